This is an optimization exercise on Yosys and OpenROAD, whose aim is small area, a short achievable clock period and few clock cycles per item, not a production implementation. RTL that was checked went through simulation tests only; none was proved equivalent to the original. Order is by start time. A run may have started before the one above it ended, and the first run may already hold edits. Some runs may be left out. An edit can pass the tests and still lose a function that they never use. The RTL of runs 1, 3 to 12, 17 to 20 and 29 was laid out without a check of its function.

$ cat design/flow/constraint.sdc
create_clock -name core_clock -period 7.5 [get_ports {clk}]
set_input_delay 1.5000 -clock core_clock [delete_from_list [all_inputs] [get_ports {clk}]]
set_output_delay 1.5000 -clock core_clock [all_outputs]
set_load 0.01 [all_outputs]
$ cat design/flow/run.sh
#!/bin/bash
# synth_recipe.tcl (not shown) runs the flow's synth.tcl, then flattens the netlist and writes it again
# the make line also repeats each setting of config.mk as NAME=value (left out here)
make -C /OpenROAD-flow-scripts/flow DESIGN_CONFIG=/design/flow/config.mk WORK_HOME=/design/flow/orfs CLKGATE_MAP_FILE= SYNTH_SCRIPT=/design/flow/synth_recipe.tcl finish
$ cat design/flow/design.v
module pcmon_decoder (
    input  wire        clk,
    input  wire        rst_n,
    input  wire        byte_valid,
    input  wire [7:0]  byte_in,
    output reg         emit,
    output reg  [1:0]  emit_kind,
    output reg  [5:0]  emit_len,
    output wire [63:0] payload       
);
    localparam [1:0] AWAIT_ID  = 2'b00;
    localparam [1:0] AWAIT_LEN = 2'b01;
    localparam [1:0] ACCUM     = 2'b10;
    reg [1:0] phase;
    reg [1:0] kind;
    reg [5:0] exp_len;
    reg [5:0] cnt;
    reg [7:0] buffer [0:31];
    genvar gi;
    generate
        for (gi = 0; gi < 8; gi = gi + 1) begin : g_view
            assign payload[8*gi+7 : 8*gi] =
                (phase == ACCUM && byte_valid && cnt == gi) ? byte_in : buffer[gi];
        end
    endgenerate
    always @(*) begin
        emit      = 1'b0;
        emit_kind = kind;
        emit_len  = 6'd0;
        if (byte_valid) begin
            case (phase)
                AWAIT_LEN: begin
                    if (byte_in == 8'd0) begin
                        emit     = 1'b1;
                        emit_len = 6'd0;
                    end
                end
                ACCUM: begin
                    if (cnt + 6'd1 == exp_len) begin
                        emit     = 1'b1;
                        emit_len = exp_len;
                    end
                end
                default: ;
            endcase
        end
    end
    always @(posedge clk) begin
        if (!rst_n) begin
            phase <= AWAIT_ID;
        end else if (byte_valid) begin
            case (phase)
                AWAIT_ID: begin
                    if (byte_in[7:2] == 6'd0) begin
                        kind  <= byte_in[1:0];
                        phase <= AWAIT_LEN;
                    end
                end
                AWAIT_LEN: begin
                    if (byte_in > 8'd32) begin
                        phase <= AWAIT_ID;
                    end else if (byte_in == 8'd0) begin
                        phase <= AWAIT_ID;
                    end else begin
                        exp_len <= byte_in[5:0];
                        cnt     <= 6'd0;
                        phase   <= ACCUM;
                    end
                end
                ACCUM: begin
                    buffer[cnt[4:0]] <= byte_in;
                    cnt <= cnt + 6'd1;
                    if (cnt + 6'd1 == exp_len)
                        phase <= AWAIT_ID;
                end
                default: phase <= AWAIT_ID;
            endcase
        end
    end
endmodule
module pcmon_render (
    input  wire        clk,
    input  wire        rst_n,
    input  wire        start,         
    input  wire [63:0] payload,
    output wire        busy,
    output reg         pix_valid,
    output reg  [6:0]  pix_x,
    output reg  [5:0]  pix_y,
    output reg         pix_on,
    output reg         pix_flush,
    input  wire        pix_ready
);
    localparam [2:0] S_IDLE    = 3'd0;
    localparam [2:0] S_STARTUP = 3'd1;
    localparam [2:0] S_GLYPH   = 3'd2;
    localparam [2:0] S_BAR     = 3'd3;
    localparam [2:0] S_FLUSH   = 3'd4;
    localparam [5:0] Y_TOP = 6'd8;
    localparam [5:0] Y_BOT = 6'd62;
    reg [2:0]  state;
    reg        glyph;
    reg [12:0] scan;       
    reg [2:0]  gdx;        
    reg [2:0]  gdy;        
    reg [2:0]  bar;        
    reg [3:0]  col;        
    reg [5:0]  row;        
    assign busy = (state != S_IDLE);
    function is_label;
        input [6:0] x;
        input [5:0] y;
        begin
            is_label = (y == 6'd4) &&
                       ((x >= 7'd6   && x <= 7'd17)  ||
                        (x >= 7'd26  && x <= 7'd37)  ||
                        (x >= 7'd46  && x <= 7'd57)  ||
                        (x >= 7'd66  && x <= 7'd77)  ||
                        (x >= 7'd86  && x <= 7'd101) ||
                        (x >= 7'd106 && x <= 7'd119));
        end
    endfunction
    reg [6:0] bar_x0;
    reg [3:0] bar_w;
    reg [7:0] bar_v;
    always @(*) begin
        case (bar)
            3'd0: begin bar_x0 = 7'd4;   bar_w = 4'd15; bar_v = payload[7:0];   end
            3'd1: begin bar_x0 = 7'd24;  bar_w = 4'd15; bar_v = payload[15:8];  end
            3'd2: begin bar_x0 = 7'd44;  bar_w = 4'd15; bar_v = payload[23:16]; end
            3'd3: begin bar_x0 = 7'd64;  bar_w = 4'd15; bar_v = payload[31:24]; end
            3'd4: begin bar_x0 = 7'd86;  bar_w = 4'd3;  bar_v = payload[39:32]; end
            3'd5: begin bar_x0 = 7'd90;  bar_w = 4'd11; bar_v = payload[55:48]; end
            3'd6: begin bar_x0 = 7'd106; bar_w = 4'd3;  bar_v = payload[47:40]; end
            default: begin bar_x0 = 7'd110; bar_w = 4'd11; bar_v = payload[63:56]; end
        endcase
    end
    wire [5:0] bar_h = (bar_v[7:2] > 6'd54) ? 6'd54 : bar_v[7:2];
    always @(*) begin
        pix_valid = 1'b0;
        pix_x     = 7'd0;
        pix_y     = 6'd0;
        pix_on    = 1'b0;
        pix_flush = 1'b0;
        case (state)
            S_STARTUP: begin
                pix_valid = 1'b1;
                pix_x     = scan[12:6];
                pix_y     = scan[5:0];
                pix_on    = (scan[12:6] == 7'd0) || (scan[12:6] == 7'd127) ||
                            (scan[5:0] == 6'd0)  || (scan[5:0] == 6'd63)   ||
                            is_label(scan[12:6], scan[5:0]);
            end
            S_GLYPH: begin
                pix_valid = 1'b1;
                pix_x     = 7'd121 + {4'd0, gdx};
                pix_y     = 6'd1 + {3'd0, gdy};
                pix_on    = glyph ? (gdy == 3'd3) : (gdx == 3'd2);
            end
            S_BAR: begin
                pix_valid = 1'b1;
                pix_x     = bar_x0 + {3'd0, col};
                pix_y     = row;
                pix_on    = (bar_h != 6'd0) && (row >= Y_BOT - bar_h);
            end
            S_FLUSH: begin
                pix_valid = 1'b1;
                pix_flush = 1'b1;
            end
            default: ;
        endcase
    end
    always @(posedge clk) begin
        if (!rst_n) begin
            state <= S_STARTUP;
            glyph <= 1'b0;
            scan  <= 13'd0;
        end else begin
            case (state)
                S_IDLE: begin
                    if (start) begin
                        glyph <= ~glyph;
                        gdx   <= 3'd0;
                        gdy   <= 3'd0;
                        state <= S_GLYPH;
                    end
                end
                S_STARTUP: begin
                    if (pix_ready) begin
                        scan <= scan + 13'd1;
                        if (scan == 13'h1fff)
                            state <= S_FLUSH;
                    end
                end
                S_GLYPH: begin
                    if (pix_ready) begin
                        if (gdx == 3'd4) begin
                            gdx <= 3'd0;
                            if (gdy == 3'd6) begin
                                bar   <= 3'd0;
                                col   <= 4'd0;
                                row   <= Y_TOP;
                                state <= S_BAR;
                            end else begin
                                gdy <= gdy + 3'd1;
                            end
                        end else begin
                            gdx <= gdx + 3'd1;
                        end
                    end
                end
                S_BAR: begin
                    if (pix_ready) begin
                        if (row == Y_BOT) begin
                            row <= Y_TOP;
                            if (col == bar_w) begin
                                col <= 4'd0;
                                if (bar == 3'd7)
                                    state <= S_FLUSH;
                                else
                                    bar <= bar + 3'd1;
                            end else begin
                                col <= col + 4'd1;
                            end
                        end else begin
                            row <= row + 6'd1;
                        end
                    end
                end
                S_FLUSH: begin
                    if (pix_ready)
                        state <= S_IDLE;
                end
                default: state <= S_IDLE;
            endcase
        end
    end
endmodule
module pcmon_top (
    input  wire       clk,
    input  wire       rst_n,        
    input  wire       rst_in_n,     
    input  wire       rx_valid,
    input  wire       rx_err,
    input  wire [7:0] rx_data,
    output wire       rx_ready,
    output reg  [7:0] duty1,
    output reg  [7:0] duty2,
    output reg  [7:0] duty3,
    output reg  [7:0] duty4,
    output reg        net_tx,
    output reg        net_rx,
    output reg        act,
    output wire       busy,
    output wire       pix_valid,
    output wire [6:0] pix_x,
    output wire [5:0] pix_y,
    output wire       pix_on,
    output wire       pix_flush,
    input  wire       pix_ready
);
    localparam [1:0] K_RESET  = 2'd0;
    localparam [1:0] K_SETIND = 2'd1;
    localparam [1:0] K_NET    = 2'd2;
    localparam [1:0] K_RENDER = 2'd3;
    wire        svc       = ~busy;
    assign      rx_ready  = svc & rst_in_n;
    wire        byte_take = rx_ready & rx_valid & ~rx_err;
    wire        emit;
    wire [1:0]  emit_kind;
    wire [5:0]  emit_len;
    wire [63:0] payload;
    pcmon_decoder u_dec (
        .clk        (clk),
        .rst_n      (rst_n),
        .byte_valid (byte_take),
        .byte_in    (rx_data),
        .emit       (emit),
        .emit_kind  (emit_kind),
        .emit_len   (emit_len),
        .payload    (payload)
    );
    wire render_start = emit && (emit_kind == K_RENDER) && (emit_len == 6'd8);
    pcmon_render u_render (
        .clk       (clk),
        .rst_n     (rst_n),
        .start     (render_start),
        .payload   (payload),
        .busy      (busy),
        .pix_valid (pix_valid),
        .pix_x     (pix_x),
        .pix_y     (pix_y),
        .pix_on    (pix_on),
        .pix_flush (pix_flush),
        .pix_ready (pix_ready)
    );
    always @(posedge clk) begin
        if (!rst_n) begin
            duty1  <= 8'd0;
            duty2  <= 8'd0;
            duty3  <= 8'd0;
            duty4  <= 8'd0;
            net_tx <= 1'b0;
            net_rx <= 1'b0;
            act    <= 1'b0;
        end else if (svc) begin
            if (!rst_in_n) begin
                duty1  <= 8'd0;
                duty2  <= 8'd0;
                duty3  <= 8'd0;
                duty4  <= 8'd0;
                net_tx <= 1'b0;
                net_rx <= 1'b0;
                act    <= 1'b0;
            end else if (byte_take) begin
                act <= 1'b1;
                if (emit) begin
                    case (emit_kind)
                        K_RESET: begin
                            duty1 <= 8'd0;
                            duty2 <= 8'd0;
                            duty3 <= 8'd0;
                            duty4 <= 8'd0;
                        end
                        K_SETIND: begin
                            if (emit_len == 6'd4) begin
                                duty1 <= payload[7:0];
                                duty2 <= payload[15:8];
                                duty3 <= payload[23:16];
                                duty4 <= payload[31:24];
                            end
                        end
                        K_NET: begin
                            if (emit_len == 6'd2) begin
                                net_tx <= (payload[7:0]  != 8'd0);
                                net_rx <= (payload[15:8] != 8'd0);
                            end
                        end
                        default: ;   
                    endcase
                end
            end else begin
                act <= 1'b0;
            end
        end
    end
endmodule
$ cat design/flow/config.mk
export PLATFORM = sky130hd
export DESIGN_NAME = pcmon_top
export DESIGN_NICKNAME = pcmon_top
export VERILOG_FILES = /design/flow/design.v
export SDC_FILE = /design/flow/constraint.sdc
export NUM_CORES = 4
export LEC_CHECK = 0
export CAP_MARGIN = 20
export CORE_MARGIN = 2
export CORE_UTILIZATION = 40
export SLEW_MARGIN = 20
==> results of run 1 <==
through the flow:
step	utilization, %	setup TNS [ns]	instance area (sq um)	worst slack, ns
6_report	49.1	0	10200	0.380
5_1_grt	49.1	0	10200	0.158
4_1_cts	48.8	0	10200	0.0154
3_5_place_dp	46.1	-0.0200	9610	-0.0200
3_3_place_gp	46.1	-0.00451	9610	-0.00451
2_1_floorplan	-	0	8420	1.21
kinds of logic after synthesis:
kind of cell,Yosys count,share of synthesized area [%]
DFF,143,44.6
and+or+nand+nor,319,21.0
buffers and inverters,90,4.40
AOI/OAI and AO/OA,145,12.8
xor gates and xnor gates,36,4.25
muxes,59,7.40
adders and majority gates,37,5.59
critical path, cell delays in order:
cell and delay, ns:
clkdlybuf4s50_1 0.53, or4b_4 0.50, o311a_1 0.40, o41ai_4 0.35, o221a_2 0.28, nand2_2 0.07
and2_1 0.15, a21o_1 0.18, ha_1 0.27, ha_1 0.27, a21o_1 0.16, a21o_1 0.17
a21o_1 0.17, a21o_1 0.17, a21oi_1 0.16, o31ai_1 0.09, dlymetal6s2s_1 0.18
repair_timing:
item                                    4_1_cts  5_1_grt
endpoints found under the setup margin        1        1
gates cloned                                  0        1
pin swaps                                     0        1
gates resized for setup                       1       12
setup buffers                                 0        2
cell type report:
class	instances	area, sq um
Fill cell	1945	10600
Tap cell	275	344
Sequential cell	143	3750
Clock buffer	19	443
Inverter	33	124
Clock inverter	13	100
Multi-Input combinational cell	596	4350
Timing Repair Buffer	126	1110
routing by layer:
metal / vias to the layer above / GRT usage [%]
li1: 3271 / -
met1: 3383 / 29.2
met2: 230 / 38.3
met3: 45 / 3.46
met4: 0 / 6.67
met5: - / 0
worst max path at each step:
stage | to
detailed placement | pix_on
floorplan | pix_on
CTS | pix_on
global route | pix_on
global placement | pix_on
finish | pix_on
registers in the layout, indices dropped and copies added, names as in the netlist, 4 cells and up:
name / count
duty1: 8
duty2: 8
duty3: 8
duty4: 8
u_dec.buffer: 56
u_dec.cnt: 6
u_dec.exp_len: 6
u_render.col: 4
u_render.row: 6
u_render.scan: 13
cell usage in the layout, fill, tap and decap left out, drive strengths merged, types with 12 or more instances in the layout:
cell,n
edfxtp,89
nand3,82
nor2,64
clkdlybuf4s50,64
buf,61
dfxtp,54
nand2,42
inv,41
mux2i,39
ha,36
o31ai,36
a21oi,28
xnor2,23
and2,21
mux2,20
clkbuf,19
nand4,16
o21ai,16
and3,14
nand2b,13
nor2b,12
==> flow_summary.ini, run 1 <==
[run_status]
status = complete, no violations

[routing]
route.met2.wl_microns = 12100
vias = 6929
wirelength_microns = 24600
drcViolationCount = 0
dr.pass1.iters = 5
vias_per_cell = 5.75
ant_nets = 0
wl_met3_microns = 1180
routedWlPerCell_microns = 20.4
top_layer = met4
drt_iter0_drc = 443
wl_met1_microns = 10700

[sta]
fin_crit_sh_pct = 94.9
max_freq_mhz = 140
timing.final.crit_period_ns = 7.12
max_slew_margin_pct = 25.5
setup_viol = 0
maxSlewViolCount = 0
hold_viol = 0
rsz0062_at_grt = no
skew_ns = 0.00976
hold_slack_ns = 0.472
worstMarginPinSlew_ns = 1.11

[final_layout]
antenna_cells = 0
area_delta_synth_final_pct = 21.5
nets = 968
drive_above_1_share_pct = 14.6
fin_cells = 1205

[critical_path]
critPathArrivalTime_ns = 5.62
crit_path_end_kind = output pin
r2r_setup_slack_ns = 4.13
crit_fanout = 3
r2r-end = u_render.gdx[1]$_SDFFCE_PP0P_
path_class = primary input to output pin
startpoint = rx_valid
reg2reg_from = u_render.state[0]$_SDFFE_PN1P_
worstPathRequired_ns = 6.00
rr_worst_depth = 7
worstSetupStartpointType = primary input

[floorplanning]
initial_utilization_pct = 40.4
die_y_microns = 149
core_sq_um = 20800
die_w_microns = 149
placementRows = 53
die-area_sq_um = 22200
ios = 67

[clock_tree]
cts-root-buf = clkbuf_16
cts.clk_slew.worst_paths_ns = 0.07
cts_hold_buf = 0
clkSinkCount = 143
cts_buffers = 17
clk_path_buf_depth = 2
cts_tree = done
h-tree-depth = 4
insertion_delay_ns = 0.43

[synth]
async_flop_share_pct = 0
synth_area_sq_um = 8420
yosys-top-cells-area = edfxtp_1 (32%), dfxtp_1 (13%), ha_1 (5.4%)
yosysSeqAreaShare_pct = 44.6
ys_types = 79
synth_top_area_share_pct = 31.8
synth_area_per_cell_sq_um = 10.2
syn_inst = 829
synth-seq-cells = 143
synth_nets = 880
yosysWarningCount = 3
synthTopCellsByCount = edfxtp_1 (89), nand3_1 (79), nor2_1 (64)
synth_top_area_cell = edfxtp_1
synth_most_common_cell = edfxtp_1
synth_edf_count = 89
synthFlopType = edfxtp_1

[place]
dp.cells = 1170
io_buffers = 66
gp_congestion = 0.909
hpwl_microns = 17900

[worst_hold_path]
hold_depth = 2
min_to = duty1[1]$_SDFFE_PN0P_
hp-start = duty1[1]$_SDFFE_PN0P_
hold_class = flip-flop to flip-flop

[grt]
antenna_found_initial = 0
grt_first_pass_wirelength_microns = 37600
grt_max_degree = 65
overflow = 0
grt_pass1_vias = 6509
grtUsageTotal_pct = 22.3

[run]
max-cap-violations = 0
Power of run 1 is not shown: the default activity estimate is doubtful for this run.
==> inputs of run 2 (changes only) <==
==> design/flow/design.v (replaced) <==
module pcmon_decoder (
    input  wire       clk,
    input  wire       rst_n,
    input  wire       byte_valid,
    input  wire [7:0] byte_in,
    input  wire       shift_ext,
    output wire       emit,          
    output wire [1:0] emit_kind,
    output wire       emit_ok,       
    output wire [5:0] q0,
    output wire [7:0] q5,
    output wire [7:0] q6,
    output wire [7:0] q7
);
    reg       await_len;
    reg [5:0] rem;           
    reg [1:0] kind;
    reg       ok;
    reg [5:0] r0, r1, r2, r3, r4;
    reg [7:0] r5, r6, r7;
    wire accum = |rem;
    assign emit      = byte_valid & (accum ? (rem == 6'd1) : (await_len & (byte_in == 8'd0)));
    assign emit_kind = kind;
    assign emit_ok   = accum ? ok : (kind == 2'd0);
    assign q0 = r0;
    assign q5 = r5;
    assign q6 = r6;
    assign q7 = r7;
    always @(posedge clk) begin
        if ((byte_valid & accum) | shift_ext) begin
            r0 <= r1;
            r1 <= r2;
            r2 <= r3;
            r3 <= r4;
            r4 <= r5[7:2];
            r5 <= r6;
            r6 <= r7;
            r7 <= byte_in;
        end
    end
    always @(posedge clk) begin
        if (!rst_n) begin
            await_len <= 1'b0;
            rem       <= 6'd0;
        end else if (byte_valid) begin
            if (accum) begin
                rem <= rem - 6'd1;
            end else if (await_len) begin
                await_len <= 1'b0;
                if (byte_in <= 8'd32) begin
                    rem <= byte_in[5:0];
                    ok  <= (kind == 2'd0) ||
                           (kind == 2'd1 && byte_in == 8'd4) ||
                           (kind == 2'd2 && byte_in == 8'd2) ||
                           (kind == 2'd3 && byte_in == 8'd8);
                end
            end else if (byte_in[7:2] == 6'd0) begin
                kind      <= byte_in[1:0];
                await_len <= 1'b1;
            end
        end
    end
endmodule
module pcmon_render (
    input  wire        clk,
    input  wire        rst_n,
    input  wire        start,         
    input  wire [5:0]  q0,            
    output wire        qshift,        
    output reg         busy,
    output reg         pix_valid,
    output reg  [6:0]  pix_x,
    output reg  [5:0]  pix_y,
    output reg         pix_on,
    output reg         pix_flush,
    input  wire        pix_ready
);
    localparam [1:0] S_STARTUP = 2'd0;
    localparam [1:0] S_GLYPH   = 2'd1;
    localparam [1:0] S_BAR     = 2'd2;
    reg [1:0] state;
    reg       glyph;       
    reg       blank;       
    reg [3:0] k;           
    reg [5:0] t0, t1, t2, t3, t4, t5, t6, t7;
    function [6:0] bar_x0;
        input [2:0] b;
        case (b)
            3'd0: bar_x0 = 7'd4;
            3'd1: bar_x0 = 7'd24;
            3'd2: bar_x0 = 7'd44;
            3'd3: bar_x0 = 7'd64;
            3'd4: bar_x0 = 7'd86;
            3'd5: bar_x0 = 7'd106;
            3'd6: bar_x0 = 7'd90;
            default: bar_x0 = 7'd110;
        endcase
    endfunction
    function [6:0] bar_x1;
        input [2:0] b;
        case (b)
            3'd0: bar_x1 = 7'd19;
            3'd1: bar_x1 = 7'd39;
            3'd2: bar_x1 = 7'd59;
            3'd3: bar_x1 = 7'd79;
            3'd4: bar_x1 = 7'd89;
            3'd5: bar_x1 = 7'd109;
            3'd6: bar_x1 = 7'd101;
            default: bar_x1 = 7'd121;
        endcase
    endfunction
    function startup_on;
        input [6:0] x;
        input [5:0] y;
        begin
            startup_on = (x == 7'd0) || (x == 7'd127) || (y == 6'd0) || (y == 6'd63) ||
                         ((y == 6'd4) &&
                          ((x >= 7'd6   && x <= 7'd17)  ||
                           (x >= 7'd26  && x <= 7'd37)  ||
                           (x >= 7'd46  && x <= 7'd57)  ||
                           (x >= 7'd66  && x <= 7'd77)  ||
                           (x >= 7'd86  && x <= 7'd101) ||
                           (x >= 7'd106 && x <= 7'd119)));
        end
    endfunction
    wire [5:0] hn   = (q0 > 6'd54) ? 6'd54 : q0;
    wire [5:0] tn   = (hn == 6'd0) ? 6'd63 : 6'd62 - hn;
    wire       grow = tn < t0;
    wire       same = tn == t0;
    wire [2:0] cur  = k[2:0] - 3'd1;       
    wire       adv  = pix_ready | ~pix_valid;
    wire last_col = pix_x == bar_x1(cur);
    wire last_row = pix_on ? (pix_y == t7) : (pix_y + 6'd1 == t7);
    wire gl_col   = (pix_x == 7'd123) && (pix_y != 6'd4);
    wire gl_end   = ~gl_col && (pix_x == 7'd125);
    wire next_bar = busy & adv & ~pix_flush &
                    (((state == S_GLYPH) & gl_end) |
                     ((state == S_BAR) & (~pix_valid | (last_col & last_row))));
    wire rot      = next_bar & ~k[3];
    wire startup  = busy & (state == S_STARTUP);
    assign qshift = rot;
    always @(posedge clk) begin
        if (rot | startup) begin
            t0 <= t1;
            t1 <= t2;
            t2 <= t3;
            t3 <= t4;
            t4 <= t5;
            t5 <= t6;
            t6 <= t7;
            t7 <= startup ? 6'd63 : tn;
        end
    end
    reg [6:0] nx;
    reg [5:0] ny;
    always @(posedge clk) begin
        if (!rst_n) begin
            busy      <= 1'b1;
            state     <= S_STARTUP;
            pix_valid <= 1'b1;
            pix_flush <= 1'b0;
            pix_x     <= 7'd0;
            pix_y     <= 6'd0;
            pix_on    <= 1'b1;
            glyph     <= 1'b0;
            blank     <= 1'b1;
            k         <= 4'd0;
        end else if (!busy) begin
            if (start) begin
                busy      <= 1'b1;
                state     <= S_GLYPH;
                pix_valid <= 1'b1;
                glyph     <= ~glyph;
                k         <= 4'd0;
                if (blank) begin
                    pix_x  <= 7'd121;
                    pix_y  <= 6'd4;
                    pix_on <= 1'b1;
                end else begin
                    pix_x  <= 7'd123;
                    pix_y  <= 6'd1;
                    pix_on <= glyph;
                end
            end
        end else if (adv) begin
            if (pix_flush) begin
                busy      <= 1'b0;
                pix_valid <= 1'b0;
                pix_flush <= 1'b0;
            end else if (next_bar) begin
                blank <= 1'b0;
                state <= S_BAR;
                if (k[3]) begin
                    pix_valid <= 1'b1;
                    pix_flush <= 1'b1;
                end else begin
                    k         <= k + 4'd1;
                    pix_valid <= ~same;
                    pix_x     <= bar_x0(k[2:0]);
                    pix_y     <= grow ? t0 - 6'd1 : t0;
                    pix_on    <= grow;
                end
            end else begin
                case (state)
                    S_STARTUP: begin
                        nx = pix_x;
                        ny = pix_y + 6'd1;
                        if (pix_y == 6'd63)
                            nx = pix_x + 7'd1;
                        if (pix_x == 7'd127 && pix_y == 6'd63)
                            pix_flush <= 1'b1;
                        pix_x  <= nx;
                        pix_y  <= ny;
                        pix_on <= startup_on(nx, ny);
                    end
                    S_GLYPH: begin
                        if (gl_col) begin
                            if (pix_y == 6'd7) begin
                                pix_x  <= 7'd121;
                                pix_y  <= 6'd4;
                                pix_on <= glyph;
                            end else begin
                                pix_y  <= (pix_y == 6'd3) ? 6'd5 : pix_y + 6'd1;
                            end
                        end else begin
                            pix_x <= (pix_x == 7'd122 && !blank) ? 7'd124 : pix_x + 7'd1;
                        end
                    end
                    default: begin
                        if (last_col) begin
                            pix_x <= bar_x0(cur);
                            pix_y <= pix_on ? pix_y - 6'd1 : pix_y + 6'd1;
                        end else begin
                            pix_x <= pix_x + 7'd1;
                        end
                    end
                endcase
            end
        end
    end
endmodule
module pcmon_top (
    input  wire       clk,
    input  wire       rst_n,        
    input  wire       rst_in_n,     
    input  wire       rx_valid,
    input  wire       rx_err,
    input  wire [7:0] rx_data,
    output wire       rx_ready,
    output reg  [7:0] duty1,
    output reg  [7:0] duty2,
    output reg  [7:0] duty3,
    output reg  [7:0] duty4,
    output reg        net_tx,
    output reg        net_rx,
    output reg        act,
    output wire       busy,
    output wire       pix_valid,
    output wire [6:0] pix_x,
    output wire [5:0] pix_y,
    output wire       pix_on,
    output wire       pix_flush,
    input  wire       pix_ready
);
    localparam [1:0] K_RESET  = 2'd0;
    localparam [1:0] K_SETIND = 2'd1;
    localparam [1:0] K_NET    = 2'd2;
    localparam [1:0] K_RENDER = 2'd3;
    wire        svc       = ~busy;
    assign      rx_ready  = svc & rst_in_n;
    wire        byte_take = rx_ready & rx_valid & ~rx_err;
    wire        emit;
    wire [1:0]  emit_kind;
    wire        emit_ok;
    wire        qshift;
    wire [5:0]  q0;
    wire [7:0]  q5, q6, q7;
    pcmon_decoder u_dec (
        .clk       (clk),
        .rst_n     (rst_n),
        .byte_valid(byte_take),
        .byte_in   (rx_data),
        .shift_ext (qshift),
        .emit      (emit),
        .emit_kind (emit_kind),
        .emit_ok   (emit_ok),
        .q0        (q0),
        .q5        (q5),
        .q6        (q6),
        .q7        (q7)
    );
    wire render_start = emit & emit_ok & (emit_kind == K_RENDER);
    pcmon_render u_render (
        .clk       (clk),
        .rst_n     (rst_n),
        .start     (render_start),
        .q0        (q0),
        .qshift    (qshift),
        .busy      (busy),
        .pix_valid (pix_valid),
        .pix_x     (pix_x),
        .pix_y     (pix_y),
        .pix_on    (pix_on),
        .pix_flush (pix_flush),
        .pix_ready (pix_ready)
    );
    wire clr_duty = ~rst_in_n | (emit & (emit_kind == K_RESET));
    wire ld_duty  = emit & emit_ok & (emit_kind == K_SETIND);
    wire clr_net  = ~rst_in_n;
    wire ld_net   = emit & emit_ok & (emit_kind == K_NET);
    always @(posedge clk) begin
        if (!rst_n) begin
            duty1  <= 8'd0;
            duty2  <= 8'd0;
            duty3  <= 8'd0;
            duty4  <= 8'd0;
            net_tx <= 1'b0;
            net_rx <= 1'b0;
            act    <= 1'b0;
        end else if (svc) begin
            act <= byte_take;
            if (clr_duty) begin
                duty1 <= 8'd0;
                duty2 <= 8'd0;
                duty3 <= 8'd0;
                duty4 <= 8'd0;
            end else if (ld_duty) begin
                duty1 <= q5;
                duty2 <= q6;
                duty3 <= q7;
                duty4 <= rx_data;
            end
            if (clr_net) begin
                net_tx <= 1'b0;
                net_rx <= 1'b0;
            end else if (ld_net) begin
                net_tx <= (q7 != 8'd0);
                net_rx <= (rx_data != 8'd0);
            end
        end
    end
endmodule
==> run 2 against run 1 <==
  * Critical path depth fell by 14
  * Cell count is 7.6% lower
  * Setup slack gained 2.8 ns
  * Sequential share of layout area rose by 8.9 points
  * Flip-flop and latch count rose by 29
  * Via count fell by 11%
  * Utilization down 0.83 points
  * Global-route usage fell by 5.0 points
  * Synthesized area shrank 0.30%
  * Count of clock-buffer cells in the layout is 2 lower
  * Critical endpoint is now rx_ready
  * Largest cell class is now flip-flops and latches
==> flow_summary.ini, run 2 <==
[run_status]
status = complete, no violations

[grt]
grtUsageTotal_pct = 17.3
overflow = 0
antenna_found_initial = 0
grt_first_pass_wirelength_microns = 30500
grt_pass1_vias = 5776
grt_max_degree = 61

[clock_tree]
cts-resized-gates = 0
clk_path_buf_depth = 2
cts_hold_buf = 0
cts-root-buf = clkbuf_16
cts_tree = done
insertion_delay_ns = 0.44
postCtsSetupRepairBufs = 0
clkSinkCount = 172
cts.clk_slew.worst_paths_ns = 0.07
cts_buffers = 17
h-tree-depth = 4

[floorplanning]
core_sq_um = 20400
die_y_microns = 149
initial_utilization_pct = 41.1
die-area_sq_um = 22200
ios = 67
die_w_microns = 149
placementRows = 52

[place]
gp_congestion = 0.782
io_buffers = 66
post-place-ws_ns = 2.92
hpwl_microns = 12400

[routing]
routedWlPerCell_microns = 16.8
drcViolationCount = 0
drt_iter0_drc = 513
vias_per_cell = 5.56
wirelength_microns = 18700
ant_nets = 0
dr.pass1.iters = 5
vias = 6185

[critical_path]
crit_path_frequent_cell = clkdlybuf4s50_1
crit_path_end_kind = output pin
critPathArrivalTime_ns = 2.79
cp_cell_sequence = clkdlybuf4s50_1 > nor2b_1 > clkdlybuf4s50_1
crit_fanout = 4
worstPathRequired_ns = 6.00
cp_slowest_cell = clkdlybuf4s50_1
cpPeakStageDelay_ns = 0.58
path_class = primary input to output pin
worstSetupStartpointType = primary input

[synth]
synth-seq-cells = 172
synth_area_per_cell_sq_um = 10.7
yosysWarningCount = 3
synth_most_common_cell = edfxtp_1
synthFlopType = edfxtp_1
synth_top_area_cell = edfxtp_1
synth_edf_count = 105
yosysSeqAreaShare_pct = 53.6
ys_types = 82
synth_top_area_share_pct = 37.6
async_flop_share_pct = 0
synthTopCellsByCount = edfxtp_1 (105), nor2_1 (78), dfxtp_1 (67)
synth_area_sq_um = 8390
synth_nets = 829
syn_inst = 785
yosys-top-cells-area = edfxtp_1 (38%), dfxtp_1 (16%), ha_1 (4.5%)

[sta]
fin_crit_sh_pct = 57.2
timing.final.crit_period_ns = 4.29
max_slew_margin_pct = 33.4
worstMarginPinSlew_ns = 0.974
hold_viol = 0
skew_ns = 0.0152
rsz0062_at_grt = no
maxSlewViolCount = 0
max_freq_mhz = 233
setup_viol = 0
tns_ns = 0
setup_ws_ns = 3.21

[final_layout]
final_common_cell = edfxtp_1
layout_common_cells = edfxtp_1 (105), nor2_1 (78), dfxtp_1 (67)
multi_input_area_sq_um = 3580
area_delta_synth_final_pct = 17.5
seqCellArea_sq_um = 4490
n_fill_cell = 1927
drive_above_1_share_pct = 8.07
antenna_cells = 0
nets = 874
finalCoreUtilization_pct = 48.3

[run]
max-cap-violations = 0

[worst_hold_path]
hold_class = flip-flop to flip-flop
[run 2: final cells by class]
type	instances	area share (%)
Clock buffer	17	4.31
Tap cell	270	3.43
Inverter	28	1.07
Clock inverter	15	2.12
Timing Repair Buffer	73	7.23
Sequential cell	172	45.6
Multi-Input combinational cell	538	36.3
[run 2: worst paths after layout]
kind / end / slack, ns / startpoint / depth (start not counted)
worst max-delay path: rx_ready / 3.21 / rst_in_n / 3
worst min-delay path: u_dec.r3[0]$_DFFE_PP_ / 0.42 / u_dec.r4[0]$_DFFE_PP_ / 0
worst max register to register: u_render.pix_y[5]$_SDFFE_PN0P_ / 3.42 / u_render.k[0]$_SDFFE_PN0P_ / 12
worst min register to register: u_dec.r3[0]$_DFFE_PP_ / 0.42 / u_dec.r4[0]$_DFFE_PP_ / 0
[run 2: critical path, delay by kind of cell]
family	cells	cell delay (ns)
buffers and inverters	2	1.13
and+or+nand+nor	1	0.16
[run 2: cells by family (layout without fill, tap and decap cells)]
group	Yosys count	in the layout	share of synthesized area, %
AOI/OAI and AO/OA	192	192	16.3
buffers and inverters	75	133	4.23
xor gates and xnor gates	32	32	3.34
adders and majority gates	30	30	4.47
and+or+nand+nor	277	277	17.2
DFF	172	172	53.6
muxes	7	7	0.865
[run 2: metal layers]
| layer | GRT usage, % | wire [microns] |
|---|---|---|
| met2 | 27.5 | 8630 |
| met4 | 5.19 | 227 |
| met5 | 0 | 0 |
| met3 | 3.64 | 867 |
| met1 | 23.9 | 9000 |
[run 2: stage by stage]
step	hold WS, ns	area, sq um	std cells
finish	0.416	9860	1113
global route	0.413	9860	1113
CTS	0.414	9860	1113
detailed placement	0.405	9230	1081
global placement	0.402	9230	1081
floorplan	0.400	8390	785
Testbench counts for the RTL of run 2, summed over its fixed seeds: cycles 133,457, frames 384.
Power of run 2 is not shown: the default activity estimate is doubtful for this run.
==> inputs of run 3 (changes only) <==
--- a/design/flow/design.v
+++ b/design/flow/design.v
@@ -71,7 +71,7 @@
     output reg         pix_valid,
     output reg  [6:0]  pix_x,
     output reg  [5:0]  pix_y,
-    output reg         pix_on,
+    output wire        pix_on,
     output reg         pix_flush,
     input  wire        pix_ready
 );
@@ -79,6 +79,8 @@
     localparam [1:0] S_GLYPH   = 2'd1;
     localparam [1:0] S_BAR     = 2'd2;
     reg [1:0] state;
+    reg       on_r;
+    assign pix_on = (state == S_STARTUP) ? startup_on(pix_x, pix_y) : on_r;
     reg       glyph;       
     reg       blank;       
     reg [3:0] k;           
@@ -130,7 +132,7 @@
     wire [2:0] cur  = k[2:0] - 3'd1;       
     wire       adv  = pix_ready | ~pix_valid;
     wire last_col = pix_x == bar_x1(cur);
-    wire last_row = pix_on ? (pix_y == t7) : (pix_y + 6'd1 == t7);
+    wire last_row = on_r ? (pix_y == t7) : (pix_y + 6'd1 == t7);
     wire gl_col   = (pix_x == 7'd123) && (pix_y != 6'd4);
     wire gl_end   = ~gl_col && (pix_x == 7'd125);
     wire next_bar = busy & adv & ~pix_flush &
@@ -161,7 +163,7 @@
             pix_flush <= 1'b0;
             pix_x     <= 7'd0;
             pix_y     <= 6'd0;
-            pix_on    <= 1'b1;
+            on_r      <= 1'b1;
             glyph     <= 1'b0;
             blank     <= 1'b1;
             k         <= 4'd0;
@@ -175,11 +177,11 @@
                 if (blank) begin
                     pix_x  <= 7'd121;
                     pix_y  <= 6'd4;
-                    pix_on <= 1'b1;
+                    on_r <= 1'b1;
                 end else begin
                     pix_x  <= 7'd123;
                     pix_y  <= 6'd1;
-                    pix_on <= glyph;
+                    on_r <= glyph;
                 end
             end
         end else if (adv) begin
@@ -198,7 +200,7 @@
                     pix_valid <= ~same;
                     pix_x     <= bar_x0(k[2:0]);
                     pix_y     <= grow ? t0 - 6'd1 : t0;
-                    pix_on    <= grow;
+                    on_r      <= grow;
                 end
             end else begin
                 case (state)
@@ -211,14 +213,14 @@
                             pix_flush <= 1'b1;
                         pix_x  <= nx;
                         pix_y  <= ny;
-                        pix_on <= startup_on(nx, ny);
+                        on_r <= 1'b0;
                     end
                     S_GLYPH: begin
                         if (gl_col) begin
                             if (pix_y == 6'd7) begin
                                 pix_x  <= 7'd121;
                                 pix_y  <= 6'd4;
-                                pix_on <= glyph;
+                                on_r <= glyph;
                             end else begin
                                 pix_y  <= (pix_y == 6'd3) ? 6'd5 : pix_y + 6'd1;
                             end
@@ -229,7 +231,7 @@
                     default: begin
                         if (last_col) begin
                             pix_x <= bar_x0(cur);
-                            pix_y <= pix_on ? pix_y - 6'd1 : pix_y + 6'd1;
+                            pix_y <= on_r ? pix_y - 6'd1 : pix_y + 6'd1;
                         end else begin
                             pix_x <= pix_x + 7'd1;
                         end
==> design/flow/flow/run.sh (new file) <==
#!/bin/bash
# The standard layout, with every port buffered by a plain sky130 buffer
# (buf_1) instead of the delay buffer buffer_ports picks by itself.
set -euo pipefail
export BUFFER_PORTS_ARGS="-buffer_cell sky130_fd_sc_hd__buf_1"
bash standard.sh > standard.log 2>&1
==> design/flow/standard.sh (new file) <==
#!/bin/bash
# synth_recipe.tcl (not shown) runs the flow's synth.tcl, then flattens the netlist and writes it again
# the make line also repeats each setting of config.mk as NAME=value (left out here)
make -C /OpenROAD-flow-scripts/flow DESIGN_CONFIG=/design/flow/config.mk WORK_HOME=/design/flow/orfs CLKGATE_MAP_FILE= SYNTH_SCRIPT=/design/flow/synth_recipe.tcl "${@:-finish}"
removed: design/flow/run.sh
==> run 3 against run 2 <==
  * Worst hold slack better by 0.0013 ns
  * Register-to-register slack worse by 0.50 ns
  * Die area down 3.2%
  * Synthesized cell count is 1.9% lower
==> flow_summary.ini, run 3 <==
[run_status]
status = complete, no violations

[grt]
grtUsageTotal_pct = 16.8
overflow = 0
antenna_found_initial = 1
grt_max_degree = 56
grt_pass1_vias = 5556
grt_first_pass_wirelength_microns = 28900

[clock_tree]
cts-root-buf = clkbuf_16
cts-resized-gates = 0
cts_tree = done
cts_hold_buf = 0
cts.clk_slew.worst_paths_ns = 0.07
clk_path_buf_depth = 2
insertion_delay_ns = 0.44
clkSinkCount = 172
cts_buffers = 17
h-tree-depth = 4
postCtsSetupRepairBufs = 0

[routing]
routedWlPerCell_microns = 16.2
vias_per_cell = 5.42
drt_iter0_drc = 443
vias = 5980
dr.pass1.iters = 7
drcViolationCount = 0
wirelength_microns = 17900
ant_nets = 0

[synth]
synthTopCellsByCount = edfxtp_1 (105), nand2_1 (81), a21oi_1 (67), dfxtp_1 (67), nand3_1 (55)
synth_top_area_cell = edfxtp_1
synth_area_sq_um = 8120
synth_nets = 814
synthFlopType = edfxtp_1
syn_inst = 770
ys_types = 76
yosysSeqAreaShare_pct = 55.4
yosysWarningCount = 3
yosys-top-cells-area = edfxtp_1 (39%), dfxtp_1 (17%), ha_1 (4.6%)
synth_area_per_cell_sq_um = 10.5
synth-seq-cells = 172
synth_edf_count = 105
async_flop_share_pct = 0
synth_top_area_share_pct = 38.8
synth_most_common_cell = edfxtp_1

[place]
hpwl_microns = 11900
io_buffers = 66
gp_congestion = 0.834

[sta]
rsz0062_at_grt = no
hold_viol = 0
fin_crit_sh_pct = 61.0
tns_ns = 0
maxSlewViolCount = 0
max_slew_margin_pct = 29.0
max_freq_mhz = 219
worstMarginPinSlew_ns = 1.06
skew_ns = 0.0139
timing.final.crit_period_ns = 4.58
setup_viol = 0

[floorplanning]
ios = 67
die_y_microns = 146
initial_utilization_pct = 40.4
core_sq_um = 20100
die_w_microns = 146
die-area_sq_um = 21400
placementRows = 52

[critical_path]
critPathArrivalTime_ns = 4.68
worstSetupStartpointType = flip-flop
crit_fanout = 30
crit_path_end_kind = flip-flop
path_class = flip-flop to flip-flop
worstPathRequired_ns = 7.61

[final_layout]
final_common_cell = edfxtp_1
nets = 864
layout_common_cells = edfxtp_1 (105), nand2_1 (81), a21oi_1 (67), dfxtp_1 (67), buf_1 (66)
drive_above_1_share_pct = 8.16
area_delta_synth_final_pct = 13.5

[worst_hold_path]
hold_class = flip-flop to flip-flop

[run]
max-cap-violations = 0
## run 3: critical path: stages (launching register included)
cell,delay [ns]
dfxtp_1,0.49
inv_1,0.14
ha_1,0.28
ha_1,0.38
nand2b_1,0.17
o32a_1,0.31
or3_4,0.36
a2111oi_4,0.73
a21boi_2,0.17
o21ai_4,0.74
buf_4,0.44
## run 3: area by class of cell
type | instances | area (sq um)
Fill cell | 1879 | 10900
Sequential cell | 172 | 4490
Multi-Input combinational cell | 526 | 3370
Clock buffer | 18 | 429
Tap cell | 270 | 338
Timing Repair Buffer | 75 | 313
Clock inverter | 14 | 168
Inverter | 28 | 105
Antenna cell | 1 | 2.50
## run 3: worst paths after layout
kind	cells past startpoint	endpoint	startpoint	slack, ns
hold reg to reg	0	u_dec.r0[2]$_DFFE_PP_	u_dec.r1[2]$_DFFE_PP_	0.42
hold / removal	0	u_dec.r0[2]$_DFFE_PP_	u_dec.r1[2]$_DFFE_PP_	0.42
setup / recovery	10	u_dec.r4[2]$_DFFE_PP_	u_render.k[0]$_SDFFE_PN0P_	2.92
setup reg to reg	10	u_dec.r4[2]$_DFFE_PP_	u_render.k[0]$_SDFFE_PN0P_	2.92
## run 3: routing by layer
| layer | wire (microns) | track usage, % |
|---|---|---|
| met5 | 0 | 0 |
| met4 | 302 | 6.07 |
| met2 | 8150 | 25.4 |
| met3 | 826 | 3.50 |
| met1 | 8610 | 24.0 |
## run 3: logic make-up (layout without fill, tap and decap cells)
family | after synthesis | count (layout) | synth area share (%)
adders and majority gates | 30 | 30 | 4.62
xor gates and xnor gates | 27 | 27 | 2.91
DFF | 172 | 172 | 55.4
buffers and inverters | 72 | 135 | 3.53
and+or+nand+nor | 267 | 267 | 16.4
AOI/OAI and AO/OA | 193 | 193 | 16.0
muxes | 9 | 9 | 1.17
other | 0 | 1 | 0
## run 3: metrics by stage
step | worst slack (ns) | std cells | instance area (sq um) | hold WS (ns) | utilization [%]
finish | 2.92 | 1104 | 9220 | 0.418 | 45.8
global route | 2.66 | 1103 | 9210 | 0.423 | 45.8
CTS | 2.93 | 1102 | 9210 | 0.420 | 45.8
detailed placement | 2.94 | 1070 | 8610 | 0.405 | 42.8
global placement | 3.01 | 1070 | 8610 | 0.402 | 42.8
floorplan | 0.148 | 770 | 8120 | 0.400 | -
Power of run 3 is not shown: the default activity estimate is doubtful for this run.
==> inputs of run 4 (changes only) <==
--- a/design/flow/design.v
+++ b/design/flow/design.v
@@ -19,6 +19,8 @@
     reg [5:0] r0, r1, r2, r3, r4;
     reg [7:0] r5, r6, r7;
     wire accum = |rem;
+    wire [5:0] h5  = (r5[7:2] > 6'd54) ? 6'd54 : r5[7:2];
+    wire [5:0] top5 = (h5 == 6'd0) ? 6'd63 : 6'd62 - h5;
     assign emit      = byte_valid & (accum ? (rem == 6'd1) : (await_len & (byte_in == 8'd0)));
     assign emit_kind = kind;
     assign emit_ok   = accum ? ok : (kind == 2'd0);
@@ -32,7 +34,7 @@
             r1 <= r2;
             r2 <= r3;
             r3 <= r4;
-            r4 <= r5[7:2];
+            r4 <= top5;
             r5 <= r6;
             r6 <= r7;
             r7 <= byte_in;
@@ -79,38 +81,39 @@
     localparam [1:0] S_GLYPH   = 2'd1;
     localparam [1:0] S_BAR     = 2'd2;
     reg [1:0] state;
-    reg       on_r;
-    assign pix_on = (state == S_STARTUP) ? startup_on(pix_x, pix_y) : on_r;
+    reg       on_r;        
+    reg       lcol;        
+    reg       lpix;        
     reg       glyph;       
     reg       blank;       
     reg [3:0] k;           
     reg [5:0] t0, t1, t2, t3, t4, t5, t6, t7;
-    function [6:0] bar_x0;
-        input [2:0] b;
-        case (b)
-            3'd0: bar_x0 = 7'd4;
-            3'd1: bar_x0 = 7'd24;
-            3'd2: bar_x0 = 7'd44;
-            3'd3: bar_x0 = 7'd64;
-            3'd4: bar_x0 = 7'd86;
-            3'd5: bar_x0 = 7'd106;
-            3'd6: bar_x0 = 7'd90;
-            default: bar_x0 = 7'd110;
+    reg [6:0] x0_nxt;
+    always @(*) begin
+        case (k[2:0])
+            3'd0: x0_nxt = 7'd4;
+            3'd1: x0_nxt = 7'd24;
+            3'd2: x0_nxt = 7'd44;
+            3'd3: x0_nxt = 7'd64;
+            3'd4: x0_nxt = 7'd86;
+            3'd5: x0_nxt = 7'd106;
+            3'd6: x0_nxt = 7'd90;
+            default: x0_nxt = 7'd110;
         endcase
-    endfunction
-    function [6:0] bar_x1;
-        input [2:0] b;
-        case (b)
-            3'd0: bar_x1 = 7'd19;
-            3'd1: bar_x1 = 7'd39;
-            3'd2: bar_x1 = 7'd59;
-            3'd3: bar_x1 = 7'd79;
-            3'd4: bar_x1 = 7'd89;
-            3'd5: bar_x1 = 7'd109;
-            3'd6: bar_x1 = 7'd101;
-            default: bar_x1 = 7'd121;
+    end
+    reg [6:0] x0_cur, xp_cur;
+    always @(*) begin
+        case (k[2:0])
+            3'd1: begin x0_cur = 7'd4;   xp_cur = 7'd18;  end
+            3'd2: begin x0_cur = 7'd24;  xp_cur = 7'd38;  end
+            3'd3: begin x0_cur = 7'd44;  xp_cur = 7'd58;  end
+            3'd4: begin x0_cur = 7'd64;  xp_cur = 7'd78;  end
+            3'd5: begin x0_cur = 7'd86;  xp_cur = 7'd88;  end
+            3'd6: begin x0_cur = 7'd106; xp_cur = 7'd108; end
+            3'd7: begin x0_cur = 7'd90;  xp_cur = 7'd100; end
+            default: begin x0_cur = 7'd110; xp_cur = 7'd120; end
         endcase
-    endfunction
+    end
     function startup_on;
         input [6:0] x;
         input [5:0] y;
@@ -125,19 +128,13 @@
                            (x >= 7'd106 && x <= 7'd119)));
         end
     endfunction
-    wire [5:0] hn   = (q0 > 6'd54) ? 6'd54 : q0;
-    wire [5:0] tn   = (hn == 6'd0) ? 6'd63 : 6'd62 - hn;
-    wire       grow = tn < t0;
-    wire       same = tn == t0;
-    wire [2:0] cur  = k[2:0] - 3'd1;       
-    wire       adv  = pix_ready | ~pix_valid;
-    wire last_col = pix_x == bar_x1(cur);
+    assign pix_on = (state == S_STARTUP) ? startup_on(pix_x, pix_y) : on_r;
+    wire grow = q0 < t0;
+    wire same = q0 == t0;
+    wire adv  = pix_ready | ~pix_valid;
     wire last_row = on_r ? (pix_y == t7) : (pix_y + 6'd1 == t7);
     wire gl_col   = (pix_x == 7'd123) && (pix_y != 6'd4);
-    wire gl_end   = ~gl_col && (pix_x == 7'd125);
-    wire next_bar = busy & adv & ~pix_flush &
-                    (((state == S_GLYPH) & gl_end) |
-                     ((state == S_BAR) & (~pix_valid | (last_col & last_row))));
+    wire next_bar = busy & adv & ~pix_flush & (lpix | ((state == S_BAR) & ~pix_valid));
     wire rot      = next_bar & ~k[3];
     wire startup  = busy & (state == S_STARTUP);
     assign qshift = rot;
@@ -150,11 +147,9 @@
             t4 <= t5;
             t5 <= t6;
             t6 <= t7;
-            t7 <= startup ? 6'd63 : tn;
+            t7 <= startup ? 6'd63 : q0;
         end
     end
-    reg [6:0] nx;
-    reg [5:0] ny;
     always @(posedge clk) begin
         if (!rst_n) begin
             busy      <= 1'b1;
@@ -163,10 +158,9 @@
             pix_flush <= 1'b0;
             pix_x     <= 7'd0;
             pix_y     <= 6'd0;
-            on_r      <= 1'b1;
+            lpix      <= 1'b0;
             glyph     <= 1'b0;
             blank     <= 1'b1;
-            k         <= 4'd0;
         end else if (!busy) begin
             if (start) begin
                 busy      <= 1'b1;
@@ -175,16 +169,18 @@
                 glyph     <= ~glyph;
                 k         <= 4'd0;
                 if (blank) begin
-                    pix_x  <= 7'd121;
-                    pix_y  <= 6'd4;
-                    on_r <= 1'b1;
+                    pix_x <= 7'd121;
+                    pix_y <= 6'd4;
+                    on_r  <= 1'b1;
                 end else begin
-                    pix_x  <= 7'd123;
-                    pix_y  <= 6'd1;
-                    on_r <= glyph;
+                    pix_x <= 7'd123;
+                    pix_y <= 6'd1;
+                    on_r  <= glyph;
                 end
             end
         end else if (adv) begin
+            lpix <= 1'b0;
+            lcol <= 1'b0;
             if (pix_flush) begin
                 busy      <= 1'b0;
                 pix_valid <= 1'b0;
@@ -198,42 +194,42 @@
                 end else begin
                     k         <= k + 4'd1;
                     pix_valid <= ~same;
-                    pix_x     <= bar_x0(k[2:0]);
+                    pix_x     <= x0_nxt;
                     pix_y     <= grow ? t0 - 6'd1 : t0;
                     on_r      <= grow;
                 end
             end else begin
                 case (state)
                     S_STARTUP: begin
-                        nx = pix_x;
-                        ny = pix_y + 6'd1;
-                        if (pix_y == 6'd63)
-                            nx = pix_x + 7'd1;
-                        if (pix_x == 7'd127 && pix_y == 6'd63)
-                            pix_flush <= 1'b1;
-                        pix_x  <= nx;
-                        pix_y  <= ny;
-                        on_r <= 1'b0;
+                        pix_y <= pix_y + 6'd1;
+                        if (pix_y == 6'd63) begin
+                            pix_x <= pix_x + 7'd1;
+                            if (pix_x == 7'd127)
+                                pix_flush <= 1'b1;
+                        end
                     end
                     S_GLYPH: begin
                         if (gl_col) begin
                             if (pix_y == 6'd7) begin
-                                pix_x  <= 7'd121;
-                                pix_y  <= 6'd4;
-                                on_r <= glyph;
+                                pix_x <= 7'd121;
+                                pix_y <= 6'd4;
+                                on_r  <= glyph;
                             end else begin
-                                pix_y  <= (pix_y == 6'd3) ? 6'd5 : pix_y + 6'd1;
+                                pix_y <= (pix_y == 6'd3) ? 6'd5 : pix_y + 6'd1;
                             end
                         end else begin
                             pix_x <= (pix_x == 7'd122 && !blank) ? 7'd124 : pix_x + 7'd1;
+                            lpix  <= pix_x == 7'd124;
                         end
                     end
                     default: begin
-                        if (last_col) begin
-                            pix_x <= bar_x0(cur);
+                        if (lcol) begin
+                            pix_x <= x0_cur;
                             pix_y <= on_r ? pix_y - 6'd1 : pix_y + 6'd1;
                         end else begin
                             pix_x <= pix_x + 7'd1;
+                            lcol  <= pix_x == xp_cur;
+                            lpix  <= (pix_x == xp_cur) & last_row;
                         end
                     end
                 endcase
==> run 4 against run 3 <==
  * Final area is 0.22% lower
  * Flip-flop and latch count up 2
  * Cell count grew 2.3%
  * Utilization is 0.099 points lower
  * Synthesized cell count grew 4.4%
  * Maximum frequency grew 16%
  * Critical path type is now flip-flop to output pin
==> flow_summary.ini, run 4 <==
[run_status]
status = complete, no violations

[place]
io_buffers = 66
place_area_sq_um = 8610
gp_congestion = 0.838
hpwl_microns = 12400

[synth]
synth_area_sq_um = 8130
async_flop_share_pct = 0
synth_top_area_share_pct = 41.0
yosysWarningCount = 3
synthTopCellsByCount = edfxtp_1 (111), nand2_1 (88), o21ai_0 (67)
synth_edf_count = 111
synth-seq-cells = 174
syn_inst = 804
synth_top_area_cell = edfxtp_1
yosys-top-cells-area = edfxtp_1 (41%), dfxtp_1 (16%), ha_1 (4.2%)
synth_nets = 845
synth_most_common_cell = edfxtp_1
synth_area_per_cell_sq_um = 10.1
yosysSeqAreaShare_pct = 56.5
ys_types = 62
synthFlopType = edfxtp_1

[routing]
wirelength_microns = 18700
routedWlPerCell_microns = 16.6
ant_nets = 0
top_layer = met4
vias_per_cell = 5.39
drt_iter0_drc = 566
wl_met3_microns = 1230
dr.pass1.iters = 5
wl_met1_microns = 8990
drcViolationCount = 0
vias = 6085
route.met2.wl_microns = 8260

[critical_path]
cp_slowest_cell = dfxtp_1
cp.depth = 8
cp_cell_sequence = nor2b_1 > nor3_1 > a311oi_1 > o21ai_0 > a21oi_1 > a211oi_1 > o32a_1 > buf_1
path_buf_inv = 1
rr_worst_depth = 9
crit_fanout = 16
reg2reg_from = u_dec.rem[0]$_SDFFE_PN0P_
startpoint = u_render.pix_x[2]$_SDFFE_PN0P_
r2r_setup_slack_ns = 4.14
crit_end = pix_on
worstSetupStartpointType = flip-flop
crit_path_end_kind = output pin
path_class = flip-flop to output pin
critPathArrivalTime_ns = 2.45
cp_top_family = compound AO/OA/AOI/OAI gates
cpPeakStageDelay_ns = 0.66
worstPathRequired_ns = 6.00
r2r-end = u_render.pix_x[0]$_SDFFE_PN0P_

[floorplanning]
ios = 67
core_sq_um = 20100
die_w_microns = 147
die-area_sq_um = 21500
initial_utilization_pct = 40.5
placementRows = 52
die_y_microns = 147

[sta]
setup_viol = 0
hold_slack_ns = 0.412
hold_viol = 0
max_freq_mhz = 253
rsz0062_at_grt = no
skew_ns = 0.0140
maxSlewViolCount = 0
worstMarginPinSlew_ns = 0.981
tns_ns = 0
timing.final.crit_period_ns = 3.95
max_slew_margin_pct = 34.4
fin_crit_sh_pct = 52.7

[final_layout]
multi_input_area_sq_um = 3260
drive_above_1_share_pct = 6.17
final_common_cell = edfxtp_1
finalInstanceArea_sq_um = 9200
antenna_cells = 0
n_fill_cell = 1902
area_delta_synth_final_pct = 13.0
seqCellArea_sq_um = 4590
nets = 887
layout_common_cells = edfxtp_1 (111), nand2_1 (88), o21ai_0 (66)

[grt]
grt_first_pass_wirelength_microns = 30500
antenna_found_initial = 0
overflow = 0
grt_max_degree = 65
grtUsageTotal_pct = 17.7
grt_pass1_vias = 5769

[clock_tree]
cts_hold_buf = 0
h-tree-depth = 4
cts_tree = done
clk_path_buf_depth = 2
cts-resized-gates = 0
cts.clk_slew.worst_paths_ns = 0.07
clkSinkCount = 174
cts_buffers = 17
insertion_delay_ns = 0.43
cts-root-buf = clkbuf_16
postCtsSetupRepairBufs = 0

[worst_hold_path]
hold_class = flip-flop to flip-flop

[run]
max-cap-violations = 0
run 4: area by class of cell:
class	instances	share of cell area (%)
clock buffer	18	4.67
clock inverter	14	1.70
inverter	30	1.22
multi-input combinational	550	35.5
sequential	174	50.0
tap	270	3.67
timing repair buffer	73	3.28
run 4: logic make-up (layout without fill, tap and decap cells):
logic type | Yosys count | count (layout) | synth area share, %
adder cells (fa/ha/maj) | 29 | 29 | 4.40
XOR/XNOR | 24 | 24 | 2.58
buffers and inverters | 80 | 135 | 3.85
flip-flops | 174 | 174 | 56.5
multiplexers | 4 | 4 | 0.508
AND/OR/NAND/NOR | 311 | 311 | 18.8
AO/OA/AOI/OAI | 182 | 182 | 13.4
run 4: through the flow:
| stage | util (%) | cells | setup slack (ns) |
|---|---|---|---|
| floorplan | - | 804 | 1.57 |
| global placement | 42.8 | 1097 | 3.28 |
| detailed placement | 42.8 | 1097 | 3.16 |
| CTS | 45.7 | 1129 | 3.51 |
| global route | 45.7 | 1129 | 3.29 |
| finish | 45.7 | 1129 | 3.55 |
run 4: routing by layer:
metal / vias up / track usage (%)
li1: 3017 / -
met1: 2878 / 25.9
met2: 167 / 26.3
met3: 23 / 4.22
met4: 0 / 5.15
met5: - / 0
run 4: worst min-delay path by stage:
stage / from / end / slack [ns] / depth (start not counted)
after floorplan: u_dec.r1[0]$_DFFE_PP_ / u_dec.r0[0]$_DFFE_PP_ / 0.40 / 0
after CTS: u_render.t6[4]$_DFFE_PP_ / u_render.t5[4]$_DFFE_PP_ / 0.41 / 0
final: u_render.t6[5]$_DFFE_PP_ / u_render.t5[5]$_DFFE_PP_ / 0.41 / 0
after detailed placement: u_dec.r1[1]$_DFFE_PP_ / u_dec.r0[1]$_DFFE_PP_ / 0.40 / 0
after global placement: u_dec.r1[1]$_DFFE_PP_ / u_dec.r0[1]$_DFFE_PP_ / 0.40 / 0
after global routing: u_render.t6[5]$_DFFE_PP_ / u_render.t5[5]$_DFFE_PP_ / 0.42 / 0
Power of run 4 is not shown: the default activity estimate is doubtful for this run.
==> inputs of run 5 (changes only) <==
--- a/design/flow/design.v
+++ b/design/flow/design.v
@@ -4,9 +4,10 @@
     input  wire       byte_valid,
     input  wire [7:0] byte_in,
     input  wire       shift_ext,
-    output wire       emit,          
-    output wire [1:0] emit_kind,
-    output wire       emit_ok,       
+    output wire       fin,           
+    output wire       len0,          
+    output wire [1:0] kind_o,
+    output wire       ok_o,          
     output wire [5:0] q0,
     output wire [7:0] q5,
     output wire [7:0] q6,
@@ -21,9 +22,10 @@
     wire accum = |rem;
     wire [5:0] h5  = (r5[7:2] > 6'd54) ? 6'd54 : r5[7:2];
     wire [5:0] top5 = (h5 == 6'd0) ? 6'd63 : 6'd62 - h5;
-    assign emit      = byte_valid & (accum ? (rem == 6'd1) : (await_len & (byte_in == 8'd0)));
-    assign emit_kind = kind;
-    assign emit_ok   = accum ? ok : (kind == 2'd0);
+    assign fin    = rem == 6'd1;
+    assign len0   = await_len & (byte_in == 8'd0);
+    assign kind_o = kind;
+    assign ok_o   = ok;
     assign q0 = r0;
     assign q5 = r5;
     assign q6 = r6;
@@ -73,7 +75,7 @@
     output reg         pix_valid,
     output reg  [6:0]  pix_x,
     output reg  [5:0]  pix_y,
-    output wire        pix_on,
+    output reg         pix_on,
     output reg         pix_flush,
     input  wire        pix_ready
 );
@@ -81,7 +83,6 @@
     localparam [1:0] S_GLYPH   = 2'd1;
     localparam [1:0] S_BAR     = 2'd2;
     reg [1:0] state;
-    reg       on_r;        
     reg       lcol;        
     reg       lpix;        
     reg       glyph;       
@@ -114,25 +115,19 @@
             default: begin x0_cur = 7'd110; xp_cur = 7'd120; end
         endcase
     end
-    function startup_on;
-        input [6:0] x;
-        input [5:0] y;
-        begin
-            startup_on = (x == 7'd0) || (x == 7'd127) || (y == 6'd0) || (y == 6'd63) ||
-                         ((y == 6'd4) &&
-                          ((x >= 7'd6   && x <= 7'd17)  ||
-                           (x >= 7'd26  && x <= 7'd37)  ||
-                           (x >= 7'd46  && x <= 7'd57)  ||
-                           (x >= 7'd66  && x <= 7'd77)  ||
-                           (x >= 7'd86  && x <= 7'd101) ||
-                           (x >= 7'd106 && x <= 7'd119)));
-        end
-    endfunction
-    assign pix_on = (state == S_STARTUP) ? startup_on(pix_x, pix_y) : on_r;
+    wire label_x = (pix_x >= 7'd6   && pix_x <= 7'd17)  ||
+                   (pix_x >= 7'd26  && pix_x <= 7'd37)  ||
+                   (pix_x >= 7'd46  && pix_x <= 7'd57)  ||
+                   (pix_x >= 7'd66  && pix_x <= 7'd77)  ||
+                   (pix_x >= 7'd86  && pix_x <= 7'd101) ||
+                   (pix_x >= 7'd106 && pix_x <= 7'd119);
+    wire startup_on_next = (pix_x == 7'd0) || (pix_x == 7'd127) ||
+                           (pix_y == 6'd62) || (pix_y == 6'd63) ||
+                           ((pix_y == 6'd3) && label_x);
     wire grow = q0 < t0;
     wire same = q0 == t0;
     wire adv  = pix_ready | ~pix_valid;
-    wire last_row = on_r ? (pix_y == t7) : (pix_y + 6'd1 == t7);
+    wire last_row = pix_on ? (pix_y == t7) : (pix_y + 6'd1 == t7);
     wire gl_col   = (pix_x == 7'd123) && (pix_y != 6'd4);
     wire next_bar = busy & adv & ~pix_flush & (lpix | ((state == S_BAR) & ~pix_valid));
     wire rot      = next_bar & ~k[3];
@@ -158,6 +153,7 @@
             pix_flush <= 1'b0;
             pix_x     <= 7'd0;
             pix_y     <= 6'd0;
+            pix_on    <= 1'b1;
             lpix      <= 1'b0;
             glyph     <= 1'b0;
             blank     <= 1'b1;
@@ -171,11 +167,11 @@
                 if (blank) begin
                     pix_x <= 7'd121;
                     pix_y <= 6'd4;
-                    on_r  <= 1'b1;
+                    pix_on <= 1'b1;
                 end else begin
                     pix_x <= 7'd123;
                     pix_y <= 6'd1;
-                    on_r  <= glyph;
+                    pix_on <= glyph;
                 end
             end
         end else if (adv) begin
@@ -196,11 +192,12 @@
                     pix_valid <= ~same;
                     pix_x     <= x0_nxt;
                     pix_y     <= grow ? t0 - 6'd1 : t0;
-                    on_r      <= grow;
+                    pix_on    <= grow;
                 end
             end else begin
                 case (state)
                     S_STARTUP: begin
+                        pix_on <= startup_on_next;
                         pix_y <= pix_y + 6'd1;
                         if (pix_y == 6'd63) begin
                             pix_x <= pix_x + 7'd1;
@@ -213,7 +210,7 @@
                             if (pix_y == 6'd7) begin
                                 pix_x <= 7'd121;
                                 pix_y <= 6'd4;
-                                on_r  <= glyph;
+                                pix_on <= glyph;
                             end else begin
                                 pix_y <= (pix_y == 6'd3) ? 6'd5 : pix_y + 6'd1;
                             end
@@ -225,7 +222,7 @@
                     default: begin
                         if (lcol) begin
                             pix_x <= x0_cur;
-                            pix_y <= on_r ? pix_y - 6'd1 : pix_y + 6'd1;
+                            pix_y <= pix_on ? pix_y - 6'd1 : pix_y + 6'd1;
                         end else begin
                             pix_x <= pix_x + 7'd1;
                             lcol  <= pix_x == xp_cur;
@@ -267,9 +264,8 @@
     wire        svc       = ~busy;
     assign      rx_ready  = svc & rst_in_n;
     wire        byte_take = rx_ready & rx_valid & ~rx_err;
-    wire        emit;
-    wire [1:0]  emit_kind;
-    wire        emit_ok;
+    wire        fin, len0, ok;
+    wire [1:0]  kind;
     wire        qshift;
     wire [5:0]  q0;
     wire [7:0]  q5, q6, q7;
@@ -279,15 +275,20 @@
         .byte_valid(byte_take),
         .byte_in   (rx_data),
         .shift_ext (qshift),
-        .emit      (emit),
-        .emit_kind (emit_kind),
-        .emit_ok   (emit_ok),
+        .fin       (fin),
+        .len0      (len0),
+        .kind_o    (kind),
+        .ok_o      (ok),
         .q0        (q0),
         .q5        (q5),
         .q6        (q6),
         .q7        (q7)
     );
-    wire render_start = emit & emit_ok & (emit_kind == K_RENDER);
+    wire fin_render = fin & ok & (kind == K_RENDER);
+    wire fin_setind = fin & ok & (kind == K_SETIND);
+    wire fin_net    = fin & ok & (kind == K_NET);
+    wire fin_reset  = (fin | len0) & (kind == K_RESET);
+    wire render_start = byte_take & fin_render;
     pcmon_render u_render (
         .clk       (clk),
         .rst_n     (rst_n),
@@ -302,10 +303,10 @@
         .pix_flush (pix_flush),
         .pix_ready (pix_ready)
     );
-    wire clr_duty = ~rst_in_n | (emit & (emit_kind == K_RESET));
-    wire ld_duty  = emit & emit_ok & (emit_kind == K_SETIND);
+    wire clr_duty = ~rst_in_n | (rx_valid & ~rx_err & fin_reset);
+    wire ld_duty  = byte_take & fin_setind;
     wire clr_net  = ~rst_in_n;
-    wire ld_net   = emit & emit_ok & (emit_kind == K_NET);
+    wire ld_net   = byte_take & fin_net;
     always @(posedge clk) begin
         if (!rst_n) begin
             duty1  <= 8'd0;
==> run 5 against run 4 <==
  * Still clean
  * Non-clock buffer count rose by 2
  * Sequential share of layout area shrank 0.90 points
  * Via count is 0.33% higher
  * Maximum frequency rose by 9.3%
  * Global-route usage rose by 0.24 points
  * First-iteration DRC count is 6.9% lower
  * Critical path type is now primary input to output pin
  * Largest cell class unchanged
  * Highest routed layer unchanged
==> flow_summary.ini, run 5 <==
[final_layout]
nets = 853
drive_above_1_share_pct = 8.50
seqCellArea_sq_um = 4580
n_fill_cell = 1929
area_delta_synth_final_pct = 12.8
multi_input_area_sq_um = 3380
layout_common_cells = edfxtp_1 (110), nor2_1 (80), buf_1 (66)
antenna_cells = 0
final_common_cell = edfxtp_1

[synth]
ys_types = 79
synthFlopType = edfxtp_1
yosys-top-cells-area = edfxtp_1 (40%), dfxtp_1 (15%), ha_1 (4.2%)
synthTopCellsByCount = edfxtp_1 (110), nor2_1 (80), dfxtp_1 (64)
synth_edf_count = 110
synth-seq-cells = 174
synth_nets = 806
yosysWarningCount = 3
synth_area_per_cell_sq_um = 10.8
synth_area_sq_um = 8280
synth_top_area_cell = edfxtp_1
async_flop_share_pct = 0
synth_top_area_share_pct = 39.9
synth_most_common_cell = edfxtp_1
syn_inst = 764
yosysSeqAreaShare_pct = 55.3

[critical_path]
worstPathRequired_ns = 6.00
critPathArrivalTime_ns = 2.12
reg2reg_from = u_render.busy$_SDFF_PN1_
path_class = primary input to output pin
startpoint = rst_in_n
crit_fanout = 3
crit_path_end_kind = output pin
cpPeakStageDelay_ns = 0.19
crit_path_frequent_cell = buf_1
cp_cell_sequence = buf_1 > inv_1 > nor2_1 > buf_1
cp_slowest_cell = buf_1
worstSetupStartpointType = primary input

[clock_tree]
cts_buffers = 17
clkSinkCount = 174
cts.clk_slew.worst_paths_ns = 0.07
cts-root-buf = clkbuf_16
postCtsSetupRepairBufs = 0
cts_hold_buf = 0
insertion_delay_ns = 0.43
h-tree-depth = 4
cts_tree = done
clk_path_buf_depth = 2
cts-resized-gates = 0

[floorplanning]
initial_utilization_pct = 40.8
placementRows = 52
die_y_microns = 148
ios = 67
die_w_microns = 148
core_sq_um = 20300
die-area_sq_um = 21900

[sta]
worstMarginPinSlew_ns = 0.788
max_slew_margin_pct = 47.5
tns_ns = 0
max_freq_mhz = 277
skew_ns = 0.00745
timing.final.crit_period_ns = 3.62
maxSlewViolCount = 0
fin_crit_sh_pct = 48.2
rsz0062_at_grt = no
hold_slack_ns = 0.419
hold_viol = 0
setup_ws_ns = 3.88
setup_viol = 0

[place]
gp_congestion = 0.851
io_buffers = 66
post-place-ws_ns = 3.83
hpwl_microns = 12700

[grt]
grtUsageTotal_pct = 18.0
grt_max_degree = 55
overflow = 0
antenna_found_initial = 0
grt_pass1_vias = 5873
grt_first_pass_wirelength_microns = 31300

[run_status]
status = complete, no violations

[routing]
ant_nets = 0
drcViolationCount = 0
drt_iter0_drc = 527
routedWlPerCell_microns = 17.3
dr.pass1.iters = 5
vias_per_cell = 5.58
vias = 6105
wirelength_microns = 18900

[run]
max-cap-violations = 0

[worst_hold_path]
hold_class = flip-flop to flip-flop
hp-start = u_render.t4[4]$_DFFE_PP_
## run 5: path summary, 6_finish.rpt
| check | to | slack [ns] | depth (start not counted) |
|---|---|---|---|
| max | rx_ready | 3.88 | 4 |
| min | u_render.t3[4]$_DFFE_PP_ | 0.42 | 0 |
| max reg2reg | u_render.t3[1]$_DFFE_PP_ | 4.67 | 5 |
| min reg2reg | u_render.t3[4]$_DFFE_PP_ | 0.42 | 0 |
## run 5: cell type report
class                           instances  share of cell area (%)
Timing Repair Buffer                   75                    3.37
Clock buffer                           19                    4.97
Inverter                               40                    1.61
Tap cell                              270                    3.62
Clock inverter                         13                    1.22
Multi-Input combinational cell        503                    36.2
Sequential cell                       174                    49.1
## run 5: kinds of logic after synthesis
kind of cell,Yosys count,share of synthesized area (%)
AO/OA/AOI/OAI,187,16.2
XOR/XNOR,26,2.75
adder cells (fa/ha/maj),28,4.23
buffers and inverters,87,4.29
flip-flops,174,55.3
multiplexers,10,1.22
AND/OR/NAND/NOR,252,15.9
## run 5: layer usage
| metal | vias to the layer above | GRT usage [%] | routed length, microns | part of all wire [%] |
|---|---|---|---|---|
| met5 | - | 0 | 0 | 0 |
| met4 | 0 | 5.33 | 235 | 1.2 |
| met3 | 19 | 4.17 | 1210 | 6.4 |
| met2 | 195 | 26.6 | 8370 | 44 |
| met1 | 2949 | 26.4 | 9070 | 48 |
| li1 | 2942 | - | - | - |
## run 5: worst max-delay path: cells and delay by family
kind / cells / cell delay (ns)
buffers and inverters: 3 / 0.46
AND/OR/NAND/NOR: 1 / 0.17
## run 5: stage by stage
| step | utilization (%) | area, sq um | std cells |
|---|---|---|---|
| after detailed placement | 43.2 | 8770 | 1062 |
| after global placement | 43.2 | 8770 | 1062 |
| after CTS | 46.0 | 9340 | 1094 |
| final | 46.0 | 9340 | 1094 |
| after global routing | 46.0 | 9340 | 1094 |
| after floorplan | - | 8280 | 764 |
Power of run 5 is not shown: the default activity estimate is doubtful for this run.
==> inputs of run 6 (changes only) <==
--- a/design/flow/config.mk
+++ b/design/flow/config.mk
@@ -8,4 +8,5 @@
 export CAP_MARGIN = 20
 export CORE_MARGIN = 2
 export CORE_UTILIZATION = 40
+export SETUP_SLACK_MARGIN = 4.0
 export SLEW_MARGIN = 20
==> run 6 against run 5 <==
  * Setup slack improved by 0.22 ns
  * Count of clock-buffer cells in the layout down 2
  * Flip-flop and latch count unchanged
  * Maximum frequency rose by 6.4%
  * First-iteration DRC count rose by 5.9%
  * Clock skew up 0.0019 ns
  * Synthesized area did not move
  * Non-clock buffer count fell by 1
  * Global-route usage rose by 0.087 points
  * Cell count is essentially flat
  * Largest cell class unchanged
  * Critical path depth stayed put
==> flow_summary.ini, run 6 <==
[critical_path]
critPathArrivalTime_ns = 1.90
reg2reg_from = u_render.k[2]$_SDFFCE_PN0P_
crit_fanout = 3
path_buf_inv = 3
cp_cell_sequence = clkbuf_2 > inv_2 > nor2_2 > buf_2
worstPathRequired_ns = 6.00
path_class = primary input to output pin
worstSetupStartpointType = primary input
cp_slowest_cell = buf_2
crit_path_end_kind = output pin
rr_worst_depth = 7
cpPeakStageDelay_ns = 0.14
r2r_setup_slack_ns = 4.78
cp_top_family = buffers and inverters
r2r-end = u_render.lcol$_SDFFCE_PP0P_

[clock_tree]
clkSinkCount = 174
postCtsSetupRepairBufs = 0
clk_path_buf_depth = 2
cts-root-buf = clkbuf_16
cts_buffers = 17
insertion_delay_ns = 0.43
cts_tree = done
cts_hold_buf = 0
h-tree-depth = 4
cts.clk_slew.worst_paths_ns = 0.07

[grt]
grt_first_pass_wirelength_microns = 31600
grt_pass1_vias = 5907
grtUsageTotal_pct = 18.1
antenna_found_initial = 0
grt_max_degree = 55
overflow = 0

[synth]
synth_area_per_cell_sq_um = 10.8
synthFlopType = edfxtp_1
synth_nets = 806
yosysWarningCount = 3
synth-seq-cells = 174
async_flop_share_pct = 0
synth_top_area_cell = edfxtp_1
ys_types = 79
synth_top_area_share_pct = 39.9
synth_most_common_cell = edfxtp_1
yosys-top-cells-area = edfxtp_1 (40%), dfxtp_1 (15%), ha_1 (4.2%)
syn_inst = 764
yosysSeqAreaShare_pct = 55.3
synth_area_sq_um = 8280
synthTopCellsByCount = edfxtp_1 (110), nor2_1 (80), dfxtp_1 (64)
synth_edf_count = 110

[routing]
drt_iter0_drc = 558
wirelength_microns = 19200
vias = 6187
dr.pass1.iters = 5
vias_per_cell = 5.66
ant_nets = 0
drcViolationCount = 0
routedWlPerCell_microns = 17.6

[final_layout]
n_fill_cell = 1929
area_delta_synth_final_pct = 13.2
antenna_cells = 0
seqCellArea_sq_um = 4580
layout_common_cells = edfxtp_1 (110), nor2_1 (79), dfxtp_1 (64), buf_1 (64), nand2_1 (46)
nets = 852
multi_input_area_sq_um = 3400
drive_above_1_share_pct = 9.23
final_common_cell = edfxtp_1

[sta]
tns_ns = 0
skew_ns = 0.00936
setup_ws_ns = 4.10
maxSlewViolCount = 0
timing.final.crit_period_ns = 3.40
hold_viol = 0
worstMarginPinSlew_ns = 0.721
max_slew_margin_pct = 50.7
fin_crit_sh_pct = 45.3
setup_viol = 0
rsz0062_at_grt = no
max_freq_mhz = 294

[run_status]
status = complete, no violations

[place]
gp_congestion = 0.835
hpwl_microns = 12800
post-place-ws_ns = 3.61
io_buffers = 66

[worst_hold_path]
hold_depth = 0
hp-start = u_dec.r2[5]$_DFFE_PP_
min_to = u_dec.r1[5]$_DFFE_PP_
hold_class = flip-flop to flip-flop

[floorplanning]
ios = 67
placementRows = 52
die_y_microns = 148
die-area_sq_um = 21900
initial_utilization_pct = 40.8
core_sq_um = 20300
die_w_microns = 148

[run]
max-cap-violations = 0
-- run 6: final cells by class --
| cell class | count | share of cell area, % |
|---|---|---|
| Clock buffer | 17 | 4.54 |
| Tap cell | 270 | 3.60 |
| Timing Repair Buffer | 74 | 3.31 |
| Multi-Input combinational cell | 503 | 36.2 |
| Clock inverter | 15 | 1.84 |
| Sequential cell | 174 | 48.9 |
| Inverter | 40 | 1.60 |
-- run 6: through the flow --
| stage | cells | hold WS [ns] | util, % | instance area [sq um] |
|---|---|---|---|---|
| after floorplan | 764 | 0.400 | - | 8330 |
| final | 1093 | 0.417 | 46.2 | 9380 |
| after detailed placement | 1061 | 0.405 | 43.2 | 8770 |
| after global placement | 1061 | 0.400 | 43.2 | 8770 |
| after global routing | 1093 | 0.424 | 46.2 | 9380 |
| after CTS | 1093 | 0.417 | 46.1 | 9370 |
-- run 6: worst max path at each step --
| stage | start | end | slack [ns] | cells after the start |
|---|---|---|---|---|
| finish | rst_in_n | rx_ready | 4.10 | 4 |
| CTS | rst_in_n | rx_ready | 4.01 | 4 |
| global route | rst_in_n | duty1[6]$_SDFFE_PN0P_ | 4.05 | 9 |
| detailed placement | rst_in_n | u_render.pix_x[1]$_SDFFE_PN0P_ | 3.61 | 7 |
| floorplan | pix_ready | u_dec.r0[0]$_DFFE_PP_ | 4.07 | 4 |
| global placement | rst_in_n | u_render.pix_x[1]$_SDFFE_PN0P_ | 3.65 | 7 |
-- run 6: cells by family (layout without fill, tap and decap cells) --
family	Yosys count	count (layout)	synth area share [%]
AOI/OAI and AO/OA	187	187	16.2
xor gates and xnor gates	26	26	2.75
adders and majority gates	28	28	4.23
buffers and inverters	87	146	4.29
DFF	174	174	55.3
muxes	10	10	1.22
and+or+nand+nor	252	252	15.9
-- run 6: what timing repair did --
item                                    4_1_cts  5_1_grt
gates resized for setup                       1        5
pin swaps                                     0        0
endpoints found under the setup margin        1       12
cloned                                        0        0
-- run 6: metal layers --
| layer | vias to the layer above | global-route usage, % | share of wire [%] |
|---|---|---|---|
| li1 | 2938 | - | - |
| met1 | 3009 | 26.3 | 47 |
| met2 | 220 | 27.3 | 45 |
| met3 | 20 | 3.98 | 6.1 |
| met4 | 0 | 5.05 | 1.1 |
| met5 | - | 0 | 0 |
Power of run 6 is not shown: the default activity estimate is doubtful for this run.
==> inputs of run 7 (changes only) <==
--- a/design/flow/design.v
+++ b/design/flow/design.v
@@ -307,35 +307,18 @@
     wire ld_duty  = byte_take & fin_setind;
     wire clr_net  = ~rst_in_n;
     wire ld_net   = byte_take & fin_net;
+    wire svc_on  = rst_n & svc;
+    wire d_ld    = svc_on & ld_duty;
+    wire d_hold  = ~(svc_on & (clr_duty | ld_duty)) & rst_n;
+    wire n_ld    = svc_on & ld_net;
+    wire n_hold  = ~(svc_on & (clr_net | ld_net)) & rst_n;
     always @(posedge clk) begin
-        if (!rst_n) begin
-            duty1  <= 8'd0;
-            duty2  <= 8'd0;
-            duty3  <= 8'd0;
-            duty4  <= 8'd0;
-            net_tx <= 1'b0;
-            net_rx <= 1'b0;
-            act    <= 1'b0;
-        end else if (svc) begin
-            act <= byte_take;
-            if (clr_duty) begin
-                duty1 <= 8'd0;
-                duty2 <= 8'd0;
-                duty3 <= 8'd0;
-                duty4 <= 8'd0;
-            end else if (ld_duty) begin
-                duty1 <= q5;
-                duty2 <= q6;
-                duty3 <= q7;
-                duty4 <= rx_data;
-            end
-            if (clr_net) begin
-                net_tx <= 1'b0;
-                net_rx <= 1'b0;
-            end else if (ld_net) begin
-                net_tx <= (q7 != 8'd0);
-                net_rx <= (rx_data != 8'd0);
-            end
-        end
+        duty1  <= ({8{d_ld}} & q5)      | ({8{d_hold}} & duty1);
+        duty2  <= ({8{d_ld}} & q6)      | ({8{d_hold}} & duty2);
+        duty3  <= ({8{d_ld}} & q7)      | ({8{d_hold}} & duty3);
+        duty4  <= ({8{d_ld}} & rx_data) | ({8{d_hold}} & duty4);
+        net_tx <= (n_ld & (q7 != 8'd0))      | (n_hold & net_tx);
+        net_rx <= (n_ld & (rx_data != 8'd0)) | (n_hold & net_rx);
+        act    <= rst_n & (svc ? byte_take : act);
     end
 endmodule
--- a/design/flow/config.mk
+++ b/design/flow/config.mk
@@ -8,5 +8,7 @@
 export CAP_MARGIN = 20
 export CORE_MARGIN = 2
 export CORE_UTILIZATION = 40
+export CTS_BUF_LIST = sky130_fd_sc_hd__clkbuf_4 sky130_fd_sc_hd__clkbuf_8
+export CTS_CLUSTER_SIZE = 40
 export SETUP_SLACK_MARGIN = 4.0
 export SLEW_MARGIN = 20
==> run 7 against run 6 <==
  * Worst hold slack lost 0.0016 ns
  * Die area down 2.0%
  * Synthesized area is 2.1% lower
  * First-iteration DRC count increased by 11%
  * Critical path depth shrank 1
  * Maximum frequency down 1.1%
  * Register-to-register slack got worse by 0.23 ns
  * Utilization fell by 1.1 points
  * Count of clock-buffer cells in the layout rose by 4
  * Via count decreased by 5.4%
  * Sequential share of layout area is 1.8 points higher
  * Critical path type unchanged
  * Largest cell class unchanged
  * Highest routed layer unchanged
==> flow_summary.ini, run 7 <==
[place]
gp_congestion = 0.841
dp.cells = 1025
io_buffers = 66
post-place-ws_ns = 2.33
hpwl_microns = 12400

[routing]
wirelength_microns = 18200
vias_per_cell = 5.54
drt_iter0_drc = 619
vias = 5855
ant_nets = 0
drcViolationCount = 0
routedWlPerCell_microns = 17.3
dr.pass1.iters = 5

[synth]
synth_top_area_cell = edfxtp_1
synth_most_common_cell = edfxtp_1
yosysWarningCount = 3
syn_inst = 723
yosysSeqAreaShare_pct = 56.5
synth_top_area_share_pct = 40.7
synth-seq-cells = 174
synth_area_per_cell_sq_um = 11.2
yosys-top-cells-area = edfxtp_1 (41%), dfxtp_1 (16%), ha_1 (4.3%)
synth_area_sq_um = 8110
synth_edf_count = 110
synth_nets = 765
synthFlopType = edfxtp_1
synthTopCellsByCount = edfxtp_1 (110), dfxtp_1 (64), nand2_1 (59)
ys_types = 73
async_flop_share_pct = 0

[clock_tree]
postCtsSetupRepairBufs = 0
cts_tree = done
cts-root-buf = clkbuf_8
cts_buffers = 17
clkSinkCount = 174
insertion_delay_ns = 0.46
cts.clk_slew.worst_paths_ns = 0.09
clk_path_buf_depth = 2
h-tree-depth = 4

[critical_path]
cp_slowest_cell = buf_1
crit_fanout = 3
rr_worst_depth = 6
path_class = primary input to output pin
cp_top_family = buffers and inverters
r2r-end = u_render.pix_x[4]$_SDFFE_PN0P_
cp_cell_sequence = buf_2 > nor2b_1 > buf_1
cpPeakStageDelay_ns = 0.17
crit_path_end_kind = output pin
worstPathRequired_ns = 6.00
critPathArrivalTime_ns = 1.94
cp.depth = 3
worstSetupStartpointType = primary input
path_buf_inv = 2
r2r_setup_slack_ns = 4.55
reg2reg_from = u_render.busy$_SDFF_PN1_

[grt]
grt_pass1_vias = 5539
antenna_found_initial = 0
grt_first_pass_wirelength_microns = 29800
overflow = 0
grt_max_degree = 55
grtUsageTotal_pct = 17.4

[final_layout]
antenna_cells = 0
layout_common_cells = edfxtp_1 (110), dfxtp_1 (64), buf_1 (64)
fin_cells = 1057
final_common_cell = edfxtp_1
nets = 816
area_delta_synth_final_pct = 11.4
n_fill_cell = 1941
drive_above_1_share_pct = 8.39

[sta]
setup_ws_ns = 4.06
worstMarginPinSlew_ns = 0.924
timing.final.crit_period_ns = 3.44
setup_viol = 0
maxSlewViolCount = 0
skew_ns = 0.0144
rsz0062_at_grt = no
max_freq_mhz = 291
tns_ns = 0
max_slew_margin_pct = 38.3
fin_crit_sh_pct = 45.8
hold_viol = 0

[run_status]
status = complete, no violations

[floorplanning]
initial_utilization_pct = 40.5
placementRows = 52
die_y_microns = 146
ios = 67
die_w_microns = 146
die-area_sq_um = 21400
core_sq_um = 20000

[run]
max-cap-violations = 0

[worst_hold_path]
min_to = u_render.t1[4]$_DFFE_PP_
hold_depth = 0
hp-start = u_render.t2[4]$_DFFE_PP_
hold_class = flip-flop to flip-flop
[run 7: worst max-delay path by stage]
stage	startpoint	slack, ns	end
2_1_floorplan	pix_ready	3.93	u_dec.r0[0]$_DFFE_PP_
3_3_place_gp	rst_n	2.37	duty1[7]$_DFF_P_
3_5_place_dp	rst_n	2.33	duty2[6]$_DFF_P_
4_1_cts	rst_in_n	4.05	rx_ready
5_1_grt	rst_in_n	4.03	rx_ready
6_report	rst_in_n	4.06	rx_ready
[run 7: final cells by class]
cell class,instances,area (sq um),share of cell area (%)
flip-flops and latches,174,4580,50.7
clock inverters,11,178,1.97
inverters,29,114,1.26
clock buffers,21,277,3.06
repair buffers,71,294,3.25
well taps,270,338,3.74
multi-input cells,481,3260,36.0
[run 7: kinds of logic after synthesis]
kind of cell / after synthesis / synth area share, %
compound gates: 188 / 16.3
buf+inv: 68 / 3.90
flops: 174 / 56.5
mux: 6 / 0.771
simple gates: 230 / 15.1
xor+xnor: 28 / 3.02
fa+ha+maj: 29 / 4.44
[run 7: metal layers]
metal  up-vias  routed length, microns  global-route usage [%]
met5         -                       0                       0
met4         0                     189                    4.85
met3        12                    1170                    4.31
met2       185                    8260                    26.3
met1      2833                    8620                    25.1
li1       2825                       -                       -
[run 7: repair_timing]
action / in CTS / in global routing
setup endpoints to repair: 40 / 33
hold buffers: 0 / 0
gates resized for setup: 8 / 2
[run 7: stage by stage]
stage               utilization [%]  area, sq um  hold WS, ns
floorplan                         -         8170        0.400
global placement               42.8         8570        0.401
detailed placement             42.8         8570        0.405
CTS                            45.1         9030        0.418
global route                   45.1         9040        0.420
finish                         45.1         9040        0.415
Power of run 7 is not shown: the default activity estimate is doubtful for this run.
==> inputs of run 8 (changes only) <==
--- a/design/flow/config.mk
+++ b/design/flow/config.mk
@@ -8,7 +8,5 @@
 export CAP_MARGIN = 20
 export CORE_MARGIN = 2
 export CORE_UTILIZATION = 40
-export CTS_BUF_LIST = sky130_fd_sc_hd__clkbuf_4 sky130_fd_sc_hd__clkbuf_8
-export CTS_CLUSTER_SIZE = 40
-export SETUP_SLACK_MARGIN = 4.0
+export SETUP_SLACK_MARGIN = 4.3
 export SLEW_MARGIN = 20
==> run 8 against run 7 <==
  * First-iteration DRC count is 6.1% lower
  * Maximum frequency grew 2.8%
  * Synthesized cell count unchanged
  * Flip-flop and latch count is the same
  * Cell count is 0.38% higher
  * Count of clock-buffer cells in the layout shrank 2
  * Still clean on timing, DRC and antenna
  * Largest cell class unchanged
  * Critical endpoint unchanged
==> flow_summary.ini, run 8 <==
[synth]
synthTopCellsByCount = edfxtp_1 (110), dfxtp_1 (64), nand2_1 (59)
synth_nets = 765
synth_edf_count = 110
yosys-top-cells-area = edfxtp_1 (41%), dfxtp_1 (16%), ha_1 (4.3%)
synth_top_area_cell = edfxtp_1
yosysSeqAreaShare_pct = 56.5
synth-seq-cells = 174
synth_area_per_cell_sq_um = 11.2
syn_inst = 723
synth_top_area_share_pct = 40.7
synth_area_sq_um = 8110
yosysWarningCount = 3
ys_types = 73
synthFlopType = edfxtp_1
synth_most_common_cell = edfxtp_1
async_flop_share_pct = 0

[final_layout]
layout_common_cells = edfxtp_1 (110), dfxtp_1 (64), buf_1 (63)
fin_cells = 1061
drive_above_1_share_pct = 9.48
n_fill_cell = 1892
finalInstanceArea_sq_um = 9290
final_common_cell = edfxtp_1
antenna_cells = 0
nets = 820
area_delta_synth_final_pct = 14.5

[sta]
worstMarginPinSlew_ns = 0.965
hold_slack_ns = 0.418
max_freq_mhz = 299
max_slew_margin_pct = 35.2
tns_ns = 0
maxSlewViolCount = 0
setup_viol = 0
timing.final.crit_period_ns = 3.34
hold_viol = 0
rsz0062_at_grt = yes
skew_ns = 0.0119
fin_crit_sh_pct = 44.6

[floorplanning]
die_y_microns = 146
die-area_sq_um = 21400
initial_utilization_pct = 40.5
core_sq_um = 20000
placementRows = 52
ios = 67
die_w_microns = 146

[grt]
grtUsageTotal_pct = 17.3
use_met1_pct = 25.5
antenna_found_initial = 0
grt_pass1_vias = 5451
overflow = 0
use_met3_pct = 3.97
grt_max_degree = 55
top_usage_layer = met1
grt_util_met2_pct = 25.3
grt_first_pass_wirelength_microns = 29600

[critical_path]
cp_top_family = buffers and inverters
crit_path_end_kind = output pin
cp_cell_sequence = buf_8 > nor2b_1 > buf_2
r2r-end = u_render.pix_x[4]$_SDFFE_PN0P_
cp.depth = 3
critPathArrivalTime_ns = 1.84
worstSetupStartpointType = primary input
cp_slowest_cell = buf_2
crit_fanout = 2
reg2reg_from = u_render.state[1]$_SDFFE_PN0P_
rr_worst_depth = 7
path_class = primary input to output pin
cpPeakStageDelay_ns = 0.14
r2r_setup_slack_ns = 4.57
startpoint = rst_in_n
crit_end = rx_ready
worstPathRequired_ns = 6.00
path_buf_inv = 2

[routing]
vias_per_cell = 5.59
drt_iter0_drc = 581
dr.pass1.iters = 7
vias = 5935
ant_nets = 0
drcViolationCount = 0
routedWlPerCell_microns = 17.6
wirelength_microns = 18600

[clock_tree]
clkSinkCount = 174
clk_path_buf_depth = 2
cts-root-buf = clkbuf_16
insertion_delay_ns = 0.43
cts_tree = done
cts_buffers = 17
cts.clk_slew.worst_paths_ns = 0.07
h-tree-depth = 4
cts_hold_buf = 0

[worst_hold_path]
hold_class = flip-flop to flip-flop

[place]
io_buffers = 66
gp_congestion = 0.830
dp.cells = 1026
place_area_sq_um = 8580
hpwl_microns = 12400

[run_status]
status = complete, no violations

[run]
max-cap-violations = 0
run 8: layout make-up:
cell class,count,area (sq um),area share (%)
Sequential cell,174,4580,49.4
Clock inverter,13,151,1.63
Timing Repair Buffer,75,369,3.97
Inverter,29,121,1.31
Tap cell,270,338,3.64
Clock buffer,19,447,4.81
Multi-Input combinational cell,481,3280,35.3
run 8: how the worst min path moves through the flow:
stage | startpoint | end | slack (ns) | cells after the start
2_1_floorplan | u_dec.r1[0]$_DFFE_PP_ | u_dec.r0[0]$_DFFE_PP_ | 0.40 | 0
3_3_place_gp | u_dec.r3[5]$_DFFE_PP_ | u_dec.r2[5]$_DFFE_PP_ | 0.40 | 0
3_5_place_dp | u_dec.r1[1]$_DFFE_PP_ | u_dec.r0[1]$_DFFE_PP_ | 0.40 | 0
4_1_cts | u_render.t6[3]$_DFFE_PP_ | u_render.t5[3]$_DFFE_PP_ | 0.42 | 0
5_1_grt | u_render.t6[3]$_DFFE_PP_ | u_render.t5[3]$_DFFE_PP_ | 0.42 | 0
6_report | u_dec.r3[5]$_DFFE_PP_ | u_dec.r2[5]$_DFFE_PP_ | 0.42 | 0
run 8: kinds of logic after synthesis:
family | share of synthesized area [%]
compound gates | 16.3
xor+xnor | 3.02
fa+ha+maj | 4.44
buf+inv | 3.90
flops | 56.5
mux | 0.771
simple gates | 15.1
run 8: worst register-to-register path: cells and delay by family (launching register included):
kind                   cells  cell delay (ns)
AND/OR/NAND/NOR            2             0.68
buffers and inverters      1             0.26
flip-flops                 1             0.72
AO/OA/AOI/OAI              4             1.19
run 8: timing repair:
item | in CTS | in global routing
hold endpoints to repair | 0 | 0
setup buffers | 1 | 1
setup endpoints to repair | 49 | 42
resized for setup | 18 | 6
cloned | 0 | 1
pin swaps | 0 | 2
run 8: stage by stage:
step	setup slack, ns	utilization (%)
3_5_place_dp	2.26	42.8
2_1_floorplan	3.93	-
6_report	4.16	46.3
4_1_cts	4.16	46.1
5_1_grt	4.14	46.3
3_3_place_gp	2.37	42.8
run 8: metal layers:
metal,up-vias,routed length [microns]
met2,194,8270
met3,25,1150
met4,0,313
met5,-,0
met1,2878,8900
li1,2838,-
Power of run 8 is not shown: the default activity estimate is doubtful for this run.
==> inputs of run 9 (changes only) <==
--- a/design/flow/design.v
+++ b/design/flow/design.v
@@ -86,7 +86,6 @@
     reg       lcol;        
     reg       lpix;        
     reg       glyph;       
-    reg       blank;       
     reg [3:0] k;           
     reg [5:0] t0, t1, t2, t3, t4, t5, t6, t7;
     reg [6:0] x0_nxt;
@@ -128,10 +127,29 @@
     wire same = q0 == t0;
     wire adv  = pix_ready | ~pix_valid;
     wire last_row = pix_on ? (pix_y == t7) : (pix_y + 6'd1 == t7);
-    wire gl_col   = (pix_x == 7'd123) && (pix_y != 6'd4);
-    wire next_bar = busy & adv & ~pix_flush & (lpix | ((state == S_BAR) & ~pix_valid));
-    wire rot      = next_bar & ~k[3];
-    wire startup  = busy & (state == S_STARTUP);
+    wire gl_col   = pix_x == 7'd123;
+    wire [6:0] x_inc = pix_x + 7'd1;
+    wire st_su  = state == S_STARTUP;
+    wire st_gl  = state == S_GLYPH;
+    wire st_bar = state == S_BAR;
+    wire go     = busy & adv & ~pix_flush;                
+    wire c_go   = ~busy & start;                          
+    wire c_end  = busy & adv & pix_flush;                 
+    wire c_nb   = go & (lpix | (st_bar & ~pix_valid));    
+    wire c_fl   = c_nb & k[3];                            
+    wire c_bs   = c_nb & ~k[3];                           
+    wire c_su   = go & st_su;                             
+    wire c_sux  = c_su & (pix_y == 6'd63);                
+    wire c_gl   = go & st_gl & ~lpix;
+    wire c_glc  = c_gl & gl_col & (pix_y != 6'd7);        
+    wire c_glt  = c_gl & gl_col & (pix_y == 6'd7);        
+    wire c_glr  = c_gl & ~gl_col;                         
+    wire [6:0] x_gl = (pix_x == 7'd122) ? 7'd124 : x_inc;   
+    wire c_bar  = go & st_bar & pix_valid & ~lpix;
+    wire c_row  = c_bar & lcol;                           
+    wire c_col  = c_bar & ~lcol;                          
+    wire rot     = c_bs;
+    wire startup = busy & st_su;
     assign qshift = rot;
     always @(posedge clk) begin
         if (rot | startup) begin
@@ -145,91 +163,70 @@
             t7 <= startup ? 6'd63 : q0;
         end
     end
+    wire [5:0] y_inc = pix_y + 6'd1;
+    wire [5:0] y_dec = pix_y - 6'd1;
+    wire [5:0] y_bs  = grow ? t0 - 6'd1 : t0;
+    wire x_hold = ~(c_go | c_bs | c_sux | c_glt | c_glr | c_row | c_col);
+    wire y_hold = ~(c_go | c_bs | c_su | c_glc | c_glt | c_row);
+    always @(posedge clk) begin
+        if (!rst_n) begin
+            pix_x <= 7'd0;
+            pix_y <= 6'd0;
+        end else begin
+            pix_x <= ({7{c_sux | c_col}} & x_inc) |
+                     ({7{c_glr}} & x_gl) |
+                     ({7{c_go}}  & 7'd123) |
+                     ({7{c_glt}} & 7'd121) |
+                     ({7{c_bs}}  & x0_nxt) |
+                     ({7{c_row}} & x0_cur) |
+                     ({7{x_hold}} & pix_x);
+            pix_y <= ({6{c_su | c_glc | (c_row & ~pix_on)}} & y_inc) |
+                     ({6{c_row & pix_on}} & y_dec) |
+                     ({6{c_go}}  & 6'd1) |
+                     ({6{c_glt}} & 6'd4) |
+                     ({6{c_bs}}  & y_bs) |
+                     ({6{y_hold}} & pix_y);
+        end
+    end
     always @(posedge clk) begin
         if (!rst_n) begin
             busy      <= 1'b1;
             state     <= S_STARTUP;
             pix_valid <= 1'b1;
             pix_flush <= 1'b0;
-            pix_x     <= 7'd0;
-            pix_y     <= 6'd0;
             pix_on    <= 1'b1;
             lpix      <= 1'b0;
             glyph     <= 1'b0;
-            blank     <= 1'b1;
-        end else if (!busy) begin
-            if (start) begin
-                busy      <= 1'b1;
-                state     <= S_GLYPH;
-                pix_valid <= 1'b1;
-                glyph     <= ~glyph;
-                k         <= 4'd0;
-                if (blank) begin
-                    pix_x <= 7'd121;
-                    pix_y <= 6'd4;
-                    pix_on <= 1'b1;
-                end else begin
-                    pix_x <= 7'd123;
-                    pix_y <= 6'd1;
-                    pix_on <= glyph;
-                end
-            end
-        end else if (adv) begin
-            lpix <= 1'b0;
-            lcol <= 1'b0;
-            if (pix_flush) begin
-                busy      <= 1'b0;
-                pix_valid <= 1'b0;
-                pix_flush <= 1'b0;
-            end else if (next_bar) begin
-                blank <= 1'b0;
+        end else begin
+            if (c_go)
+                glyph <= ~glyph;
+            if (c_go | c_end)
+                busy <= c_go;
+            if (c_go)
+                state <= S_GLYPH;
+            else if (c_nb)
                 state <= S_BAR;
-                if (k[3]) begin
-                    pix_valid <= 1'b1;
-                    pix_flush <= 1'b1;
-                end else begin
-                    k         <= k + 4'd1;
-                    pix_valid <= ~same;
-                    pix_x     <= x0_nxt;
-                    pix_y     <= grow ? t0 - 6'd1 : t0;
-                    pix_on    <= grow;
-                end
-            end else begin
-                case (state)
-                    S_STARTUP: begin
-                        pix_on <= startup_on_next;
-                        pix_y <= pix_y + 6'd1;
-                        if (pix_y == 6'd63) begin
-                            pix_x <= pix_x + 7'd1;
-                            if (pix_x == 7'd127)
-                                pix_flush <= 1'b1;
-                        end
-                    end
-                    S_GLYPH: begin
-                        if (gl_col) begin
-                            if (pix_y == 6'd7) begin
-                                pix_x <= 7'd121;
-                                pix_y <= 6'd4;
-                                pix_on <= glyph;
-                            end else begin
-                                pix_y <= (pix_y == 6'd3) ? 6'd5 : pix_y + 6'd1;
-                            end
-                        end else begin
-                            pix_x <= (pix_x == 7'd122 && !blank) ? 7'd124 : pix_x + 7'd1;
-                            lpix  <= pix_x == 7'd124;
-                        end
-                    end
-                    default: begin
-                        if (lcol) begin
-                            pix_x <= x0_cur;
-                            pix_y <= pix_on ? pix_y - 6'd1 : pix_y + 6'd1;
-                        end else begin
-                            pix_x <= pix_x + 7'd1;
-                            lcol  <= pix_x == xp_cur;
-                            lpix  <= (pix_x == xp_cur) & last_row;
-                        end
-                    end
-                endcase
+            if (c_go | c_end | c_nb)
+                pix_valid <= c_go | c_fl | (c_bs & ~same);
+            if (c_end | c_fl | c_sux)
+                pix_flush <= c_fl | (c_sux & (pix_x == 7'd127));
+            if (c_go)
+                k <= 4'd0;
+            else if (c_bs)
+                k <= k + 4'd1;
+            if (c_go)
+                pix_on <= glyph;
+            else if (c_su)
+                pix_on <= startup_on_next;
+            else if (c_glc)
+                pix_on <= ~glyph | (pix_y == 6'd3);
+            else if (c_glt)
+                pix_on <= glyph;
+            else if (c_bs)
+                pix_on <= grow;
+            if (go) begin
+                lcol <= c_col & (pix_x == xp_cur);
+                lpix <= (c_col & (pix_x == xp_cur) & last_row) | (c_glr & (pix_x == 7'd124));
             end
         end
     end
--- a/design/flow/config.mk
+++ b/design/flow/config.mk
@@ -8,5 +8,7 @@
 export CAP_MARGIN = 20
 export CORE_MARGIN = 2
 export CORE_UTILIZATION = 40
+export CTS_BUF_LIST = sky130_fd_sc_hd__clkbuf_4 sky130_fd_sc_hd__clkbuf_8
+export CTS_CLUSTER_SIZE = 40
 export SETUP_SLACK_MARGIN = 4.3
 export SLEW_MARGIN = 20
==> run 9 against run 8 <==
  * Setup slack got worse by 0.017 ns
  * Sequential share of layout area rose by 1.1 points
  * Die area fell by 0.97%
  * Clock skew barely moved
  * Non-clock buffer count rose by 2
==> flow_summary.ini, run 9 <==
[run_status]
status = complete, no violations

[sta]
setup_viol = 0
max_freq_mhz = 298
timing.final.crit_period_ns = 3.36
max_slew_margin_pct = 51.9
tns_ns = 0
skew_ns = 0.0118
maxSlewViolCount = 0
fin_crit_sh_pct = 44.8
rsz0062_at_grt = yes
hold_viol = 0
worstMarginPinSlew_ns = 0.720

[grt]
antenna_found_initial = 0
grt_max_degree = 55
grt_pass1_vias = 5682
grt_first_pass_wirelength_microns = 29300
overflow = 0
grtUsageTotal_pct = 17.1

[routing]
dr.pass1.iters = 8
drt_iter0_drc = 442
drcViolationCount = 0
ant_nets = 0
vias_per_cell = 5.62
wirelength_microns = 18300
routedWlPerCell_microns = 17.4
vias = 5916

[worst_hold_path]
hp-start = u_render.t6[4]$_DFFE_PP_
hold_class = flip-flop to flip-flop

[floorplanning]
die_y_microns = 146
placementRows = 51
die_w_microns = 146
ios = 67
initial_utilization_pct = 41.0
die-area_sq_um = 21200
core_sq_um = 19600

[place]
gp_congestion = 0.874
io_buffers = 66
hpwl_microns = 12200

[clock_tree]
cts_tree = done
clkSinkCount = 173
cts-root-buf = clkbuf_8
cts_buffers = 17
h-tree-depth = 4
clk_path_buf_depth = 2
cts.clk_slew.worst_paths_ns = 0.08
insertion_delay_ns = 0.45

[synth]
synth_nets = 757
synth_area_per_cell_sq_um = 11.2
synth_top_area_cell = edfxtp_1
ys_types = 74
synth_area_sq_um = 8030
yosysSeqAreaShare_pct = 56.8
yosysWarningCount = 3
synth_edf_count = 110
syn_inst = 718
async_flop_share_pct = 0
yosys-top-cells-area = edfxtp_1 (41%), dfxtp_1 (16%), ha_1 (3.9%)
synth-seq-cells = 173
synthFlopType = edfxtp_1
synth_top_area_share_pct = 41.1
synth_most_common_cell = edfxtp_1
synthTopCellsByCount = edfxtp_1 (110), dfxtp_1 (63), nor2_1 (52)

[final_layout]
nets = 813
layout_common_cells = edfxtp_1 (110), dfxtp_1 (63), buf_1 (63)
drive_above_1_share_pct = 10.2
area_delta_synth_final_pct = 12.7
final_common_cell = edfxtp_1
antenna_cells = 0

[critical_path]
critPathArrivalTime_ns = 1.86
path_class = primary input to output pin
worstSetupStartpointType = primary input
r2r_setup_slack_ns = 4.67
startpoint = rst_in_n
reg2reg_from = u_render.pix_y[1]$_SDFF_PN0_
crit_fanout = 2
crit_path_end_kind = output pin
worstPathRequired_ns = 6.00

[run]
max-cap-violations = 0
-- run 9: worst max-delay path: stages --
cell     delay [ns]
buf_8          0.09
nor2b_1        0.11
buf_2          0.16
-- run 9: layer usage --
| metal | routed length (microns) | part of all wire [%] | up-vias | global-route usage [%] |
|---|---|---|---|---|
| li1 | - | - | 2827 | - |
| met1 | 8350 | 46 | 2856 | 23.4 |
| met2 | 8410 | 46 | 211 | 26.3 |
| met3 | 1220 | 6.7 | 22 | 4.48 |
| met4 | 306 | 1.7 | 0 | 5.93 |
| met5 | 0 | 0 | - | 0 |
-- run 9: through the flow --
step	setup slack [ns]	utilization (%)	std cells	instance area, sq um	hold WS [ns]
2_1_floorplan	3.84	-	718	8060	0.400
3_3_place_gp	3.48	43.5	1015	8530	0.400
3_5_place_dp	3.40	43.5	1015	8530	0.405
4_1_cts	4.14	45.8	1048	8970	0.416
5_1_grt	4.12	46.2	1052	9050	0.424
6_report	4.14	46.2	1052	9050	0.418
-- run 9: timing repair --
action,4_1_cts,5_1_grt
gates cloned,0,1
setup endpoints to repair,35,43
pin swaps,0,1
hold buffers,0,0
gates resized for setup,11,6
setup buffers,1,3
-- run 9: area by class of cell --
cell class / count / area (sq um)
clock buffer: 20 / 269
clock inverter: 12 / 134
fill: 1845 / 10500
inverter: 33 / 124
multi-input combinational: 472 / 3250
sequential: 173 / 4560
tap: 265 / 332
timing repair buffer: 77 / 382
-- run 9: final timing paths --
path / to / cells after the start
worst max register to register: u_render.pix_x[1]$_SDFF_PN0_ / 7
worst max-delay path: rx_ready / 3
worst min-delay path: u_render.t5[4]$_DFFE_PP_ / 0
worst min register to register: u_render.t5[4]$_DFFE_PP_ / 0
-- run 9: cell families after synthesis --
family,Yosys count,synth area share (%)
compound gates,174,15.6
xor+xnor,26,2.84
fa+ha+maj,25,3.89
buf+inv,73,3.71
flops,173,56.8
mux,6,0.795
simple gates,241,16.3
Power of run 9 is not shown: the default activity estimate is doubtful for this run.
==> inputs of run 10 (changes only) <==
--- a/design/flow/design.v
+++ b/design/flow/design.v
@@ -71,7 +71,7 @@
     input  wire        start,         
     input  wire [5:0]  q0,            
     output wire        qshift,        
-    output reg         busy,
+    output reg         idle,          
     output reg         pix_valid,
     output reg  [6:0]  pix_x,
     output reg  [5:0]  pix_y,
@@ -132,9 +132,9 @@
     wire st_su  = state == S_STARTUP;
     wire st_gl  = state == S_GLYPH;
     wire st_bar = state == S_BAR;
-    wire go     = busy & adv & ~pix_flush;                
-    wire c_go   = ~busy & start;                          
-    wire c_end  = busy & adv & pix_flush;                 
+    wire go     = ~idle & adv & ~pix_flush;                
+    wire c_go   = idle & start;                           
+    wire c_end  = ~idle & adv & pix_flush;                 
     wire c_nb   = go & (lpix | (st_bar & ~pix_valid));    
     wire c_fl   = c_nb & k[3];                            
     wire c_bs   = c_nb & ~k[3];                           
@@ -149,7 +149,7 @@
     wire c_row  = c_bar & lcol;                           
     wire c_col  = c_bar & ~lcol;                          
     wire rot     = c_bs;
-    wire startup = busy & st_su;
+    wire startup = ~idle & st_su;
     assign qshift = rot;
     always @(posedge clk) begin
         if (rot | startup) begin
@@ -190,7 +190,7 @@
     end
     always @(posedge clk) begin
         if (!rst_n) begin
-            busy      <= 1'b1;
+            idle      <= 1'b0;
             state     <= S_STARTUP;
             pix_valid <= 1'b1;
             pix_flush <= 1'b0;
@@ -201,7 +201,7 @@
             if (c_go)
                 glyph <= ~glyph;
             if (c_go | c_end)
-                busy <= c_go;
+                idle <= c_end;
             if (c_go)
                 state <= S_GLYPH;
             else if (c_nb)
@@ -258,7 +258,9 @@
     localparam [1:0] K_SETIND = 2'd1;
     localparam [1:0] K_NET    = 2'd2;
     localparam [1:0] K_RENDER = 2'd3;
-    wire        svc       = ~busy;
+    wire        idle;
+    wire        svc       = idle;
+    assign      busy      = ~idle;
     assign      rx_ready  = svc & rst_in_n;
     wire        byte_take = rx_ready & rx_valid & ~rx_err;
     wire        fin, len0, ok;
@@ -292,7 +294,7 @@
         .start     (render_start),
         .q0        (q0),
         .qshift    (qshift),
-        .busy      (busy),
+        .idle      (idle),
         .pix_valid (pix_valid),
         .pix_x     (pix_x),
         .pix_y     (pix_y),
--- a/design/flow/config.mk
+++ b/design/flow/config.mk
@@ -7,7 +7,7 @@
 export LEC_CHECK = 0
 export CAP_MARGIN = 20
 export CORE_MARGIN = 2
-export CORE_UTILIZATION = 40
+export CORE_UTILIZATION = 65
 export CTS_BUF_LIST = sky130_fd_sc_hd__clkbuf_4 sky130_fd_sc_hd__clkbuf_8
 export CTS_CLUSTER_SIZE = 40
 export SETUP_SLACK_MARGIN = 4.3
==> run 10 against run 9 <==
  * Still clean
  * Clock skew fell by 0.0026 ns
  * Non-clock buffer count is 6 lower
  * Synthesized area increased by 0.87%
  * Global-route usage up 11 points
  * Maximum frequency grew 0.19%
  * Routed wire length rose by 1.3%
  * Critical endpoint unchanged
==> flow_summary.ini, run 10 <==
[sta]
max_slew_margin_pct = 28.7
maxSlewViolCount = 0
tns_ns = 0
hold_viol = 0
max_freq_mhz = 298
setup_viol = 0
skew_ns = 0.00918
rsz0062_at_grt = yes
timing.final.crit_period_ns = 3.35
worstMarginPinSlew_ns = 1.06
fin_crit_sh_pct = 44.7

[clock_tree]
clk_path_buf_depth = 2
h-tree-depth = 4
clkSinkCount = 173
cts_buffers = 17
insertion_delay_ns = 0.45
cts.clk_slew.worst_paths_ns = 0.08
cts_tree = done
cts-root-buf = clkbuf_8

[synth]
synth_area_per_cell_sq_um = 11.2
yosys-top-cells-area = edfxtp_1 (41%), dfxtp_1 (16%), ha_1 (3.9%)
yosysSeqAreaShare_pct = 56.3
synth_top_area_share_pct = 40.8
synth_top_area_cell = edfxtp_1
async_flop_share_pct = 0
syn_inst = 724
synth_area_sq_um = 8100
yosysWarningCount = 3
synthTopCellsByCount = edfxtp_1 (110), dfxtp_1 (63), nor2_1 (56)
synth_most_common_cell = edfxtp_1
synth_edf_count = 110
ys_types = 78
synthFlopType = edfxtp_1
synth-seq-cells = 173
synth_nets = 763

[place]
hpwl_microns = 12300
gp_congestion = 0.931
io_buffers = 66

[floorplanning]
die_y_microns = 116
die-area_sq_um = 13400
core_sq_um = 12100
placementRows = 40
ios = 67
initial_utilization_pct = 66.9
die_w_microns = 116

[critical_path]
worstPathRequired_ns = 6.00
crit_path_end_kind = output pin
critPathArrivalTime_ns = 1.85
worstSetupStartpointType = primary input
path_class = primary input to output pin
crit_fanout = 2

[routing]
wirelength_microns = 18500
dr.pass1.iters = 6
drcViolationCount = 0
vias_per_cell = 6.34
vias = 6102
routedWlPerCell_microns = 19.2
drt_iter0_drc = 598
ant_nets = 0

[final_layout]
area_delta_synth_final_pct = 10.3
drive_above_1_share_pct = 11.2
final_common_cell = edfxtp_1
nets = 821
antenna_cells = 0
layout_common_cells = edfxtp_1 (110), dfxtp_1 (63), buf_1 (63)

[run]
max-cap-violations = 0

[grt]
antenna_found_initial = 0
grt_first_pass_wirelength_microns = 29400
overflow = 0
grtUsageTotal_pct = 28.4
grt_max_degree = 55
grt_pass1_vias = 5813

[worst_hold_path]
hold_class = flip-flop to flip-flop

[run_status]
status = complete, no violations
## run 10: changes by cell type after synthesis, sizes merged, moves of 5 or more
cell    before  now
clkbuf      26   18
nand3       20   25
o21ai       30   38
o22ai       11    3
a21oi       31   41
nor3        33   28
inv         32   27
## run 10: timing repair
| item | in CTS | in global routing |
|---|---|---|
| setup endpoints to repair | 92 | 94 |
| resized for setup | 10 | 13 |
| hold buffers | 0 | 0 |
| setup buffers | 3 | 0 |
| hold endpoints to repair | 0 | 0 |
| gates cloned | 2 | 2 |
| pin swaps | 3 | 3 |
## run 10: stage by stage
step	util [%]	instance area (sq um)	setup WS, ns	cells	hold slack [ns]
finish	73.8	8930	4.15	963	0.420
global route	73.8	8930	4.13	963	0.425
CTS	73.0	8840	4.14	961	0.421
detailed placement	69.2	8380	2.96	924	0.405
global placement	69.2	8380	3.10	924	0.402
floorplan	-	8120	4.25	724	0.400
## run 10: cell type report
cell class / instances / area (sq um)
flip-flops and latches: 173 / 4560
multi-input cells: 490 / 3340
fillers: 876 / 3180
repair buffers: 71 / 307
clock buffers: 21 / 264
well taps: 168 / 210
clock inverters: 11 / 131
inverters: 29 / 116
## run 10: kinds of logic (layout without fill, tap and decap cells)
| logic type | count (synthesis) | in the layout | share of synthesized area (%) |
|---|---|---|---|
| compound gates | 178 | 181 | 15.4 |
| simple gates | 251 | 252 | 16.8 |
| flops | 173 | 173 | 56.3 |
| xor+xnor | 25 | 25 | 2.70 |
| mux | 7 | 7 | 0.896 |
| fa+ha+maj | 25 | 25 | 3.86 |
| buf+inv | 65 | 132 | 4.00 |
## run 10: layer usage
layer / vias up / wire [microns] / GRT usage [%]
li1: 2857 / - / -
met1: 2930 / 8110 / 39.4
met2: 286 / 8720 / 44.9
met3: 29 / 1390 / 6.90
met4: 0 / 311 / 8.57
met5: - / 0 / 0
## run 10: path summary, 6_finish.rpt
path | from | to | slack, ns | depth (start not counted)
setup / recovery | rst_in_n | rx_ready | 4.15 | 4
hold reg to reg | u_render.t6[4]$_DFFE_PP_ | u_render.t5[4]$_DFFE_PP_ | 0.42 | 0
setup reg to reg | u_render.pix_y[1]$_SDFF_PN0_ | u_render.pix_x[6]$_SDFF_PN0_ | 4.65 | 7
hold / removal | u_render.t6[4]$_DFFE_PP_ | u_render.t5[4]$_DFFE_PP_ | 0.42 | 0
## run 10: critical path: stages
cell,delay (ns)
buf_6,0.08
inv_2,0.04
nor2_2,0.08
buf_2,0.15
Power of run 10 is not shown: the default activity estimate is doubtful for this run.
==> inputs of run 11 (changes only) <==
--- a/design/flow/config.mk
+++ b/design/flow/config.mk
@@ -7,7 +7,7 @@
 export LEC_CHECK = 0
 export CAP_MARGIN = 20
 export CORE_MARGIN = 2
-export CORE_UTILIZATION = 65
+export CORE_UTILIZATION = 40
 export CTS_BUF_LIST = sky130_fd_sc_hd__clkbuf_4 sky130_fd_sc_hd__clkbuf_8
 export CTS_CLUSTER_SIZE = 40
 export SETUP_SLACK_MARGIN = 4.3
==> run 11 against run 10 <==
  * Final area increased by 0.74%
  * Count of clock-buffer cells in the layout shrank 1
  * Setup slack improved by 0.043 ns
  * Clock skew grew 0.0061 ns
  * Register-to-register slack got worse by 0.08 ns
  * Highest routed layer unchanged
  * Utilization shrank 29 points
  * Synthesized area is the same
  * Flip-flop and latch count stayed put
  * Global-route usage down 11 points
  * Still clean
  * Synthesized cell count stayed put
  * First-iteration DRC count fell by 19%
==> flow_summary.ini, run 11 <==
[grt]
grt_max_degree = 55
overflow = 0
top_usage_layer = met2
use_met3_pct = 5.09
use_met1_pct = 25.4
grtUsageTotal_pct = 17.6
grt_first_pass_wirelength_microns = 29800
grt_util_met2_pct = 26.3
antenna_found_initial = 0
grt_pass1_vias = 5552

[synth]
yosys-top-cells-area = edfxtp_1 (41%), dfxtp_1 (16%), ha_1 (3.9%)
synthTopCellsByCount = edfxtp_1 (110), dfxtp_1 (63), nor2_1 (56)
synth_area_sq_um = 8100
synth_area_per_cell_sq_um = 11.2
synth_nets = 763
yosysWarningCount = 3
syn_inst = 724
synth-seq-cells = 173
yosysSeqAreaShare_pct = 56.3
synth_most_common_cell = edfxtp_1
synth_edf_count = 110
synth_top_area_share_pct = 40.8
ys_types = 78
synth_top_area_cell = edfxtp_1
async_flop_share_pct = 0
synthFlopType = edfxtp_1

[critical_path]
crit_fanout = 2
path_class = primary input to output pin
critPathArrivalTime_ns = 1.81
worstSetupStartpointType = primary input
crit_path_end_kind = output pin
worstPathRequired_ns = 6.00

[worst_hold_path]
hold_class = flip-flop to flip-flop

[final_layout]
antenna_cells = 0
nets = 824
drive_above_1_share_pct = 11.2
fin_cells = 1068
layout_common_cells = edfxtp_1 (110), dfxtp_1 (63), buf_1 (63)
area_delta_synth_final_pct = 11.1
final_common_cell = edfxtp_1

[sta]
skew_ns = 0.0152
maxSlewViolCount = 0
fin_crit_sh_pct = 44.1
setup_viol = 0
hold_viol = 0
timing.final.crit_period_ns = 3.31
max_freq_mhz = 302
worstMarginPinSlew_ns = 0.927
rsz0062_at_grt = yes
max_slew_margin_pct = 37.7
tns_ns = 0

[routing]
vias_per_cell = 5.51
dr.pass1.iters = 5
wirelength_microns = 18800
drcViolationCount = 0
ant_nets = 0
vias = 5887
drt_iter0_drc = 482
routedWlPerCell_microns = 17.6

[floorplanning]
placementRows = 52
ios = 67
die_w_microns = 146
die-area_sq_um = 21400
initial_utilization_pct = 40.4
core_sq_um = 20000
die_y_microns = 146

[clock_tree]
cts-root-buf = clkbuf_8
clkSinkCount = 173
cts_tree = done
cts.clk_slew.worst_paths_ns = 0.10
insertion_delay_ns = 0.46
clk_path_buf_depth = 2
h-tree-depth = 4
cts_hold_buf = 0
cts_buffers = 17

[place]
io_buffers = 66
gp_congestion = 0.847
dp.cells = 1027
hpwl_microns = 12500

[run]
max-cap-violations = 0

[run_status]
status = complete, no violations
## run 11: cell types whose count changed in the layout (fill, tap and decap cells not counted), moves of 2 or more
cell | previous run | this run
clkinv_1 | 1 | 3
buf_4 | 3 | 7
bufinv_16 | 2 | 0
clkinv_4 | 0 | 3
inv_6 | 5 | 2
clkbuf_4 | 4 | 2
## run 11: layout make-up
cell class              count  area (sq um)
clock inverters            12          87.6
repair buffers             74           322
fillers                  1945         11000
multi-input cells         490          3320
well taps                 270           338
clock buffers              20           263
inverters                  29           109
flip-flops and latches    173          4560
## run 11: worst paths after layout
kind | start | end | slack, ns | cells past startpoint
hold reg to reg | u_render.t6[0]$_DFFE_PP_ | u_render.t5[0]$_DFFE_PP_ | 0.41 | 0
hold / removal | u_render.t6[0]$_DFFE_PP_ | u_render.t5[0]$_DFFE_PP_ | 0.41 | 0
setup / recovery | rst_in_n | rx_ready | 4.19 | 4
setup reg to reg | u_render.pix_y[1]$_SDFF_PN0_ | u_render.pix_x[6]$_SDFF_PN0_ | 4.57 | 7
## run 11: timing repair
item	in CTS	in global routing
resized for setup	9	5
setup endpoints to repair	34	75
setup buffers	4	1
pin swaps	0	2
cloned	1	3
## run 11: worst max-delay path, stage by stage
cell and delay [ns]:
buf_6 0.09, inv_2 0.05, nor2_1 0.03, buf_2 0.14
## run 11: stage by stage
stage	worst slack, ns	utilization (%)	hold WS [ns]	instance area (sq um)
2_1_floorplan	4.25	-	0.400	8120
3_3_place_gp	3.56	42.5	0.401	8510
3_5_place_dp	3.62	42.5	0.406	8510
4_1_cts	4.19	44.6	0.406	8940
5_1_grt	4.18	44.9	0.408	9000
6_report	4.19	44.9	0.407	9000
## run 11: kinds of logic after synthesis
kind of cell | Yosys count | synth area share (%)
compound gates | 178 | 15.4
fa+ha+maj | 25 | 3.86
buf+inv | 65 | 4.00
flops | 173 | 56.3
mux | 7 | 0.896
xor+xnor | 25 | 2.70
simple gates | 251 | 16.8
## run 11: routing by layer
metal	wire, microns	up-vias
li1	-	2851
met1	9150	2859
met2	8360	164
met3	1180	13
met4	137	0
met5	0	-
Power of run 11 is not shown: the default activity estimate is doubtful for this run.
==> inputs of run 12 (changes only) <==
--- a/design/flow/design.v
+++ b/design/flow/design.v
@@ -76,17 +76,18 @@
     output reg  [6:0]  pix_x,
     output reg  [5:0]  pix_y,
     output reg         pix_on,
-    output reg         pix_flush,
+    output wire        pix_flush,
     input  wire        pix_ready
 );
     localparam [1:0] S_STARTUP = 2'd0;
     localparam [1:0] S_GLYPH   = 2'd1;
     localparam [1:0] S_BAR     = 2'd2;
+    localparam [1:0] S_FLUSH   = 2'd3;
     reg [1:0] state;
     reg       lcol;        
     reg       lpix;        
     reg       glyph;       
-    reg [3:0] k;           
+    reg [2:0] k;           
     reg [5:0] t0, t1, t2, t3, t4, t5, t6, t7;
     reg [6:0] x0_nxt;
     always @(*) begin
@@ -132,12 +133,13 @@
     wire st_su  = state == S_STARTUP;
     wire st_gl  = state == S_GLYPH;
     wire st_bar = state == S_BAR;
+    assign pix_flush = state == S_FLUSH;
     wire go     = ~idle & adv & ~pix_flush;                
     wire c_go   = idle & start;                           
     wire c_end  = ~idle & adv & pix_flush;                 
     wire c_nb   = go & (lpix | (st_bar & ~pix_valid));    
-    wire c_fl   = c_nb & k[3];                            
-    wire c_bs   = c_nb & ~k[3];                           
+    wire c_fl   = c_nb & st_bar & (k == 3'd0);            
+    wire c_bs   = c_nb & ~c_fl;                           
     wire c_su   = go & st_su;                             
     wire c_sux  = c_su & (pix_y == 6'd63);                
     wire c_gl   = go & st_gl & ~lpix;
@@ -193,8 +195,8 @@
             idle      <= 1'b0;
             state     <= S_STARTUP;
             pix_valid <= 1'b1;
-            pix_flush <= 1'b0;
             pix_on    <= 1'b1;
+            k         <= 3'd0;
             lpix      <= 1'b0;
             glyph     <= 1'b0;
         end else begin
@@ -202,18 +204,16 @@
                 glyph <= ~glyph;
             if (c_go | c_end)
                 idle <= c_end;
-            if (c_go)
+            if (c_go | c_end)
                 state <= S_GLYPH;
+            else if (c_fl | (c_sux & (pix_x == 7'd127)))
+                state <= S_FLUSH;
             else if (c_nb)
                 state <= S_BAR;
             if (c_go | c_end | c_nb)
                 pix_valid <= c_go | c_fl | (c_bs & ~same);
-            if (c_end | c_fl | c_sux)
-                pix_flush <= c_fl | (c_sux & (pix_x == 7'd127));
-            if (c_go)
-                k <= 4'd0;
-            else if (c_bs)
-                k <= k + 4'd1;
+            if (c_bs)
+                k <= k + 3'd1;
             if (c_go)
                 pix_on <= glyph;
             else if (c_su)
==> design/flow/flow/run.sh (replaced) <==
#!/bin/bash
# The standard layout, with every port buffered by a plain sky130 buffer
# (buf_1) instead of the delay buffer buffer_ports picks by itself, and a
# clock tree of clkbuf_4/clkbuf_8 cells without dummy loads.
set -euo pipefail
export BUFFER_PORTS_ARGS="-buffer_cell sky130_fd_sc_hd__buf_1"
export CTS_ARGS="-sink_clustering_enable -repair_clock_nets -sink_clustering_size 40 -buf_list {sky130_fd_sc_hd__clkbuf_4 sky130_fd_sc_hd__clkbuf_8} -root_buf sky130_fd_sc_hd__clkbuf_8 -dont_use_dummy_load"
bash standard.sh > standard.log 2>&1
==> run 12 against run 11 <==
  * Global-route usage fell by 0.37 points
  * First-iteration DRC count increased by 27%
  * Count of clock-buffer cells in the layout is 3 lower
  * Flip-flop and latch count fell by 2
==> flow_summary.ini, run 12 <==
[clock_tree]
h-tree-depth = 4
cts_tree = done
cts_buffers = 17
insertion_delay_ns = 0.45
clk_path_buf_depth = 2
cts-root-buf = clkbuf_8
clkSinkCount = 171
cts.clk_slew.worst_paths_ns = 0.09

[routing]
routedWlPerCell_microns = 17.5
vias_per_cell = 5.69
vias = 5986
dr.pass1.iters = 5
wirelength_microns = 18400
drt_iter0_drc = 611
ant_nets = 0
drcViolationCount = 0

[synth]
yosys-top-cells-area = edfxtp_1 (40%), dfxtp_1 (16%), ha_1 (3.9%)
synthTopCellsByCount = edfxtp_1 (106), dfxtp_1 (65), nand2_1 (46)
yosysSeqAreaShare_pct = 56.0
synth_area_sq_um = 8010
syn_inst = 720
synth_edf_count = 106
synthFlopType = edfxtp_1
ys_types = 74
synth_area_per_cell_sq_um = 11.1
synth_top_area_share_pct = 39.7
synth_most_common_cell = edfxtp_1
yosysWarningCount = 3
synth_nets = 759
async_flop_share_pct = 0
synth_top_area_cell = edfxtp_1
synth-seq-cells = 171

[final_layout]
n_fill_cell = 1824
finalInstanceArea_sq_um = 8940
nets = 828
final_common_cell = edfxtp_1
layout_common_cells = edfxtp_1 (106), dfxtp_1 (63), buf_1 (63)
antenna_cells = 0
drive_above_1_share_pct = 10.0
area_delta_synth_final_pct = 11.6

[grt]
grtUsageTotal_pct = 17.2
grt_pass1_vias = 5667
grt_max_degree = 55
grt_util_met2_pct = 25.8
overflow = 0
grt_first_pass_wirelength_microns = 29500
top_usage_layer = met2
antenna_found_initial = 0
use_met3_pct = 4.61
use_met1_pct = 24.5

[floorplanning]
ios = 67
die_y_microns = 146
initial_utilization_pct = 40.9
core_sq_um = 19600
die_w_microns = 146
placementRows = 51
die-area_sq_um = 21200

[worst_hold_path]
min_to = u_render.t5[5]$_DFFE_PP_
hp-start = u_render.t6[5]$_DFFE_PP_
hold_depth = 0
hold_class = flip-flop to flip-flop

[sta]
worstMarginPinSlew_ns = 0.695
maxSlewViolCount = 0
fin_crit_sh_pct = 44.4
tns_ns = 0
skew_ns = 0.0323
hold_viol = 0
rsz0062_at_grt = yes
setup_viol = 0
max_freq_mhz = 301
timing.final.crit_period_ns = 3.33
max_slew_margin_pct = 53.6

[place]
hpwl_microns = 12200
gp_congestion = 0.888
io_buffers = 66
place_area_sq_um = 8460

[critical_path]
cp_slowest_cell = buf_2
rr_worst_depth = 8
reg2reg_from = u_render.k[0]$_SDFFE_PN0P_
r2r_setup_slack_ns = 4.66
critPathArrivalTime_ns = 1.83
worstSetupStartpointType = primary input
path_class = primary input to output pin
r2r-end = u_render.lpix$_SDFFE_PN0N_
cpPeakStageDelay_ns = 0.14
worstPathRequired_ns = 6.00
cp_cell_sequence = buf_8 > inv_4 > nor2_1 > buf_2
crit_path_end_kind = output pin
crit_fanout = 2

[run]
max-cap-violations = 0

[run_status]
status = complete, no violations
[run 12: cell count changes in the layout (fill, tap and decap cells not counted), moves of 7 or more]
| cell | previous run | this run |
|---|---|---|
| buf_4 | 7 | 26 |
| nor2_1 | 55 | 42 |
| or2_2 | 11 | 2 |
| a21oi_1 | 40 | 32 |
| a221oi_1 | 2 | 9 |
[run 12: per-stage QoR]
stage                     util, %  setup slack [ns]  hold slack, ns  std cells
final                        45.7              4.17           0.402       1052
after floorplan                 -              4.23           0.400        720
after detailed placement     43.2              3.07           0.405       1010
after global placement       43.2              3.23           0.401       1010
after CTS                    45.3              4.15           0.403       1047
after global routing         45.7              4.16           0.417       1052
[run 12: cell type report]
type	count	area (sq um)	share of cell area, %
Sequential cell	171	4490	50.2
Tap cell	265	332	3.71
Inverter	31	128	1.43
Timing Repair Buffer	94	479	5.36
Clock buffer	17	234	2.62
Multi-Input combinational cell	474	3280	36.7
[run 12: how the worst max path moves through the flow]
| stage | start | endpoint | slack, ns | cells past startpoint |
|---|---|---|---|---|
| floorplan | rx_err | u_dec.r0[0]$_DFFE_PP_ | 4.23 | 2 |
| finish | rst_in_n | rx_ready | 4.17 | 4 |
| global placement | rst_n | duty1[5]$_DFF_P_ | 3.23 | 6 |
| global route | rst_in_n | rx_ready | 4.16 | 4 |
| detailed placement | rst_n | duty2[7]$_DFF_P_ | 3.07 | 6 |
| CTS | rst_in_n | rx_ready | 4.15 | 4 |
[run 12: cell families after synthesis]
family / synth area share (%)
flip-flops: 56.0
buffers and inverters: 3.92
multiplexers: 0.765
AND/OR/NAND/NOR: 16.1
adder cells (fa/ha/maj): 3.90
XOR/XNOR: 2.19
AO/OA/AOI/OAI: 17.2
[run 12: routing by layer]
metal	vias to the layer above	part of all wire [%]
met3	23	7.7
met5	-	0
li1	2871	-
met4	0	1.7
met2	238	45
met1	2854	46
[run 12: repair_timing]
| action | CTS | global route |
|---|---|---|
| setup buffers | 20 | 5 |
| gates resized for setup | 9 | 11 |
| pin swaps | 2 | 2 |
| hold buffers | 0 | 0 |
| endpoints found under the setup margin | 140 | 44 |
[run 12: worst max-delay path: cells and delay by family]
family	cells	cell delay, ns
and+or+nand+nor	1	0.08
buffers and inverters	3	0.25
Power of run 12 is not shown: the default activity estimate is doubtful for this run.
==> inputs of run 13 (changes only) <==
--- a/design/flow/design.v
+++ b/design/flow/design.v
@@ -42,26 +42,29 @@
             r7 <= byte_in;
         end
     end
+    wire take_len = byte_valid & ~accum & await_len & (byte_in <= 8'd32);
     always @(posedge clk) begin
         if (!rst_n) begin
             await_len <= 1'b0;
             rem       <= 6'd0;
-        end else if (byte_valid) begin
-            if (accum) begin
-                rem <= rem - 6'd1;
-            end else if (await_len) begin
-                await_len <= 1'b0;
-                if (byte_in <= 8'd32) begin
-                    rem <= byte_in[5:0];
-                    ok  <= (kind == 2'd0) ||
-                           (kind == 2'd1 && byte_in == 8'd4) ||
-                           (kind == 2'd2 && byte_in == 8'd2) ||
-                           (kind == 2'd3 && byte_in == 8'd8);
-                end
-            end else if (byte_in[7:2] == 6'd0) begin
-                kind      <= byte_in[1:0];
-                await_len <= 1'b1;
-            end
+        end else begin
+            if (accum)
+                rem <= byte_valid ? rem - 6'd1 : rem;
+            else
+                rem <= take_len ? byte_in[5:0] : 6'd0;
+            if (byte_valid & ~accum)
+                await_len <= ~await_len & (byte_in[7:2] == 6'd0);
+        end
+    end
+    always @(posedge clk) begin
+        if (byte_valid & ~accum) begin
+            if (await_len)
+                ok   <= (kind == 2'd0) ||
+                        (kind == 2'd1 && byte_in == 8'd4) ||
+                        (kind == 2'd2 && byte_in == 8'd2) ||
+                        (kind == 2'd3 && byte_in == 8'd8);
+            else
+                kind <= byte_in[1:0];
         end
     end
 endmodule
==> design/flow/flow/run.sh (replaced) <==
#!/bin/bash
# The standard layout, with every port buffered by a plain sky130 buffer
# (buf_1) instead of the delay buffer buffer_ports picks by itself, and a
# clock tree of clkbuf_4/clkbuf_8 cells without dummy loads.
set -euo pipefail
export BUFFER_PORTS_ARGS="-buffer_cell sky130_fd_sc_hd__buf_1"
export CTS_ARGS="-sink_clustering_enable -repair_clock_nets -sink_clustering_size 25 -sink_clustering_max_diameter 60 -buf_list {sky130_fd_sc_hd__clkbuf_4 sky130_fd_sc_hd__clkbuf_8} -root_buf sky130_fd_sc_hd__clkbuf_8 -dont_use_dummy_load"
bash standard.sh > standard.log 2>&1
==> run 13 against run 12 <==
  * First-iteration DRC count down 12%
  * Die area fell by 2.3%
  * Flip-flop and latch count unchanged
  * Via count shrank 5.2%
  * Clock skew fell by 0.0059 ns
  * Critical path type unchanged
  * Count of clock-buffer cells in the layout stayed put
  * Maximum frequency shrank 0.75%
  * Still clean on timing, DRC and antenna
==> flow_summary.ini, run 13 <==
[grt]
antenna_found_initial = 1
overflow = 0
grtUsageTotal_pct = 17.3
grt_pass1_vias = 5389
grt_first_pass_wirelength_microns = 27700
grt_max_degree = 55

[sta]
worstMarginPinSlew_ns = 0.734
max_slew_margin_pct = 51.0
tns_ns = 0
rsz0062_at_grt = yes
skew_ns = 0.0264
setup_viol = 0
fin_crit_sh_pct = 44.7
hold_viol = 0
timing.final.crit_period_ns = 3.35
maxSlewViolCount = 0
max_freq_mhz = 298

[routing]
vias = 5675
ant_nets = 0
dr.pass1.iters = 5
drt_iter0_drc = 539
wirelength_microns = 17100
routedWlPerCell_microns = 17.0
vias_per_cell = 5.63
drcViolationCount = 0

[worst_hold_path]
hold_class = flip-flop to flip-flop
hp-start = u_render.t6[5]$_DFFE_PP_

[clock_tree]
clkSinkCount = 171
clk_path_buf_depth = 2
insertion_delay_ns = 0.46
cts_hold_buf = 0
cts_tree = done
cts-root-buf = clkbuf_8
cts.clk_slew.worst_paths_ns = 0.09
h-tree-depth = 4
cts_buffers = 17

[synth]
syn_inst = 696
yosys.area_share.simple_pct = 16.5
yosysWarningCount = 3
yosys.area_share.xor_xnor_pct = 3.80
muxShareOfSynthArea_pct = 0.655
synthFlopType = edfxtp_1
synth_top_area_share_pct = 40.7
yosysSeqAreaShare_pct = 57.3
yosys-top-cells-area = edfxtp_1 (41%), dfxtp_1 (17%), ha_1 (4.0%)
synth_top_area_cell = edfxtp_1
synth_most_common_cell = edfxtp_1
synth_area_sq_um = 7830
synthTopCellsByCount = edfxtp_1 (106), dfxtp_1 (65), nor2_1 (60)
synth_compound_area_share_pct = 14.4
synth_comb_area_leader = simple AND/OR/NAND/NOR gates
ys_types = 70
async_flop_share_pct = 0
synth_edf_count = 106
synth_area_per_cell_sq_um = 11.2
synthAdderAreaFrac_pct = 4.00
synth_nets = 735
synth-seq-cells = 171

[place]
io_buffers = 66
place_area_sq_um = 8300
gp_congestion = 0.863
hpwl_microns = 11800

[critical_path]
critPathArrivalTime_ns = 1.85
crit_path_end_kind = output pin
cpPeakStageDelay_ns = 0.15
cp_cell_sequence = buf_8 > and2_4 > buf_6
worstSetupStartpointType = primary input
reg2reg_from = u_render.k[0]$_SDFFE_PN0P_
startpoint = rst_in_n
path_class = primary input to output pin
path_buf_inv = 2
cp_top_family = buffers and inverters
crit_fanout = 2
cp_slowest_cell = and2_4
worstPathRequired_ns = 6.00

[floorplanning]
core_sq_um = 19300
die_y_microns = 144
die-area_sq_um = 20700
ios = 67
initial_utilization_pct = 40.5
die_w_microns = 144
placementRows = 51

[run_status]
status = complete, no violations

[final_layout]
nets = 784
layout_common_cells = edfxtp_1 (106), dfxtp_1 (65), buf_1 (64)
area_delta_synth_final_pct = 9.88
finalCoreUtilization_pct = 44.5
final_common_cell = edfxtp_1
drive_above_1_share_pct = 6.19
antenna_cells = 0
finalInstanceArea_sq_um = 8600
n_fill_cell = 1823

[run]
max-cap-violations = 0
-- run 13: kinds of logic (layout without fill, tap and decap cells) --
family,after synthesis,in the layout
flops,171,171
fa+ha+maj,25,25
xor+xnor,34,34
simple gates,234,234
compound gates,158,158
mux,5,5
buf+inv,69,116
-- run 13: what timing repair did --
action / CTS / global route
endpoints found under the setup margin: 2 / 64
setup buffers: 1 / 0
gates cloned: 0 / 0
resized for setup: 8 / 6
-- run 13: final timing paths --
path	cells past startpoint	end	slack (ns)
max	3	rx_ready	4.15
min	0	u_render.t5[5]$_DFFE_PP_	0.40
max reg2reg	8	u_render.pix_y[2]$_SDFF_PN0_	4.53
min reg2reg	0	u_render.t5[5]$_DFFE_PP_	0.40
-- run 13: layer usage --
layer / GRT usage (%) / share of wire, % / vias up
li1: - / - / 2680
met1: 22.8 / 45 / 2733
met2: 26.8 / 46 / 232
met3: 5.10 / 7.3 / 30
met4: 6.40 / 1.6 / 0
met5: 0 / 0 / -
-- run 13: final cells by class --
cell class                 count  area [sq um]  share of cell area [%]
sequential                   171          4480                    52.1
multi-input combinational    456          3130                    36.4
tap                          265           332                    3.86
timing repair buffer          71           308                    3.58
clock buffer                  17           234                    2.72
inverter                      28           109                    1.27
-- run 13: stage by stage --
| step | hold WS, ns | setup slack (ns) | cells |
|---|---|---|---|
| 2_1_floorplan | 0.400 | 4.30 | 696 |
| 3_3_place_gp | 0.400 | 4.00 | 990 |
| 3_5_place_dp | 0.405 | 3.81 | 990 |
| 4_1_cts | 0.404 | 4.15 | 1008 |
| 5_1_grt | 0.414 | 4.14 | 1008 |
| 6_report | 0.400 | 4.15 | 1008 |
Testbench counts for the RTL of run 13, summed over its fixed seeds: cycles 133,748, frames 384.
Power of run 13 is not shown: the default activity estimate is doubtful for this run.
==> inputs of run 14 (changes only) <==
==> design/flow/flow/run.sh (replaced) <==
#!/bin/bash
# The standard layout, with every port buffered by a plain sky130 buffer
# (buf_1) instead of the delay buffer buffer_ports picks by itself, and a
# clock tree of clkbuf_4/clkbuf_8 cells without dummy loads.
set -euo pipefail
export BUFFER_PORTS_ARGS="-buffer_cell sky130_fd_sc_hd__buf_1"
export CTS_ARGS="-sink_clustering_enable -repair_clock_nets -sink_clustering_size 30 -sink_clustering_max_diameter 100 -buf_list {sky130_fd_sc_hd__clkbuf_8} -root_buf sky130_fd_sc_hd__clkbuf_8 -dont_use_dummy_load"
bash standard.sh > standard.log 2>&1
==> run 14 against run 13 <==
  * Synthesized cell count is the same
  * Global-route usage is the same
  * First-iteration DRC count unchanged
  * Maximum frequency unchanged
  * Final area did not move
  * Critical endpoint unchanged
  * Largest cell class unchanged
==> flow_summary.ini, run 14 <==
[run_status]
status = complete, no violations

[synth]
synth_nets = 735
synth-seq-cells = 171
synth_most_common_cell = edfxtp_1
synth_comb_area_leader = simple AND/OR/NAND/NOR gates
yosysWarningCount = 3
yosys-top-cells-area = edfxtp_1 (41%), dfxtp_1 (17%), ha_1 (4.0%)
ys_types = 70
syn_inst = 696
yosys.area_share.xor_xnor_pct = 3.80
synthAdderAreaFrac_pct = 4.00
synth_top_area_cell = edfxtp_1
yosys.area_share.simple_pct = 16.5
synth_area_sq_um = 7830
synthFlopType = edfxtp_1
synth_area_per_cell_sq_um = 11.2
synth_top_area_share_pct = 40.7
synth_edf_count = 106
muxShareOfSynthArea_pct = 0.655
async_flop_share_pct = 0
synthTopCellsByCount = edfxtp_1 (106), dfxtp_1 (65), nor2_1 (60)
synth_compound_area_share_pct = 14.4
yosysSeqAreaShare_pct = 57.3

[clock_tree]
cts_hold_buf = 0
insertion_delay_ns = 0.46
clk_path_buf_depth = 2
cts-root-buf = clkbuf_8
cts_buffers = 17
h-tree-depth = 4
cts_tree = done
clkSinkCount = 171
cts.clk_slew.worst_paths_ns = 0.09

[sta]
max_slew_margin_pct = 51.0
skew_ns = 0.0264
max_freq_mhz = 298
hold_viol = 0
setup_viol = 0
worstMarginPinSlew_ns = 0.734
tns_ns = 0
rsz0062_at_grt = yes
fin_crit_sh_pct = 44.7
maxSlewViolCount = 0
timing.final.crit_period_ns = 3.35

[floorplanning]
die_y_microns = 144
die-area_sq_um = 20700
initial_utilization_pct = 40.5
die_w_microns = 144
core_sq_um = 19300
ios = 67
placementRows = 51

[critical_path]
path_buf_inv = 2
crit_path_end_kind = output pin
crit_fanout = 2
cpPeakStageDelay_ns = 0.15
cp_cell_sequence = buf_8 > and2_4 > buf_6
rr_worst_depth = 8
critPathArrivalTime_ns = 1.85
worstPathRequired_ns = 6.00
cp.depth = 3
worstSetupStartpointType = primary input
cp_top_family = buffers and inverters
path_class = primary input to output pin
r2r_setup_slack_ns = 4.53
r2r-end = u_render.pix_y[2]$_SDFF_PN0_
reg2reg_from = u_render.k[0]$_SDFFE_PN0P_
cp_slowest_cell = and2_4

[worst_hold_path]
min_to = u_render.t5[5]$_DFFE_PP_
hp-start = u_render.t6[5]$_DFFE_PP_
hold_depth = 0
hold_class = flip-flop to flip-flop

[grt]
grt_max_degree = 55
grt_first_pass_wirelength_microns = 27700
overflow = 0
grtUsageTotal_pct = 17.3
grt_pass1_vias = 5389
antenna_found_initial = 1

[routing]
drt_iter0_drc = 539
wl_met1_microns = 7780
vias = 5675
ant_nets = 0
top_layer = met4
vias_per_cell = 5.63
wirelength_microns = 17100
route.met2.wl_microns = 7840
dr.pass1.iters = 5
routedWlPerCell_microns = 17.0
drcViolationCount = 0
wl_met3_microns = 1250

[final_layout]
n_fill_cell = 1823
nets = 784
area_delta_synth_final_pct = 9.88
drive_above_1_share_pct = 6.19
layout_common_cells = edfxtp_1 (106), dfxtp_1 (65), buf_1 (64)
antenna_cells = 0
final_common_cell = edfxtp_1

[place]
hpwl_microns = 11800
io_buffers = 66
gp_congestion = 0.863

[run]
max-cap-violations = 0
==> run 14: cell counts after synthesis <==
Identical to the previous run, type by type.
==> run 14: how the worst max path moves through the flow <==
stage / start / to / slack, ns
2_1_floorplan: pix_ready / u_dec.r0[0]$_DFFE_PP_ / 4.30
3_3_place_gp: rx_data[4] / duty1[7]$_DFF_P_ / 4.00
3_5_place_dp: rx_data[4] / duty4[5]$_DFF_P_ / 3.81
4_1_cts: rst_in_n / rx_ready / 4.15
5_1_grt: rst_in_n / rx_ready / 4.14
6_report: rst_in_n / rx_ready / 4.15
==> run 14: routing by layer <==
| layer | GRT usage, % | up-vias |
|---|---|---|
| li1 | - | 2680 |
| met1 | 22.8 | 2733 |
| met2 | 26.8 | 232 |
| met3 | 5.10 | 30 |
| met4 | 6.40 | 0 |
| met5 | 0 | - |
==> run 14: kinds of logic (layout without fill, tap and decap cells) <==
family / Yosys count / in the layout
adder cells (fa/ha/maj): 25 / 25
flip-flops: 171 / 171
AO/OA/AOI/OAI: 158 / 158
buffers and inverters: 69 / 116
AND/OR/NAND/NOR: 234 / 234
XOR/XNOR: 34 / 34
multiplexers: 5 / 5
==> run 14: repair_timing <==
item / in CTS / in global routing
endpoints found under the setup margin: 2 / 64
pin swaps: 0 / 0
setup buffers: 1 / 0
gates resized for setup: 8 / 6
==> run 14: final cells by class <==
| class | count | area (sq um) | share of cell area [%] |
|---|---|---|---|
| sequential | 171 | 4480 | 52.1 |
| multi-input combinational | 456 | 3130 | 36.4 |
| tap | 265 | 332 | 3.86 |
| timing repair buffer | 71 | 308 | 3.58 |
| clock buffer | 17 | 234 | 2.72 |
| inverter | 28 | 109 | 1.27 |
==> run 14: metrics by stage <==
step	cells	hold slack (ns)	cell area, sq um	setup slack [ns]	util [%]
6_report	1008	0.400	8600	4.15	44.5
3_5_place_dp	990	0.405	8300	3.81	42.9
2_1_floorplan	696	0.400	7850	4.30	-
4_1_cts	1008	0.404	8570	4.15	44.3
3_3_place_gp	990	0.400	8300	4.00	42.9
5_1_grt	1008	0.414	8600	4.14	44.5
Power of run 14 is not shown: the default activity estimate is doubtful for this run.
==> inputs of run 15 (changes only) <==
==> design/flow/config.mk (replaced) <==
export PLATFORM = sky130hd
export DESIGN_NAME = pcmon_top
export DESIGN_NICKNAME = pcmon_top
export VERILOG_FILES = /design/flow/design.v
export SDC_FILE = /design/flow/constraint.sdc
export NUM_CORES = 4
export LEC_CHECK = 0
export CAP_MARGIN = 5
export CORE_MARGIN = 2
export CORE_UTILIZATION = 40
export SETUP_SLACK_MARGIN = 4.3
export SLEW_MARGIN = 5
==> run 15 against run 14 <==
  * Global-route usage stayed put
  * First-iteration DRC count stayed put
  * Still clean
  * Count of clock-buffer cells in the layout unchanged
  * Worst hold slack unchanged
==> flow_summary.ini, run 15 <==
[grt]
overflow = 0
grt_first_pass_wirelength_microns = 27700
grt_max_degree = 55
grt_pass1_vias = 5389
grtUsageTotal_pct = 17.3
antenna_found_initial = 1

[critical_path]
path_class = primary input to output pin
cp_cell_sequence = buf_8 > and2_4 > buf_6
r2r_setup_slack_ns = 4.53
worstSetupStartpointType = primary input
crit_path_end_kind = output pin
cp_slowest_cell = and2_4
crit_fanout = 2
critPathArrivalTime_ns = 1.85
worstPathRequired_ns = 6.00
cpPeakStageDelay_ns = 0.15

[final_layout]
final_common_cell = edfxtp_1
nets = 784
area_delta_synth_final_pct = 9.88
n_fill_cell = 1823
layout_common_cells = edfxtp_1 (106), dfxtp_1 (65), buf_1 (64)
fin_cells = 1008
drive_above_1_share_pct = 6.19
finalInstanceArea_sq_um = 8600
antenna_cells = 0

[routing]
drcViolationCount = 0
routedWlPerCell_microns = 17.0
drt_iter0_drc = 539
ant_nets = 0
dr.pass1.iters = 5
vias_per_cell = 5.63
vias = 5675
wirelength_microns = 17100

[sta]
skew_ns = 0.0264
setup_viol = 0
fin_crit_sh_pct = 44.7
max_slew_margin_pct = 51.0
timing.final.crit_period_ns = 3.35
max_freq_mhz = 298
tns_ns = 0
rsz0062_at_grt = yes
worstMarginPinSlew_ns = 0.734
setup_ws_ns = 4.15
hold_viol = 0
maxSlewViolCount = 0

[floorplanning]
ios = 67
die_w_microns = 144
die_y_microns = 144
placementRows = 51
die-area_sq_um = 20700
core_sq_um = 19300
initial_utilization_pct = 40.5

[place]
hpwl_microns = 11800
io_buffers = 66
place_area_sq_um = 8300
post-place-ws_ns = 3.81
dp.cells = 990
gp_congestion = 0.863

[synth]
async_flop_share_pct = 0
syn_inst = 696
synth_most_common_cell = edfxtp_1
yosysSeqAreaShare_pct = 57.3
synth_top_area_cell = edfxtp_1
synthFlopType = edfxtp_1
yosys-top-cells-area = edfxtp_1 (41%), dfxtp_1 (17%), ha_1 (4.0%)
ys_types = 70
synth_nets = 735
synthTopCellsByCount = edfxtp_1 (106), dfxtp_1 (65), nor2_1 (60)
synth-seq-cells = 171
synth_area_sq_um = 7830
yosysWarningCount = 3
synth_top_area_share_pct = 40.7
synth_area_per_cell_sq_um = 11.2
synth_edf_count = 106

[run_status]
status = complete, no violations

[clock_tree]
cts_tree = done
clk_path_buf_depth = 2
insertion_delay_ns = 0.46
cts_buffers = 17
cts.clk_slew.worst_paths_ns = 0.09
h-tree-depth = 4
cts-root-buf = clkbuf_8
clkSinkCount = 171
cts_hold_buf = 0

[run]
max-cap-violations = 0

[worst_hold_path]
hold_class = flip-flop to flip-flop
## run 15: logic make-up (layout without fill, tap and decap cells)
| logic type | Yosys count | in the layout | synth area share, % |
|---|---|---|---|
| AND/OR/NAND/NOR | 234 | 234 | 16.5 |
| buffers and inverters | 69 | 116 | 3.44 |
| flip-flops | 171 | 171 | 57.3 |
| AO/OA/AOI/OAI | 158 | 158 | 14.4 |
| adder cells (fa/ha/maj) | 25 | 25 | 4.00 |
| XOR/XNOR | 34 | 34 | 3.81 |
| multiplexers | 5 | 5 | 0.655 |
## run 15: final cells by class
type | count | area (sq um) | share of cell area, %
Sequential cell | 171 | 4480 | 52.1
Multi-Input combinational cell | 456 | 3130 | 36.4
Tap cell | 265 | 332 | 3.86
Timing Repair Buffer | 71 | 308 | 3.58
Clock buffer | 17 | 234 | 2.72
Inverter | 28 | 109 | 1.27
## run 15: path summary, 6_finish.rpt
| path | depth (start not counted) | from | to |
|---|---|---|---|
| worst min register to register | 0 | u_render.t6[5]$_DFFE_PP_ | u_render.t5[5]$_DFFE_PP_ |
| worst max register to register | 8 | u_render.k[0]$_SDFFE_PN0P_ | u_render.pix_y[2]$_SDFF_PN0_ |
| worst max-delay path | 3 | rst_in_n | rx_ready |
| worst min-delay path | 0 | u_render.t6[5]$_DFFE_PP_ | u_render.t5[5]$_DFFE_PP_ |
## run 15: what timing repair did
item                                   in CTS  in global routing
setup buffers                               1                  0
setup endpoints to repair                   2                 64
endpoints found under the hold margin       0                  0
gates resized for setup                     8                  6
## run 15: routing by layer
layer,up-vias,routed length [microns],global-route usage [%]
met3,30,1250,5.10
met5,-,0,0
met2,232,7840,26.8
met4,0,281,6.40
met1,2733,7780,22.8
li1,2680,-,-
## run 15: worst max-delay path, delay by kind of cell
family | cells | cell delay (ns)
buffers and inverters | 2 | 0.20
and+or+nand+nor | 1 | 0.15
## run 15: stage by stage
| step | util, % | hold slack, ns |
|---|---|---|
| final | 44.5 | 0.400 |
| after global routing | 44.5 | 0.414 |
| after CTS | 44.3 | 0.404 |
| after detailed placement | 42.9 | 0.405 |
| after global placement | 42.9 | 0.400 |
| after floorplan | - | 0.400 |
Power of run 15 is not shown: the default activity estimate is doubtful for this run.
==> inputs of run 16 (changes only) <==
==> design/flow/config.mk (replaced) <==
export PLATFORM = sky130hd
export DESIGN_NAME = pcmon_top
export DESIGN_NICKNAME = pcmon_top
export VERILOG_FILES = /design/flow/design.v
export SDC_FILE = /design/flow/constraint.sdc
export NUM_CORES = 4
export LEC_CHECK = 0
export CAP_MARGIN = 20
export CORE_MARGIN = 2
export CORE_UTILIZATION = 40
export SETUP_SLACK_MARGIN = 4.15
export SLEW_MARGIN = 20
==> run 16 against run 15 <==
  * Critical path depth is the same
  * Register-to-register slack improved by 0.06 ns
  * Synthesized area unchanged
  * Non-clock buffer count is 1 lower
  * Sequential share of layout area up 0.084 points
  * Count of clock-buffer cells in the layout unchanged
  * Die area unchanged
  * Critical path type unchanged
  * Critical endpoint unchanged
  * First-iteration DRC count down 12%
==> flow_summary.ini, run 16 <==
[critical_path]
worstSetupStartpointType = primary input
worstPathRequired_ns = 6.00
cp_slowest_cell = and2_4
crit_end = rx_ready
r2r-end = u_dec.r0[0]$_DFFE_PP_
rr_worst_depth = 6
path_buf_inv = 2
crit_fanout = 3
cp.depth = 3
crit_path_end_kind = output pin
cp_top_family = buffers and inverters
cp_cell_sequence = buf_8 > and2_4 > buf_6
startpoint = rst_in_n
r2r_setup_slack_ns = 4.59
cpPeakStageDelay_ns = 0.15
reg2reg_from = u_render.k[0]$_SDFFE_PN0P_
path_class = primary input to output pin
critPathArrivalTime_ns = 1.86

[sta]
max_freq_mhz = 297
setup_viol = 0
fin_crit_sh_pct = 44.8
tns_ns = 0
hold_slack_ns = 0.397
rsz0062_at_grt = yes
worstMarginPinSlew_ns = 0.733
hold_viol = 0
timing.final.crit_period_ns = 3.36
skew_ns = 0.0288
max_slew_margin_pct = 51.1
maxSlewViolCount = 0

[final_layout]
multi_input_area_sq_um = 3130
antenna_cells = 0
drive_above_1_share_pct = 5.93
seqCellArea_sq_um = 4480
area_delta_synth_final_pct = 9.70
n_fill_cell = 1817
final_common_cell = edfxtp_1
layout_common_cells = edfxtp_1 (106), dfxtp_1 (65), buf_1 (64)
nets = 783

[floorplanning]
placementRows = 51
ios = 67
die_y_microns = 144
core_sq_um = 19300
die_w_microns = 144
initial_utilization_pct = 40.5
die-area_sq_um = 20700

[grt]
antenna_found_initial = 0
grt_max_degree = 55
grt_first_pass_wirelength_microns = 26900
grtUsageTotal_pct = 16.7
grt_pass1_vias = 5270
overflow = 0

[routing]
wirelength_microns = 17000
routedWlPerCell_microns = 16.9
dr.pass1.iters = 6
vias_per_cell = 5.51
drcViolationCount = 0
drt_iter0_drc = 477
ant_nets = 0
vias = 5547

[synth]
syn_inst = 696
ys_types = 70
synth_top_area_cell = edfxtp_1
async_flop_share_pct = 0
synth_top_area_share_pct = 40.7
yosysWarningCount = 3
synth_edf_count = 106
synth-seq-cells = 171
synthTopCellsByCount = edfxtp_1 (106), dfxtp_1 (65), nor2_1 (60)
yosys-top-cells-area = edfxtp_1 (41%), dfxtp_1 (17%), ha_1 (4.0%)
synth_area_sq_um = 7830
synth_most_common_cell = edfxtp_1
synthFlopType = edfxtp_1
synth_nets = 735
yosysSeqAreaShare_pct = 57.3
synth_area_per_cell_sq_um = 11.2

[clock_tree]
cts-root-buf = clkbuf_8
insertion_delay_ns = 0.45
cts_buffers = 17
cts.clk_slew.worst_paths_ns = 0.09
clkSinkCount = 171
cts_hold_buf = 0
clk_path_buf_depth = 2
h-tree-depth = 4
cts_tree = done

[run_status]
status = complete, no violations

[run]
max-cap-violations = 0

[place]
gp_congestion = 0.842
hpwl_microns = 11700
io_buffers = 66

[worst_hold_path]
hold_class = flip-flop to flip-flop
==> run 16: cell counts after synthesis <==
No cell type changed its count.
==> run 16: final cells by class <==
cell class	count	area share (%)
clock buffer	17	2.73
inverter	28	1.27
multi-input combinational	456	36.4
sequential	171	52.2
tap	265	3.86
timing repair buffer	70	3.50
==> run 16: worst min-delay path by stage <==
stage          slack (ns)                        to  cells past startpoint                      from
6_report             0.40  u_render.t2[4]$_DFFE_PP_                      0  u_render.t3[4]$_DFFE_PP_
5_1_grt              0.41  u_render.t0[0]$_DFFE_PP_                      0  u_render.t1[0]$_DFFE_PP_
4_1_cts              0.40  u_render.t2[4]$_DFFE_PP_                      0  u_render.t3[4]$_DFFE_PP_
3_5_place_dp         0.40     u_dec.r2[1]$_DFFE_PP_                      0     u_dec.r3[1]$_DFFE_PP_
3_3_place_gp         0.40     u_dec.r2[5]$_DFFE_PP_                      0     u_dec.r3[5]$_DFFE_PP_
2_1_floorplan        0.40     u_dec.r0[0]$_DFFE_PP_                      0     u_dec.r1[0]$_DFFE_PP_
==> run 16: metal layers <==
layer  up-vias  routed length, microns  global-route usage [%]
met5         -                       0                       0
met4         0                     295                    6.30
met1      2679                    8070                    22.3
met3        21                     913                    4.23
li1       2683                       -                       -
met2       164                    7690                    26.2
==> run 16: what timing repair did <==
action | CTS | global route
gates resized for setup | 6 | 6
setup buffers | 0 | 1
endpoints found under the setup margin | 55 | 143
cloned | 0 | 0
==> run 16: cell families (layout without fill, tap and decap cells) <==
group	after synthesis	in the layout	synth area share, %
AO/OA/AOI/OAI	158	158	14.4
multiplexers	5	5	0.655
XOR/XNOR	34	34	3.81
adder cells (fa/ha/maj)	25	25	4.00
buffers and inverters	69	115	3.44
flip-flops	171	171	57.3
AND/OR/NAND/NOR	234	234	16.5
==> run 16: worst reg2reg max path, cell delays in order (launching register included) <==
cell,delay (ns)
dfxtp_1,0.46
inv_1,0.13
ha_1,0.36
and4bb_2,0.32
or4_4,0.71
o21ai_4,0.12
buf_6,0.41
==> run 16: stage by stage <==
| stage | cells | utilization [%] | setup slack (ns) | cell area, sq um |
|---|---|---|---|---|
| 5_1_grt | 1007 | 44.4 | 4.13 | 8590 |
| 6_report | 1007 | 44.4 | 4.14 | 8590 |
| 2_1_floorplan | 696 | - | 4.16 | 7850 |
| 4_1_cts | 1006 | 44.2 | 4.13 | 8550 |
| 3_3_place_gp | 989 | 42.9 | 3.74 | 8300 |
| 3_5_place_dp | 989 | 42.9 | 3.66 | 8300 |
Power of run 16 is not shown: the default activity estimate is doubtful for this run.
==> inputs of run 17 (changes only) <==
--- a/design/flow/design.v
+++ b/design/flow/design.v
@@ -105,17 +105,18 @@
             default: x0_nxt = 7'd110;
         endcase
     end
-    reg [6:0] x0_cur, xp_cur;
+    reg [6:0] x0_cur;
+    reg       xp_cur;
     always @(*) begin
         case (k[2:0])
-            3'd1: begin x0_cur = 7'd4;   xp_cur = 7'd18;  end
-            3'd2: begin x0_cur = 7'd24;  xp_cur = 7'd38;  end
-            3'd3: begin x0_cur = 7'd44;  xp_cur = 7'd58;  end
-            3'd4: begin x0_cur = 7'd64;  xp_cur = 7'd78;  end
-            3'd5: begin x0_cur = 7'd86;  xp_cur = 7'd88;  end
-            3'd6: begin x0_cur = 7'd106; xp_cur = 7'd108; end
-            3'd7: begin x0_cur = 7'd90;  xp_cur = 7'd100; end
-            default: begin x0_cur = 7'd110; xp_cur = 7'd120; end
+            3'd1: begin x0_cur = 7'd4;   xp_cur = pix_x[4] & pix_x[1] & ~pix_x[0];            end  
+            3'd2: begin x0_cur = 7'd24;  xp_cur = pix_x[5] & pix_x[2] & pix_x[1] & ~pix_x[0]; end  
+            3'd3: begin x0_cur = 7'd44;  xp_cur = pix_x[4] & pix_x[3] & pix_x[1] & ~pix_x[0]; end  
+            3'd4: begin x0_cur = 7'd64;  xp_cur = pix_x[3] & pix_x[2] & pix_x[1] & ~pix_x[0]; end  
+            3'd5: begin x0_cur = 7'd86;  xp_cur = pix_x[3] & ~pix_x[0];                       end  
+            3'd6: begin x0_cur = 7'd106; xp_cur = pix_x[2] & ~pix_x[0];                       end  
+            3'd7: begin x0_cur = 7'd90;  xp_cur = pix_x[5] & pix_x[2] & ~pix_x[0];            end  
+            default: begin x0_cur = 7'd110; xp_cur = pix_x[4] & pix_x[3] & ~pix_x[0];         end  
         endcase
     end
     wire label_x = (pix_x >= 7'd6   && pix_x <= 7'd17)  ||
@@ -131,7 +132,7 @@
     wire same = q0 == t0;
     wire adv  = pix_ready | ~pix_valid;
     wire last_row = pix_on ? (pix_y == t7) : (pix_y + 6'd1 == t7);
-    wire gl_col   = pix_x == 7'd123;
+    wire gl_col   = pix_x[1] & pix_x[0];                   
     wire [6:0] x_inc = pix_x + 7'd1;
     wire st_su  = state == S_STARTUP;
     wire st_gl  = state == S_GLYPH;
@@ -146,10 +147,10 @@
     wire c_su   = go & st_su;                             
     wire c_sux  = c_su & (pix_y == 6'd63);                
     wire c_gl   = go & st_gl & ~lpix;
-    wire c_glc  = c_gl & gl_col & (pix_y != 6'd7);        
-    wire c_glt  = c_gl & gl_col & (pix_y == 6'd7);        
+    wire c_glc  = c_gl & gl_col & ~(&pix_y[2:0]);           
+    wire c_glt  = c_gl & gl_col & (&pix_y[2:0]);            
     wire c_glr  = c_gl & ~gl_col;                         
-    wire [6:0] x_gl = (pix_x == 7'd122) ? 7'd124 : x_inc;   
+    wire [6:0] x_gl = pix_x[1] ? 7'd124 : x_inc;          
     wire c_bar  = go & st_bar & pix_valid & ~lpix;
     wire c_row  = c_bar & lcol;                           
     wire c_col  = c_bar & ~lcol;                          
@@ -222,14 +223,14 @@
             else if (c_su)
                 pix_on <= startup_on_next;
             else if (c_glc)
-                pix_on <= ~glyph | (pix_y == 6'd3);
+                pix_on <= ~glyph | (~pix_y[2] & pix_y[1] & pix_y[0]);    
             else if (c_glt)
                 pix_on <= glyph;
             else if (c_bs)
                 pix_on <= grow;
             if (go) begin
-                lcol <= c_col & (pix_x == xp_cur);
-                lpix <= (c_col & (pix_x == xp_cur) & last_row) | (c_glr & (pix_x == 7'd124));
+                lcol <= c_col & xp_cur;
+                lpix <= (c_col & xp_cur & last_row) | (c_glr & pix_x[2] & ~pix_x[0]);    
             end
         end
     end
--- a/design/flow/config.mk
+++ b/design/flow/config.mk
@@ -8,5 +8,5 @@
 export CAP_MARGIN = 20
 export CORE_MARGIN = 2
 export CORE_UTILIZATION = 40
-export SETUP_SLACK_MARGIN = 4.15
+export SETUP_SLACK_MARGIN = 4.2
 export SLEW_MARGIN = 20
==> run 17 against run 16 <==
  * Non-clock buffer count rose by 5
  * Count of clock-buffer cells in the layout did not move
  * Synthesized cell count rose by 0.14%
  * Critical path type unchanged
==> flow_summary.ini, run 17 <==
[synth]
yosys-top-cells-area = edfxtp_1 (41%), dfxtp_1 (17%), ha_1 (4.1%)
synth_area_sq_um = 7850
async_flop_share_pct = 0
yosysWarningCount = 3
synth_most_common_cell = edfxtp_1
synth_area_per_cell_sq_um = 11.3
yosysSeqAreaShare_pct = 57.1
ys_types = 80
synth_top_area_cell = edfxtp_1
synth_nets = 737
synthTopCellsByCount = edfxtp_1 (106), dfxtp_1 (65), nor2_1 (59)
synth_edf_count = 106
synthFlopType = edfxtp_1
syn_inst = 697
synth_top_area_share_pct = 40.5
synth-seq-cells = 171

[sta]
setup_viol = 0
max_slew_margin_pct = 44.0
hold_viol = 0
timing.final.crit_period_ns = 3.36
fin_crit_sh_pct = 44.8
skew_ns = 0.0376
rsz0062_at_grt = yes
max_freq_mhz = 298
tns_ns = 0
worstMarginPinSlew_ns = 0.839
maxSlewViolCount = 0

[routing]
dr.pass1.iters = 6
routedWlPerCell_microns = 17.7
drt_iter0_drc = 675
vias = 5704
wirelength_microns = 18000
drcViolationCount = 0
vias_per_cell = 5.61
ant_nets = 0

[floorplanning]
core_sq_um = 19300
die-area_sq_um = 20800
placementRows = 51
initial_utilization_pct = 40.6
ios = 67
die_y_microns = 144
die_w_microns = 144

[clock_tree]
cts_tree = done
h-tree-depth = 4
clkSinkCount = 171
cts_hold_buf = 0
cts-root-buf = clkbuf_8
cts_buffers = 17
cts.clk_slew.worst_paths_ns = 0.08
insertion_delay_ns = 0.45
clk_path_buf_depth = 2

[grt]
grt_first_pass_wirelength_microns = 28500
grtUsageTotal_pct = 17.7
overflow = 0
grt_max_degree = 55
grt_pass1_vias = 5515
antenna_found_initial = 0

[place]
gp_congestion = 0.893
hpwl_microns = 12200
io_buffers = 66

[final_layout]
area_delta_synth_final_pct = 9.86
n_fill_cell = 1788
layout_common_cells = edfxtp_1 (106), dfxtp_1 (65), buf_1 (64)
antenna_cells = 0
drive_above_1_share_pct = 7.45
final_common_cell = edfxtp_1
nets = 794

[critical_path]
crit_fanout = 3
reg2reg_from = u_render.pix_x[1]$_SDFF_PN0_
critPathArrivalTime_ns = 1.86
startpoint = rst_in_n
worstPathRequired_ns = 6.00
worstSetupStartpointType = primary input
crit_path_end_kind = output pin
path_class = primary input to output pin

[run]
max-cap-violations = 0

[worst_hold_path]
hold_class = flip-flop to flip-flop
hp-start = u_render.t3[5]$_DFFE_PP_

[run_status]
status = complete, no violations
==> run 17: cell type report <==
class / count / area, sq um / area share [%]
Sequential cell: 171 / 4480 / 52.0
Clock buffer: 17 / 234 / 2.71
Inverter: 27 / 101 / 1.17
Multi-Input combinational cell: 462 / 3140 / 36.4
Timing Repair Buffer: 75 / 334 / 3.87
Tap cell: 265 / 332 / 3.84
==> run 17: logic make-up (layout without fill, tap and decap cells) <==
group           count (synthesis)  after routing  synth area share [%]
compound gates                168            168                  15.3
xor+xnor                       25             25                  2.79
fa+ha+maj                      26             26                  4.14
buf+inv                        64            119                  3.31
flops                         171            171                  57.1
mux                             6              6                 0.781
simple gates                  237            237                  16.6
==> run 17: worst max-delay path, stage by stage <==
cell    delay, ns
buf_6        0.10
and2_4       0.15
buf_6        0.11
==> run 17: through the flow <==
step	hold WS (ns)	util [%]	instance area, sq um	std cells	setup WS, ns
2_1_floorplan	0.400	-	7870	697	4.31
3_3_place_gp	0.401	43.1	8330	995	3.79
6_report	0.412	44.6	8630	1017	4.14
3_5_place_dp	0.405	43.1	8330	995	3.63
4_1_cts	0.405	44.4	8590	1013	4.14
5_1_grt	0.405	44.6	8630	1017	4.13
==> run 17: layer usage <==
| layer | global-route usage, % | vias up | wire [microns] |
|---|---|---|---|
| met1 | 24.1 | 2775 | 8240 |
| met5 | 0 | - | 0 |
| met2 | 27.9 | 196 | 8360 |
| met4 | 4.70 | 0 | 131 |
| met3 | 4.93 | 13 | 1230 |
| li1 | - | 2720 | - |
==> run 17: what timing repair did <==
action,CTS,global route
setup buffers,1,4
resized for setup,6,1
endpoints found under the setup margin,49,115
==> run 17: path summary, 6_finish.rpt <==
path / slack [ns] / endpoint / cells past startpoint
worst max-delay path: 4.14 / rx_ready / 3
worst min-delay path: 0.41 / u_render.t2[5]$_DFFE_PP_ / 0
worst max register to register: 4.62 / u_render.pix_x[3]$_SDFF_PN0_ / 7
worst min register to register: 0.41 / u_render.t2[5]$_DFFE_PP_ / 0
Power of run 17 is not shown: the default activity estimate is doubtful for this run.
==> inputs of run 18 (changes only) <==
--- a/design/flow/config.mk
+++ b/design/flow/config.mk
@@ -8,5 +8,5 @@
 export CAP_MARGIN = 20
 export CORE_MARGIN = 2
 export CORE_UTILIZATION = 40
-export SETUP_SLACK_MARGIN = 4.2
+export SETUP_SLACK_MARGIN = 4.3
 export SLEW_MARGIN = 20
==> run 18 against run 17 <==
  * First-iteration DRC count fell by 7.7%
  * Count of clock-buffer cells in the layout did not move
  * Via count rose by 0.54%
  * Non-clock buffer count did not move
  * Highest routed layer unchanged
  * Largest cell class unchanged
  * Flip-flop and latch count did not move
==> flow_summary.ini, run 18 <==
[routing]
vias = 5735
drcViolationCount = 0
drt_iter0_drc = 623
routedWlPerCell_microns = 17.7
ant_nets = 0
dr.pass1.iters = 7
wirelength_microns = 18000
vias_per_cell = 5.64

[grt]
grt_first_pass_wirelength_microns = 28500
use_met3_pct = 4.93
grt_pass1_vias = 5521
top_usage_layer = met2
grt_max_degree = 55
grtUsageTotal_pct = 17.7
overflow = 0
grt_util_met2_pct = 27.9
antenna_found_initial = 0
use_met1_pct = 24.1

[critical_path]
crit_fanout = 3
reg2reg_from = u_render.pix_x[1]$_SDFF_PN0_
rr_worst_depth = 7
critPathArrivalTime_ns = 1.86
worstPathRequired_ns = 6.00
r2r-end = u_render.pix_x[3]$_SDFF_PN0_
startpoint = rst_in_n
path_class = primary input to output pin
worstSetupStartpointType = primary input
crit_path_end_kind = output pin
r2r_setup_slack_ns = 4.57

[synth]
syn_inst = 697
synth_top_area_cell = edfxtp_1
synthFlopType = edfxtp_1
async_flop_share_pct = 0
yosysWarningCount = 3
synth-seq-cells = 171
synth_area_sq_um = 7850
synth_edf_count = 106
yosysSeqAreaShare_pct = 57.1
synthTopCellsByCount = edfxtp_1 (106), dfxtp_1 (65), nor2_1 (59)
synth_nets = 737
synth_top_area_share_pct = 40.5
synth_area_per_cell_sq_um = 11.3
ys_types = 80
synth_most_common_cell = edfxtp_1
yosys-top-cells-area = edfxtp_1 (41%), dfxtp_1 (17%), ha_1 (4.1%)

[clock_tree]
cts_hold_buf = 0
insertion_delay_ns = 0.45
clk_path_buf_depth = 2
clkSinkCount = 171
cts.clk_slew.worst_paths_ns = 0.08
cts_tree = done
cts-root-buf = clkbuf_8
h-tree-depth = 4
cts_buffers = 17

[sta]
worstMarginPinSlew_ns = 0.815
fin_crit_sh_pct = 44.8
hold_viol = 0
max_slew_margin_pct = 45.6
tns_ns = 0
timing.final.crit_period_ns = 3.36
max_freq_mhz = 298
skew_ns = 0.0388
setup_viol = 0
maxSlewViolCount = 0
rsz0062_at_grt = yes

[final_layout]
finalCoreUtilization_pct = 44.7
layout_common_cells = edfxtp_1 (106), dfxtp_1 (65), buf_1 (64)
seqCellArea_sq_um = 4480
nets = 794
final_common_cell = edfxtp_1
n_fill_cell = 1785
drive_above_1_share_pct = 7.71
multi_input_area_sq_um = 3160
antenna_cells = 0
area_delta_synth_final_pct = 10.2

[floorplanning]
placementRows = 51
die-area_sq_um = 20800
ios = 67
die_y_microns = 144
core_sq_um = 19300
die_w_microns = 144
initial_utilization_pct = 40.6

[worst_hold_path]
min_to = u_render.t2[5]$_DFFE_PP_
hp-start = u_render.t3[5]$_DFFE_PP_
hold_class = flip-flop to flip-flop
hold_depth = 0

[place]
gp_congestion = 0.893
hpwl_microns = 12200
io_buffers = 66

[run]
max-cap-violations = 0

[run_status]
status = complete, no violations
## run 18: cell families (layout without fill, tap and decap cells)
group                    count (synthesis)  after routing  synth area share, %
AO/OA/AOI/OAI                          168            168                 15.3
XOR/XNOR                                25             25                 2.79
adder cells (fa/ha/maj)                 26             26                 4.14
buffers and inverters                   64            119                 3.31
flip-flops                             171            171                 57.1
multiplexers                             6              6                0.781
AND/OR/NAND/NOR                        237            237                 16.6
## run 18: critical path, stage by stage
cell    delay (ns)
buf_6         0.10
and2_4        0.15
buf_6         0.11
## run 18: what timing repair did
item                                   4_1_cts  5_1_grt
resized for setup                            7        6
pin swaps                                    0        0
cloned                                       0        0
setup endpoints to repair                   81      143
endpoints found under the hold margin        0        0
setup buffers                                1        4
## run 18: through the flow
step	hold slack (ns)	setup WS, ns	cell area, sq um	cells
3_5_place_dp	0.405	3.63	8330	995
2_1_floorplan	0.400	4.31	7870	697
3_3_place_gp	0.401	3.79	8330	995
5_1_grt	0.405	4.13	8650	1017
4_1_cts	0.405	4.14	8600	1013
6_report	0.412	4.14	8650	1017
## run 18: how the worst max path moves through the flow
stage / endpoint
global placement: u_render.t0[4]$_DFFE_PP_
global route: rx_ready
floorplan: u_dec.r0[0]$_DFFE_PP_
finish: rx_ready
CTS: rx_ready
detailed placement: u_render.t2[3]$_DFFE_PP_
## run 18: layout make-up
| class | instances | area share (%) |
|---|---|---|
| Sequential cell | 171 | 51.8 |
| Multi-Input combinational cell | 462 | 36.6 |
| Clock buffer | 17 | 2.70 |
| Timing Repair Buffer | 75 | 3.90 |
| Inverter | 27 | 1.17 |
| Tap cell | 265 | 3.83 |
## run 18: metal layers
layer / up-vias / part of all wire, %
met1: 2784 / 45
li1: 2715 / -
met5: - / 0
met4: 0 / 0.85
met3: 18 / 7.2
met2: 218 / 47
Power of run 18 is not shown: the default activity estimate is doubtful for this run.
==> inputs of run 19 (changes only) <==
--- a/design/flow/design.v
+++ b/design/flow/design.v
@@ -48,10 +48,8 @@
             await_len <= 1'b0;
             rem       <= 6'd0;
         end else begin
-            if (accum)
-                rem <= byte_valid ? rem - 6'd1 : rem;
-            else
-                rem <= take_len ? byte_in[5:0] : 6'd0;
+            if (byte_valid)
+                rem <= accum ? rem - 6'd1 : (take_len ? byte_in[5:0] : 6'd0);
             if (byte_valid & ~accum)
                 await_len <= ~await_len & (byte_in[7:2] == 6'd0);
         end
==> design/flow/flow/run.sh (replaced) <==
#!/bin/bash
# The standard layout, with every port buffered by a plain sky130 buffer
# (buf_1) instead of the delay buffer buffer_ports picks by itself, and a
# clock tree of clkbuf_4/clkbuf_8 cells without dummy loads.
set -euo pipefail
export BUFFER_PORTS_ARGS="-buffer_cell sky130_fd_sc_hd__buf_1"
export CTS_ARGS="-repair_clock_nets -buf_list {sky130_fd_sc_hd__clkbuf_8} -root_buf sky130_fd_sc_hd__clkbuf_8 -dont_use_dummy_load"
bash standard.sh > standard.log 2>&1
==> run 19 against run 18 <==
  * Sequential share of layout area up 0.85 points
  * Flip-flop and latch count unchanged
  * Die area down 1.3%
  * Utilization up 0.45 points
  * Critical endpoint unchanged
  * First-iteration DRC count down 15%
  * Via count down 1.1%
  * Global-route usage up 0.18 points
  * Synthesized cell count down 0.43%
  * Largest cell class unchanged
  * Clock skew down 0.0085 ns
  * Register-to-register slack better by 0.05 ns
  * Non-clock buffer count down 6
==> flow_summary.ini, run 19 <==
[critical_path]
worstSetupStartpointType = primary input
cp_top_family = buffers and inverters
path_buf_inv = 2
crit_path_end_kind = output pin
path_class = primary input to output pin
worstPathRequired_ns = 6.00
critPathArrivalTime_ns = 1.86
cpPeakStageDelay_ns = 0.15
cp_cell_sequence = buf_8 > and2_4 > buf_6
cp_slowest_cell = and2_4
crit_fanout = 2

[grt]
overflow = 0
grt_first_pass_wirelength_microns = 28700
grtUsageTotal_pct = 17.9
antenna_found_initial = 0
grt_pass1_vias = 5416
grt_max_degree = 55

[run_status]
status = complete, no violations

[sta]
rsz0062_at_grt = yes
hold_viol = 0
fin_crit_sh_pct = 44.7
max_slew_margin_pct = 42.7
setup_viol = 0
hold_slack_ns = 0.405
max_freq_mhz = 298
timing.final.crit_period_ns = 3.36
tns_ns = 0
maxSlewViolCount = 0
worstMarginPinSlew_ns = 0.852
skew_ns = 0.0302

[clock_tree]
insertion_delay_ns = 0.45
clkSinkCount = 171
cts-root-buf = clkbuf_8
clk_path_buf_depth = 2
cts_buffers = 17
cts.clk_slew.worst_paths_ns = 0.08
cts_tree = done
cts_hold_buf = 0
h-tree-depth = 4

[synth]
synth_area_per_cell_sq_um = 11.2
synth_nets = 734
yosys.area_share.xor_xnor_pct = 2.71
ys_types = 77
synth_edf_count = 106
synth_compound_area_share_pct = 16.2
yosys.area_share.simple_pct = 14.9
synthFlopType = edfxtp_1
async_flop_share_pct = 0
synthTopCellsByCount = edfxtp_1 (106), dfxtp_1 (65), nor2_1 (53)
synth_top_area_cell = edfxtp_1
yosysSeqAreaShare_pct = 57.9
synth_area_sq_um = 7750
syn_inst = 694
synth_top_area_share_pct = 41.1
yosysWarningCount = 3
synth_most_common_cell = edfxtp_1
yosys-top-cells-area = edfxtp_1 (41%), dfxtp_1 (17%), ha_1 (4.2%)
synth_comb_area_leader = compound AO/OA/AOI/OAI gates
synthAdderAreaFrac_pct = 4.20
muxShareOfSynthArea_pct = 0.517
synth-seq-cells = 171

[place]
dp.cells = 984
io_buffers = 66
gp_congestion = 0.903
hpwl_microns = 12100

[routing]
vias = 5670
wl_met1_microns = 8370
vias_per_cell = 5.66
routedWlPerCell_microns = 17.8
wirelength_microns = 17800
route.met2.wl_microns = 7950
top_layer = met4
drcViolationCount = 0
ant_nets = 0
wl_met3_microns = 1200
drt_iter0_drc = 527
dr.pass1.iters = 5

[final_layout]
layout_common_cells = edfxtp_1 (106), dfxtp_1 (65), buf_1 (64)
drive_above_1_share_pct = 5.66
fin_cells = 1002
final_common_cell = edfxtp_1
antenna_cells = 0
area_delta_synth_final_pct = 9.83
nets = 784

[floorplanning]
placementRows = 50
ios = 67
initial_utilization_pct = 41.2
die_w_microns = 143
core_sq_um = 18800
die-area_sq_um = 20500
die_y_microns = 143

[run]
max-cap-violations = 0

[worst_hold_path]
hold_class = flip-flop to flip-flop
[run 19: logic make-up (layout without fill, tap and decap cells)]
family | after synthesis | count (layout)
AOI/OAI and AO/OA | 181 | 181
xor gates and xnor gates | 24 | 24
adders and majority gates | 26 | 26
buffers and inverters | 70 | 118
DFF | 171 | 171
muxes | 4 | 4
and+or+nand+nor | 218 | 218
[run 19: path summary, 6_finish.rpt]
check	start	to	slack, ns	depth (start not counted)
worst max-delay path	rst_in_n	rx_ready	4.14	3
worst min-delay path	u_render.t6[2]$_DFFE_PP_	u_render.t5[2]$_DFFE_PP_	0.41	0
worst min register to register	u_render.t6[2]$_DFFE_PP_	u_render.t5[2]$_DFFE_PP_	0.41	0
worst max register to register	u_render.k[0]$_SDFFE_PN0P_	u_render.pix_y[2]$_SDFF_PN0_	4.62	8
[run 19: final cells by class]
class                   count  area [sq um]
inverters                  32           121
repair buffers             69           297
well taps                 260           325
clock buffers              17           234
multi-input cells         453          3050
flip-flops and latches    171          4480
fillers                  1778         10300
[run 19: metrics by stage]
stage / instance area [sq um] / setup slack [ns] / utilization [%]
2_1_floorplan: 7770 / 4.18 / -
3_3_place_gp: 8210 / 3.70 / 43.6
3_5_place_dp: 8210 / 3.61 / 43.6
4_1_cts: 8470 / 4.08 / 45.0
5_1_grt: 8510 / 4.14 / 45.2
6_report: 8510 / 4.14 / 45.2
[run 19: repair_timing]
action                                  in CTS  in global routing
endpoints found under the hold margin        0                  0
endpoints found under the setup margin     137                 35
setup buffers                                0                  1
gates resized for setup                      7                  8
[run 19: worst reg2reg max path, cell delays in order, from the launching register on]
cell and delay, ns:
dfxtp_1 0.45, inv_1 0.15, ha_1 0.35, and4bb_1 0.30, or4b_4 0.73, nand4_1 0.23
nor2_1 0.12, a221oi_1 0.30, a21oi_1 0.10
[run 19: routing by layer]
metal,track usage (%),vias up
met3,4.86,22
met5,0,-
met1,24.8,2748
li1,-,2691
met4,6.04,0
met2,27.1,209
Power of run 19 is not shown: the default activity estimate is doubtful for this run.
==> inputs of run 20 (changes only) <==
==> design/flow/flow/run.sh (replaced) <==
#!/bin/bash
# The standard layout, with every port buffered by a plain sky130 buffer
# (buf_1) instead of the delay buffer buffer_ports picks by itself, and a
# clock tree of clkbuf_4/clkbuf_8 cells without dummy loads.
set -euo pipefail
export BUFFER_PORTS_ARGS="-buffer_cell sky130_fd_sc_hd__buf_1"
export CTS_ARGS="-sink_clustering_enable -repair_clock_nets -sink_clustering_size 30 -sink_clustering_max_diameter 100 -buf_list {sky130_fd_sc_hd__clkbuf_8} -root_buf sky130_fd_sc_hd__clkbuf_8 -dont_use_dummy_load"
bash standard.sh > standard.log 2>&1
==> run 20 against run 19 <==
  * Clock skew unchanged
  * Non-clock buffer count unchanged
  * Synthesized area unchanged
  * Via count unchanged
  * Synthesized cell count unchanged
  * First-iteration DRC count unchanged
  * Final area unchanged
  * Cell count unchanged
  * Register-to-register slack about the same
  * Routed wire length unchanged
  * Critical path type unchanged
  * Highest routed layer unchanged
==> flow_summary.ini, run 20 <==
[run_status]
status = complete, no violations

[synth]
async_flop_share_pct = 0
synth_top_area_share_pct = 41.1
synth_most_common_cell = edfxtp_1
synth_nets = 734
synth_top_area_cell = edfxtp_1
syn_inst = 694
synth_area_per_cell_sq_um = 11.2
synth-seq-cells = 171
synth_edf_count = 106
yosys-top-cells-area = edfxtp_1 (41%), dfxtp_1 (17%), ha_1 (4.2%)
synthFlopType = edfxtp_1
synthTopCellsByCount = edfxtp_1 (106), dfxtp_1 (65), nor2_1 (53)
ys_types = 77
yosysWarningCount = 3
synth_area_sq_um = 7750
yosysSeqAreaShare_pct = 57.9

[grt]
grt_first_pass_wirelength_microns = 28700
grt_max_degree = 55
grtUsageTotal_pct = 17.9
antenna_found_initial = 0
overflow = 0
grt_pass1_vias = 5416

[final_layout]
n_fill_cell = 1778
antenna_cells = 0
layout_common_cells = edfxtp_1 (106), dfxtp_1 (65), buf_1 (64)
drive_above_1_share_pct = 5.66
nets = 784
final_common_cell = edfxtp_1
seqCellArea_sq_um = 4480
multi_input_area_sq_um = 3050
area_delta_synth_final_pct = 9.83

[place]
post-place-ws_ns = 3.61
hpwl_microns = 12100
gp_congestion = 0.903
io_buffers = 66

[floorplanning]
die_w_microns = 143
core_sq_um = 18800
die-area_sq_um = 20500
die_y_microns = 143
initial_utilization_pct = 41.2
ios = 67
placementRows = 50

[sta]
skew_ns = 0.0302
hold_viol = 0
setup_ws_ns = 4.14
timing.final.crit_period_ns = 3.36
max_freq_mhz = 298
fin_crit_sh_pct = 44.7
rsz0062_at_grt = yes
worstMarginPinSlew_ns = 0.852
tns_ns = 0
setup_viol = 0
max_slew_margin_pct = 42.7
maxSlewViolCount = 0

[routing]
wirelength_microns = 17800
ant_nets = 0
drt_iter0_drc = 527
dr.pass1.iters = 5
vias_per_cell = 5.66
vias = 5670
routedWlPerCell_microns = 17.8
drcViolationCount = 0

[run]
max-cap-violations = 0

[critical_path]
worstPathRequired_ns = 6.00
critPathArrivalTime_ns = 1.86
worstSetupStartpointType = primary input
crit_fanout = 2
r2r_setup_slack_ns = 4.62
path_class = primary input to output pin
crit_path_end_kind = output pin

[clock_tree]
cts_tree = done
insertion_delay_ns = 0.45
clk_path_buf_depth = 2
h-tree-depth = 4
cts_buffers = 17
cts.clk_slew.worst_paths_ns = 0.08
cts_hold_buf = 0
cts-root-buf = clkbuf_8
clkSinkCount = 171

[worst_hold_path]
hold_class = flip-flop to flip-flop
## run 20: cell counts after synthesis
Identical to the previous run, type by type.
## run 20: kinds of logic after synthesis
| family | Yosys count | share of synthesized area (%) |
|---|---|---|
| buffers and inverters | 70 | 3.54 |
| and+or+nand+nor | 218 | 15.0 |
| muxes | 4 | 0.517 |
| xor gates and xnor gates | 24 | 2.71 |
| DFF | 171 | 57.9 |
| AOI/OAI and AO/OA | 181 | 16.2 |
| adders and majority gates | 26 | 4.20 |
## run 20: what timing repair did
action,4_1_cts,5_1_grt
resized for setup,7,8
setup buffers,0,1
endpoints found under the setup margin,137,35
hold endpoints to repair,0,0
pin swaps,0,0
## run 20: area by class of cell
| type | instances | share of cell area [%] |
|---|---|---|
| repair buffers | 69 | 3.48 |
| flip-flops and latches | 171 | 52.7 |
| clock buffers | 17 | 2.75 |
| well taps | 260 | 3.82 |
| multi-input cells | 453 | 35.8 |
| inverters | 32 | 1.43 |
## run 20: metal layers
layer  GRT usage, %  part of all wire [%]
met5              0                     0
met4           6.04                   1.5
met3           4.86                   6.7
met2           27.1                    45
met1           24.8                    47
## run 20: worst paths after layout
check | to | start | depth (start not counted)
setup / recovery | rx_ready | rst_in_n | 3
hold / removal | u_render.t5[2]$_DFFE_PP_ | u_render.t6[2]$_DFFE_PP_ | 0
setup reg to reg | u_render.pix_y[2]$_SDFF_PN0_ | u_render.k[0]$_SDFFE_PN0P_ | 8
hold reg to reg | u_render.t5[2]$_DFFE_PP_ | u_render.t6[2]$_DFFE_PP_ | 0
## run 20: through the flow
stage	hold slack, ns	utilization [%]	area [sq um]	cells
after global routing	0.406	45.2	8510	1002
after floorplan	0.400	-	7770	694
final	0.405	45.2	8510	1002
after CTS	0.405	45.0	8470	1001
after detailed placement	0.405	43.6	8210	984
after global placement	0.401	43.6	8210	984
## run 20: critical path: stages
cell    delay (ns)
buf_8         0.09
and2_4        0.15
buf_6         0.11
Power of run 20 is not shown: the default activity estimate is doubtful for this run.
==> inputs of run 21 (changes only) <==
--- a/design/flow/design.v
+++ b/design/flow/design.v
@@ -58,9 +58,7 @@
         if (byte_valid & ~accum) begin
             if (await_len)
                 ok   <= (kind == 2'd0) ||
-                        (kind == 2'd1 && byte_in == 8'd4) ||
-                        (kind == 2'd2 && byte_in == 8'd2) ||
-                        (kind == 2'd3 && byte_in == 8'd8);
+                        (byte_in == {4'd0, kind == 2'd3, kind == 2'd1, kind == 2'd2, 1'b0});
             else
                 kind <= byte_in[1:0];
         end
@@ -117,12 +115,8 @@
             default: begin x0_cur = 7'd110; xp_cur = pix_x[4] & pix_x[3] & ~pix_x[0];         end  
         endcase
     end
-    wire label_x = (pix_x >= 7'd6   && pix_x <= 7'd17)  ||
-                   (pix_x >= 7'd26  && pix_x <= 7'd37)  ||
-                   (pix_x >= 7'd46  && pix_x <= 7'd57)  ||
-                   (pix_x >= 7'd66  && pix_x <= 7'd77)  ||
-                   (pix_x >= 7'd86  && pix_x <= 7'd101) ||
-                   (pix_x >= 7'd106 && pix_x <= 7'd119);
+    localparam [127:0] LABEL = 128'h00fffc3fffc03ffc03ffc03ffc03ffc0;
+    wire label_x = LABEL[pix_x];
     wire startup_on_next = (pix_x == 7'd0) || (pix_x == 7'd127) ||
                            (pix_y == 6'd62) || (pix_y == 6'd63) ||
                            ((pix_y == 6'd3) && label_x);
==> run 21 against run 20 <==
  * Routed wire length is 1.4% lower
  * Largest cell class unchanged
  * Still clean
  * Via count is 1.2% lower
  * Global-route usage fell by 0.24 points
  * Highest routed layer unchanged
  * Non-clock buffer count up 2
  * First-iteration DRC count shrank 0.76%
  * Cell count fell by 3.5%
  * Synthesized cell count down 2.4%
==> flow_summary.ini, run 21 <==
[floorplanning]
ios = 67
die-area_sq_um = 20200
placementRows = 50
die_w_microns = 142
die_y_microns = 142
core_sq_um = 18700
initial_utilization_pct = 40.8

[sta]
fin_crit_sh_pct = 44.7
rsz0062_at_grt = yes
tns_ns = 0
maxSlewViolCount = 0
timing.final.crit_period_ns = 3.36
hold_viol = 0
max_slew_margin_pct = 52.4
worstMarginPinSlew_ns = 0.714
max_freq_mhz = 298
setup_viol = 0
skew_ns = 0.0251

[worst_hold_path]
hold_class = flip-flop to flip-flop
min_to = u_render.t0[2]$_DFFE_PP_
hold_depth = 0
hp-start = u_render.t1[2]$_DFFE_PP_

[synth]
synth_nets = 716
yosys-top-cells-area = edfxtp_1 (42%), dfxtp_1 (17%), ha_1 (4.1%)
syn_inst = 677
async_flop_share_pct = 0
synth_top_area_cell = edfxtp_1
ys_types = 66
synth_area_per_cell_sq_um = 11.3
synth_edf_count = 106
yosysSeqAreaShare_pct = 58.7
synthTopCellsByCount = edfxtp_1 (106), dfxtp_1 (65), nor2_1 (49)
synth-seq-cells = 171
synthFlopType = edfxtp_1
synth_area_sq_um = 7640
synth_top_area_share_pct = 41.7
synth_most_common_cell = edfxtp_1
yosysWarningCount = 3

[critical_path]
rr_worst_depth = 6
worstPathRequired_ns = 6.00
r2r-end = u_render.lpix$_SDFFE_PN0N_
worstSetupStartpointType = primary input
cp_slowest_cell = and2_4
reg2reg_from = u_render.k[2]$_SDFFE_PN0P_
crit_fanout = 2
cpPeakStageDelay_ns = 0.15
startpoint = rst_in_n
r2r_setup_slack_ns = 4.70
crit_path_frequent_cell = buf_6
cp_cell_sequence = buf_6 > and2_4 > buf_6
path_class = primary input to output pin
crit_path_end_kind = output pin
critPathArrivalTime_ns = 1.86

[grt]
use_met3_pct = 5.25
grt_pass1_vias = 5448
grtUsageTotal_pct = 17.7
grt_max_degree = 55
overflow = 0
top_usage_layer = met2
grt_util_met2_pct = 27.0
use_met1_pct = 24.5
grt_first_pass_wirelength_microns = 28000
antenna_found_initial = 0

[final_layout]
antenna_cells = 0
fin_cells = 967
layout_common_cells = edfxtp_1 (106), dfxtp_1 (65), buf_1 (63)
nets = 774
finalInstanceArea_sq_um = 8370
final_common_cell = edfxtp_1
area_delta_synth_final_pct = 9.53
drive_above_1_share_pct = 6.00

[clock_tree]
cts-root-buf = clkbuf_8
cts_hold_buf = 0
cts_tree = done
clkSinkCount = 171
cts.clk_slew.worst_paths_ns = 0.07
cts_buffers = 17
h-tree-depth = 4
insertion_delay_ns = 0.45
clk_path_buf_depth = 2

[routing]
vias_per_cell = 5.79
drcViolationCount = 0
wirelength_microns = 17500
dr.pass1.iters = 5
drt_iter0_drc = 523
routedWlPerCell_microns = 18.1
vias = 5601
ant_nets = 0

[run]
max-cap-violations = 0

[place]
gp_congestion = 0.858
place_area_sq_um = 8090
dp.cells = 947
io_buffers = 66
hpwl_microns = 12000

[run_status]
status = complete, no violations
-- run 21: cell types whose count changed after synthesis, sizes merged, moves of 5 or more --
cell    before  now
clkbuf      33   18
nand3       16   27
buf          5   14
o21ai       34   27
nor3        23   29
a31oi        8   13
nor2        54   49
or2b         5    0
-- run 21: final cells by class --
class / instances / area, sq um
fill: 1737 / 10300
sequential: 171 / 4480
multi-input combinational: 446 / 2950
timing repair buffer: 71 / 305
tap: 234 / 293
clock buffer: 17 / 234
inverter: 28 / 105
-- run 21: logic make-up (layout without fill, tap and decap cells) --
kind of cell / count (synthesis) / in the layout / synth area share (%)
AND/OR/NAND/NOR: 231 / 231 / 16.3
buffers and inverters: 60 / 116 / 3.13
XOR/XNOR: 23 / 23 / 2.64
flip-flops: 171 / 171 / 58.7
adder cells (fa/ha/maj): 25 / 25 / 4.09
multiplexers: 7 / 7 / 0.950
AO/OA/AOI/OAI: 160 / 160 / 14.2
-- run 21: worst max-delay path: cells and delay by family --
kind / cells / cell delay, ns
buffers and inverters: 2 / 0.20
and+or+nand+nor: 1 / 0.15
-- run 21: worst max-delay path by stage --
stage / end / slack, ns / depth (start not counted)
after floorplan: rx_ready / 4.33 / 1
after global placement: duty4[7]$_DFF_P_ / 3.42 / 8
after detailed placement: duty4[2]$_DFF_P_ / 3.85 / 6
after CTS: rx_ready / 4.15 / 3
after global routing: rx_ready / 4.13 / 3
final: rx_ready / 4.14 / 3
-- run 21: metrics by stage --
stage | hold slack [ns] | utilization [%] | setup slack [ns]
2_1_floorplan | 0.400 | - | 4.33
3_3_place_gp | 0.401 | 43.2 | 3.42
3_5_place_dp | 0.405 | 43.3 | 3.85
4_1_cts | 0.411 | 44.7 | 4.15
5_1_grt | 0.425 | 44.7 | 4.13
6_report | 0.411 | 44.7 | 4.14
-- run 21: routing by layer --
layer	wire length, microns	part of all wire (%)
met1	8080	46
met2	7990	46
met3	1270	7.2
met4	197	1.1
met5	0	0
-- run 21: what timing repair did --
item                       CTS  global route
cloned                       0             0
gates resized for setup      5             1
pin swaps                    0             1
setup endpoints to repair    1            33
setup buffers                2             1
Testbench counts for the RTL of run 21, summed over its fixed seeds: cycles 133,748, frames 384.
Power of run 21 is not shown: the default activity estimate is doubtful for this run.
==> inputs of run 22 (changes only) <==
--- a/design/flow/config.mk
+++ b/design/flow/config.mk
@@ -8,5 +8,5 @@
 export CAP_MARGIN = 20
 export CORE_MARGIN = 2
 export CORE_UTILIZATION = 40
-export SETUP_SLACK_MARGIN = 4.3
+export SETUP_SLACK_MARGIN = 4.5
 export SLEW_MARGIN = 20
==> run 22 against run 21 <==
  * Via count shrank 0.91%
  * Critical path depth stayed put
  * Global-route usage increased by 0.077 points
  * Clock skew fell by 0.0060 ns
  * Die area unchanged
  * Synthesized cell count stayed put
  * Final area increased by 0.57%
  * Register-to-register slack barely moved
  * Critical endpoint unchanged
==> flow_summary.ini, run 22 <==
[routing]
drt_iter0_drc = 511
dr.pass1.iters = 5
wirelength_microns = 17300
vias_per_cell = 5.74
drcViolationCount = 0
routedWlPerCell_microns = 17.9
ant_nets = 0
vias = 5550

[synth]
synth-seq-cells = 171
synth_nets = 716
synthFlopType = edfxtp_1
synth_area_sq_um = 7640
synthTopCellsByCount = edfxtp_1 (106), dfxtp_1 (65), nor2_1 (49)
synth_edf_count = 106
yosysWarningCount = 3
syn_inst = 677
yosysSeqAreaShare_pct = 58.7
async_flop_share_pct = 0
ys_types = 66
synth_top_area_share_pct = 41.7
synth_area_per_cell_sq_um = 11.3
synth_top_area_cell = edfxtp_1
yosys-top-cells-area = edfxtp_1 (42%), dfxtp_1 (17%), ha_1 (4.1%)
synth_most_common_cell = edfxtp_1

[critical_path]
worstPathRequired_ns = 6.00
worstSetupStartpointType = primary input
path_class = primary input to output pin
r2r-end = u_render.pix_x[5]$_SDFF_PN0_
startpoint = rst_in_n
critPathArrivalTime_ns = 1.85
reg2reg_from = u_render.k[0]$_SDFFE_PN0P_
crit_fanout = 2
r2r_setup_slack_ns = 4.71
crit_path_end_kind = output pin
rr_worst_depth = 8

[floorplanning]
ios = 67
die-area_sq_um = 20200
die_y_microns = 142
die_w_microns = 142
core_sq_um = 18700
placementRows = 50
initial_utilization_pct = 40.8

[grt]
grt_max_degree = 55
overflow = 0
grt_first_pass_wirelength_microns = 28100
grtUsageTotal_pct = 17.7
grt_pass1_vias = 5364
antenna_found_initial = 0

[place]
hpwl_microns = 11800
io_buffers = 66
gp_congestion = 0.854

[clock_tree]
h-tree-depth = 4
cts_tree = done
cts.clk_slew.worst_paths_ns = 0.08
insertion_delay_ns = 0.45
cts-root-buf = clkbuf_8
clkSinkCount = 171
cts_buffers = 17
clk_path_buf_depth = 2
cts_hold_buf = 0

[worst_hold_path]
hp-start = u_dec.r2[3]$_DFFE_PP_
hold_depth = 0
min_to = u_dec.r1[3]$_DFFE_PP_
hold_class = flip-flop to flip-flop

[sta]
timing.final.crit_period_ns = 3.35
max_freq_mhz = 298
fin_crit_sh_pct = 44.7
skew_ns = 0.0191
worstMarginPinSlew_ns = 0.624
tns_ns = 0
max_slew_margin_pct = 58.1
hold_viol = 0
rsz0062_at_grt = yes
setup_viol = 0
maxSlewViolCount = 0

[final_layout]
final_common_cell = edfxtp_1
area_delta_synth_final_pct = 10.2
antenna_cells = 0
nets = 774
drive_above_1_share_pct = 6.68
n_fill_cell = 1720
layout_common_cells = edfxtp_1 (106), dfxtp_1 (63), buf_1 (63)

[run]
max-cap-violations = 0

[run_status]
status = complete, no violations
-- run 22: cell counts after synthesis --
No cell type changed its count.
-- run 22: final cells by class --
cell class / instances / area, sq um / area share, %
sequential: 171 / 4490 / 53.3
tap: 234 / 293 / 3.48
inverter: 28 / 105 / 1.25
timing repair buffer: 71 / 309 / 3.67
clock buffer: 17 / 234 / 2.78
multi-input combinational: 446 / 2990 / 35.5
-- run 22: per-layer routing --
layer,share of wire [%],GRT usage (%),vias up,wire [microns]
met5,0,0,-,0
met4,1.2,5.21,0,203
met3,6.7,4.78,20,1170
met2,45,27.0,198,7870
met1,47,24.9,2695,8080
li1,-,-,2637,-
-- run 22: per-stage QoR --
stage          setup slack (ns)  cells  hold WS [ns]  area [sq um]  utilization, %
6_report                   4.15    967         0.410          8420            45.0
5_1_grt                    4.14    967         0.421          8420            45.0
4_1_cts                    4.15    966         0.412          8390            44.9
3_5_place_dp               3.87    947         0.405          8130            43.4
3_3_place_gp               3.43    946         0.401          8110            43.4
2_1_floorplan              4.35    677         0.400          7690               -
-- run 22: worst max-delay path by stage --
stage                                   to  cells past startpoint
final                             rx_ready                      3
after global routing              rx_ready                      3
after CTS                         rx_ready                      3
after detailed placement  duty1[4]$_DFF_P_                      6
after global placement    duty3[0]$_DFF_P_                      8
after floorplan                   rx_ready                      1
-- run 22: logic make-up (layout without fill, tap and decap cells) --
family                   count (synthesis)  after routing  share of synthesized area (%)
adder cells (fa/ha/maj)                 25             25                           4.09
flip-flops                             171            171                           58.7
XOR/XNOR                                23             23                           2.64
AO/OA/AOI/OAI                          160            160                           14.2
buffers and inverters                   60            116                           3.13
AND/OR/NAND/NOR                        231            231                           16.3
multiplexers                             7              7                          0.950
-- run 22: worst max-delay path, stage by stage --
cell and delay [ns]:
buf_6 0.09, and2_4 0.15, buf_6 0.11
-- run 22: what timing repair did --
item                       4_1_cts  5_1_grt
hold endpoints to repair         0        0
setup endpoints to repair       33       36
resized for setup                5        6
pin swaps                        1        0
setup buffers                    2        1
Power of run 22 is not shown: the default activity estimate is doubtful for this run.
==> inputs of run 23 (changes only) <==
--- a/design/flow/design.v
+++ b/design/flow/design.v
@@ -88,31 +88,18 @@
     reg       glyph;       
     reg [2:0] k;           
     reg [5:0] t0, t1, t2, t3, t4, t5, t6, t7;
-    reg [6:0] x0_nxt;
-    always @(*) begin
-        case (k[2:0])
-            3'd0: x0_nxt = 7'd4;
-            3'd1: x0_nxt = 7'd24;
-            3'd2: x0_nxt = 7'd44;
-            3'd3: x0_nxt = 7'd64;
-            3'd4: x0_nxt = 7'd86;
-            3'd5: x0_nxt = 7'd106;
-            3'd6: x0_nxt = 7'd90;
-            default: x0_nxt = 7'd110;
-        endcase
-    end
-    reg [6:0] x0_cur;
+    reg [6:0] x0;
     reg       xp_cur;
     always @(*) begin
         case (k[2:0])
-            3'd1: begin x0_cur = 7'd4;   xp_cur = pix_x[4] & pix_x[1] & ~pix_x[0];            end  
-            3'd2: begin x0_cur = 7'd24;  xp_cur = pix_x[5] & pix_x[2] & pix_x[1] & ~pix_x[0]; end  
-            3'd3: begin x0_cur = 7'd44;  xp_cur = pix_x[4] & pix_x[3] & pix_x[1] & ~pix_x[0]; end  
-            3'd4: begin x0_cur = 7'd64;  xp_cur = pix_x[3] & pix_x[2] & pix_x[1] & ~pix_x[0]; end  
-            3'd5: begin x0_cur = 7'd86;  xp_cur = pix_x[3] & ~pix_x[0];                       end  
-            3'd6: begin x0_cur = 7'd106; xp_cur = pix_x[2] & ~pix_x[0];                       end  
-            3'd7: begin x0_cur = 7'd90;  xp_cur = pix_x[5] & pix_x[2] & ~pix_x[0];            end  
-            default: begin x0_cur = 7'd110; xp_cur = pix_x[4] & pix_x[3] & ~pix_x[0];         end  
+            3'd0: begin x0 = 7'd4;   xp_cur = pix_x[4] & pix_x[1] & ~pix_x[0];            end  
+            3'd1: begin x0 = 7'd24;  xp_cur = pix_x[5] & pix_x[2] & pix_x[1] & ~pix_x[0]; end  
+            3'd2: begin x0 = 7'd44;  xp_cur = pix_x[4] & pix_x[3] & pix_x[1] & ~pix_x[0]; end  
+            3'd3: begin x0 = 7'd64;  xp_cur = pix_x[3] & pix_x[2] & pix_x[1] & ~pix_x[0]; end  
+            3'd4: begin x0 = 7'd86;  xp_cur = pix_x[3] & ~pix_x[0];                       end  
+            3'd5: begin x0 = 7'd106; xp_cur = pix_x[2] & ~pix_x[0];                       end  
+            3'd6: begin x0 = 7'd90;  xp_cur = pix_x[5] & pix_x[2] & ~pix_x[0];            end  
+            default: begin x0 = 7'd110; xp_cur = pix_x[4] & pix_x[3] & ~pix_x[0];         end  
         endcase
     end
     localparam [127:0] LABEL = 128'h00fffc3fffc03ffc03ffc03ffc03ffc0;
@@ -175,8 +162,7 @@
                      ({7{c_glr}} & x_gl) |
                      ({7{c_go}}  & 7'd123) |
                      ({7{c_glt}} & 7'd121) |
-                     ({7{c_bs}}  & x0_nxt) |
-                     ({7{c_row}} & x0_cur) |
+                     ({7{c_bs | c_row}} & x0) |
                      ({7{x_hold}} & pix_x);
             pix_y <= ({6{c_su | c_glc | (c_row & ~pix_on)}} & y_inc) |
                      ({6{c_row & pix_on}} & y_dec) |
@@ -208,7 +194,7 @@
                 state <= S_BAR;
             if (c_go | c_end | c_nb)
                 pix_valid <= c_go | c_fl | (c_bs & ~same);
-            if (c_bs)
+            if ((c_bs & same) | (c_col & xp_cur & last_row))
                 k <= k + 3'd1;
             if (c_go)
                 pix_on <= glyph;
--- a/design/flow/config.mk
+++ b/design/flow/config.mk
@@ -8,5 +8,5 @@
 export CAP_MARGIN = 20
 export CORE_MARGIN = 2
 export CORE_UTILIZATION = 40
-export SETUP_SLACK_MARGIN = 4.5
+export SETUP_SLACK_MARGIN = 4.3
 export SLEW_MARGIN = 20
==> run 23 against run 22 <==
  * Count of clock-buffer cells in the layout stayed put
  * Synthesized cell count is 4.6% lower
  * Utilization is 0.49 points lower
  * Non-clock buffer count is 2 higher
  * First-iteration DRC count is 27% higher
  * Die area is 0.87% lower
  * Flip-flop and latch count stayed put
  * Cell count is 2.9% lower
  * Still clean
  * Maximum frequency is 0.30% lower
  * Routed wire length is 2.3% lower
==> flow_summary.ini, run 23 <==
[synth]
synth_top_area_cell = edfxtp_1
synth_area_per_cell_sq_um = 11.7
synth-seq-cells = 171
async_flop_share_pct = 0
muxShareOfSynthArea_pct = 0.793
ys_types = 80
yosysWarningCount = 3
yosys.area_share.xor_xnor_pct = 1.97
synthTopCellsByCount = edfxtp_1 (106), dfxtp_1 (65), nand2_1 (48)
yosys-top-cells-area = edfxtp_1 (42%), dfxtp_1 (17%), ha_1 (4.0%)
synth_area_sq_um = 7570
yosysSeqAreaShare_pct = 59.2
yosys.area_share.simple_pct = 15.4
synthFlopType = edfxtp_1
synth_most_common_cell = edfxtp_1
syn_inst = 646
synthAdderAreaFrac_pct = 4.23
synth_top_area_share_pct = 42.0
synth_comb_area_leader = simple AND/OR/NAND/NOR gates
synth_nets = 684
synth_edf_count = 106
synth_compound_area_share_pct = 14.8

[critical_path]
cp_slowest_cell = and2_4
startpoint = rst_in_n
worstSetupStartpointType = primary input
crit_path_frequent_cell = buf_6
cpPeakStageDelay_ns = 0.15
rr_worst_depth = 8
reg2reg_from = u_render.pix_y[1]$_SDFF_PN0_
cp_cell_sequence = buf_6 > and2_4 > buf_6
crit_path_end_kind = output pin
cp_top_family = buffers and inverters
crit_end = rx_ready
critPathArrivalTime_ns = 1.86
cp.depth = 3
r2r_setup_slack_ns = 4.83
r2r-end = u_render.k[2]$_SDFFE_PN0P_
crit_fanout = 3
path_class = primary input to output pin
path_buf_inv = 2
worstPathRequired_ns = 6.00

[sta]
fin_crit_sh_pct = 44.8
maxSlewViolCount = 0
max_slew_margin_pct = 50.4
max_freq_mhz = 297
skew_ns = 0.0369
tns_ns = 0
worstMarginPinSlew_ns = 0.736
timing.final.crit_period_ns = 3.36
setup_ws_ns = 4.14
setup_viol = 0
hold_viol = 0
rsz0062_at_grt = yes

[final_layout]
seqCellArea_sq_um = 4480
area_delta_synth_final_pct = 9.57
antenna_cells = 0
layout_common_cells = edfxtp_1 (106), dfxtp_1 (65), buf_1 (64)
multi_input_area_sq_um = 2830
n_fill_cell = 1720
drive_above_1_share_pct = 8.51
nets = 745
final_common_cell = edfxtp_1

[floorplanning]
die_y_microns = 142
die-area_sq_um = 20000
placementRows = 50
core_sq_um = 18600
initial_utilization_pct = 40.6
die_w_microns = 142
ios = 67

[routing]
vias_per_cell = 5.71
ant_nets = 0
routedWlPerCell_microns = 18.0
drt_iter0_drc = 651
vias = 5359
dr.pass1.iters = 6
drcViolationCount = 0
wirelength_microns = 16900

[place]
post-place-ws_ns = 3.77
io_buffers = 66
hpwl_microns = 11500
gp_congestion = 0.850

[clock_tree]
clk_path_buf_depth = 2
cts-root-buf = clkbuf_8
cts_buffers = 17
insertion_delay_ns = 0.45
cts_hold_buf = 0
h-tree-depth = 4
clkSinkCount = 171
cts_tree = done
cts.clk_slew.worst_paths_ns = 0.07

[grt]
antenna_found_initial = 0
grt_max_degree = 55
grt_pass1_vias = 5191
overflow = 0
grt_first_pass_wirelength_microns = 27200
grtUsageTotal_pct = 17.3

[run_status]
status = complete, no violations

[worst_hold_path]
hold_class = flip-flop to flip-flop

[run]
max-cap-violations = 0
run 23: cell types whose count changed after synthesis, moves of 6 or more:
| cell | delta |
|---|---|
| nor2_1 | -10 |
| nor3_1 | -9 |
| o21a_1 | -7 |
| buf_2 | -9 |
| nand3_1 | -9 |
| xnor2_1 | -10 |
| clkbuf_1 | +6 |
run 23: cell type report:
class,count,share of cell area [%]
flip-flops and latches,171,54.0
multi-input cells,414,34.1
repair buffers,73,4.04
well taps,234,3.53
clock buffers,17,2.82
inverters,29,1.36
repair inverters,1,0.0603
run 23: what timing repair did:
| item | 4_1_cts | 5_1_grt |
|---|---|---|
| setup endpoints to repair | 33 | 34 |
| hold endpoints to repair | 0 | 0 |
| gates resized for setup | 7 | 2 |
| setup buffers | 0 | 2 |
| gates cloned | 1 | 0 |
run 23: how the worst min path moves through the flow:
| stage | start | endpoint | slack (ns) | depth (start not counted) |
|---|---|---|---|---|
| 2_1_floorplan | u_dec.r1[0]$_DFFE_PP_ | u_dec.r0[0]$_DFFE_PP_ | 0.40 | 0 |
| 3_3_place_gp | u_dec.r2[0]$_DFFE_PP_ | u_dec.r1[0]$_DFFE_PP_ | 0.40 | 0 |
| 3_5_place_dp | u_dec.r4[5]$_SDFFCE_PN1P_ | u_dec.r3[5]$_DFFE_PP_ | 0.40 | 0 |
| 4_1_cts | u_dec.r2[1]$_DFFE_PP_ | u_dec.r1[1]$_DFFE_PP_ | 0.42 | 0 |
| 5_1_grt | u_dec.r2[1]$_DFFE_PP_ | u_dec.r1[1]$_DFFE_PP_ | 0.42 | 0 |
| 6_report | u_render.t5[2]$_DFFE_PP_ | u_render.t4[2]$_DFFE_PP_ | 0.42 | 0 |
run 23: logic make-up (layout without fill, tap and decap cells):
group                      count (synthesis)  in the layout
buffers and inverters                     61            120
adders and majority gates                 26             26
DFF                                      171            171
muxes                                      6              6
AOI/OAI and AO/OA                        157            157
and+or+nand+nor                          208            208
xor gates and xnor gates                  17             17
run 23: through the flow:
stage	util, %	instance area, sq um	hold WS (ns)	std cells
final	44.5	8300	0.417	939
after global routing	44.5	8300	0.421	939
after CTS	44.3	8260	0.420	936
after detailed placement	42.9	7990	0.405	918
after global placement	42.9	7990	0.402	918
after floorplan	-	7580	0.400	646
run 23: routing by layer:
metal / global-route usage [%] / part of all wire (%) / vias up
li1: - / - / 2527
met5: 0 / 0 / -
met4: 7.42 / 2.0 / 0
met2: 26.1 / 45 / 226
met1: 23.7 / 46 / 2578
met3: 4.25 / 6.6 / 28
Testbench counts for the RTL of run 23, summed over its fixed seeds: cycles 133,748, frames 384.
Power of run 23 is not shown: the default activity estimate is doubtful for this run.
==> inputs of run 24 (changes only) <==
--- a/design/flow/design.v
+++ b/design/flow/design.v
@@ -149,8 +149,7 @@
         end
     end
     wire [5:0] y_inc = pix_y + 6'd1;
-    wire [5:0] y_dec = pix_y - 6'd1;
-    wire [5:0] y_bs  = grow ? t0 - 6'd1 : t0;
+    wire [5:0] y_dec = (c_bs ? t0 : pix_y) - 6'd1;
     wire x_hold = ~(c_go | c_bs | c_sux | c_glt | c_glr | c_row | c_col);
     wire y_hold = ~(c_go | c_bs | c_su | c_glc | c_glt | c_row);
     always @(posedge clk) begin
@@ -165,10 +164,10 @@
                      ({7{c_bs | c_row}} & x0) |
                      ({7{x_hold}} & pix_x);
             pix_y <= ({6{c_su | c_glc | (c_row & ~pix_on)}} & y_inc) |
-                     ({6{c_row & pix_on}} & y_dec) |
+                     ({6{(c_row & pix_on) | (c_bs & grow)}} & y_dec) |
                      ({6{c_go}}  & 6'd1) |
                      ({6{c_glt}} & 6'd4) |
-                     ({6{c_bs}}  & y_bs) |
+                     ({6{c_bs & ~grow}} & t0) |
                      ({6{y_hold}} & pix_y);
         end
     end
==> run 24 against run 23 <==
  * Cell count is 1.1% lower
  * Clock skew rose by 0.0047 ns
  * Sequential share of layout area up 0.29 points
  * First-iteration DRC count fell by 41%
  * Flip-flop and latch count unchanged
  * Die area is 0.80% lower
  * Non-clock buffer count fell by 2
  * Setup slack improved by 0.0045 ns
  * Synthesized area fell by 0.83%
  * Largest cell class unchanged
==> flow_summary.ini, run 24 <==
[floorplanning]
core_sq_um = 18600
ios = 67
die_w_microns = 141
die-area_sq_um = 19900
initial_utilization_pct = 40.4
placementRows = 50
die_y_microns = 141

[synth]
yosysSeqAreaShare_pct = 59.7
synth_area_per_cell_sq_um = 11.8
synth_area_sq_um = 7510
synth_comb_area_leader = compound AO/OA/AOI/OAI gates
synth-seq-cells = 171
muxShareOfSynthArea_pct = 0.550
yosys.area_share.xor_xnor_pct = 2.33
yosys.area_share.simple_pct = 15.3
synth_compound_area_share_pct = 15.3
synth_nets = 673
synth_edf_count = 106
synthFlopType = edfxtp_1
async_flop_share_pct = 0
ys_types = 70
synthTopCellsByCount = edfxtp_1 (106), dfxtp_1 (65), nor2_1 (43)
synth_most_common_cell = edfxtp_1
yosys-top-cells-area = edfxtp_1 (42%), dfxtp_1 (17%), a22o_1 (4.1%)
synth_top_area_cell = edfxtp_1
synthAdderAreaFrac_pct = 3.67
syn_inst = 637
synth_top_area_share_pct = 42.4
yosysWarningCount = 3

[worst_hold_path]
hold_depth = 0
hp-start = u_dec.r4[1]$_SDFFCE_PN1P_
hold_class = flip-flop to flip-flop
min_to = u_dec.r3[1]$_DFFE_PP_

[critical_path]
startpoint = rst_in_n
crit_fanout = 2
r2r-end = u_dec.r0[5]$_DFFE_PP_
rr_worst_depth = 6
cp_slowest_cell = and2_4
reg2reg_from = u_render.k[0]$_SDFFE_PN0P_
cp_cell_sequence = buf_6 > and2_4 > buf_6
crit_path_end_kind = output pin
crit_path_frequent_cell = buf_6
critPathArrivalTime_ns = 1.86
path_class = primary input to output pin
r2r_setup_slack_ns = 4.87
worstSetupStartpointType = primary input
cpPeakStageDelay_ns = 0.15
worstPathRequired_ns = 6.00

[clock_tree]
cts-root-buf = clkbuf_8
cts.clk_slew.worst_paths_ns = 0.10
clk_path_buf_depth = 2
cts_buffers = 17
cts_hold_buf = 0
clkSinkCount = 171
h-tree-depth = 4
cts_tree = done
insertion_delay_ns = 0.46

[final_layout]
seqCellArea_sq_um = 4480
area_delta_synth_final_pct = 9.90
nets = 733
antenna_cells = 0
n_fill_cell = 1757
layout_common_cells = edfxtp_1 (106), dfxtp_1 (65), buf_1 (64)
drive_above_1_share_pct = 8.20
final_common_cell = edfxtp_1
multi_input_area_sq_um = 2820

[sta]
rsz0062_at_grt = yes
max_slew_margin_pct = 53.3
tns_ns = 0
skew_ns = 0.0416
max_freq_mhz = 298
maxSlewViolCount = 0
fin_crit_sh_pct = 44.8
worstMarginPinSlew_ns = 0.700
hold_viol = 0
setup_viol = 0
timing.final.crit_period_ns = 3.36

[routing]
vias = 5293
vias_per_cell = 5.70
drt_iter0_drc = 387
routedWlPerCell_microns = 18.0
dr.pass1.iters = 5
drcViolationCount = 0
ant_nets = 0
wirelength_microns = 16800

[place]
gp_congestion = 0.821
io_buffers = 66
hpwl_microns = 11500

[grt]
grtUsageTotal_pct = 17.3
grt_pass1_vias = 5199
overflow = 0
grt_first_pass_wirelength_microns = 26900
antenna_found_initial = 0
grt_max_degree = 55

[run_status]
status = complete, no violations

[run]
max-cap-violations = 0
[run 24: metal layers]
layer	track usage, %	up-vias	wire (microns)
met3	4.76	21	1060
met4	6.37	0	207
met2	26.6	181	7790
met5	0	-	0
met1	23.5	2569	7710
li1	-	2522	-
[run 24: through the flow]
| stage | utilization (%) | cells | setup WS, ns | hold slack (ns) | instance area, sq um |
|---|---|---|---|---|---|
| 3_5_place_dp | 42.9 | 911 | 3.88 | 0.405 | 7980 |
| 2_1_floorplan | - | 637 | 4.24 | 0.400 | 7520 |
| 4_1_cts | 44.3 | 929 | 4.15 | 0.404 | 8240 |
| 6_report | 44.4 | 929 | 4.14 | 0.400 | 8250 |
| 5_1_grt | 44.4 | 929 | 4.14 | 0.413 | 8250 |
| 3_3_place_gp | 42.8 | 909 | 3.40 | 0.401 | 7950 |
[run 24: critical path, delay by kind of cell]
family	cells	cell delay (ns)
buf+inv	2	0.20
simple gates	1	0.15
[run 24: cell type report]
| class | instances | area share, % |
|---|---|---|
| inverter | 28 | 1.30 |
| timing repair buffer | 71 | 3.78 |
| tap | 234 | 3.55 |
| multi-input combinational | 408 | 34.2 |
| sequential | 171 | 54.3 |
| clock buffer | 17 | 2.84 |
[run 24: cell families after synthesis]
group                    after synthesis
AO/OA/AOI/OAI                        162
XOR/XNOR                              20
adder cells (fa/ha/maj)               22
buffers and inverters                 58
flip-flops                           171
multiplexers                           4
AND/OR/NAND/NOR                      200
[run 24: how the worst max path moves through the flow]
| stage | end | slack [ns] | cells after the start |
|---|---|---|---|
| global route | rx_ready | 4.14 | 3 |
| detailed placement | u_render.k[2]$_SDFFE_PN0P_ | 3.88 | 6 |
| floorplan | u_dec.r0[0]$_DFFE_PP_ | 4.24 | 3 |
| finish | rx_ready | 4.14 | 3 |
| CTS | rx_ready | 4.15 | 3 |
| global placement | duty3[3]$_DFF_P_ | 3.40 | 8 |
[run 24: timing repair]
item                       4_1_cts  5_1_grt
resized for setup                4        5
setup endpoints to repair        1       47
setup buffers                    1        0
cloned                           0        0
Testbench counts for the RTL of run 24, summed over its fixed seeds: cycles 133,748, frames 384.
Power of run 24 is not shown: the default activity estimate is doubtful for this run.
==> inputs of run 25 (changes only) <==
--- a/design/flow/design.v
+++ b/design/flow/design.v
@@ -1,37 +1,21 @@
 module pcmon_decoder (
     input  wire       clk,
-    input  wire       rst_n,
-    input  wire       byte_valid,
+    input  wire       shift,         
     input  wire [7:0] byte_in,
-    input  wire       shift_ext,
-    output wire       fin,           
-    output wire       len0,          
-    output wire [1:0] kind_o,
-    output wire       ok_o,          
     output wire [5:0] q0,
-    output wire [7:0] q5,
-    output wire [7:0] q6,
-    output wire [7:0] q7
+    output wire [5:0] q5,
+    output wire [5:0] q6,
+    output wire [5:0] q7
 );
-    reg       await_len;
-    reg [5:0] rem;           
-    reg [1:0] kind;
-    reg       ok;
-    reg [5:0] r0, r1, r2, r3, r4;
-    reg [7:0] r5, r6, r7;
-    wire accum = |rem;
-    wire [5:0] h5  = (r5[7:2] > 6'd54) ? 6'd54 : r5[7:2];
+    reg [5:0] r0, r1, r2, r3, r4, r5, r6, r7;
+    wire [5:0] h5   = (r5 > 6'd54) ? 6'd54 : r5;
     wire [5:0] top5 = (h5 == 6'd0) ? 6'd63 : 6'd62 - h5;
-    assign fin    = rem == 6'd1;
-    assign len0   = await_len & (byte_in == 8'd0);
-    assign kind_o = kind;
-    assign ok_o   = ok;
     assign q0 = r0;
     assign q5 = r5;
     assign q6 = r6;
     assign q7 = r7;
     always @(posedge clk) begin
-        if ((byte_valid & accum) | shift_ext) begin
+        if (shift) begin
             r0 <= r1;
             r1 <= r2;
             r2 <= r3;
@@ -39,37 +23,22 @@
             r4 <= top5;
             r5 <= r6;
             r6 <= r7;
-            r7 <= byte_in;
-        end
-    end
-    wire take_len = byte_valid & ~accum & await_len & (byte_in <= 8'd32);
-    always @(posedge clk) begin
-        if (!rst_n) begin
-            await_len <= 1'b0;
-            rem       <= 6'd0;
-        end else begin
-            if (byte_valid)
-                rem <= accum ? rem - 6'd1 : (take_len ? byte_in[5:0] : 6'd0);
-            if (byte_valid & ~accum)
-                await_len <= ~await_len & (byte_in[7:2] == 6'd0);
-        end
-    end
-    always @(posedge clk) begin
-        if (byte_valid & ~accum) begin
-            if (await_len)
-                ok   <= (kind == 2'd0) ||
-                        (byte_in == {4'd0, kind == 2'd3, kind == 2'd1, kind == 2'd2, 1'b0});
-            else
-                kind <= byte_in[1:0];
+            r7 <= byte_in[7:2];
         end
     end
 endmodule
 module pcmon_render (
     input  wire        clk,
     input  wire        rst_n,
-    input  wire        start,         
+    input  wire        byte_valid,    
+    input  wire [7:0]  byte_in,
     input  wire [5:0]  q0,            
     output wire        qshift,        
+    output wire        fin,           
+    output wire        len0,          
+    output wire [1:0]  kind,
+    output wire        ok,
+    output wire [5:0]  low_bits,      
     output reg         idle,          
     output reg         pix_valid,
     output reg  [6:0]  pix_x,
@@ -110,6 +79,20 @@
     wire grow = q0 < t0;
     wire same = q0 == t0;
     wire adv  = pix_ready | ~pix_valid;
+    wire accum     = |pix_y;
+    wire await_len = pix_x[6];
+    assign fin      = pix_y == 6'd1;
+    assign len0     = await_len & (byte_in == 8'd0);
+    assign kind     = k[1:0];
+    assign ok       = lcol;
+    assign low_bits = pix_x[5:0];
+    wire start = byte_valid & fin & ok & (kind == 2'd3);    
+    wire dv    = idle & byte_valid & ~start;                
+    wire d_acc = dv & accum;                                
+    wire d_len = dv & ~accum & await_len;                   
+    wire d_id  = dv & ~accum & ~await_len;                  
+    wire len_ok = byte_in <= 8'd32;
+    assign qshift = rot | (byte_valid & accum);
     wire last_row = pix_on ? (pix_y == t7) : (pix_y + 6'd1 == t7);
     wire gl_col   = pix_x[1] & pix_x[0];                   
     wire [6:0] x_inc = pix_x + 7'd1;
@@ -135,7 +118,6 @@
     wire c_col  = c_bar & ~lcol;                          
     wire rot     = c_bs;
     wire startup = ~idle & st_su;
-    assign qshift = rot;
     always @(posedge clk) begin
         if (rot | startup) begin
             t0 <= t1;
@@ -150,24 +132,34 @@
     end
     wire [5:0] y_inc = pix_y + 6'd1;
     wire [5:0] y_dec = (c_bs ? t0 : pix_y) - 6'd1;
-    wire x_hold = ~(c_go | c_bs | c_sux | c_glt | c_glr | c_row | c_col);
-    wire y_hold = ~(c_go | c_bs | c_su | c_glc | c_glt | c_row);
+    wire x_hold = ~(c_go | c_bs | c_sux | c_glt | c_glr | c_row | c_col | c_fl | d_acc);
+    wire w_hold = ~(c_go | c_bs | c_sux | c_glt | c_glr | c_row | c_col | c_fl | d_len | d_id);
+    wire y_hold = ~(c_go | c_bs | c_su | c_glc | c_glt | c_row | c_fl | d_acc | d_len);
     always @(posedge clk) begin
         if (!rst_n) begin
             pix_x <= 7'd0;
             pix_y <= 6'd0;
         end else begin
-            pix_x <= ({7{c_sux | c_col}} & x_inc) |
-                     ({7{c_glr}} & x_gl) |
-                     ({7{c_go}}  & 7'd123) |
-                     ({7{c_glt}} & 7'd121) |
-                     ({7{c_bs | c_row}} & x0) |
-                     ({7{x_hold}} & pix_x);
+            pix_x[5:0] <= ({6{c_sux | c_col}} & x_inc[5:0]) |
+                          ({6{c_glr}} & x_gl[5:0]) |
+                          ({6{c_go}}  & 6'd59) |
+                          ({6{c_glt}} & 6'd57) |
+                          ({6{c_bs | c_row}} & x0[5:0]) |
+                          ({6{d_acc}} & {pix_x[3:0], byte_in[1:0]}) |
+                          ({6{x_hold}} & pix_x[5:0]);
+            pix_x[6]   <= ((c_sux | c_col) & x_inc[6]) |
+                          (c_glr & x_gl[6]) |
+                          c_go | c_glt |
+                          ((c_bs | c_row) & x0[6]) |
+                          (d_id & (byte_in[7:2] == 6'd0)) |
+                          (w_hold & pix_x[6]);
             pix_y <= ({6{c_su | c_glc | (c_row & ~pix_on)}} & y_inc) |
                      ({6{(c_row & pix_on) | (c_bs & grow)}} & y_dec) |
                      ({6{c_go}}  & 6'd1) |
                      ({6{c_glt}} & 6'd4) |
                      ({6{c_bs & ~grow}} & t0) |
+                     ({6{d_acc}} & y_dec) |
+                     ({6{d_len & len_ok}} & byte_in[5:0]) |
                      ({6{y_hold}} & pix_y);
         end
     end
@@ -193,8 +185,12 @@
                 state <= S_BAR;
             if (c_go | c_end | c_nb)
                 pix_valid <= c_go | c_fl | (c_bs & ~same);
-            if ((c_bs & same) | (c_col & xp_cur & last_row))
+            if (c_go)
+                k <= 3'd0;
+            else if ((c_bs & same) | (c_col & xp_cur & last_row))
                 k <= k + 3'd1;
+            else if (d_id)
+                k[1:0] <= byte_in[1:0];
             if (c_go)
                 pix_on <= glyph;
             else if (c_su)
@@ -205,6 +201,9 @@
                 pix_on <= glyph;
             else if (c_bs)
                 pix_on <= grow;
+            if (d_len)
+                lcol <= (k[1:0] == 2'd0) ||
+                        (byte_in == {4'd0, k[1:0] == 2'd3, k[1:0] == 2'd1, k[1:0] == 2'd2, 1'b0});
             if (go) begin
                 lcol <= c_col & xp_cur;
                 lpix <= (c_col & xp_cur & last_row) | (c_glr & pix_x[2] & ~pix_x[0]);    
@@ -246,35 +245,33 @@
     wire        byte_take = rx_ready & rx_valid & ~rx_err;
     wire        fin, len0, ok;
     wire [1:0]  kind;
+    wire [5:0]  low;
     wire        qshift;
-    wire [5:0]  q0;
-    wire [7:0]  q5, q6, q7;
+    wire [5:0]  q0, q5, q6, q7;
     pcmon_decoder u_dec (
         .clk       (clk),
-        .rst_n     (rst_n),
-        .byte_valid(byte_take),
+        .shift     (qshift),
         .byte_in   (rx_data),
-        .shift_ext (qshift),
-        .fin       (fin),
-        .len0      (len0),
-        .kind_o    (kind),
-        .ok_o      (ok),
         .q0        (q0),
         .q5        (q5),
         .q6        (q6),
         .q7        (q7)
     );
-    wire fin_render = fin & ok & (kind == K_RENDER);
     wire fin_setind = fin & ok & (kind == K_SETIND);
     wire fin_net    = fin & ok & (kind == K_NET);
     wire fin_reset  = (fin | len0) & (kind == K_RESET);
-    wire render_start = byte_take & fin_render;
     pcmon_render u_render (
         .clk       (clk),
         .rst_n     (rst_n),
-        .start     (render_start),
+        .byte_valid(byte_take),
+        .byte_in   (rx_data),
         .q0        (q0),
         .qshift    (qshift),
+        .fin       (fin),
+        .len0      (len0),
+        .kind      (kind),
+        .ok        (ok),
+        .low_bits  (low),
         .idle      (idle),
         .pix_valid (pix_valid),
         .pix_x     (pix_x),
@@ -293,11 +290,11 @@
     wire n_ld    = svc_on & ld_net;
     wire n_hold  = ~(svc_on & (clr_net | ld_net)) & rst_n;
     always @(posedge clk) begin
-        duty1  <= ({8{d_ld}} & q5)      | ({8{d_hold}} & duty1);
-        duty2  <= ({8{d_ld}} & q6)      | ({8{d_hold}} & duty2);
-        duty3  <= ({8{d_ld}} & q7)      | ({8{d_hold}} & duty3);
+        duty1  <= ({8{d_ld}} & {q5, low[5:4]}) | ({8{d_hold}} & duty1);
+        duty2  <= ({8{d_ld}} & {q6, low[3:2]}) | ({8{d_hold}} & duty2);
+        duty3  <= ({8{d_ld}} & {q7, low[1:0]}) | ({8{d_hold}} & duty3);
         duty4  <= ({8{d_ld}} & rx_data) | ({8{d_hold}} & duty4);
-        net_tx <= (n_ld & (q7 != 8'd0))      | (n_hold & net_tx);
+        net_tx <= (n_ld & ({q7, low[1:0]} != 8'd0)) | (n_hold & net_tx);
         net_rx <= (n_ld & (rx_data != 8'd0)) | (n_hold & net_rx);
         act    <= rst_n & (svc ? byte_take : act);
     end
==> run 25 against run 24 <==
  * Still clean
  * First-iteration DRC count grew 39%
  * Cell count shrank 3.9%
  * Synthesized cell count shrank 4.7%
  * Global-route usage grew 2.2 points
  * Via count shrank 1.2%
  * Clock skew shrank 0.018 ns
  * Maximum frequency grew 1.5%
==> flow_summary.ini, run 25 <==
[run_status]
status = complete, no violations

[place]
gp_congestion = 0.898
place_area_sq_um = 7500
dp.cells = 867
io_buffers = 66
hpwl_microns = 12400

[grt]
grt_max_degree = 49
antenna_found_initial = 0
grt_first_pass_wirelength_microns = 27500
grtUsageTotal_pct = 19.5
grt_pass1_vias = 4931
overflow = 0

[clock_tree]
h-tree-depth = 4
insertion_delay_ns = 0.45
clk_path_buf_depth = 2
clkSinkCount = 155
cts_buffers = 17
cts_tree = done
cts.clk_slew.worst_paths_ns = 0.08
cts-root-buf = clkbuf_8

[final_layout]
drive_above_1_share_pct = 10.8
finalInstanceArea_sq_um = 7900
layout_common_cells = edfxtp_1 (97), buf_1 (63), dfxtp_1 (58)
nets = 705
antenna_cells = 0
n_fill_cell = 1602
final_common_cell = edfxtp_1
fin_cells = 893
area_delta_synth_final_pct = 10.5

[worst_hold_path]
hold_class = flip-flop to flip-flop

[routing]
wirelength_microns = 18000
ant_nets = 0
routedWlPerCell_microns = 20.1
drcViolationCount = 0
vias = 5229
vias_per_cell = 5.86
dr.pass1.iters = 6
drt_iter0_drc = 536

[critical_path]
crit_path_end_kind = output pin
critPathArrivalTime_ns = 1.81
crit_fanout = 2
worstPathRequired_ns = 6.00
worstSetupStartpointType = primary input
path_class = primary input to output pin

[floorplanning]
initial_utilization_pct = 41.2
placementRows = 48
die_w_microns = 138
die-area_sq_um = 18900
core_sq_um = 17400
ios = 67
die_y_microns = 138

[synth]
synth_area_per_cell_sq_um = 11.8
synthTopCellsByCount = edfxtp_1 (97), dfxtp_1 (58), a21oi_1 (40), nor2_1 (40), a22o_1 (33)
async_flop_share_pct = 0
synth-seq-cells = 155
yosys-top-cells-area = edfxtp_1 (41%), dfxtp_1 (16%), a22o_1 (4.0%)
yosysSeqAreaShare_pct = 57.0
yosysWarningCount = 3
synth_top_area_share_pct = 40.8
synth_top_area_cell = edfxtp_1
synthFlopType = edfxtp_1
ys_types = 76
synth_edf_count = 97
synth_area_sq_um = 7150
synth_most_common_cell = edfxtp_1
syn_inst = 607
synth_nets = 642

[sta]
setup_viol = 0
fin_crit_sh_pct = 44.1
skew_ns = 0.0238
hold_viol = 0
timing.final.crit_period_ns = 3.31
rsz0062_at_grt = yes
worstMarginPinSlew_ns = 0.740
maxSlewViolCount = 0
max_slew_margin_pct = 50.2
tns_ns = 0
max_freq_mhz = 302

[run]
max-cap-violations = 0
==> run 25: worst max-delay path: stages <==
cell and delay, ns:
buf_8 0.10, inv_4 0.04, nor2_2 0.02, buf_2 0.14
==> run 25: repair_timing <==
action | CTS | global route
pin swaps | 0 | 3
gates resized for setup | 11 | 10
gates cloned | 0 | 1
hold buffers | 0 | 0
endpoints found under the setup margin | 129 | 124
setup buffers | 2 | 5
==> run 25: area by class of cell <==
type | instances | area, sq um | share of cell area (%)
timing repair buffer | 76 | 349 | 4.42
sequential | 155 | 4070 | 51.6
clock buffer | 17 | 234 | 2.96
multi-input combinational | 396 | 2860 | 36.2
tap | 225 | 282 | 3.56
inverter | 24 | 97.6 | 1.24
==> run 25: stage by stage <==
stage                     setup WS, ns  utilization (%)  hold WS [ns]
after floorplan                   4.31                -         0.400
after global placement            2.92             43.1         0.400
after detailed placement          3.20             43.2         0.405
after CTS                         4.20             44.8         0.406
after global routing              4.17             45.5         0.412
final                             4.19             45.5         0.402
==> run 25: routing by layer <==
metal / track usage [%] / wire length (microns) / vias up
met1: 27.5 / 8350 / 2540
met3: 5.37 / 1420 / 23
met4: 7.90 / 286 / 0
met2: 28.3 / 7910 / 239
li1: - / - / 2427
met5: 0 / 0 / -
==> run 25: worst paths after layout <==
| path | start | end | slack [ns] | cells past startpoint |
|---|---|---|---|---|
| worst min-delay path | u_render.t4[3]$_DFFE_PP_ | u_render.t3[3]$_DFFE_PP_ | 0.40 | 0 |
| worst min register to register | u_render.t4[3]$_DFFE_PP_ | u_render.t3[3]$_DFFE_PP_ | 0.40 | 0 |
| worst max-delay path | rst_in_n | rx_ready | 4.19 | 4 |
| worst max register to register | u_render.pix_y[1]$_SDFF_PN0_ | u_render.k[1]$_SDFFE_PP0P_ | 4.45 | 7 |
==> run 25: logic make-up (layout without fill, tap and decap cells) <==
logic type,Yosys count,after routing,share of synthesized area [%]
flip-flops,155,155,57.0
multiplexers,5,5,0.700
XOR/XNOR,30,30,3.68
buffers and inverters,57,117,4.29
adder cells (fa/ha/maj),21,21,3.68
AO/OA/AOI/OAI,156,156,16.1
AND/OR/NAND/NOR,183,184,14.5
Testbench counts for the RTL of run 25, summed over its fixed seeds: cycles 133,748, frames 384.
Power of run 25 is not shown: the default activity estimate is doubtful for this run.
==> inputs of run 26 (changes only) <==
--- a/design/flow/config.mk
+++ b/design/flow/config.mk
@@ -8,5 +8,5 @@
 export CAP_MARGIN = 20
 export CORE_MARGIN = 2
 export CORE_UTILIZATION = 40
-export SETUP_SLACK_MARGIN = 4.3
+export SETUP_SLACK_MARGIN = 4.2
 export SLEW_MARGIN = 20
==> run 26 against run 25 <==
  * Synthesized cell count stayed put
  * Sequential share of layout area grew 0.58 points
  * Worst hold slack got worse by 0.0050 ns
  * Critical path depth did not move
  * Routed wire length decreased by 2.4%
  * Synthesized area unchanged
  * Global-route usage fell by 0.22 points
  * Die area unchanged
  * Count of clock-buffer cells in the layout unchanged
  * Final area down 1.1%
  * Register-to-register slack got worse by 0.08 ns
  * Flip-flop and latch count unchanged
  * Highest routed layer unchanged
==> flow_summary.ini, run 26 <==
[run_status]
status = complete, no violations

[place]
hpwl_microns = 12200
post-place-ws_ns = 3.42
place_area_sq_um = 7500
gp_congestion = 0.959
io_buffers = 66

[sta]
max_freq_mhz = 301
maxSlewViolCount = 0
tns_ns = 0
max_slew_margin_pct = 42.2
setup_ws_ns = 4.18
setup_viol = 0
rsz0062_at_grt = yes
skew_ns = 0.0374
timing.final.crit_period_ns = 3.32
worstMarginPinSlew_ns = 0.860
fin_crit_sh_pct = 44.3
hold_viol = 0

[synth]
async_flop_share_pct = 0
synth_nets = 642
yosys-top-cells-area = edfxtp_1 (41%), dfxtp_1 (16%), a22o_1 (4.0%)
synthFlopType = edfxtp_1
yosysSeqAreaShare_pct = 57.0
ys_types = 76
synth_top_area_share_pct = 40.8
synth_area_sq_um = 7150
syn_inst = 607
synthTopCellsByCount = edfxtp_1 (97), dfxtp_1 (58), a21oi_1 (40), nor2_1 (40), a22o_1 (33)
synth_top_area_cell = edfxtp_1
synth_area_per_cell_sq_um = 11.8
synth-seq-cells = 155
synth_edf_count = 97
synth_most_common_cell = edfxtp_1
yosysWarningCount = 3

[grt]
grt_first_pass_wirelength_microns = 27600
grtUsageTotal_pct = 19.3
overflow = 0
grt_pass1_vias = 5027
grt_max_degree = 49
antenna_found_initial = 0

[worst_hold_path]
hold_class = flip-flop to flip-flop

[clock_tree]
cts_buffers = 17
cts.clk_slew.worst_paths_ns = 0.09
h-tree-depth = 4
cts_tree = done
insertion_delay_ns = 0.45
clkSinkCount = 155
clk_path_buf_depth = 2
cts-root-buf = clkbuf_8

[routing]
dr.pass1.iters = 5
drt_iter0_drc = 644
routedWlPerCell_microns = 19.7
drcViolationCount = 0
wirelength_microns = 17500
vias_per_cell = 5.88
vias = 5228
ant_nets = 0

[critical_path]
startpoint = rst_in_n
crit_fanout = 3
worstPathRequired_ns = 6.00
rr_worst_depth = 8
crit_path_end_kind = output pin
path_class = primary input to output pin
crit_end = rx_ready
critPathArrivalTime_ns = 1.82
reg2reg_from = u_render.k[2]$_SDFFE_PP0N_
worstSetupStartpointType = primary input
r2r-end = u_render.k[0]$_SDFFE_PP0P_
r2r_setup_slack_ns = 4.37

[floorplanning]
initial_utilization_pct = 41.2
placementRows = 48
die-area_sq_um = 18900
ios = 67
die_w_microns = 138
die_y_microns = 138
core_sq_um = 17400

[final_layout]
drive_above_1_share_pct = 9.64
layout_common_cells = edfxtp_1 (97), buf_1 (63), dfxtp_1 (58)
antenna_cells = 0
final_common_cell = edfxtp_1
finalInstanceArea_sq_um = 7810
area_delta_synth_final_pct = 9.32
nets = 701

[run]
max-cap-violations = 0
run 26: cell counts after synthesis:
No cell type changed its count.
run 26: repair_timing:
| item | in CTS | in global routing |
|---|---|---|
| setup buffers | 1 | 3 |
| hold buffers | 0 | 0 |
| endpoints found under the setup margin | 129 | 118 |
| gates resized for setup | 7 | 5 |
| pin swaps | 0 | 2 |
run 26: critical path, cell delays in order:
cell and delay [ns]:
buf_8 0.08, inv_4 0.03, nor2_2 0.08, buf_2 0.14
run 26: per-layer routing:
metal  part of all wire (%)  GRT usage, %  vias to the layer above  wire length [microns]
li1                       -             -                     2421                      -
met1                     45          27.8                     2518                   7870
met2                     44          27.2                      263                   7720
met3                    9.5          6.00                       26                   1670
met4                    1.7          7.10                        0                    291
met5                      0             0                        -                      0
run 26: kinds of logic after synthesis:
logic type / share of synthesized area (%)
AO/OA/AOI/OAI: 16.1
XOR/XNOR: 3.68
adder cells (fa/ha/maj): 3.68
buffers and inverters: 4.29
flip-flops: 57.0
multiplexers: 0.700
AND/OR/NAND/NOR: 14.5
run 26: worst min path at each step:
stage | slack, ns | cells past startpoint | from | endpoint
6_report | 0.40 | 0 | u_render.t2[2]$_DFFE_PP_ | u_render.t1[2]$_DFFE_PP_
5_1_grt | 0.41 | 0 | u_render.t2[2]$_DFFE_PP_ | u_render.t1[2]$_DFFE_PP_
4_1_cts | 0.40 | 0 | u_render.t2[2]$_DFFE_PP_ | u_render.t1[2]$_DFFE_PP_
3_5_place_dp | 0.41 | 0 | u_dec.r4[3]$_SDFFCE_PN1P_ | u_dec.r3[3]$_DFFE_PP_
3_3_place_gp | 0.40 | 0 | u_dec.r2[2]$_DFFE_PP_ | u_dec.r1[2]$_DFFE_PP_
2_1_floorplan | 0.40 | 0 | u_dec.r1[0]$_DFFE_PP_ | u_dec.r0[0]$_DFFE_PP_
run 26: area by class of cell:
type,instances,area [sq um]
Sequential cell,155,4070
Tap cell,225,282
Multi-Input combinational cell,395,2800
Fill cell,1595,9550
Inverter,24,97.6
Clock buffer,17,234
Timing Repair Buffer,73,322
run 26: stage by stage:
step           utilization (%)  hold slack [ns]  cells
4_1_cts                   44.7            0.401    886
6_report                  45.0            0.397    889
2_1_floorplan                -            0.400    607
3_5_place_dp              43.2            0.405    868
3_3_place_gp              43.1            0.401    867
5_1_grt                   45.0            0.410    889
Power of run 26 is not shown: the default activity estimate is doubtful for this run.
==> inputs of run 27 (changes only) <==
--- a/design/flow/config.mk
+++ b/design/flow/config.mk
@@ -8,5 +8,5 @@
 export CAP_MARGIN = 20
 export CORE_MARGIN = 2
 export CORE_UTILIZATION = 40
-export SETUP_SLACK_MARGIN = 4.2
+export SETUP_SLACK_MARGIN = 4.4
 export SLEW_MARGIN = 20
==> run 27 against run 26 <==
  * Clock skew down 0.012 ns
  * Sequential share of layout area down 0.67 points
  * Maximum frequency up 0.64%
==> flow_summary.ini, run 27 <==
[run_status]
status = complete, no violations

[sta]
worstMarginPinSlew_ns = 0.908
setup_viol = 0
tns_ns = 0
skew_ns = 0.0256
max_freq_mhz = 303
maxSlewViolCount = 0
timing.final.crit_period_ns = 3.30
fin_crit_sh_pct = 44.0
max_slew_margin_pct = 39.3
hold_viol = 0
rsz0062_at_grt = yes

[grt]
use_met3_pct = 5.89
grt_max_degree = 49
use_met1_pct = 27.6
grt_pass1_vias = 5057
grtUsageTotal_pct = 19.8
antenna_found_initial = 1
top_usage_layer = met2
grt_util_met2_pct = 28.7
overflow = 0
grt_first_pass_wirelength_microns = 28100

[final_layout]
area_delta_synth_final_pct = 10.8
final_common_cell = edfxtp_1
multi_input_area_sq_um = 2880
drive_above_1_share_pct = 11.3
antenna_cells = 0
nets = 703
n_fill_cell = 1567
fin_cells = 891
seqCellArea_sq_um = 4080
layout_common_cells = edfxtp_1 (97), buf_1 (63), dfxtp_1 (56)

[floorplanning]
die-area_sq_um = 18900
die_y_microns = 138
placementRows = 48
core_sq_um = 17400
ios = 67
die_w_microns = 138
initial_utilization_pct = 41.2

[synth]
synth_top_area_share_pct = 40.8
synth_area_per_cell_sq_um = 11.8
muxShareOfSynthArea_pct = 0.700
synth_most_common_cell = edfxtp_1
yosysWarningCount = 3
synth-seq-cells = 155
synth_area_sq_um = 7150
syn_inst = 607
yosysSeqAreaShare_pct = 57.0
synth_comb_area_leader = compound AO/OA/AOI/OAI gates
synth_top_area_cell = edfxtp_1
ys_types = 76
yosys.area_share.xor_xnor_pct = 3.68
synth_compound_area_share_pct = 16.1
async_flop_share_pct = 0
synth_nets = 642
yosys.area_share.simple_pct = 14.5
synthTopCellsByCount = edfxtp_1 (97), dfxtp_1 (58), a21oi_1 (40), nor2_1 (40), a22o_1 (33)
synth_edf_count = 97
synthFlopType = edfxtp_1
yosys-top-cells-area = edfxtp_1 (41%), dfxtp_1 (16%), a22o_1 (4.0%)
synthAdderAreaFrac_pct = 3.68

[critical_path]
startpoint = rst_in_n
critPathArrivalTime_ns = 1.80
crit_fanout = 2
path_class = primary input to output pin
cp_slowest_cell = buf_6
worstPathRequired_ns = 6.00
worstSetupStartpointType = primary input
reg2reg_from = u_render.k[2]$_SDFFE_PP0N_
cp_cell_sequence = buf_12 > inv_12 > nor2_4 > buf_6
cpPeakStageDelay_ns = 0.12
crit_path_end_kind = output pin

[place]
io_buffers = 66
dp.cells = 868
gp_congestion = 0.877
hpwl_microns = 12400

[routing]
vias_per_cell = 5.88
wirelength_microns = 17900
drt_iter0_drc = 436
dr.pass1.iters = 5
vias = 5241
ant_nets = 0
drcViolationCount = 0
routedWlPerCell_microns = 20.1

[clock_tree]
cts_buffers = 17
cts.clk_slew.worst_paths_ns = 0.08
insertion_delay_ns = 0.45
cts-root-buf = clkbuf_8
h-tree-depth = 4
cts_tree = done
clkSinkCount = 155
clk_path_buf_depth = 2

[worst_hold_path]
hold_class = flip-flop to flip-flop
hp-start = u_render.t6[0]$_DFFE_PP_

[run]
max-cap-violations = 0
[run 27: cell counts after synthesis]
No cell type changed its count.
[run 27: metal layers]
metal | vias up | share of wire (%)
met1 | 2556 | 46
met5 | - | 0
met4 | 0 | 2.3
met3 | 37 | 8.3
li1 | 2426 | -
met2 | 222 | 43
[run 27: layout make-up]
type | count | area share, %
timing repair buffer | 74 | 4.25
multi-input combinational | 396 | 36.4
clock buffer | 17 | 2.96
inverter | 24 | 1.36
sequential | 155 | 51.5
tap | 225 | 3.56
[run 27: through the flow]
stage               utilization (%)  hold WS (ns)  area, sq um  setup WS (ns)
floorplan                         -         0.400         7200           4.38
global placement               43.4         0.401         7530           3.36
detailed placement             43.4         0.405         7540           3.46
CTS                            45.3         0.396         7870           4.20
global route                   45.6         0.403         7920           4.19
finish                         45.6         0.396         7920           4.20
[run 27: critical path: cells and delay by family]
family        cells  cell delay [ns]
buf+inv           3             0.27
simple gates      1             0.02
[run 27: what timing repair did]
action	CTS	global route
pin swaps	2	2
cloned	1	0
setup endpoints to repair	136	117
setup buffers	3	2
gates resized for setup	15	8
hold buffers	0	0
[run 27: logic make-up after synthesis]
group / Yosys count
AO/OA/AOI/OAI: 156
XOR/XNOR: 30
adder cells (fa/ha/maj): 21
buffers and inverters: 57
flip-flops: 155
multiplexers: 5
AND/OR/NAND/NOR: 183
[run 27: worst paths after layout]
check | to | slack (ns) | cells past startpoint
setup / recovery | rx_ready | 4.20 | 4
hold / removal | u_render.t5[0]$_DFFE_PP_ | 0.40 | 0
setup reg to reg | u_render.k[1]$_SDFFE_PP0P_ | 4.49 | 8
hold reg to reg | u_render.t5[0]$_DFFE_PP_ | 0.40 | 0
Power of run 27 is not shown: the default activity estimate is doubtful for this run.
==> inputs of run 28 (changes only) <==
--- a/design/flow/config.mk
+++ b/design/flow/config.mk
@@ -7,6 +7,6 @@
 export LEC_CHECK = 0
 export CAP_MARGIN = 20
 export CORE_MARGIN = 2
-export CORE_UTILIZATION = 40
-export SETUP_SLACK_MARGIN = 4.4
+export CORE_UTILIZATION = 50
+export SETUP_SLACK_MARGIN = 4.3
 export SLEW_MARGIN = 20
==> run 28 against run 27 <==
  * Via count is 1.8% lower
  * Die area down 19%
  * Final area fell by 1.2%
  * Critical path depth did not move
==> flow_summary.ini, run 28 <==
[run_status]
status = complete, no violations

[grt]
grt_max_degree = 49
grt_first_pass_wirelength_microns = 26100
grt_pass1_vias = 4846
antenna_found_initial = 0
overflow = 0
grtUsageTotal_pct = 23.0

[clock_tree]
clkSinkCount = 155
cts_buffers = 17
cts_hold_buf = 0
h-tree-depth = 4
clk_path_buf_depth = 2
cts_tree = done
insertion_delay_ns = 0.45
cts.clk_slew.worst_paths_ns = 0.07
cts-root-buf = clkbuf_8

[critical_path]
worstSetupStartpointType = primary input
startpoint = rst_in_n
cp_top_family = buffers and inverters
cp_cell_sequence = buf_8 > inv_4 > nor2_4 > buf_6
worstPathRequired_ns = 6.00
crit_fanout = 3
critPathArrivalTime_ns = 1.81
reg2reg_from = u_render.pix_y[1]$_SDFF_PN0_
crit_path_end_kind = output pin
cpPeakStageDelay_ns = 0.13
cp_slowest_cell = buf_6
path_class = primary input to output pin
path_buf_inv = 3

[sta]
tns_ns = 0
setup_ws_ns = 4.19
rsz0062_at_grt = yes
setup_viol = 0
maxSlewViolCount = 0
max_slew_margin_pct = 33.7
hold_viol = 0
skew_ns = 0.0311
worstMarginPinSlew_ns = 0.970
timing.final.crit_period_ns = 3.31
fin_crit_sh_pct = 44.2
max_freq_mhz = 302

[synth]
synth_area_sq_um = 7150
synth_top_area_cell = edfxtp_1
synth_nets = 642
yosys-top-cells-area = edfxtp_1 (41%), dfxtp_1 (16%), a22o_1 (4.0%)
ys_types = 76
syn_inst = 607
synthTopCellsByCount = edfxtp_1 (97), dfxtp_1 (58), a21oi_1 (40), nor2_1 (40), a22o_1 (33)
synth_top_area_share_pct = 40.8
yosysWarningCount = 3
synthFlopType = edfxtp_1
synth-seq-cells = 155
synth_area_per_cell_sq_um = 11.8
yosysSeqAreaShare_pct = 57.0
async_flop_share_pct = 0
synth_most_common_cell = edfxtp_1
synth_edf_count = 97

[place]
dp.cells = 823
hpwl_microns = 11800
io_buffers = 66
gp_congestion = 0.930
post-place-ws_ns = 3.40

[floorplanning]
placementRows = 43
initial_utilization_pct = 51.3
die_w_microns = 124
core_sq_um = 13900
ios = 67
die_y_microns = 124
die-area_sq_um = 15300

[final_layout]
drive_above_1_share_pct = 10.1
layout_common_cells = edfxtp_1 (97), buf_1 (63), dfxtp_1 (58)
antenna_cells = 0
seqCellArea_sq_um = 4070
multi_input_area_sq_um = 2870
finalCoreUtilization_pct = 56.1
n_fill_cell = 1196
area_delta_synth_final_pct = 9.46
final_common_cell = edfxtp_1
nets = 702
fin_cells = 845

[run]
max-cap-violations = 0

[routing]
vias = 5146
wirelength_microns = 16900
vias_per_cell = 6.09
dr.pass1.iters = 5
ant_nets = 0
drcViolationCount = 0
drt_iter0_drc = 456
routedWlPerCell_microns = 20.0

[worst_hold_path]
hold_class = flip-flop to flip-flop
hp-start = u_render.t6[0]$_DFFE_PP_
==> run 28: cell types whose count changed in the layout (fill, tap and decap cells not counted), moves of 2 or more <==
| cell | delta |
|---|---|
| nor4_2 | -2 |
| buf_4 | -2 |
| dfxtp_1 | +2 |
| dfxtp_2 | -2 |
| nor4_1 | +2 |
==> run 28: cells by family (layout without fill, tap and decap cells) <==
| logic type | Yosys count | count (layout) | synth area share, % |
|---|---|---|---|
| xor gates and xnor gates | 30 | 30 | 3.68 |
| muxes | 5 | 5 | 0.700 |
| AOI/OAI and AO/OA | 156 | 156 | 16.1 |
| adders and majority gates | 21 | 21 | 3.68 |
| DFF | 155 | 155 | 57.0 |
| and+or+nand+nor | 183 | 185 | 14.5 |
| buffers and inverters | 57 | 113 | 4.29 |
==> run 28: path summary, 6_finish.rpt <==
path | slack [ns] | endpoint | depth (start not counted)
hold reg to reg | 0.40 | u_render.t5[0]$_DFFE_PP_ | 0
hold / removal | 0.40 | u_render.t5[0]$_DFFE_PP_ | 0
setup / recovery | 4.19 | rx_ready | 4
setup reg to reg | 4.51 | u_render.k[1]$_SDFFE_PP0P_ | 7
==> run 28: layer usage <==
metal / global-route usage [%] / up-vias / routed length (microns)
li1: - / 2412 / -
met4: 7.32 / 0 / 220
met1: 32.8 / 2503 / 7700
met3: 7.01 / 21 / 1370
met5: 0 / - / 0
met2: 33.8 / 210 / 7610
==> run 28: worst register-to-register path, stage by stage, from the launching register on <==
cell     delay (ns)
dfxtp_1        0.63
ha_1           0.44
ha_1           0.33
xor2_1         0.17
o31ai_1        0.27
or4b_2         0.68
o21ai_2        0.20
mux2i_1        0.19
==> run 28: what timing repair did <==
| item | CTS | global route |
|---|---|---|
| setup buffers | 1 | 2 |
| pin swaps | 0 | 1 |
| resized for setup | 10 | 11 |
| endpoints found under the setup margin | 129 | 118 |
| gates cloned | 2 | 0 |
==> run 28: layout make-up <==
class,instances,share of cell area (%)
Tap cell,180,2.88
Timing Repair Buffer,72,4.05
Clock buffer,17,2.99
Multi-Input combinational cell,397,36.7
Inverter,24,1.25
Sequential cell,155,52.1
==> run 28: per-stage QoR <==
step / cell area [sq um] / hold WS [ns]
after floorplan: 7160 / 0.400
after global placement: 7440 / 0.400
after detailed placement: 7450 / 0.405
after CTS: 7750 / 0.402
after global routing: 7820 / 0.407
final: 7820 / 0.401
Power of run 28 is not shown: the default activity estimate is doubtful for this run.
==> inputs of run 29 (changes only) <==
--- a/design/flow/design.v
+++ b/design/flow/design.v
@@ -40,7 +40,7 @@
     output wire        ok,
     output wire [5:0]  low_bits,      
     output reg         idle,          
-    output reg         pix_valid,
+    output wire        pix_valid,
     output reg  [6:0]  pix_x,
     output reg  [5:0]  pix_y,
     output reg         pix_on,
@@ -78,6 +78,7 @@
                            ((pix_y == 6'd3) && label_x);
     wire grow = q0 < t0;
     wire same = q0 == t0;
+    assign pix_valid = ~idle & ~(st_bar & lpix & ~lcol);
     wire adv  = pix_ready | ~pix_valid;
     wire accum     = |pix_y;
     wire await_len = pix_x[6];
@@ -103,7 +104,7 @@
     wire go     = ~idle & adv & ~pix_flush;                
     wire c_go   = idle & start;                           
     wire c_end  = ~idle & adv & pix_flush;                 
-    wire c_nb   = go & (lpix | (st_bar & ~pix_valid));    
+    wire c_nb   = go & lpix;                              
     wire c_fl   = c_nb & st_bar & (k == 3'd0);            
     wire c_bs   = c_nb & ~c_fl;                           
     wire c_su   = go & st_su;                             
@@ -113,7 +114,7 @@
     wire c_glt  = c_gl & gl_col & (&pix_y[2:0]);            
     wire c_glr  = c_gl & ~gl_col;                         
     wire [6:0] x_gl = pix_x[1] ? 7'd124 : x_inc;          
-    wire c_bar  = go & st_bar & pix_valid & ~lpix;
+    wire c_bar  = go & st_bar & ~lpix;
     wire c_row  = c_bar & lcol;                           
     wire c_col  = c_bar & ~lcol;                          
     wire rot     = c_bs;
@@ -167,7 +168,6 @@
         if (!rst_n) begin
             idle      <= 1'b0;
             state     <= S_STARTUP;
-            pix_valid <= 1'b1;
             pix_on    <= 1'b1;
             k         <= 3'd0;
             lpix      <= 1'b0;
@@ -183,8 +183,6 @@
                 state <= S_FLUSH;
             else if (c_nb)
                 state <= S_BAR;
-            if (c_go | c_end | c_nb)
-                pix_valid <= c_go | c_fl | (c_bs & ~same);
             if (c_go)
                 k <= 3'd0;
             else if ((c_bs & same) | (c_col & xp_cur & last_row))
@@ -206,7 +204,8 @@
                         (byte_in == {4'd0, k[1:0] == 2'd3, k[1:0] == 2'd1, k[1:0] == 2'd2, 1'b0});
             if (go) begin
                 lcol <= c_col & xp_cur;
-                lpix <= (c_col & xp_cur & last_row) | (c_glr & pix_x[2] & ~pix_x[0]);    
+                lpix <= (c_col & xp_cur & last_row) | (c_glr & pix_x[2] & ~pix_x[0]) |    
+                        (c_bs & same);                    
             end
         end
     end
--- a/design/flow/config.mk
+++ b/design/flow/config.mk
@@ -7,6 +7,6 @@
 export LEC_CHECK = 0
 export CAP_MARGIN = 20
 export CORE_MARGIN = 2
-export CORE_UTILIZATION = 50
+export CORE_UTILIZATION = 40
 export SETUP_SLACK_MARGIN = 4.3
 export SLEW_MARGIN = 20
==> run 29 against run 28 <==
  * Still clean
  * Synthesized cell count is 1.3% higher
  * Via count is 1.1% higher
  * Global-route usage is 3.8 points lower
  * Routed wire length is 3.7% higher
  * Maximum frequency is 1.4% lower
  * Die area is 24% higher
==> flow_summary.ini, run 29 <==
[run_status]
status = complete, no violations

[synth]
syn_inst = 615
synth_edf_count = 97
synthTopCellsByCount = edfxtp_1 (97), dfxtp_1 (57), nor2_1 (36)
yosysWarningCount = 3
synth_top_area_cell = edfxtp_1
yosysSeqAreaShare_pct = 56.6
ys_types = 80
synth-seq-cells = 154
yosys-top-cells-area = edfxtp_1 (41%), dfxtp_1 (16%), a22o_1 (4.0%)
synth_nets = 650
synth_area_sq_um = 7170
async_flop_share_pct = 0
synth_area_per_cell_sq_um = 11.7
synth_top_area_share_pct = 40.6
synthFlopType = edfxtp_1
synth_most_common_cell = edfxtp_1

[final_layout]
layout_common_cells = edfxtp_1 (97), buf_1 (63), dfxtp_1 (56)
n_fill_cell = 1663
antenna_cells = 0
drive_above_1_share_pct = 9.31
nets = 703
area_delta_synth_final_pct = 9.38
final_common_cell = edfxtp_1
finalInstanceArea_sq_um = 7840
finalCoreUtilization_pct = 45.0

[critical_path]
path_class = primary input to output pin
worstPathRequired_ns = 6.00
critPathArrivalTime_ns = 1.86
cpPeakStageDelay_ns = 0.15
worstSetupStartpointType = primary input
rr_worst_depth = 7
cp_slowest_cell = and2_4
reg2reg_from = u_render.pix_x[1]$_SDFF_PN0_
crit_fanout = 2
startpoint = rst_in_n
cp_cell_sequence = buf_6 > and2_4 > buf_6
crit_path_end_kind = output pin
cp_top_family = buffers and inverters
r2r-end = u_render.pix_x[3]$_SDFF_PN0_
r2r_setup_slack_ns = 4.63
path_buf_inv = 2
crit_path_frequent_cell = buf_6

[floorplanning]
die_w_microns = 138
die_y_microns = 138
die-area_sq_um = 19000
placementRows = 48
initial_utilization_pct = 41.1
ios = 67
core_sq_um = 17400

[clock_tree]
cts.clk_slew.worst_paths_ns = 0.06
h-tree-depth = 4
clk_path_buf_depth = 2
insertion_delay_ns = 0.45
cts_hold_buf = 0
clkSinkCount = 154
cts_buffers = 17
cts-root-buf = clkbuf_8
cts_tree = done

[worst_hold_path]
hp-start = u_render.t5[2]$_DFFE_PP_
hold_class = flip-flop to flip-flop
min_to = u_render.t4[2]$_DFFE_PP_
hold_depth = 0

[sta]
max_freq_mhz = 298
setup_viol = 0
hold_viol = 0
rsz0062_at_grt = yes
fin_crit_sh_pct = 44.8
timing.final.crit_period_ns = 3.36
maxSlewViolCount = 0
setup_ws_ns = 4.14
skew_ns = 0.0315
worstMarginPinSlew_ns = 0.780
max_slew_margin_pct = 47.5
tns_ns = 0

[routing]
routedWlPerCell_microns = 19.7
vias = 5202
drt_iter0_drc = 476
dr.pass1.iters = 5
wirelength_microns = 17500
ant_nets = 0
drcViolationCount = 0
vias_per_cell = 5.84

[place]
post-place-ws_ns = 3.87
gp_congestion = 0.916
hpwl_microns = 12100
io_buffers = 66
place_area_sq_um = 7530

[grt]
grtUsageTotal_pct = 19.2
overflow = 0
antenna_found_initial = 0
grt_max_degree = 49
grt_first_pass_wirelength_microns = 27600
grt_pass1_vias = 5009

[run]
max-cap-violations = 0
[run 29: metrics by stage]
step / hold slack [ns] / instances
after detailed placement: 0.405 / 868
after floorplan: 0.400 / 615
after global routing: 0.416 / 891
final: 0.409 / 891
after global placement: 0.402 / 868
after CTS: 0.408 / 887
[run 29: repair_timing]
item	in CTS	in global routing
endpoints found under the hold margin	0	0
setup buffers	2	4
endpoints found under the setup margin	1	43
pin swaps	0	1
resized for setup	5	3
[run 29: worst register-to-register path, delay by kind of cell, from the launching register on]
kind	cells	cell delay [ns]
AND/OR/NAND/NOR	3	0.60
AO/OA/AOI/OAI	3	0.95
adder cells (fa/ha/maj)	1	0.49
flip-flops	1	0.71
[run 29: final cells by class]
cell class | count | area (sq um) | share of cell area, %
flip-flops and latches | 154 | 4060 | 51.7
repair buffers | 76 | 339 | 4.33
inverters | 23 | 86.3 | 1.10
well taps | 225 | 282 | 3.59
multi-input cells | 396 | 2840 | 36.3
clock buffers | 17 | 234 | 2.99
[run 29: worst max-delay path by stage]
stage | slack [ns] | to | cells after the start
final | 4.14 | rx_ready | 3
after detailed placement | 3.87 | u_render.k[2]$_SDFFE_PP0P_ | 7
after CTS | 4.15 | rx_ready | 3
after global routing | 4.13 | rx_ready | 3
after floorplan | 4.32 | u_dec.r0[0]$_DFFE_PP_ | 3
after global placement | 3.64 | duty2[3]$_DFF_P_ | 7
[run 29: cell families (layout without fill, tap and decap cells)]
kind of cell,Yosys count,after routing,share of synthesized area [%]
flops,154,154,56.6
fa+ha+maj,21,21,3.67
mux,6,6,0.943
xor+xnor,24,24,2.93
buf+inv,65,116,4.21
simple gates,175,175,14.6
compound gates,170,170,17.1
[run 29: per-layer routing]
layer,track usage (%),vias up,wire (microns)
met4,6.35,0,240
li1,-,2447,-
met3,6.18,18,1330
met5,0,-,0
met1,26.5,2519,8060
met2,28.5,218,7890
Power of run 29 is not shown: the default activity estimate is doubtful for this run.
==> inputs of run 30 (changes only) <==
==> design/flow/design.v: back to that of run 25 <==
==> design/flow/flow/run.sh (replaced) <==
#!/bin/bash
# The standard layout, with every port buffered by a plain sky130 buffer
# (buf_1) instead of the delay buffer buffer_ports picks by itself, and a
# clock tree of clkbuf_4/clkbuf_8 cells without dummy loads.
set -euo pipefail
export BUFFER_PORTS_ARGS="-buffer_cell sky130_fd_sc_hd__buf_1"
export CTS_ARGS="-buf_list {sky130_fd_sc_hd__clkbuf_8 sky130_fd_sc_hd__clkbuf_16} -root_buf sky130_fd_sc_hd__clkbuf_16 -repair_clock_nets -dont_use_dummy_load -distance_between_buffers 100"
bash standard.sh > standard.log 2>&1
==> run 30 against run 29 <==
  * Critical path depth rose by 1
  * Maximum frequency rose by 1.7%
  * Critical endpoint unchanged
  * Synthesized cell count fell by 1.3%
  * Synthesized area fell by 0.28%
  * Utilization rose by 1.6 points
  * Routed wire length rose by 3.7%
  * Register-to-register slack got worse by 0.18 ns
==> flow_summary.ini, run 30 <==
[grt]
antenna_found_initial = 0
grt_first_pass_wirelength_microns = 27500
grt_max_degree = 49
grtUsageTotal_pct = 19.6
grt_pass1_vias = 4876
overflow = 0

[critical_path]
startpoint = rst_in_n
r2r-end = u_render.k[1]$_SDFFE_PP0P_
worstPathRequired_ns = 6.00
crit_end = rx_ready
reg2reg_from = u_render.pix_y[1]$_SDFF_PN0_
path_class = primary input to output pin
crit_fanout = 2
r2r_setup_slack_ns = 4.45
rr_worst_depth = 7
critPathArrivalTime_ns = 1.80
worstSetupStartpointType = primary input
crit_path_end_kind = output pin

[synth]
synth_top_area_share_pct = 40.8
synthTopCellsByCount = edfxtp_1 (97), dfxtp_1 (58), a21oi_1 (40), nor2_1 (40), a22o_1 (33)
synth_most_common_cell = edfxtp_1
synth_top_area_cell = edfxtp_1
yosysSeqAreaShare_pct = 57.0
synthFlopType = edfxtp_1
yosys-top-cells-area = edfxtp_1 (41%), dfxtp_1 (16%), a22o_1 (4.0%)
synth-seq-cells = 155
synth_area_sq_um = 7150
synth_edf_count = 97
syn_inst = 607
synth_nets = 642
yosysWarningCount = 3
ys_types = 76
async_flop_share_pct = 0
synth_area_per_cell_sq_um = 11.8

[final_layout]
final_common_cell = edfxtp_1
antenna_cells = 0
layout_common_cells = edfxtp_1 (97), buf_1 (63), dfxtp_1 (58)
nets = 705
drive_above_1_share_pct = 10.8
multi_input_area_sq_um = 2860
n_fill_cell = 1573
seqCellArea_sq_um = 4070
area_delta_synth_final_pct = 13.2

[sta]
tns_ns = 0
rsz0062_at_grt = yes
max_slew_margin_pct = 51.4
maxSlewViolCount = 0
timing.final.crit_period_ns = 3.30
skew_ns = 0.0197
fin_crit_sh_pct = 44.1
worstMarginPinSlew_ns = 0.723
hold_viol = 0
setup_viol = 0
max_freq_mhz = 303

[clock_tree]
cts.clk_slew.worst_paths_ns = 0.06
clk_path_buf_depth = 2
h-tree-depth = 4
clkSinkCount = 155
cts_buffers = 17
cts_tree = done
cts-root-buf = clkbuf_16
insertion_delay_ns = 0.43

[routing]
routedWlPerCell_microns = 20.4
drt_iter0_drc = 485
wirelength_microns = 18200
vias = 5263
drcViolationCount = 0
vias_per_cell = 5.89
dr.pass1.iters = 7
ant_nets = 0

[worst_hold_path]
hold_class = flip-flop to flip-flop
hold_depth = 0

[floorplanning]
core_sq_um = 17400
die_y_microns = 138
die_w_microns = 138
die-area_sq_um = 18900
initial_utilization_pct = 41.2
placementRows = 48
ios = 67

[run]
max-cap-violations = 0

[place]
hpwl_microns = 12400
gp_congestion = 0.898
io_buffers = 66

[run_status]
status = complete, no violations
-- run 30: routing by layer --
metal	global-route usage [%]	vias up	wire length, microns
li1	-	2428	-
met1	27.6	2581	8420
met2	28.2	218	7940
met3	6.62	36	1440
met4	6.99	0	395
met5	0	-	0
-- run 30: layout make-up --
class | instances | area share, %
sequential | 155 | 50.4
timing repair buffer | 76 | 4.31
clock buffer | 17 | 5.26
tap | 225 | 3.48
inverter | 24 | 1.21
multi-input combinational | 396 | 35.4
-- run 30: worst max-delay path: stages --
cell,delay (ns)
buf_8,0.10
inv_4,0.04
nor2_2,0.02
buf_2,0.14
-- run 30: how the worst min path moves through the flow --
stage	from	end	slack, ns
after global placement	u_dec.r2[4]$_DFFE_PP_	u_dec.r1[4]$_DFFE_PP_	0.40
after floorplan	u_dec.r1[0]$_DFFE_PP_	u_dec.r0[0]$_DFFE_PP_	0.40
after detailed placement	u_dec.r1[3]$_DFFE_PP_	u_dec.r0[3]$_DFFE_PP_	0.40
final	u_render.t4[3]$_DFFE_PP_	u_render.t3[3]$_DFFE_PP_	0.41
after global routing	u_dec.r4[0]$_SDFFCE_PN1P_	u_dec.r3[0]$_DFFE_PP_	0.41
after CTS	u_render.t6[1]$_DFFE_PP_	u_render.t5[1]$_DFFE_PP_	0.41
-- run 30: cells by family after synthesis --
| group | after synthesis | share of synthesized area [%] |
|---|---|---|
| buffers and inverters | 57 | 4.29 |
| multiplexers | 5 | 0.700 |
| XOR/XNOR | 30 | 3.68 |
| flip-flops | 155 | 57.0 |
| adder cells (fa/ha/maj) | 21 | 3.68 |
| AO/OA/AOI/OAI | 156 | 16.1 |
| AND/OR/NAND/NOR | 183 | 14.5 |
-- run 30: repair_timing --
action / 4_1_cts / 5_1_grt
gates cloned: 0 / 1
resized for setup: 11 / 10
hold buffers: 0 / 0
pin swaps: 1 / 3
setup endpoints to repair: 129 / 124
setup buffers: 2 / 5
-- run 30: metrics by stage --
stage                     hold slack, ns  area (sq um)  instances  setup slack [ns]  util (%)
after floorplan                    0.400          7160        607              4.31         -
final                              0.406          8090        893              4.20      46.6
after global routing               0.414          8090        893              4.17      46.6
after CTS                          0.407          7980        886              4.18      45.9
after global placement             0.400          7490        866              2.92      43.1
after detailed placement           0.405          7500        867              3.20      43.2
Testbench counts for the RTL of run 30, summed over its fixed seeds: cycles 133,748, frames 384.
Power of run 30 is not shown: the default activity estimate is doubtful for this run.
==> inputs of run 31 (changes only) <==
==> design/flow/flow/run.sh (replaced) <==
#!/bin/bash
# The standard layout, with every port buffered by a plain sky130 buffer
# (buf_1) instead of the delay buffer buffer_ports picks by itself, and a
# clock tree of clkbuf_4/clkbuf_8 cells without dummy loads.
set -euo pipefail
export BUFFER_PORTS_ARGS="-buffer_cell sky130_fd_sc_hd__buf_1"
export CTS_ARGS="-sink_clustering_enable -sink_clustering_size 24 -sink_clustering_max_diameter 150 -sink_clustering_levels 1 -buf_list {sky130_fd_sc_hd__clkbuf_8} -root_buf sky130_fd_sc_hd__clkbuf_8 -repair_clock_nets -dont_use_dummy_load"
bash standard.sh > standard.log 2>&1
==> run 31 against run 30 <==
  * Via count decreased by 0.65%
  * Flip-flop and latch count unchanged
  * First-iteration DRC count increased by 11%
  * Synthesized cell count unchanged
  * Count of clock-buffer cells in the layout unchanged
  * Worst hold slack got worse by 0.0033 ns
  * Final area decreased by 2.4%
  * Non-clock buffer count unchanged
  * Global-route usage decreased by 0.11 points
  * Synthesized area unchanged
  * Sequential share of layout area increased by 1.2 points
  * Critical endpoint unchanged
==> flow_summary.ini, run 31 <==
[clock_tree]
cts_tree = done
cts_buffers = 17
h-tree-depth = 4
clkSinkCount = 155
cts-root-buf = clkbuf_8
insertion_delay_ns = 0.45
cts_hold_buf = 0
clk_path_buf_depth = 2
cts.clk_slew.worst_paths_ns = 0.08

[final_layout]
n_fill_cell = 1602
antenna_cells = 0
area_delta_synth_final_pct = 10.5
nets = 705
layout_common_cells = edfxtp_1 (97), buf_1 (63), dfxtp_1 (58)
multi_input_area_sq_um = 2860
finalInstanceArea_sq_um = 7900
final_common_cell = edfxtp_1
drive_above_1_share_pct = 10.8
seqCellArea_sq_um = 4070

[floorplanning]
die-area_sq_um = 18900
core_sq_um = 17400
die_y_microns = 138
die_w_microns = 138
initial_utilization_pct = 41.2
ios = 67
placementRows = 48

[routing]
wirelength_microns = 18000
routedWlPerCell_microns = 20.1
ant_nets = 0
vias = 5229
dr.pass1.iters = 6
vias_per_cell = 5.86
drcViolationCount = 0
drt_iter0_drc = 536

[synth]
yosysSeqAreaShare_pct = 57.0
yosys-top-cells-area = edfxtp_1 (41%), dfxtp_1 (16%), a22o_1 (4.0%)
synthAdderAreaFrac_pct = 3.68
synth_area_per_cell_sq_um = 11.8
muxShareOfSynthArea_pct = 0.700
yosysWarningCount = 3
synth_nets = 642
synth_most_common_cell = edfxtp_1
synth_top_area_share_pct = 40.8
synthFlopType = edfxtp_1
synth_compound_area_share_pct = 16.1
synth_comb_area_leader = compound AO/OA/AOI/OAI gates
synth_area_sq_um = 7150
syn_inst = 607
ys_types = 76
synthTopCellsByCount = edfxtp_1 (97), dfxtp_1 (58), a21oi_1 (40), nor2_1 (40), a22o_1 (33)
synth-seq-cells = 155
synth_top_area_cell = edfxtp_1
yosys.area_share.xor_xnor_pct = 3.68
async_flop_share_pct = 0
synth_edf_count = 97
yosys.area_share.simple_pct = 14.5

[sta]
maxSlewViolCount = 0
rsz0062_at_grt = yes
skew_ns = 0.0238
tns_ns = 0
setup_viol = 0
setup_ws_ns = 4.19
worstMarginPinSlew_ns = 0.740
hold_viol = 0
max_slew_margin_pct = 50.2
fin_crit_sh_pct = 44.1
timing.final.crit_period_ns = 3.31
max_freq_mhz = 302
hold_slack_ns = 0.402

[critical_path]
crit_path_end_kind = output pin
path_class = primary input to output pin
critPathArrivalTime_ns = 1.81
reg2reg_from = u_render.pix_y[1]$_SDFF_PN0_
crit_fanout = 2
worstPathRequired_ns = 6.00
worstSetupStartpointType = primary input
rr_worst_depth = 7
r2r_setup_slack_ns = 4.45
r2r-end = u_render.k[1]$_SDFFE_PP0P_

[worst_hold_path]
min_to = u_render.t3[3]$_DFFE_PP_
hold_depth = 0
hold_class = flip-flop to flip-flop
hp-start = u_render.t4[3]$_DFFE_PP_

[place]
gp_congestion = 0.898
io_buffers = 66
hpwl_microns = 12400
place_area_sq_um = 7500
post-place-ws_ns = 3.20

[grt]
grt_first_pass_wirelength_microns = 27500
overflow = 0
grtUsageTotal_pct = 19.5
grt_max_degree = 49
grt_pass1_vias = 4931
antenna_found_initial = 0

[run_status]
status = complete, no violations

[run]
max-cap-violations = 0
==> run 31: cell count changes in the layout (fill, tap and decap cells not counted) <==
cell and delta:
clkbuf_8 +17, clkbuf_16 -17
==> run 31: through the flow <==
step	std cells	utilization [%]
2_1_floorplan	607	-
3_3_place_gp	866	43.1
3_5_place_dp	867	43.2
4_1_cts	886	44.8
5_1_grt	893	45.5
6_report	893	45.5
==> run 31: layer usage <==
layer | share of wire (%) | up-vias | track usage, %
li1 | - | 2427 | -
met1 | 46 | 2540 | 27.5
met2 | 44 | 239 | 28.3
met3 | 7.9 | 23 | 5.37
met4 | 1.6 | 0 | 7.90
met5 | 0 | - | 0
==> run 31: critical path, cell delays in order <==
cell and delay (ns):
buf_8 0.10, inv_4 0.04, nor2_2 0.02, buf_2 0.14
==> run 31: worst max path at each step <==
stage / from / to / slack [ns] / cells past startpoint
global route: rst_in_n / rx_ready / 4.17 / 4
floorplan: rst_in_n / rx_ready / 4.31 / 2
CTS: rst_in_n / rx_ready / 4.20 / 4
finish: rst_in_n / rx_ready / 4.19 / 4
detailed placement: rst_n / duty4[7]$_DFF_P_ / 3.20 / 7
global placement: rst_n / duty2[3]$_DFF_P_ / 2.92 / 6
==> run 31: timing repair <==
action | in CTS | in global routing
setup buffers | 2 | 5
pin swaps | 0 | 3
gates cloned | 0 | 1
setup endpoints to repair | 129 | 124
gates resized for setup | 11 | 10
==> run 31: cells by family after synthesis <==
| kind of cell | after synthesis |
|---|---|
| AOI/OAI and AO/OA | 156 |
| DFF | 155 |
| and+or+nand+nor | 183 |
| muxes | 5 |
| buffers and inverters | 57 |
| adders and majority gates | 21 |
| xor gates and xnor gates | 30 |
==> run 31: final cells by class <==
class                   instances  area share (%)
clock buffers                  17            2.96
inverters                      24            1.24
multi-input cells             396            36.2
flip-flops and latches        155            51.6
well taps                     225            3.56
repair buffers                 76            4.42
Power of run 31 is not shown: the default activity estimate is doubtful for this run.

-- what the ideal ports hide --
Ports are ideal in the flow. The routed layouts listed here were re-timed in OpenROAD. Step 1: set_driving_cell puts a clkbuf_16 on clk and a buf_2 on each other input, an assumption about the parent block. Step 2 moves the port delays by t, midway between the first and last clock arrival at a register: inputs arrive t later, outputs are due t later. That takes back most of the time a late clock gives input paths. Three values: no drivers, after step 1, after step 2; two values: the first two.
run | t, ns | slack for setup (ns) | worst data-port slew with drivers (ns)
run 1 | 0.469 | 0.380 / 0.357 / 0.357 | 0.04
run 2 | 0.473 | 3.209 / 3.186 / 2.939 | 0.03
run 3 | 0.475 | 2.924 / 2.924 / 2.924 | 0.07
run 4 | 0.473 | 3.547 / 3.499 / 3.149 | 0.03
run 5 | 0.472 | 3.884 / 3.857 / 3.800 | 0.04
run 6 | 0.465 | 4.101 / 4.077 / 3.812 | 0.03
run 7 | 0.487 | 4.063 / 4.040 / 3.697 | 0.04
run 8 | 0.467 | 4.157 / 4.116 / 3.985 | 0.05
run 9 | 0.486 | 4.140 / 4.094 / 3.881 | 0.06
run 10 | 0.481 | 4.146 / 4.108 / 3.883 | 0.05
run 11 | 0.492 | 4.189 / 4.157 / 3.756 | 0.05
run 12 | 0.473 | 4.172 / 4.115 / 3.730 | 0.06
run 13 | 0.484 | 4.147 / 4.107 / 3.947 | 0.06
run 14 | 0.484 | 4.147 / 4.107 / 3.947 | 0.06
run 15 | 0.484 | 4.147 / 4.107 / 3.947 | 0.06
run 16 | 0.475 | 4.137 / 4.097 / 3.944 | 0.05
run 17 | 0.471 | 4.141 / 4.109 / 3.838 | 0.05
run 18 | 0.473 | 4.139 / 4.107 / 3.993 | 0.04
run 19 | 0.478 | 4.145 / 4.104 / 3.902 | 0.05
run 20 | 0.478 | 4.145 / 4.104 / 3.902 | 0.05
run 21 | 0.480 | 4.144 / 4.106 / 4.012 | 0.05
run 22 | 0.481 | 4.147 / 4.108 / 4.108 | 0.05
run 23 | 0.466 | 4.137 / 4.105 / 3.945 | 0.04
run 24 | 0.475 | 4.142 / 4.098 / 3.914 | 0.05
run 25 | 0.479 | 4.191 / 4.152 / 3.955 | 0.06
run 26 | 0.472 | 4.176 / 4.117 / 3.727 | 0.06
run 27 | 0.477 | 4.197 / 4.127 / 3.984 | 0.07
run 28 | 0.471 | 4.185 / 4.147 / 3.946 | 0.05
run 29 | 0.477 | 4.140 / 4.099 / 4.057 | 0.05
run 30 | 0.468 | 4.195 / 4.156 / 3.957 | 0.05
run 31 | 0.479 | 4.191 / 4.152 / 3.955 | 0.06
After both steps every run listed still meets setup and hold. The setup slack of run 26, which loses most, moves by -0.059 ns with the drivers and by -0.449 ns with both steps.
